Context: an optimization exercise on an open-source flow, tuned for small area, a short achievable clock period and few clock cycles. The choices shown serve that exercise and are no tape-out recipe. At most, simulation tests tie the RTL to the original design; equivalence was not proved. The runs stand in the order in which they began. Some may have run side by side, so a run need not build on the results above it, and the first need not be the original design. Not every run is shown, and edits may drop behaviour that the tests do not exercise. Only the layout flow was run in runs 2, 3, 6, 7 and 17 to 19; the RTL was not checked for function there. Power is estimated from default activity; no workload was simulated.

File: flow/constraint.sdc
create_clock -name core_clock -period 15.0 [get_ports {clk}]
set_input_delay 3.0000 -clock core_clock [delete_from_list [all_inputs] [get_ports {clk}]]
set_output_delay 3.0000 -clock core_clock [all_outputs]
set_load 0.01 [all_outputs]
File: flow/run.sh
#!/bin/bash
# synth_recipe.tcl (not shown) runs the flow's synth.tcl, then flattens the netlist and writes it again
# the make line also repeats each setting of config.mk as NAME=value (left out here)
make -C /OpenROAD-flow-scripts/flow DESIGN_CONFIG=/design/flow/config.mk WORK_HOME=/design/flow/orfs CLKGATE_MAP_FILE= SYNTH_SCRIPT=/design/flow/synth_recipe.tcl finish
File: flow/design.v
module ook_rx (
    input  wire          clk,
    input  wire          rst,
    input  wire          c_valid,
    output wire          c_ready,
    input  wire [17:0]   c_word,
    input  wire          f_pop,
    output wire          f_avail,
    output wire [6:0]    f_len,
    output wire [47:0]   f_payload,
    input  wire [2:0]    r_num,
    output reg  [31:0]   r_data
);
    localparam integer W       = 2;
    localparam integer G       = 300;
    localparam integer THR_NUM = 1;
    localparam integer THR_DEN = 20;
    localparam integer MINGAP  = 1;
    localparam integer PERIOD  = 2;
    localparam integer AW      = 16;
    localparam integer AF      = 15;
    localparam integer NMAX    = 96;
    localparam integer LMAX    = NMAX - W + 1;
    localparam integer PAYMAX  = 6;              
    localparam integer PW      = 8 * PAYMAX;
    localparam integer CW  = 7;                   
    localparam integer SW  = AW + $clog2(W);      
    localparam integer TW  = SW + CW;             
    localparam integer XW  = 48;                  
    localparam [1:0] OP_NOP = 2'd0, OP_SAMPLE = 2'd1, OP_LAST = 2'd2, OP_END = 2'd3;
    reg              scan;             
    reg  [CW-1:0]    cnt;              
    reg  [AW-1:0]    win [0:W-2];      
    reg  [SW-1:0]    rsum;             
    reg  [SW-1:0]    env [0:LMAX-1];   
    reg  [TW-1:0]    tsum;             
    reg  [CW-1:0]    idx;
    reg  [CW-1:0]    last;
    reg  [CW-1:0]    pendf;
    reg              pendt;
    reg  [6:0]       explen;
    reg  [7:0]       pbyte;
    reg  [2:0]       pbits;
    reg  [PW-1:0]    pay;
    reg  [6:0]       paycnt;
    reg              fq_valid;
    reg  [6:0]       fq_len;
    reg  [PW-1:0]    fq_data;
    integer i;
    wire [1:0]    op   = c_word[17:16];
    wire [AW-1:0] d    = c_word[AW-1:0];
    wire          room = (cnt < NMAX);
    assign c_ready = (op == OP_NOP) ||
                     (!scan && (op == OP_END || room));
    wire fire      = c_valid && c_ready;
    wire do_sample = fire && (op == OP_SAMPLE || op == OP_LAST);
    wire do_close  = fire && (op == OP_LAST || op == OP_END);
    wire [SW-1:0] wsum     = rsum + d;                  
    wire          win_full = (cnt >= W - 1);
    wire [CW-1:0] env_wa   = cnt - (W - 1);
    wire [CW-1:0] len_env = (cnt >= W) ? (cnt - (W - 1)) : {CW{1'b0}};
    wire          pending = (pendf != 0) || pendt;
    wire          fq_full = fq_valid;
    wire do_bit   = scan && pending && !fq_full;
    wire do_slice = scan && !pending && (idx < len_env);
    wire do_done  = scan && !pending && (idx == len_env);
    wire [SW-1:0]        s_cur = env[idx];
    wire signed [XW-1:0] diff  = $signed({{(XW-CW-SW){1'b0}}, len_env} * {{(XW-SW){1'b0}}, s_cur})
                               - $signed({{(XW-TW){1'b0}}, tsum});
    wire signed [XW-1:0] lhs   = diff * G * THR_DEN;
    wire signed [XW-1:0] rhs   = $signed({{(XW-CW){1'b0}}, len_env}) * (THR_NUM * W * (1 << AF));
    wire                 cand  = lhs > rhs;
    wire [CW-1:0] gap  = idx - last;
    wire          mark = cand && (gap > MINGAP);
    wire [CW-1:0] nf   = (gap - 1) / PERIOD;
    wire       bit_in    = (pendf == 0);           
    wire [7:0] pbyte_nx  = pbyte | ({7'd0, bit_in} << pbits);
    wire       byte_done = (pbits == 3'd7);
    wire       is_hdr    = (explen == 0);
    wire       emit      = byte_done && !is_hdr && (paycnt + 7'd1 == explen);
    always @(posedge clk) begin
        if (rst) begin
            scan     <= 1'b0;
            cnt      <= 0;
            rsum     <= 0;
            tsum     <= 0;
            idx      <= 0;
            last     <= 0;
            pendf    <= 0;
            pendt    <= 1'b0;
            explen   <= 0;
            pbyte    <= 0;
            pbits    <= 0;
            pay      <= 0;
            paycnt   <= 0;
            fq_valid <= 1'b0;
            fq_len   <= 0;
            fq_data  <= 0;
        end else begin
            if (f_pop && fq_valid) begin
                fq_valid <= 1'b0;
                fq_len   <= 0;
                fq_data  <= 0;
            end
            if (do_sample) begin
                win[0] <= d;
                for (i = 1; i < W - 1; i = i + 1)
                    win[i] <= win[i-1];
                cnt <= cnt + 1'b1;
                if (win_full) begin
                    env[env_wa] <= wsum;
                    tsum        <= tsum + wsum;
                    rsum        <= wsum - win[W-2];
                end else begin
                    rsum <= wsum;
                end
            end
            if (do_close) begin
                scan   <= 1'b1;
                idx    <= 0;
                last   <= 0;
                pendf  <= 0;
                pendt  <= 1'b0;
                explen <= 0;
                pay    <= 0;
                paycnt <= 0;
                pbyte  <= 0;
                pbits  <= 0;
            end
            if (do_slice) begin
                if (mark) begin
                    pendf <= nf;
                    pendt <= 1'b1;
                    last  <= idx;
                end
                idx <= idx + 1'b1;
            end
            if (do_bit) begin
                if (pendf != 0)
                    pendf <= pendf - 1'b1;
                else
                    pendt <= 1'b0;
                if (byte_done) begin
                    pbyte <= 0;
                    pbits <= 0;
                    if (is_hdr) begin
                        explen <= pbyte_nx[7:1];
                    end else if (emit) begin
                        fq_valid <= 1'b1;
                        fq_len   <= explen;
                        fq_data  <= pay | ({{(PW-8){1'b0}}, pbyte_nx} << (8 * paycnt));
                        pay      <= 0;
                        paycnt   <= 0;
                        explen   <= 0;
                    end else begin
                        pay[8*paycnt +: 8] <= pbyte_nx;
                        paycnt             <= paycnt + 1'b1;
                    end
                end else begin
                    pbyte <= pbyte_nx;
                    pbits <= pbits + 1'b1;
                end
            end
            if (do_done) begin
                scan   <= 1'b0;
                cnt    <= 0;
                rsum   <= 0;
                tsum   <= 0;
                idx    <= 0;
                last   <= 0;
                pendf  <= 0;
                pendt  <= 1'b0;
                explen <= 0;
                pay    <= 0;
                paycnt <= 0;
                pbyte  <= 0;
                pbits  <= 0;
            end
        end
    end
    assign f_avail   = fq_valid;
    assign f_len     = fq_len;
    assign f_payload = fq_data;
    wire [31:0] status = {10'd0, paycnt, explen, pbits, (explen == 0),
                          (cnt == NMAX), fq_full, fq_valid, scan};
    always @(*) begin
        case (r_num)
            3'd0:    r_data = W;
            3'd1:    r_data = G;
            3'd2:    r_data = THR_NUM;
            3'd3:    r_data = THR_DEN;
            3'd4:    r_data = MINGAP;
            3'd5:    r_data = PERIOD;
            3'd6:    r_data = status;
            default: r_data = {{(32-CW){1'b0}}, cnt};
        endcase
    end
endmodule
File: flow/config.mk
export PLATFORM = sky130hd
export DESIGN_NAME = ook_rx
export DESIGN_NICKNAME = ook_rx
export VERILOG_FILES = /design/flow/design.v
export SDC_FILE = /design/flow/constraint.sdc
export NUM_CORES = 4
export LEC_CHECK = 0
export CAP_MARGIN = 20
export CORE_MARGIN = 2
export CORE_UTILIZATION = 40
export PLACE_DENSITY = 0.6
export SLEW_MARGIN = 20
==> results.cfg, run 1 <==
[outcome]
outcome = finished clean

[floorplanning]
start_util_pct = 40.2
fp.dieH_um = 463
core_sq_mm = 0.209
die_area_sq_mm = 0.214
fp-row-count = 168
die_w_um = 463
ios = 114

[layout]
final_cells = 8498
fin_nets = 5980
register_area_sq_mm = 0.0531
fillers = 18000
multiInputGateArea_sq_mm = 0.0293
layout-drive-gt1-share_pct = 19.9
syn2layout_area_growth_pct = 14.6

[timing]
final_max_slew_viol_count = 0
min_period_over_period_pct = 95.8
worst_pin_slew_ps = 1210
rsz0062_at_grt = false
setup_viol = 0
finClkSkew_ps = 41.2
fin_crit_ps = 14370
setup_ws_ps = 625
fmax_mhz = 69.6
hold_violations = 0
fin_setup_tns_ps = 0
maxSlewHeadroom_pct = 19.1
whs_ps = 471

[drt]
vias = 47200
viasPerCell = 5.56
wire_per_inst_um = 25.0
routed_wl_mm = 213
postRouteAntennaNets = 0
drc_errors = 0
firstDrtPassIters = 5
drtIter0Drc = 4640

[clock_network]
cts_hold_buf = 0
htree_levels = 4
cts_buffer_depth = 3
cts_tree = built
clkLatencyLatePin_ps = 840
clock-sinks = 1838
cts.clk_slew.worst_paths_ps = 60
clock-root-buffer = clkbuf_16
cts_buffers = 186

[critical_path]
critPathBufInv = 7
cp.arrival_ps = 15110
critPathMaxStageDelay_ps = 550
timing_worst_setup_path_type = reg -> reg
crit_required_ps = 15740
r2r-end = pendf[0]$_SDFF_PP0_
critPathTopFamily = adder cells
slowest_stage = fa_1
worstSetupEndpointType = flip-flop
reg2reg_slack_ps = 630
reg2regPathDepth = 52
start_kind = flip-flop
path_max_fanout = 22

[grt]
grtUsageTotal_pct = 19.7
use_met1_pct = 27.3
grt_pass1_wl_mm = 315
grt_pass1_vias = 47600
grt_use_met3_pct = 3.24
grt_overflow = 0
antenna_found_initial = 8
top_usage_layer = met2
grtUsageMet2_pct = 31.8
grt_max_degree = 109

[synth]
synth_top_area_share_pct = 58.2
synth.area.top_cells = edfxtp_1 58%, mux4_2 14%, dfxtp_1 4.9%
yosys.area.top_type = edfxtp_1
synth_most_common_cell = edfxtp_1
yosys_warnings = 2
ys_seq_area_share_pct = 63.1
synth_area_sq_mm = 0.0842
ys_ff_latch = 1838
synthFlopType = edfxtp_1
synthCells = 5244
ys_async_sr_fraction_pct = 0
ys_types = 80
synth_edf_count = 1631
ys_top_cells_by_count = 1631 x edfxtp_1, 510 x mux4_2, 387 x nor2_1, 325 x inv_1, 308 x a21oi_1
avgSynthCellArea_sq_um = 16.0

[placed_design]
post-place-ws_ps = 306
dp.cells = 8143
post-dp-hpwl_mm = 135
io_buffers = 103
globalplace.congestion = 0.871

[min_path]
hold_start = tsum[15]$_SDFFE_PP0P_
hold_depth = 2
hp-class = reg -> reg
hold_end = tsum[15]$_SDFFE_PP0P_

[job]
maxCapViolCount = 0
==> sequential cells by signal, indices dropped and copies added, names as in the netlist, named ones only <==
register and flops:
env 1615, fq_data 48, pay 48, tsum 24
rsum 17, win 16, pbyte 8, cnt 7
explen 7, fq_len 7, idx 7, last 7
paycnt 7, pendf 7, pbits 3, fq_valid 1
pendt 1, scan 1
==> layout by cell type (no fill, tap or decap), types with 70 or more instances in the layout <==
cell             synthesis  final
a21oi_1                308    308
buf_4                   10    217
dfxtp_1                207    202
a211oi_1                71     70
mux4_2                 510    510
ha_1                   268    267
fa_1                   149    148
and2_1                  91     91
clkdlybuf4s50_1          0    102
edfxtp_1              1631   1631
inv_1                  325    325
nor2_1                 387    339
clkbuf_16                0    194
o21ai_0                 90     89
nand2_1                212    212
xnor2_1                110     95
==> layer usage <==
metal  routed length [um]  part of all wire, %  vias up
met5                   34                0.016        -
met4                 6680                  3.1        6
met3                14000                  6.6      312
met2               101000                   48     1550
met1                90500                   43    24600
li1                     -                    -    20800
==> tightest hold or removal path, stage by stage, from the launching register on <==
cell and delay (ps):
dfxtp_1 320, nand2_1 60, a21oi_1 50
==> how the worst max path moves through the flow <==
stage,slack [ps],end,cells after the start
after detailed placement,310,last[5]$_SDFF_PP0_,52
after global placement,490,last[2]$_SDFF_PP0_,52
after global routing,1,pendf[0]$_SDFF_PP0_,52
after floorplan,1390,last[2]$_SDFF_PP0_,55
final,630,pendf[0]$_SDFF_PP0_,52
after CTS,250,last[5]$_SDFF_PP0_,52
==> stage by stage <==
stage / util (%) / instance area [sq um]
after CTS: 45.9 / 96100
after global placement: 43.0 / 90100
final: 46.1 / 96500
after global routing: 46.1 / 96400
after floorplan: - / 84200
after detailed placement: 43.1 / 90200
==> timing repair <==
| item | in CTS | in global routing |
|---|---|---|
| setup buffers | 0 | 9 |
| endpoints found under the setup margin | 0 | 14 |
| resized for setup | 0 | 20 |
| hold endpoints to repair | 0 | 0 |
==> final cells by class <==
| cell class | instances | share of cell area [%] |
|---|---|---|
| tap | 2805 | 3.64 |
| clock buffer | 242 | 5.23 |
| inverter | 325 | 1.26 |
| antenna | 4 | 0.0104 |
| timing repair buffer | 353 | 3.45 |
| clock inverter | 97 | 0.986 |
| sequential | 1838 | 55.1 |
| multi-input combinational | 2834 | 30.3 |
==> cells by family (layout without fill, tap and decap cells) <==
kind of cell | Yosys count | in the layout | synth area share, %
DFF | 1838 | 1838 | 63.1
and+or+nand+nor | 944 | 944 | 5.18
AOI/OAI and AO/OA | 741 | 741 | 5.57
buffers and inverters | 581 | 1017 | 2.66
muxes | 553 | 553 | 14.2
adders and majority gates | 417 | 417 | 7.53
xor gates and xnor gates | 169 | 169 | 1.77
other | 1 | 14 | 0.00446
Testbench counts, summed over its fixed seeds: cycles 15,442.
Power of run 1 is left out: the tool's default activity adds up to more than one toggle a clock period on the data nets, which glitch-free logic cannot reach.
==> inputs of run 2 (changes only) <==
==> flow/design.v (replaced) <==
module ook_rx (
    input  wire          clk,
    input  wire          rst,
    input  wire          c_valid,
    output wire          c_ready,
    input  wire [17:0]   c_word,
    input  wire          f_pop,
    output wire          f_avail,
    output wire [6:0]    f_len,
    output wire [47:0]   f_payload,
    input  wire [2:0]    r_num,
    output reg  [31:0]   r_data
);
    localparam integer W       = 2;
    localparam integer G       = 300;
    localparam integer THR_NUM = 1;
    localparam integer THR_DEN = 20;
    localparam integer MINGAP  = 1;
    localparam integer PERIOD  = 2;
    localparam integer NMAX    = 96;
    localparam integer LMAX    = NMAX - W + 1;    
    localparam integer P   = 8;                   
    localparam integer NG  = (LMAX + P - 1) / P;  
    localparam integer SW  = 17;                  
    localparam integer NBV = 57;                  
    localparam [1:0] OP_NOP = 2'd0, OP_SAMPLE = 2'd1, OP_LAST = 2'd2, OP_END = 2'd3;
    reg              busy;
    reg  [6:0]       cnt;        
    reg  [6:0]       lw;         
    reg  [15:0]      sreg;       
    reg  [SW-1:0]    sacc;       
    reg              sval;
    reg  [23:0]      tsum;       
    reg  [10:0]      coff;       
    reg  [1:0]       dcyc;       
    reg              aligned;
    reg  [6:0]       acnt;       
    reg              scan;
    reg              tail;
    reg  [3:0]       grp;
    reg  [6:0]       rr;         
    reg  [17:0]      qt;         
    reg              mkp;        
    reg              lpar;       
    reg  [6:0]       zc;         
    reg  [6:0]       nb;         
    reg  [NBV-1:0]   bv;         
    reg  [2:0]       hp;         
    reg              hlen;       
    reg  [2:0]       explen;     
    reg  [2:0]       fh;         
    reg              fq_valid;
    wire [1:0]  op   = c_word[17:16];
    wire [15:0] d    = c_word[15:0];
    wire        full = (cnt == NMAX);
    assign c_ready = (op == OP_NOP) || (!busy && (op == OP_END || !full));
    wire fire      = c_valid && c_ready;
    wire do_sample = fire && (op == OP_SAMPLE || op == OP_LAST);
    wire do_close  = fire && (op == OP_LAST || op == OP_END);
    wire do_sw     = do_sample && (cnt != 0);        
    wire [SW-1:0] s_new = sreg + d;
    wire [6:0]  lw_cl  = lw + (do_sw ? 7'd1 : 7'd0);   
    wire c_step10 = (lw == 7'd12) || (lw == 7'd25) || (lw == 7'd38) || (lw == 7'd51) ||
                    (lw == 7'd64) || (lw == 7'd77) || (lw == 7'd90);
    wire [SW-1:0] head [0:P-1];
    wire          scan_adv = scan;
    wire          alg_step = busy && !aligned;
    genvar gj;
    generate
        for (gj = 0; gj < P; gj = gj + 1) begin : g_lane
            localparam integer DEP   = (LMAX - 1 - gj) / P + 1;
            localparam integer KLAST = (DEP - 1) * P + gj;
            reg  [SW-1:0] sl [0:DEP-1];
            wire en = (do_sw && lw[2:0] == gj) || scan_adv ||
                      (alg_step && acnt <= KLAST);
            integer e;
            always @(posedge clk) begin
                if (en) begin
                    for (e = 0; e < DEP - 1; e = e + 1)
                        sl[e] <= sl[e+1];
                    sl[DEP-1] <= s_new;
                end
            end
            assign head[gj] = sl[0];
        end
    endgenerate
    wire [23:0] dvd0 = tsum + (sval ? {7'd0, sacc} : 24'd0) + {13'd0, coff};
    wire [23:0] dvd  = (dcyc == 2'd3) ? dvd0 : tsum;
    localparam integer N1 = 5, N2 = 7, N3 = 6;    
    reg  [6:0]  dv_r;
    reg  [6:0]  dv_q;
    reg  [7:0]  dv_t;
    reg  [6:0]  dv_n;
    integer     si, nsteps, bpos;
    always @(*) begin
        case (dcyc)
            2'd3:    begin dv_r = {1'b0, dvd[23:18]}; nsteps = N1; bpos = 17; end
            2'd2:    begin dv_r = rr; nsteps = N2; bpos = 17 - N1; end
            default: begin dv_r = rr; nsteps = N3; bpos = 17 - N1 - N2; end
        endcase
        dv_q = 7'd0;
        for (si = 0; si < 7; si = si + 1) begin
            if (si < nsteps) begin
                dv_t = {dv_r, dvd[bpos - si]};
                if (dv_t >= {1'b0, lw}) begin
                    dv_n = dv_t - {1'b0, lw};
                    dv_q = {dv_q[5:0], 1'b1};
                end else begin
                    dv_n = dv_t[6:0];
                    dv_q = {dv_q[5:0], 1'b0};
                end
                dv_r = dv_n;
            end
        end
    end
    wire [6:0] kb = {grp, 3'b000};
    reg  [P-1:0] cand, mk, setm;
    reg  [6:0]   w;            
    reg          sc_pm, sc_lp, sc_any;
    reg  [2:0]   sc_f;         
    reg  [3:0]   sc_o;
    reg  [3:0]   sc_olast;
    integer j;
    always @(*) begin
        sc_pm  = mkp;
        sc_lp  = lpar;
        sc_f   = 3'd0;
        sc_any = 1'b0;
        sc_olast = 4'd0;
        w      = 7'd0;
        for (j = 0; j < P; j = j + 1) begin
            cand[j] = ({1'b0, head[j]} > qt) && ((kb + j) < lw);
            if (grp == 0 && j == 0) begin
                mk[j]   = 1'b1;           
                setm[j] = 1'b0;
            end else begin
                mk[j]   = cand[j] && !sc_pm;
                setm[j] = mk[j];
            end
            if (mk[j] && ((j % 2 == 1) != sc_lp))
                sc_f = sc_f + 3'd1;
            if (mk[j])
                sc_lp = (j % 2 == 1);
            sc_o = (j + zc[0] + sc_f) >> 1;
            if (setm[j]) begin
                w[sc_o[2:0]] = 1'b1;
                sc_any   = 1'b1;
                sc_olast = sc_o;
            end
            sc_pm = mk[j];
        end
    end
    wire [6:0] base1 = {1'b0, grp, 2'b00} + {1'b0, zc[6:1]};    
    wire [14:0] wsh  = {8'd0, w} << base1[2:0];
    wire [3:0]  bci  = base1[6:3];
    reg  [63:0] bset;
    integer c;
    always @(*) begin
        bset = 64'd0;
        for (c = 0; c < 8; c = c + 1) begin
            if (bci == c)
                bset[8*c +: 8] = bset[8*c +: 8] | wsh[7:0];
            if (bci + 4'd1 == c)
                bset[8*c +: 8] = bset[8*c +: 8] | {1'b0, wsh[14:8]};
        end
    end
    wire last_grp = ({1'b0, kb} + 8'd8 >= {1'b0, lw});
    wire [63:0] bvx = {{(64-NBV){1'b0}}, bv};
    reg  [7:0]  hbyte;
    integer hb;
    always @(*) begin
        hbyte = 8'd0;
        for (hb = 0; hb < 7; hb = hb + 1)
            if (hp == hb) hbyte = bvx[8*hb+1 +: 8];
    end
    wire [2:0] hl_s   = (hbyte[7:1] >= 7'd7) ? 3'd7 : hbyte[3:1];
    wire [2:0] len_e  = hlen ? explen : hl_s;
    wire       hdr_ok = hlen || ({1'b0, nb} >= {1'b0, hp, 3'b000} + 8'd8);
    wire [3:0] fr_end = {1'b0, hp} + {1'b0, len_e} + 4'd1;
    wire       fr_ok  = {1'b0, nb} >= {1'b0, fr_end, 3'b000};
    wire       p_act  = !fq_valid && hdr_ok;
    wire       p_zero = p_act && (len_e == 3'd0);
    wire       p_emit = p_act && !p_zero && fr_ok;
    wire       p_len  = p_act && !p_zero && !fr_ok && !hlen;
    wire [2:0] hp_n   = p_zero ? hp + 3'd1 : (p_emit ? fr_end[2:0] : hp);
    wire       hlen_n = p_len ? 1'b1 : (p_emit ? 1'b0 : hlen);
    wire [2:0] exl_n  = (p_len || p_emit) ? len_e : explen;
    wire [3:0] fr_end_n = {1'b0, hp_n} + {1'b0, exl_n} + 4'd1;
    wire       prog_n = hlen_n ? ({1'b0, nb} >= {1'b0, fr_end_n, 3'b000})
                               : ({1'b0, nb} >= {1'b0, hp_n, 3'b000} + 8'd8);
    wire       done   = tail && !prog_n;
    always @(posedge clk) begin
        if (rst) begin
            busy     <= 1'b0;
            cnt      <= 7'd0;
            lw       <= 7'd0;
            sval     <= 1'b0;
            tsum     <= 24'd0;
            coff     <= 11'd0;
            dcyc     <= 2'd0;
            aligned  <= 1'b1;
            scan     <= 1'b0;
            tail     <= 1'b0;
            fq_valid <= 1'b0;
            nb       <= 7'd0;
            hp       <= 3'd0;
            hlen     <= 1'b0;
        end else begin
            hp     <= hp_n;
            hlen   <= hlen_n;
            explen <= exl_n;
            if (p_emit) begin
                fq_valid <= 1'b1;
                fh       <= hp;
            end
            if (f_pop && fq_valid)
                fq_valid <= 1'b0;
            if (do_sample) begin
                sreg <= d;
                cnt  <= cnt + 7'd1;
            end
            if (do_sw) begin
                sacc <= s_new;
                lw   <= lw + 7'd1;
                coff <= coff + (c_step10 ? 11'd10 : 11'd11);
            end
            sval <= do_sw;
            if (sval && !busy)
                tsum <= tsum + {7'd0, sacc};
            if (do_close) begin
                if (lw_cl == 7'd0) begin
                    cnt  <= 7'd0;
                    lw   <= 7'd0;
                    tsum <= 24'd0;
                    coff <= 11'd0;
                end else begin
                    busy    <= 1'b1;
                    dcyc    <= 2'd3;
                    aligned <= (lw_cl == LMAX);
                    acnt    <= lw_cl;
                end
                nb   <= 7'd0;
                hp   <= 3'd0;
                hlen <= 1'b0;
            end
            if (busy && dcyc != 2'd0) begin
                if (dcyc == 2'd3)
                    tsum <= dvd0;
                rr   <= dv_r;
                case (dcyc)
                    2'd3:    qt <= {qt[17-N1:0], dv_q[N1-1:0]};
                    2'd2:    qt <= {qt[17-N2:0], dv_q[N2-1:0]};
                    default: qt <= {qt[17-N3:0], dv_q[N3-1:0]};
                endcase
                dcyc <= dcyc - 2'd1;
            end
            if (alg_step) begin
                acnt <= acnt + P;
                if (acnt + P >= LMAX)
                    aligned <= 1'b1;
            end
            if (busy && !scan && !tail && dcyc == 2'd0 && aligned && !fq_valid) begin
                scan <= 1'b1;
                grp  <= 4'd0;
                mkp  <= 1'b1;
                lpar <= 1'b0;
                zc   <= 7'd0;
            end
            if (scan) begin
                bv   <= (grp == 0 ? {NBV{1'b0}} : bv) | bset[NBV-1:0];
                mkp  <= mk[P-1];
                lpar <= sc_lp;
                zc   <= zc + {4'd0, sc_f};
                if (sc_any)
                    nb <= base1 + {3'd0, sc_olast};
                grp  <= grp + 4'd1;
                if (last_grp) begin
                    scan <= 1'b0;
                    tail <= 1'b1;
                end
            end
            if (done) begin
                tail <= 1'b0;
                busy <= 1'b0;
                cnt  <= 7'd0;
                lw   <= 7'd0;
                tsum <= 24'd0;
                coff <= 11'd0;
            end
        end
    end
    reg [47:0] pay;
    integer fi, fs;
    always @(*) begin
        pay = 48'd0;
        for (fi = 0; fi < 6; fi = fi + 1)
            for (fs = 0; fs < 6 - fi; fs = fs + 1)
                if (fh == fs && fi < explen)
                    pay[8*fi +: 8] = bvx[8*(fs+1+fi)+1 +: 8];
    end
    assign f_avail   = fq_valid;
    assign f_len     = fq_valid ? {4'd0, explen} : 7'd0;
    assign f_payload = fq_valid ? pay : 48'd0;
    wire [31:0] status = {10'd0, 17'd0, 1'b1, full, fq_valid, fq_valid, busy};
    always @(*) begin
        case (r_num)
            3'd0:    r_data = W;
            3'd1:    r_data = G;
            3'd2:    r_data = THR_NUM;
            3'd3:    r_data = THR_DEN;
            3'd4:    r_data = MINGAP;
            3'd5:    r_data = PERIOD;
            3'd6:    r_data = status;
            default: r_data = {25'd0, cnt};
        endcase
    end
endmodule
==> run 2 against run 1 <==
Now fails the layout checks on setup timing. Core utilization grew 1.5 points. Register-to-register slack lost 1200 ps. Maximum frequency shrank 8.0%. Critical path depth grew 32. Synthesized cell count shrank 10%. Count of clock-buffer cells in the layout shrank 28. First-iteration DRC count shrank 21%. Global-route usage shrank 3.0 points. Worst setup slack lost 1200 ps. Non-clock buffer count grew 111. Largest cell class unchanged. Highest routed layer is now met4.
==> results.cfg, run 2 <==
[min_path]
hold_end = g_lane[3].sl[8][16]$_DFFE_PP_
hold_start = g_lane[3].sl[9][16]$_DFFE_PP_
hp-class = reg -> reg
hold_depth = 0

[critical_path]
r2r-end = rr[5]$_DFFE_PP_
crit_required_ps = 15480
cp.arrival_ps = 16110
slowest_stage = fa_1
reg2reg_from = sval$_SDFF_PP0_
start_kind = flip-flop
reg2reg_slack_ps = -620
reg2regPathDepth = 84
worstSetupEndpointType = flip-flop
timing_worst_setup_path_type = reg -> reg
path_max_fanout = 8
crit_top_cell = a21o_1
critPathMaxStageDelay_ps = 540

[floorplanning]
ios = 114
start_util_pct = 40.3
fp.dieH_um = 434
die_w_um = 434
die_area_sq_mm = 0.188
fp-row-count = 157
core_sq_mm = 0.183

[synth]
ys_ff_latch = 1822
ys_async_sr_fraction_pct = 0
synthCells = 4717
yosys.area.top_type = edfxtp_1
avgSynthCellArea_sq_um = 15.6
ys_top_cells_by_count = 1754 x edfxtp_1, 350 x ha_1, 289 x nor2_1, 226 x nand2_1, 214 x a21oi_1
synth_top_area_share_pct = 71.4
synth_edf_count = 1754
synth.area.top_cells = edfxtp_1 71%, ha_1 5.9%, dfxtp_1 1.8%
synthFlopType = edfxtp_1
yosys_warnings = 9
synth_most_common_cell = edfxtp_1
ys_types = 104
ys_seq_area_share_pct = 73.2
synth_area_sq_mm = 0.0738

[placed_design]
post-place-ws_ps = -1120
post-dp-hpwl_mm = 105
io_buffers = 85
globalplace.congestion = 0.885

[timing]
worst_pin_slew_ps = 1260
finClkSkew_ps = 92.6
fmax_mhz = 64.0
setup_ws_ps = -624
maxSlewHeadroom_pct = 15.2
final_max_slew_viol_count = 0
rsz0062_at_grt = true
hold_violations = 0
fin_crit_ps = 15620
min_period_over_period_pct = 104
setup_viol = 8

[grt]
grt_max_degree = 184
antenna_found_initial = 6
grtUsageTotal_pct = 16.7
grt_pass1_vias = 39300
grt_pass1_wl_mm = 239
grt_overflow = 0

[clock_network]
htree_levels = 4
cts_buffer_depth = 3
clock-root-buffer = clkbuf_16
cts_tree = built
cts_buffers = 184
clock-sinks = 1822
clkLatencyLatePin_ps = 820
cts.clk_slew.worst_paths_ps = 60

[power]
leakagePower_nw = 30.1
p_per_area_mw_per_mm2 = 137
ir_worst_vdd_v = 0.000136

[job]
maxCapViolCount = 0

[outcome]
outcome = failed layout checks
layout.failed_checks = setup timing

[drt]
drtIter0Drc = 3659
dr_wl_met3_mm = 6.90
wl_met2_mm = 73.3
wire_per_inst_um = 20.0
vias = 40600
drt-met1-wl_mm = 73.3
top_layer = met4
viasPerCell = 5.17
postRouteAntennaNets = 0
routed_wl_mm = 157
firstDrtPassIters = 6
drc_errors = 0

[layout]
final_cell_mix = 1754 x edfxtp_1, 368 x buf_4, 337 x ha_1, 282 x nor2_1, 224 x nand2_1
largest_register_ffs = 1615
fillers = 15500
final_common_cell = edfxtp_1
largestRegisters = g_lane.sl x1615, bv x55, tsum x24
diodes = 0
fin_nets = 5639
registers.top_by_ff_count = g_lane.sl
layout-drive-gt1-share_pct = 15.8
syn2layout_area_growth_pct = 18.1
final_core_utilization_pct = 47.6
## run 2: kinds of logic (layout without fill, tap and decap cells)
| kind of cell | Yosys count | in the layout | share of synthesized area (%) |
|---|---|---|---|
| flops | 1822 | 1822 | 73.2 |
| simple gates | 1001 | 1001 | 6.64 |
| compound gates | 961 | 961 | 8.86 |
| buf+inv | 356 | 1008 | 1.97 |
| xor+xnor | 127 | 127 | 1.57 |
| fa+ha+maj | 376 | 376 | 6.64 |
| mux | 73 | 73 | 1.11 |
| other cells | 1 | 28 | 0.00508 |
## run 2: cell type report
cell class              count  area [sq um]  share of cell area, %
flip-flops and latches   1822         54000                   62.0
multi-input cells        2566         19200                   22.0
clock buffers             214          4750                   5.45
repair buffers            464          3770                   4.33
well taps                2464          3080                   3.54
clock inverters           130          1550                   1.78
inverters                 200           753                  0.864
## run 2: per-layer routing
layer / global-route usage (%) / vias to the layer above
li1: - / 19300
met1: 23.9 / 20100
met2: 26.5 / 984
met3: 2.33 / 252
met4: 4.92 / 0
met5: 0 / -
## run 2: worst max path at each step
stage                                from              end  slack (ps)  depth (start not counted)
after floorplan           sval$_SDFF_PP0_  rr[3]$_DFFE_PP_        -370                         87
after global placement    sval$_SDFF_PP0_  rr[3]$_DFFE_PP_        -890                         86
after detailed placement  sval$_SDFF_PP0_  rr[0]$_DFFE_PP_       -1120                         86
after CTS                 sval$_SDFF_PP0_  rr[5]$_DFFE_PP_        -580                         87
after global routing      sval$_SDFF_PP0_  rr[0]$_DFFE_PP_       -1410                         86
final                     sval$_SDFF_PP0_  rr[5]$_DFFE_PP_        -620                         84
## run 2: critical path, delay by kind of cell (launching register included)
| family | cells | cell delay [ps] |
|---|---|---|
| muxes | 7 | 1720 |
| AOI/OAI and AO/OA | 40 | 6820 |
| xor gates and xnor gates | 1 | 150 |
| DFF | 1 | 350 |
| adders and majority gates | 10 | 2940 |
| and+or+nand+nor | 15 | 2040 |
| buffers and inverters | 11 | 1250 |
## run 2: through the flow
step	std cells	instance area [sq um]	setup TNS, ps	power (W)	hold slack (ps)
floorplan	4744	74200	-2140	0.00667	400
global placement	7458	80000	-6370	0.00724	400
finish	7860	87100	-4060	0.0120	369
global route	7860	87100	-10740	0.0125	381
detailed placement	7458	80000	-7900	0.00723	405
CTS	7839	86800	-3580	0.0120	354
## run 2: repair_timing
action	4_1_cts	5_1_grt
setup buffers	37	22
hold buffers	0	0
cloned	0	0
resized for setup	39	41
endpoints found under the setup margin	8	9
pin swaps	39	31
## run 2: power breakdown
group | internal (W) | leakage [nW] | total [W] | switching, W
registers | 0.00573 | 16.4 | 0.00577 | 0.0000409
logic | 0.000759 | 10.7 | 0.00156 | 0.000805
clock network | 0.00269 | 3.02 | 0.00465 | 0.00196
==> inputs of run 3 (changes only) <==
--- a/flow/design.v
+++ b/flow/design.v
@@ -22,5 +22,8 @@
     localparam integer P   = 8;                   
-    localparam integer NG  = (LMAX + P - 1) / P;  
     localparam integer SW  = 17;                  
     localparam integer NBV = 57;                  
+    localparam integer K0    = 2;
+    localparam integer K     = 4;
+    localparam integer NC    = 4;           
+    localparam integer NSTEP = K0 + K * NC;       
     localparam [1:0] OP_NOP = 2'd0, OP_SAMPLE = 2'd1, OP_LAST = 2'd2, OP_END = 2'd3;
@@ -32,15 +35,17 @@
     reg              sval;
+    reg              sc10;       
     reg  [23:0]      tsum;       
-    reg  [10:0]      coff;       
-    reg  [1:0]       dcyc;       
+    reg  [3:0]       dcyc;       
+    reg  [6:0]       rr;         
     reg              aligned;
     reg  [6:0]       acnt;       
-    reg              scan;
+    reg              sa;         
+    reg  [3:0]       ga;
+    reg              sb;         
+    reg  [3:0]       gb;
+    reg  [P-1:0]     cr;         
     reg              tail;
-    reg  [3:0]       grp;
-    reg  [6:0]       rr;         
-    reg  [17:0]      qt;         
     reg              mkp;        
     reg              lpar;       
-    reg  [6:0]       zc;         
+    reg  [6:0]       uc;         
     reg  [6:0]       nb;         
@@ -62,6 +67,5 @@
     wire [6:0]  lw_cl  = lw + (do_sw ? 7'd1 : 7'd0);   
-    wire c_step10 = (lw == 7'd12) || (lw == 7'd25) || (lw == 7'd38) || (lw == 7'd51) ||
-                    (lw == 7'd64) || (lw == 7'd77) || (lw == 7'd90);
+    wire c_step10 = (lw == 7'd0) || (lw == 7'd12) || (lw == 7'd25) || (lw == 7'd38) ||
+                    (lw == 7'd51) || (lw == 7'd64) || (lw == 7'd77) || (lw == 7'd90);
     wire [SW-1:0] head [0:P-1];
-    wire          scan_adv = scan;
     wire          alg_step = busy && !aligned;
@@ -73,3 +77,3 @@
             reg  [SW-1:0] sl [0:DEP-1];
-            wire en = (do_sw && lw[2:0] == gj) || scan_adv ||
+            wire en = (do_sw && lw[2:0] == gj) || sa ||
                       (alg_step && acnt <= KLAST);
@@ -86,71 +90,86 @@
     endgenerate
-    wire [23:0] dvd0 = tsum + (sval ? {7'd0, sacc} : 24'd0) + {13'd0, coff};
-    wire [23:0] dvd  = (dcyc == 2'd3) ? dvd0 : tsum;
-    localparam integer N1 = 5, N2 = 7, N3 = 6;    
-    reg  [6:0]  dv_r;
-    reg  [6:0]  dv_q;
-    reg  [7:0]  dv_t;
-    reg  [6:0]  dv_n;
-    integer     si, nsteps, bpos;
+    wire [23:0] dvd0 = tsum + (sval ? {7'd0, sacc} + (sc10 ? 24'd10 : 24'd11) : 24'd0);
+    function [7:0] dstep;             
+        input [6:0] r;
+        input       b;
+        input [6:0] l;
+        reg   [8:0] df;
+        reg   [7:0] t;
+        begin
+            t  = {r, b};
+            df = {1'b0, t} - {2'b0, l};
+            dstep = df[8] ? {t[6:0], 1'b0} : {df[6:0], 1'b1};
+        end
+    endfunction
+    reg [6:0]  d1_r;  reg [23:0] d1_q;
+    reg [6:0]  dk_r;  reg [23:0] dk_q;
+    reg [7:0]  dst;
+    integer si;
     always @(*) begin
-        case (dcyc)
-            2'd3:    begin dv_r = {1'b0, dvd[23:18]}; nsteps = N1; bpos = 17; end
-            2'd2:    begin dv_r = rr; nsteps = N2; bpos = 17 - N1; end
-            default: begin dv_r = rr; nsteps = N3; bpos = 17 - N1 - N2; end
-        endcase
-        dv_q = 7'd0;
-        for (si = 0; si < 7; si = si + 1) begin
-            if (si < nsteps) begin
-                dv_t = {dv_r, dvd[bpos - si]};
-                if (dv_t >= {1'b0, lw}) begin
-                    dv_n = dv_t - {1'b0, lw};
-                    dv_q = {dv_q[5:0], 1'b1};
-                end else begin
-                    dv_n = dv_t[6:0];
-                    dv_q = {dv_q[5:0], 1'b0};
-                end
-                dv_r = dv_n;
-            end
+        d1_r = dvd0 >> NSTEP;
+        d1_q = dvd0 << (24 - NSTEP);
+        for (si = 0; si < K0; si = si + 1) begin
+            dst  = dstep(d1_r, d1_q[23], lw);
+            d1_r = dst[7:1];
+            d1_q = {d1_q[22:0], dst[0]};
+        end
+        dk_r = rr;
+        dk_q = tsum;
+        for (si = 0; si < K; si = si + 1) begin
+            dst  = dstep(dk_r, dk_q[23], lw);
+            dk_r = dst[7:1];
+            dk_q = {dk_q[22:0], dst[0]};
         end
     end
-    wire [6:0] kb = {grp, 3'b000};
-    reg  [P-1:0] cand, mk, setm;
-    reg  [6:0]   w;            
-    reg          sc_pm, sc_lp, sc_any;
-    reg  [2:0]   sc_f;         
-    reg  [3:0]   sc_o;
-    reg  [3:0]   sc_olast;
-    integer j;
+    wire [17:0] qt = tsum[17:0];
+    wire [6:0] kba = {ga, 3'b000};
+    reg  [P-1:0] cand;
+    integer ja;
+    always @(*)
+        for (ja = 0; ja < P; ja = ja + 1)
+            cand[ja] = ({1'b0, head[ja]} > qt) && ((kba + ja) < lw);
+    wire last_ga = ({1'b0, kba} + 8'd8 >= {1'b0, lw});
+    reg  [P-1:0] mk;
+    reg          pv;           
+    reg          lpe;          
+    reg  [1:0]   ut;           
+    reg  [5:0]   w;            
+    reg          any;
+    reg  [2:0]   olast;
+    reg          pm;
+    integer jb, ip;
     always @(*) begin
-        sc_pm  = mkp;
-        sc_lp  = lpar;
-        sc_f   = 3'd0;
-        sc_any = 1'b0;
-        sc_olast = 4'd0;
-        w      = 7'd0;
-        for (j = 0; j < P; j = j + 1) begin
-            cand[j] = ({1'b0, head[j]} > qt) && ((kb + j) < lw);
-            if (grp == 0 && j == 0) begin
-                mk[j]   = 1'b1;           
-                setm[j] = 1'b0;
-            end else begin
-                mk[j]   = cand[j] && !sc_pm;
-                setm[j] = mk[j];
-            end
-            if (mk[j] && ((j % 2 == 1) != sc_lp))
-                sc_f = sc_f + 3'd1;
-            if (mk[j])
-                sc_lp = (j % 2 == 1);
-            sc_o = (j + zc[0] + sc_f) >> 1;
-            if (setm[j]) begin
-                w[sc_o[2:0]] = 1'b1;
-                sc_any   = 1'b1;
-                sc_olast = sc_o;
+        pv    = mkp;
+        lpe   = lpar;
+        ut    = 2'b00;
+        w     = 6'd0;
+        any   = 1'b0;
+        olast = 3'd0;
+        for (ip = 0; ip < P / 2; ip = ip + 1) begin
+            jb = 2 * ip;
+            if (gb == 4'd0 && jb == 0)
+                mk[jb] = 1'b1;               
+            else
+                mk[jb] = cr[jb] && !pv;
+            if (mk[jb]) lpe = 1'b0;
+            pv = mk[jb];
+            jb = 2 * ip + 1;
+            mk[jb] = cr[jb] && !pv;
+            if (mk[jb] && !lpe) ut = {ut[0], 1'b1};
+            if (mk[jb]) lpe = 1'b1;
+            pv = mk[jb];
+            pm = (mk[2*ip] && !(gb == 4'd0 && ip == 0)) || mk[2*ip+1];
+            if (pm) begin
+                any = 1'b1;
+                case (ut)
+                    2'b00: begin w[ip]     = 1'b1; olast = ip;     end
+                    2'b01: begin w[ip + 1] = 1'b1; olast = ip + 1; end
+                    default: begin w[ip + 2] = 1'b1; olast = ip + 2; end
+                endcase
             end
-            sc_pm = mk[j];
         end
     end
-    wire [6:0] base1 = {1'b0, grp, 2'b00} + {1'b0, zc[6:1]};    
-    wire [14:0] wsh  = {8'd0, w} << base1[2:0];
-    wire [3:0]  bci  = base1[6:3];
+    wire [6:0]  base1 = {1'b0, gb, 2'b00} + uc;    
+    wire [12:0] wsh   = {7'd0, w} << base1[2:0];
+    wire [3:0]  bci   = base1[6:3];
     reg  [63:0] bset;
@@ -163,6 +182,6 @@
             if (bci + 4'd1 == c)
-                bset[8*c +: 8] = bset[8*c +: 8] | {1'b0, wsh[14:8]};
+                bset[8*c +: 8] = bset[8*c +: 8] | {3'b0, wsh[12:8]};
         end
     end
-    wire last_grp = ({1'b0, kb} + 8'd8 >= {1'b0, lw});
+    wire last_gb = ({1'b0, gb, 3'b000} + 8'd8 >= {1'b0, lw});
     wire [63:0] bvx = {{(64-NBV){1'b0}}, bv};
@@ -198,6 +217,6 @@
             tsum     <= 24'd0;
-            coff     <= 11'd0;
-            dcyc     <= 2'd0;
+            dcyc     <= 4'd0;
             aligned  <= 1'b1;
-            scan     <= 1'b0;
+            sa       <= 1'b0;
+            sb       <= 1'b0;
             tail     <= 1'b0;
@@ -223,4 +242,4 @@
                 sacc <= s_new;
+                sc10 <= c_step10;
                 lw   <= lw + 7'd1;
-                coff <= coff + (c_step10 ? 11'd10 : 11'd11);
             end
@@ -228,3 +247,3 @@
             if (sval && !busy)
-                tsum <= tsum + {7'd0, sacc};
+                tsum <= tsum + {7'd0, sacc} + (sc10 ? 24'd10 : 24'd11);
             if (do_close) begin
@@ -234,6 +253,5 @@
                     tsum <= 24'd0;
-                    coff <= 11'd0;
                 end else begin
                     busy    <= 1'b1;
-                    dcyc    <= 2'd3;
+                    dcyc    <= NC + 1;
                     aligned <= (lw_cl == LMAX);
@@ -245,12 +263,11 @@
             end
-            if (busy && dcyc != 2'd0) begin
-                if (dcyc == 2'd3)
-                    tsum <= dvd0;
-                rr   <= dv_r;
-                case (dcyc)
-                    2'd3:    qt <= {qt[17-N1:0], dv_q[N1-1:0]};
-                    2'd2:    qt <= {qt[17-N2:0], dv_q[N2-1:0]};
-                    default: qt <= {qt[17-N3:0], dv_q[N3-1:0]};
-                endcase
-                dcyc <= dcyc - 2'd1;
+            if (busy && dcyc != 4'd0) begin
+                if (dcyc == NC + 1) begin
+                    rr   <= d1_r;
+                    tsum <= d1_q;
+                end else begin
+                    rr   <= dk_r;
+                    tsum <= dk_q;
+                end
+                dcyc <= dcyc - 4'd1;
             end
@@ -261,21 +278,28 @@
             end
-            if (busy && !scan && !tail && dcyc == 2'd0 && aligned && !fq_valid) begin
-                scan <= 1'b1;
-                grp  <= 4'd0;
-                mkp  <= 1'b1;
-                lpar <= 1'b0;
-                zc   <= 7'd0;
-            end
-            if (scan) begin
-                bv   <= (grp == 0 ? {NBV{1'b0}} : bv) | bset[NBV-1:0];
+            if (busy && !sa && !sb && !tail && dcyc == 4'd0 && aligned && !fq_valid) begin
+                sa   <= 1'b1;
+                ga   <= 4'd0;
+            end
+            if (sa) begin
+                cr <= cand;
+                ga <= ga + 4'd1;
+                if (last_ga)
+                    sa <= 1'b0;
+            end
+            sb <= sa;
+            gb <= ga;
+            if (sb) begin
+                bv   <= (gb == 4'd0 ? {NBV{1'b0}} : bv) | bset[NBV-1:0];
                 mkp  <= mk[P-1];
-                lpar <= sc_lp;
-                zc   <= zc + {4'd0, sc_f};
-                if (sc_any)
-                    nb <= base1 + {3'd0, sc_olast};
-                grp  <= grp + 4'd1;
-                if (last_grp) begin
-                    scan <= 1'b0;
+                lpar <= lpe;
+                uc   <= uc + {5'd0, ut[1], ut[0] & !ut[1]};
+                if (any)
+                    nb <= base1 + {4'd0, olast};
+                if (last_gb)
                     tail <= 1'b1;
-                end
+            end
+            if (sa && ga == 4'd0) begin
+                mkp  <= 1'b1;
+                lpar <= 1'b0;
+                uc   <= 7'd0;
             end
@@ -287,3 +311,2 @@
                 tsum <= 24'd0;
-                coff <= 11'd0;
             end
--- a/flow/config.mk
+++ b/flow/config.mk
@@ -11,2 +11,3 @@
 export PLACE_DENSITY = 0.6
+export SETUP_SLACK_MARGIN = 5
 export SLEW_MARGIN = 20
==> run 3 against run 2 <==
The run now finishes clean. Synthesized area down 5.7%. Maximum frequency up 70%. Routed wire length down 17%. Non-clock buffer count down 332. Clock power down 7.1%.
==> results.cfg, run 3 <==
[outcome]
outcome = finished clean

[layout]
largest_register_ffs = 1615
final_cell_mix = 1749 x edfxtp_1, 321 x ha_1, 211 x nor2_1, 202 x nand2_1, 178 x clkbuf_16
layout-drive-gt1-share_pct = 8.35
largestRegisters = g_lane.sl x1615, bv x55, tsum x24
syn2layout_area_growth_pct = 13.9
fin_nets = 4701
registers.top_by_ff_count = g_lane.sl
final_common_cell = edfxtp_1
fillers = 14900

[synth]
ys_async_sr_fraction_pct = 0
synth.area.top_cells = edfxtp_1 75%, ha_1 5.8%, dfxtp_1 1.7%
synthCells = 4129
ys_seq_area_share_pct = 77.2
synthFlopType = edfxtp_1
yosys.area.top_type = edfxtp_1
ys_top_cells_by_count = 1749 x edfxtp_1, 321 x ha_1, 212 x nor2_1, 202 x nand2_1, 154 x a21oi_1
yosys_warnings = 9
synth_most_common_cell = edfxtp_1
synth_area_sq_mm = 0.0696
synth_top_area_share_pct = 75.5
ys_types = 87
synth_edf_count = 1749
avgSynthCellArea_sq_um = 16.9
ys_ff_latch = 1809

[power]
p_per_area_mw_per_mm2 = 132
ir_worst_vdd_v = 0.0000989
leakagePower_nw = 26.3

[timing]
finClkSkew_ps = 83.2
hold_violations = 0
maxSlewHeadroom_pct = 23.8
setup_viol = 0
fmax_mhz = 109
fin_setup_tns_ps = 0
rsz0062_at_grt = false
setup_ws_ps = 5810
fin_crit_ps = 9190
min_period_over_period_pct = 61.3
worst_pin_slew_ps = 1130
final_max_slew_viol_count = 0

[grt]
grtUsageTotal_pct = 14.5
grt_pass1_vias = 33500
grt_pass1_wl_mm = 200
antenna_found_initial = 9
grt_max_degree = 92
grt_overflow = 0

[floorplanning]
fp-row-count = 153
ios = 114
fp.dieH_um = 421
die_w_um = 421
die_area_sq_mm = 0.177
core_sq_mm = 0.173
start_util_pct = 40.1

[drt]
drc_errors = 0
postRouteAntennaNets = 0
wire_per_inst_um = 19.1
routed_wl_mm = 130
drtIter0Drc = 3150
firstDrtPassIters = 6
vias = 34600
viasPerCell = 5.07

[critical_path]
reg2reg_from = lw[0]$_SDFF_PP0_
timing_worst_setup_path_type = reg -> reg
startpoint = lw[0]$_SDFF_PP0_
worstSetupEndpointType = flip-flop
slowest_stage = dfxtp_1
crit_required_ps = 15540
path_max_fanout = 13
cp.arrival_ps = 9730
start_kind = flip-flop
critPathMaxStageDelay_ps = 700

[clock_network]
clkLatencyLatePin_ps = 800
cts.clk_slew.worst_paths_ps = 60
htree_levels = 4
clock-sinks = 1809
clock-root-buffer = clkbuf_16
cts_buffer_depth = 3
cts_buffers = 178
cts_tree = built

[job]
maxCapViolCount = 0

[min_path]
hp-class = reg -> reg
hold_start = g_lane[3].sl[5][4]$_DFFE_PP_

[placed_design]
post-place-ws_ps = 5690
globalplace.congestion = 0.884
io_buffers = 85
post-dp-hpwl_mm = 83.6
[run 3: report_power, final]
| part | switching, W | internal, W | total, W | leakage (nW) |
|---|---|---|---|---|
| clock | 0.00186 | 0.00245 | 0.00432 | 2.78 |
| sequential | 0.0000399 | 0.00568 | 0.00572 | 16.3 |
| combinational | 0.000297 | 0.000127 | 0.000424 | 7.27 |
| total | 0.00220 | 0.00826 | 0.0105 | 26.3 |
[run 3: timing repair]
item,4_1_cts,5_1_grt
hold buffers,0,0
setup buffers,0,0
resized for setup,0,1
setup endpoints to repair,0,7
[run 3: metal layers]
| metal | vias to the layer above | wire, um | track usage [%] |
|---|---|---|---|
| met4 | 4 | 3880 | 4.93 |
| met5 | - | 21 | 0 |
| met2 | 891 | 59600 | 22.7 |
| met3 | 232 | 6990 | 2.77 |
| met1 | 17000 | 59500 | 20.3 |
| li1 | 16500 | - | - |
[run 3: worst paths after layout]
path                                  endpoint  slack (ps)  depth (start not counted)
setup / recovery               rr[1]$_DFFE_PP_        5810                         32
hold reg to reg   g_lane[3].sl[4][4]$_DFFE_PP_         380                          0
hold / removal    g_lane[3].sl[4][4]$_DFFE_PP_         380                          0
setup reg to reg               rr[1]$_DFFE_PP_        5810                         32
[run 3: final cells by class]
class	instances	area [sq um]	share of cell area (%)
diodes	4	10.0	0.0126
inverters	134	503	0.635
repair buffers	132	1240	1.56
clock inverters	111	1160	1.47
clock buffers	218	4600	5.81
flip-flops and latches	1809	53700	67.8
well taps	2325	2910	3.67
multi-input cells	2085	15100	19.1
[run 3: cells by family after synthesis]
kind of cell             Yosys count  share of synthesized area, %
AO/OA/AOI/OAI                    747                          7.18
other                              1                       0.00539
flip-flops                      1809                          77.2
adder cells (fa/ha/maj)          336                          6.20
buffers and inverters            262                          1.59
multiplexers                      42                         0.663
AND/OR/NAND/NOR                  817                          5.73
XOR/XNOR                         115                          1.45
[run 3: worst max-delay path: cells and delay by family (launching register included)]
kind	cells	cell delay [ps]
flip-flops	1	700
AO/OA/AOI/OAI	18	4390
AND/OR/NAND/NOR	6	1080
buffers and inverters	1	60
adder cells (fa/ha/maj)	5	1990
multiplexers	2	780
[run 3: per-stage QoR]
step | hold WS [ps] | cells | power (W) | utilization [%] | instance area [sq um]
after floorplan | 400 | 4156 | 0.00611 | - | 69700
after global placement | 400 | 6483 | 0.00624 | 42.3 | 73400
after detailed placement | 405 | 6483 | 0.00626 | 42.3 | 73400
after CTS | 375 | 6812 | 0.0106 | 45.7 | 79200
after global routing | 388 | 6814 | 0.0109 | 45.7 | 79200
final | 384 | 6818 | 0.0105 | 45.7 | 79300
==> inputs of run 4 (changes only) <==
--- a/flow/design.v
+++ b/flow/design.v
@@ -24,5 +24,5 @@
     localparam integer NBV = 57;                  
-    localparam integer K0    = 2;
-    localparam integer K     = 4;
-    localparam integer NC    = 4;           
+    localparam integer K0    = 0;
+    localparam integer K     = 3;
+    localparam integer NC    = 6;           
     localparam integer NSTEP = K0 + K * NC;       
==> run 4 against run 3 <==
Still clean. Register-to-register slack gained 1500 ps. Count of clock-buffer cells in the layout down 8. Non-clock buffer count increased by 11. Critical endpoint is now r_data[1]. Synthesized area fell by 1.9%. Die area fell by 1.9%. Largest cell class unchanged. Via count shrank 3.5%. Critical path depth fell by 26.
==> results.cfg, run 4 <==
[synth]
avgSynthCellArea_sq_um = 17.4
synth_area_sq_mm = 0.0683
synthFlopType = edfxtp_1
synth_most_common_cell = edfxtp_1
ys_types = 92
ys_seq_area_share_pct = 78.7
ys_top_cells_by_count = 1749 x edfxtp_1, 300 x ha_1, 192 x nand2_1, 174 x nor2_1, 142 x a21oi_1
yosys_warnings = 9
ys_ff_latch = 1809
synth_top_area_share_pct = 76.9
synth.area.top_cells = edfxtp_1 77%, ha_1 5.5%, dfxtp_1 1.8%
ys_async_sr_fraction_pct = 0
synth_edf_count = 1749
yosys.area.top_type = edfxtp_1
synthCells = 3929

[placed_design]
post-dp-hpwl_mm = 80.0
post-place-ws_ps = 7210
place_area_sq_mm = 0.0721
io_buffers = 85
globalplace.congestion = 0.878

[critical_path]
startpoint = r_num[0]
reg2reg_slack_ps = 7350
reg2regPathDepth = 30
crit_required_ps = 12000
start_kind = input port
timing_worst_setup_path_type = in -> out
crit_path_end = r_data[1]
path_max_fanout = 15
cp.arrival_ps = 4680
reg2reg_from = hp[2]$_SDFF_PP0_
r2r-end = lw[2]$_SDFF_PP0_
worstSetupEndpointType = output port

[drt]
drc_errors = 0
routed_wl_mm = 126
firstDrtPassIters = 6
vias = 33400
drtIter0Drc = 3335
wire_per_inst_um = 19.3
postRouteAntennaNets = 0
viasPerCell = 5.10

[floorplanning]
die_w_um = 417
fp.dieH_um = 417
die_area_sq_mm = 0.174
start_util_pct = 40.3
fp-row-count = 151
core_sq_mm = 0.169
ios = 114

[layout]
fillers = 14300
final_core_utilization_pct = 46.1
fin_nets = 4508
layout-drive-gt1-share_pct = 8.71
final_common_cell = edfxtp_1
final_area_sq_mm = 0.0781
largest_register_ffs = 1615
final_cell_mix = 1749 x edfxtp_1, 300 x ha_1, 192 x nand2_1, 173 x clkbuf_16, 170 x nor2_1
largestRegisters = g_lane.sl x1615, bv x55, tsum x24
syn2layout_area_growth_pct = 14.3
registers.top_by_ff_count = g_lane.sl

[timing]
maxSlewHeadroom_pct = 27.9
setup_viol = 0
whs_ps = 373
rsz0062_at_grt = false
final_max_slew_viol_count = 0
hold_violations = 0
min_period_over_period_pct = 51.2
setup_ws_ps = 7320
fmax_mhz = 130
finClkSkew_ps = 64.1
worst_pin_slew_ps = 1080
fin_crit_ps = 7680
fin_setup_tns_ps = 0

[outcome]
outcome = finished clean

[grt]
grtUsageTotal_pct = 14.3
grt_pass1_wl_mm = 191
grt_overflow = 0
grt_max_degree = 169
antenna_found_initial = 14
grt_pass1_vias = 32300

[min_path]
hp-class = reg -> reg

[clock_network]
cts.clk_slew.worst_paths_ps = 70
post_cts_buffers = 0
cts_buffers = 173
htree_levels = 4
cts_buffer_depth = 3
cts_hold_buf = 0
cts_resized = 0
cts_tree = built
clock-root-buffer = clkbuf_16
clock-sinks = 1809
clkLatencyLatePin_ps = 810

[power]
leakagePower_nw = 25.9
p_per_area_mw_per_mm2 = 135
ir_worst_vdd_v = 0.000154

[job]
maxCapViolCount = 0
[run 4: changes by cell type after synthesis, sizes merged, moves of 8 or more]
cell | previous run | this run
o221ai | 34 | 15
nand2 | 202 | 192
mux2 | 24 | 11
nor2b | 54 | 46
nor3 | 79 | 63
inv | 132 | 141
a21oi | 154 | 146
nor2 | 212 | 174
clkbuf | 88 | 64
o21a | 38 | 24
ha | 321 | 300
[run 4: cell families (layout without fill, tap and decap cells)]
logic type	after synthesis	in the layout	share of synthesized area, %
flops	1809	1809	78.7
simple gates	723	723	5.18
compound gates	701	701	6.90
fa+ha+maj	312	312	5.85
buf+inv	244	607	1.53
xor+xnor	111	111	1.42
mux	28	28	0.431
other cells	1	30	0.00549
[run 4: final cells by class]
type                            count  area, sq um  share of cell area, %
Tap cell                         2218         2780                   3.55
Clock buffer                      210         4480                   5.74
Sequential cell                  1809        53700                   68.8
Timing Repair Buffer              143         1310                   1.67
Inverter                          141          529                  0.678
Antenna cell                        2         5.00                0.00641
Clock inverter                    113         1430                   1.84
Multi-Input combinational cell   1903        13800                   17.7
[run 4: worst min-delay path by stage]
stage                     slack, ps  cells past startpoint                       endpoint                     startpoint
after detailed placement        400                      0  g_lane[0].sl[0][14]$_DFFE_PP_  g_lane[0].sl[1][14]$_DFFE_PP_
final                           370                      0   g_lane[6].sl[4][3]$_DFFE_PP_   g_lane[6].sl[5][3]$_DFFE_PP_
after global placement          400                      0   g_lane[7].sl[1][3]$_DFFE_PP_   g_lane[7].sl[2][3]$_DFFE_PP_
after CTS                       380                      0  g_lane[6].sl[4][15]$_DFFE_PP_  g_lane[6].sl[5][15]$_DFFE_PP_
after floorplan                 400                      0   g_lane[0].sl[0][0]$_DFFE_PP_   g_lane[0].sl[1][0]$_DFFE_PP_
after global routing            380                      0   g_lane[6].sl[4][3]$_DFFE_PP_   g_lane[6].sl[5][3]$_DFFE_PP_
[run 4: worst max-delay path, cell delays in order]
cell	delay, ps
clkdlybuf4s50_1	720
o21ai_0	150
o31ai_1	90
nand2_1	80
o31ai_1	70
clkdlybuf4s50_1	570
[run 4: power by group]
part | switching, W | total (W) | internal (W) | leakage (nW)
clock network | 0.00187 | 0.00443 | 0.00256 | 2.86
registers | 0.0000411 | 0.00573 | 0.00568 | 16.3
logic | 0.000274 | 0.000381 | 0.000107 | 6.76
[run 4: metal layers]
layer	track usage, %	vias up	part of all wire, %
met5	0	-	0
met4	4.70	0	2.9
met3	2.38	222	5.3
met2	22.1	927	45
met1	20.7	16500	47
li1	-	15800	-
[run 4: metrics by stage]
step	power, W	cells
floorplan	0.00607	3956
global placement	0.00621	6214
detailed placement	0.00622	6214
CTS	0.0107	6537
global route	0.0109	6537
finish	0.0105	6539
Testbench counts for the RTL of run 4, summed over its fixed seeds: cycles 7,553.
==> inputs of run 5 (changes only) <==
--- a/flow/design.v
+++ b/flow/design.v
@@ -125,2 +125,14 @@
     wire [6:0] kba = {ga, 3'b000};
+    function gtc;
+        input [17:0] a;
+        input [17:0] b;
+        integer i;
+        reg c;
+        begin
+            c = 1'b0;
+            for (i = 0; i < 18; i = i + 1)
+                c = (a[i] & ~b[i]) | ((a[i] | ~b[i]) & c);
+            gtc = c;
+        end
+    endfunction
     reg  [P-1:0] cand;
@@ -129,3 +141,3 @@
         for (ja = 0; ja < P; ja = ja + 1)
-            cand[ja] = ({1'b0, head[ja]} > qt) && ((kba + ja) < lw);
+            cand[ja] = gtc({1'b0, head[ja]}, qt) && ((kba + ja) < lw);
     wire last_ga = ({1'b0, kba} + 8'd8 >= {1'b0, lw});
==> flow/flow/run.sh (new file) <==
#!/bin/bash
# Standard layout, with timing repair aimed below the clock period: repair
# works until every path has SETUP_SLACK_MARGIN of slack, and ports get
# ordinary buffers instead of the delay cells buffer_ports picks by default.
set -euo pipefail
bash standard.sh \
  SETUP_SLACK_MARGIN=8.2 \
  "BUFFER_PORTS_ARGS=-buffer_cell sky130_fd_sc_hd__buf_4" \
  finish > standard.log 2>&1
==> flow/standard.sh (new file) <==
#!/bin/bash
# synth_recipe.tcl (not shown) runs the flow's synth.tcl, then flattens the netlist and writes it again
# the make line also repeats each setting of config.mk as NAME=value (left out here)
make -C /OpenROAD-flow-scripts/flow DESIGN_CONFIG=/design/flow/config.mk WORK_HOME=/design/flow/orfs CLKGATE_MAP_FILE= SYNTH_SCRIPT=/design/flow/synth_recipe.tcl "${@:-finish}"
--- a/flow/config.mk
+++ b/flow/config.mk
@@ -11,3 +11,2 @@
 export PLACE_DENSITY = 0.6
-export SETUP_SLACK_MARGIN = 5
 export SLEW_MARGIN = 20
removed: flow/run.sh
==> run 5 against run 4 <==
Still clean on timing, DRC and antenna. First-iteration DRC count down 4.0%. Sequential share of layout area up 1.4 points. Register-to-register slack better by 1100 ps. Hold slack better by 15 ps. Maximum frequency up 14%. Synthesized cell count down 0.74%. Via count down 2.1%. Global-route usage down 0.26 points. Count of clock-buffer cells in the layout up 18. Power down 2.4%. Clock skew down 25 ps. Cell count down 0.81%. Largest power group unchanged. Highest routed layer unchanged.
==> results.cfg, run 5 <==
[critical_path]
critPathTopFamily = compound AO/OA/AOI/OAI gates
crit_top_cell = buf_4
timing_worst_setup_path_type = in -> out
crit_required_ps = 12000
path_max_fanout = 10
start_kind = input port
worstPathCellList = buf_4 > inv_4 > a21oi_1 > a21o_1 > a22o_1 > buf_4
critPathBufInv = 3
worstSetupEndpointType = output port
critPathMaxStageDelay_ps = 180
cp.arrival_ps = 3750
slowest_stage = a22o_1

[synth]
ys_async_sr_fraction_pct = 0
synth_most_common_cell = edfxtp_1
synth_area_sq_mm = 0.0671
synth_edf_count = 1749
yosys_warnings = 9
synthCells = 3900
ys_ff_latch = 1809
ys_types = 85
avgSynthCellArea_sq_um = 17.2
synth.area.top_cells = edfxtp_1 78%, ha_1 3.1%, dfxtp_1 1.8%
ys_top_cells_by_count = 1749 x edfxtp_1, 239 x nor2_1, 195 x nand2_1, 164 x ha_1, 151 x a21oi_1
ys_seq_area_share_pct = 80.1
synthFlopType = edfxtp_1
synth_top_area_share_pct = 78.3
yosys.area.top_type = edfxtp_1

[layout]
final_cell_mix = 1749 x edfxtp_1, 234 x nor2_1, 194 x nand2_1, 177 x clkbuf_16, 161 x ha_1
final_common_cell = edfxtp_1
syn2layout_area_growth_pct = 14.0
fillers = 14100
fin_nets = 4335
registers.top_by_ff_count = g_lane.sl
layout-drive-gt1-share_pct = 11.3
largestRegisters = g_lane.sl x1615, bv x55, tsum x24
final_core_utilization_pct = 45.9
final_area_sq_mm = 0.0765
largest_register_ffs = 1615

[clock_network]
cts.clk_slew.worst_paths_ps = 60
htree_levels = 4
clock-sinks = 1809
clock-root-buffer = clkbuf_16
cts_buffers = 174
cts_hold_buf = 0
cts_buffer_depth = 3
clkLatencyLatePin_ps = 790
cts_tree = built

[timing]
min_period_over_period_pct = 45.0
final_max_slew_viol_count = 0
maxSlewHeadroom_pct = 5.71
fin_crit_ps = 6750
setup_viol = 0
rsz0062_at_grt = true
fmax_mhz = 148
hold_violations = 0
worst_pin_slew_ps = 1410
fin_setup_tns_ps = 0
finClkSkew_ps = 38.6
whs_ps = 388

[job]
maxCapViolCount = 0

[drt]
firstDrtPassIters = 6
wire_per_inst_um = 18.8
postRouteAntennaNets = 0
drc_errors = 0
vias = 32700
drtIter0Drc = 3201
routed_wl_mm = 122
viasPerCell = 5.03

[placed_design]
globalplace.congestion = 0.857
io_buffers = 85
place_area_sq_mm = 0.0706
post-dp-hpwl_mm = 75.6

[power]
ir_worst_vdd_v = 0.0000947
finalPower_w = 0.0103
p_per_area_mw_per_mm2 = 134
leakagePower_nw = 25.2

[floorplanning]
die_w_um = 414
die_area_sq_mm = 0.171
start_util_pct = 40.2
fp-row-count = 150
ios = 114
core_sq_mm = 0.167
fp.dieH_um = 414

[grt]
grt_max_degree = 133
grt_pass1_vias = 31700
grtUsageTotal_pct = 14.1
grt_overflow = 0
antenna_found_initial = 6
grt_pass1_wl_mm = 186

[outcome]
outcome = finished clean

[min_path]
hp-class = reg -> reg
-- run 5: changes by cell type in the layout (fill, tap and decap cells not counted), sizes merged, moves of 17 or more --
| cell | change |
|---|---|
| buf | +94 |
| ha | -136 |
| clkbuf | +18 |
| a21o | -42 |
| clkdlybuf4s50 | -85 |
| maj3 | +43 |
| nor2 | +65 |
| o21a | -17 |
| nand4 | -18 |
-- run 5: final timing paths --
kind | from | to | slack, ps | depth (start not counted)
min | g_lane[7].sl[3][6]$_DFFE_PP_ | g_lane[7].sl[2][6]$_DFFE_PP_ | 390 | 0
max | r_num[0] | r_data[1] | 8250 | 6
min reg2reg | g_lane[7].sl[3][6]$_DFFE_PP_ | g_lane[7].sl[2][6]$_DFFE_PP_ | 390 | 0
max reg2reg | lw[1]$_SDFF_PP0_ | rr[5]$_DFFE_PP_ | 8460 | 29
-- run 5: cell families after synthesis --
group / count (synthesis) / synth area share (%)
simple gates: 772 / 5.43
flops: 1809 / 80.1
mux: 22 / 0.347
buf+inv: 275 / 1.71
fa+ha+maj: 219 / 4.08
xor+xnor: 110 / 1.44
compound gates: 692 / 6.91
other cells: 1 / 0.00559
-- run 5: per-layer routing --
metal | vias up | wire [um] | track usage [%]
met5 | - | 0 | 0
met4 | 0 | 2760 | 4.46
met3 | 213 | 5950 | 2.80
met2 | 811 | 56500 | 22.0
met1 | 16200 | 56900 | 19.8
li1 | 15500 | - | -
-- run 5: final cells by class --
class	count	area (sq um)	area share [%]
repair buffers	152	1200	1.57
clock buffers	228	4640	6.07
inverters	151	579	0.757
well taps	2204	2760	3.60
flip-flops and latches	1809	53700	70.2
diodes	1	2.50	0.00327
multi-input cells	1846	12600	16.5
clock inverters	95	957	1.25
-- run 5: what timing repair did --
item	4_1_cts	5_1_grt
setup buffers	0	18
cloned	0	3
pin swaps	0	6
setup endpoints to repair	105	281
gates resized for setup	11	34
-- run 5: power by group --
part	internal, W	leakage [nW]	switching [W]
Sequential	0.00569	16.3	0.0000427
Clock	0.00243	2.70	0.00180
Combinational	0.0000852	6.21	0.000238
-- run 5: through the flow --
stage / instances / worst slack (ps)
after detailed placement: 6139 / 7330
final: 6486 / 8250
after CTS: 6462 / 8180
after floorplan: 3927 / 7890
after global routing: 6485 / 8170
after global placement: 6138 / 7440
Testbench counts for the RTL of run 5, summed over its fixed seeds: cycles 7,553.
==> inputs of run 6 (changes only) <==
--- a/flow/design.v
+++ b/flow/design.v
@@ -43,2 +43,3 @@
     reg  [3:0]       ga;
+    reg  [6:0]       rema;       
     reg              sb;         
@@ -141,4 +142,4 @@
         for (ja = 0; ja < P; ja = ja + 1)
-            cand[ja] = gtc({1'b0, head[ja]}, qt) && ((kba + ja) < lw);
-    wire last_ga = ({1'b0, kba} + 8'd8 >= {1'b0, lw});
+            cand[ja] = gtc({1'b0, head[ja]}, qt) && (rema > ja);
+    wire last_ga = (rema <= P);
     reg  [P-1:0] mk;
@@ -197,3 +198,3 @@
     end
-    wire last_gb = ({1'b0, gb, 3'b000} + 8'd8 >= {1'b0, lw});
+    reg  last_gb;
     wire [63:0] bvx = {{(64-NBV){1'b0}}, bv};
@@ -258,4 +259,4 @@
             sval <= do_sw;
-            if (sval && !busy)
-                tsum <= tsum + {7'd0, sacc} + (sc10 ? 24'd10 : 24'd11);
+            if (!busy)
+                tsum <= dvd0;
             if (do_close) begin
@@ -271,5 +272,2 @@
                 end
-                nb   <= 7'd0;
-                hp   <= 3'd0;
-                hlen <= 1'b0;
             end
@@ -293,8 +291,18 @@
                 ga   <= 4'd0;
+                rema <= lw;
+                nb   <= 7'd0;
+                hp   <= 3'd0;
+                hlen <= 1'b0;
             end
             if (sa) begin
-                cr <= cand;
-                ga <= ga + 4'd1;
-                if (last_ga)
-                    sa <= 1'b0;
+                cr   <= cand;
+                ga   <= ga + 4'd1;
+                rema <= rema - P;
+                if (last_ga) begin
+                    sa   <= 1'b0;
+                    busy <= 1'b0;
+                    cnt  <= 7'd0;
+                    lw   <= 7'd0;
+                    tsum <= 24'd0;
+                end
             end
@@ -302,2 +310,3 @@
             gb <= ga;
+            last_gb <= last_ga;
             if (sb) begin
@@ -317,9 +326,4 @@
             end
-            if (done) begin
+            if (done)
                 tail <= 1'b0;
-                busy <= 1'b0;
-                cnt  <= 7'd0;
-                lw   <= 7'd0;
-                tsum <= 24'd0;
-            end
         end
==> run 6 against run 5 <==
Count of clock-buffer cells in the layout is 11 lower. Critical path depth did not move. Maximum frequency up 0.20%. Clock skew up 17 ps. Routed wire length decreased by 5.5%. Via count shrank 4.3%.
==> results.cfg, run 6 <==
[floorplanning]
die_area_sq_mm = 0.168
ios = 114
fp.dieH_um = 410
core_sq_mm = 0.164
start_util_pct = 40.2
fp-row-count = 149
die_w_um = 410

[synth]
yosys_warnings = 9
synth.area.top_cells = edfxtp_1 80%, ha_1 2.2%, dfxtp_1 1.8%
synthCells = 3721
synth_edf_count = 1757
ys_ff_latch = 1817
yosys.area.top_type = edfxtp_1
synth_top_area_share_pct = 79.9
synth_most_common_cell = edfxtp_1
ys_types = 83
ys_async_sr_fraction_pct = 0
ys_top_cells_by_count = 1757 x edfxtp_1, 236 x nor2_1, 172 x nand2_1, 156 x a21oi_1, 122 x inv_1
synth_area_sq_mm = 0.0661
ys_seq_area_share_pct = 81.7
synthFlopType = edfxtp_1
avgSynthCellArea_sq_um = 17.8

[critical_path]
crit_required_ps = 12000
path_max_fanout = 14
worstPathCellList = buf_6 > nor2b_4 > a22o_1 > nand2_1 > o31ai_2 > buf_4
timing_worst_setup_path_type = in -> out
start_kind = input port
slowest_stage = a22o_1
cp.arrival_ps = 3730
worstSetupEndpointType = output port
critPathMaxStageDelay_ps = 200

[drt]
firstDrtPassIters = 6
vias = 31300
wire_per_inst_um = 18.4
drc_errors = 0
routed_wl_mm = 115
postRouteAntennaNets = 0
drtIter0Drc = 3031
viasPerCell = 4.98

[timing]
fmax_mhz = 149
maxSlewHeadroom_pct = 25.8
setup_viol = 0
worst_pin_slew_ps = 1100
rsz0062_at_grt = true
finClkSkew_ps = 55.8
fin_setup_tns_ps = 0
final_max_slew_viol_count = 0
min_period_over_period_pct = 44.9
fin_crit_ps = 6730
hold_violations = 0
setup_ws_ps = 8270

[grt]
antenna_found_initial = 11
grt_pass1_wl_mm = 178
grt_overflow = 0
grt_pass1_vias = 30200
grt_max_degree = 152
grtUsageTotal_pct = 13.6

[clock_network]
cts_buffers = 176
clock-sinks = 1817
htree_levels = 4
cts_hold_buf = 0
cts.clk_slew.worst_paths_ps = 60
cts_tree = built
clkLatencyLatePin_ps = 810
clock-root-buffer = clkbuf_16
cts_buffer_depth = 3

[min_path]
hp-class = reg -> reg

[job]
maxCapViolCount = 0

[power]
leakagePower_nw = 24.5
p_per_area_mw_per_mm2 = 139
ir_worst_vdd_v = 0.000117

[layout]
final_area_sq_mm = 0.0754
fillers = 13900
registers.top_by_ff_count = g_lane.sl
final_common_cell = edfxtp_1
syn2layout_area_growth_pct = 14.2
largest_register_ffs = 1615
layout-drive-gt1-share_pct = 11.3
largestRegisters = g_lane.sl x1615, bv x55, tsum x24
final_cell_mix = 1757 x edfxtp_1, 234 x nor2_1, 176 x clkbuf_16, 171 x nand2_1, 152 x a21oi_1
fin_nets = 4102

[placed_design]
place_area_sq_mm = 0.0695
io_buffers = 85
post-dp-hpwl_mm = 72.0
globalplace.congestion = 0.868
post-place-ws_ps = 7260

[outcome]
outcome = finished clean
## run 6: area by class of cell
class / count / area (sq um) / area share [%]
flip-flops and latches: 1817 / 54000 / 71.6
clock inverters: 96 / 1150 / 1.52
repair buffers: 147 / 1140 / 1.52
multi-input cells: 1680 / 11400 / 15.1
diodes: 1 / 2.50 / 0.00332
inverters: 129 / 488 / 0.647
clock buffers: 217 / 4570 / 6.06
well taps: 2189 / 2740 / 3.63
## run 6: cell families after synthesis
kind of cell / after synthesis / synth area share [%]
buffers and inverters: 251 / 1.60
other: 1 / 0.00568
xor gates and xnor gates: 95 / 1.26
muxes: 52 / 0.814
adders and majority gates: 182 / 3.37
DFF: 1817 / 81.7
AOI/OAI and AO/OA: 633 / 6.42
and+or+nand+nor: 690 / 4.85
## run 6: through the flow
| stage | utilization (%) | power, W | cells | hold slack (ps) |
|---|---|---|---|---|
| 3_3_place_gp | 42.3 | 0.00630 | 5949 | 400 |
| 4_1_cts | 45.8 | 0.0106 | 6265 | 382 |
| 6_report | 45.9 | 0.0105 | 6276 | 382 |
| 2_1_floorplan | - | 0.00616 | 3748 | 400 |
| 5_1_grt | 45.9 | 0.0109 | 6276 | 388 |
| 3_5_place_dp | 42.3 | 0.00632 | 5950 | 405 |
## run 6: final timing paths
kind | endpoint | depth (start not counted) | startpoint | slack, ps
max reg2reg | tail$_SDFFE_PP0P_ | 29 | hp[0]$_SDFF_PP0_ | 8510
max | r_data[1] | 6 | r_num[1] | 8270
min | g_lane[5].sl[0][9]$_DFFE_PP_ | 0 | g_lane[5].sl[1][9]$_DFFE_PP_ | 380
min reg2reg | g_lane[5].sl[0][9]$_DFFE_PP_ | 0 | g_lane[5].sl[1][9]$_DFFE_PP_ | 380
## run 6: power breakdown
group	total, W	internal [W]	switching [W]
Combinational	0.000438	0.000135	0.000302
Clock	0.00429	0.00246	0.00183
Sequential	0.00577	0.00572	0.0000481
## run 6: critical path: cells and delay by family
| family | cells | cell delay, ps |
|---|---|---|
| compound gates | 2 | 260 |
| buf+inv | 2 | 260 |
| simple gates | 2 | 210 |
## run 6: layer usage
| metal | GRT usage [%] | wire length, um | vias to the layer above |
|---|---|---|---|
| met3 | 3.11 | 5820 | 225 |
| met4 | 4.85 | 3120 | 12 |
| met5 | 0 | 77 | - |
| li1 | - | - | 14800 |
| met1 | 18.9 | 53300 | 15500 |
| met2 | 21.1 | 53100 | 723 |
## run 6: timing repair
action	in CTS	in global routing
setup buffers	2	9
setup endpoints to repair	94	244
pin swaps	1	2
gates resized for setup	10	19
gates cloned	0	0
==> inputs of run 7 (changes only) <==
--- a/flow/config.mk
+++ b/flow/config.mk
@@ -10,2 +10,3 @@
 export CORE_UTILIZATION = 40
+export CTS_BUF_LIST = sky130_fd_sc_hd__clkbuf_4 sky130_fd_sc_hd__clkbuf_8
 export PLACE_DENSITY = 0.6
==> run 7 against run 6 <==
Critical path depth unchanged. First-iteration DRC count down 3.0%. Core utilization down 0.23 points. Global-route usage up 0.12 points. Clock skew up 23 ps. Critical path type unchanged. Largest cell class unchanged. Largest power group unchanged.
==> results.cfg, run 7 <==
[timing]
hold_violations = 0
worst_pin_slew_ps = 1100
fin_crit_ps = 6730
fin_setup_tns_ps = 0
whs_ps = 377
finClkSkew_ps = 78.3
final_max_slew_viol_count = 0
setup_ws_ps = 8270
fmax_mhz = 149
rsz0062_at_grt = true
setup_viol = 0
maxSlewHeadroom_pct = 26.0
min_period_over_period_pct = 44.9

[grt]
grt_max_degree = 152
antenna_found_initial = 13
grt_pass1_vias = 31400
grt_pass1_wl_mm = 179
grt_overflow = 0
grtUsageTotal_pct = 13.7

[layout]
largestRegisters = g_lane.sl x1615, bv x55, tsum x24
final_cell_mix = 1757 x edfxtp_1, 303 x clkbuf_8, 234 x nor2_1, 171 x nand2_1, 152 x a21oi_1
final_core_utilization_pct = 45.6
fin_nets = 4221
final_common_cell = edfxtp_1
largest_register_ffs = 1615
syn2layout_area_growth_pct = 13.6
registers.top_by_ff_count = g_lane.sl
layout-drive-gt1-share_pct = 15.4
final_area_sq_mm = 0.0750
fillers = 14100

[synth]
synth_most_common_cell = edfxtp_1
synth_area_sq_mm = 0.0661
ys_types = 83
synth_top_area_share_pct = 79.9
synthCells = 3721
avgSynthCellArea_sq_um = 17.8
ys_top_cells_by_count = 1757 x edfxtp_1, 236 x nor2_1, 172 x nand2_1, 156 x a21oi_1, 122 x inv_1
yosys.area.top_type = edfxtp_1
yosys_warnings = 9
ys_ff_latch = 1817
synthFlopType = edfxtp_1
synth.area.top_cells = edfxtp_1 80%, ha_1 2.2%, dfxtp_1 1.8%
synth_edf_count = 1757
ys_async_sr_fraction_pct = 0
ys_seq_area_share_pct = 81.7

[clock_network]
clock-sinks = 1817
htree_levels = 5
clkLatencyLatePin_ps = 990
cts_tree = built
cts_buffers = 295
clock-root-buffer = clkbuf_8
cts.clk_slew.worst_paths_ps = 60
cts_buffer_depth = 4
cts_hold_buf = 0

[critical_path]
critPathTopFamily = buffers and inverters
reg2reg_slack_ps = 8370
slowest_stage = a22o_1
critPathBufInv = 2
worstPathCellList = buf_6 > nor2b_4 > a22o_1 > nand2_1 > o31ai_2 > buf_4
reg2regPathDepth = 27
r2r-end = tail$_SDFFE_PP0P_
path_max_fanout = 14
crit_required_ps = 12000
timing_worst_setup_path_type = in -> out
cp.arrival_ps = 3730
worstSetupEndpointType = output port
critPathMaxStageDelay_ps = 200
reg2reg_from = hp[2]$_SDFF_PP0_
start_kind = input port

[min_path]
hp-class = reg -> reg
hold_end = g_lane[5].sl[6][13]$_DFFE_PP_
hold_depth = 0
hold_start = g_lane[5].sl[7][13]$_DFFE_PP_

[placed_design]
place_area_sq_mm = 0.0695
post-dp-hpwl_mm = 72.0
io_buffers = 85
globalplace.congestion = 0.868
post-place-ws_ps = 7260

[power]
p_int_w = 0.00803
switching_share_pct = 20.6
seqPwrFrac_pct = 57.1
netSwitchingPower_w = 0.00209
p_clk_share_pct = 38.6
leakagePower_nw = 24.6
ir_worst_vdd_v = 0.0000616
p_per_area_mw_per_mm2 = 135
combinationalPowerShare_pct = 4.3

[floorplanning]
start_util_pct = 40.2
fp-row-count = 149
ios = 114
die_w_um = 410
fp.dieH_um = 410
core_sq_mm = 0.164
die_area_sq_mm = 0.168

[outcome]
outcome = finished clean

[drt]
viasPerCell = 4.94
postRouteAntennaNets = 0
vias = 31800
routed_wl_mm = 117
firstDrtPassIters = 8
wire_per_inst_um = 18.1
drc_errors = 0
drtIter0Drc = 2941

[job]
maxCapViolCount = 0
[run 7: cell counts after synthesis]
Identical to the previous run, type by type.
[run 7: repair_timing]
action | in CTS | in global routing
setup buffers | 2 | 9
setup endpoints to repair | 9 | 177
resized for setup | 10 | 15
pin swaps | 1 | 2
cloned | 0 | 0
[run 7: kinds of logic after synthesis]
group           after synthesis  share of synthesized area [%]
mux                          52                          0.814
fa+ha+maj                   182                           3.37
simple gates                690                           4.85
compound gates              633                           6.42
buf+inv                     251                           1.60
flops                      1817                           81.7
xor+xnor                     95                           1.26
other cells                   1                        0.00568
[run 7: power groups by stage]
stage	combinational [W]	sequential (W)	clock [W]
floorplan	0.000297	0.00586	0
finish	0.000439	0.00577	0.00391
global route	0.000488	0.00578	0.00428
CTS	0.000443	0.00577	0.00406
global placement	0.000428	0.00587	0
detailed placement	0.000440	0.00588	0
[run 7: layer usage]
layer	global-route usage (%)	part of all wire, %	vias to the layer above
met5	0	0.066	-
met4	5.69	2.8	12
met3	3.39	5.6	254
met2	21.2	46	818
met1	18.6	45	15700
li1	-	-	15100
[run 7: worst max-delay path by stage]
stage	start	end	slack, ps	cells after the start
floorplan	c_word[16]	g_lane[4].sl[0][0]$_DFFE_PP_	7790	6
global placement	c_word[17]	g_lane[5].sl[0][1]$_DFFE_PP_	7390	9
detailed placement	c_word[17]	g_lane[5].sl[3][0]$_DFFE_PP_	7260	9
CTS	r_num[1]	r_data[1]	8220	6
global route	hp[2]$_SDFF_PP0_	tail$_SDFFE_PP0P_	8000	27
finish	r_num[1]	r_data[1]	8270	6
[run 7: cell type report]
| type | count | area [sq um] | area share [%] |
|---|---|---|---|
| clock buffers | 412 | 4990 | 6.65 |
| multi-input cells | 1680 | 11400 | 15.1 |
| repair buffers | 147 | 1130 | 1.51 |
| flip-flops and latches | 1817 | 54000 | 71.9 |
| well taps | 2189 | 2740 | 3.65 |
| clock inverters | 65 | 349 | 0.465 |
| inverters | 129 | 488 | 0.650 |
| diodes | 2 | 5.00 | 0.00667 |
[run 7: through the flow]
step           total power (W)  std cells
3_3_place_gp           0.00630       5949
3_5_place_dp           0.00632       5950
6_report                0.0101       6441
5_1_grt                 0.0105       6441
2_1_floorplan          0.00616       3748
4_1_cts                 0.0103       6429
==> inputs of run 8 (changes only) <==
--- a/flow/design.v
+++ b/flow/design.v
@@ -24,5 +24,5 @@
     localparam integer NBV = 57;                  
-    localparam integer K0    = 0;
+    localparam integer K0    = 3;
     localparam integer K     = 3;
-    localparam integer NC    = 6;           
+    localparam integer NC    = 5;           
     localparam integer NSTEP = K0 + K * NC;       
@@ -33,5 +33,2 @@
     reg  [15:0]      sreg;       
-    reg  [SW-1:0]    sacc;       
-    reg              sval;
-    reg              sc10;       
     reg  [23:0]      tsum;       
@@ -53,6 +50,4 @@
     reg  [NBV-1:0]   bv;         
-    reg  [2:0]       hp;         
-    reg              hlen;       
-    reg  [2:0]       explen;     
-    reg  [2:0]       fh;         
+    reg  [2:0]       dofs;       
+    reg  [2:0]       dropn;      
     reg              fq_valid;
@@ -91,3 +86,2 @@
     endgenerate
-    wire [23:0] dvd0 = tsum + (sval ? {7'd0, sacc} + (sc10 ? 24'd10 : 24'd11) : 24'd0);
     function [7:0] dstep;             
@@ -109,4 +103,4 @@
     always @(*) begin
-        d1_r = dvd0 >> NSTEP;
-        d1_q = dvd0 << (24 - NSTEP);
+        d1_r = tsum >> NSTEP;
+        d1_q = tsum << (24 - NSTEP);
         for (si = 0; si < K0; si = si + 1) begin
@@ -144,2 +138,4 @@
     wire last_ga = (rema <= P);
+    wire        t_clr    = sa && last_ga;
+    wire [23:0] tsum_acc = (t_clr ? 24'd0 : tsum) + {7'd0, s_new} + (c_step10 ? 24'd10 : 24'd11);
     reg  [P-1:0] mk;
@@ -184,3 +180,3 @@
     end
-    wire [6:0]  base1 = {1'b0, gb, 2'b00} + uc;    
+    wire [6:0]  base1 = {1'b0, gb, 2'b00} + uc - {1'b0, dofs, 3'b000};    
     wire [12:0] wsh   = {7'd0, w} << base1[2:0];
@@ -199,26 +195,13 @@
     reg  last_gb;
-    wire [63:0] bvx = {{(64-NBV){1'b0}}, bv};
-    reg  [7:0]  hbyte;
-    integer hb;
-    always @(*) begin
-        hbyte = 8'd0;
-        for (hb = 0; hb < 7; hb = hb + 1)
-            if (hp == hb) hbyte = bvx[8*hb+1 +: 8];
-    end
-    wire [2:0] hl_s   = (hbyte[7:1] >= 7'd7) ? 3'd7 : hbyte[3:1];
-    wire [2:0] len_e  = hlen ? explen : hl_s;
-    wire       hdr_ok = hlen || ({1'b0, nb} >= {1'b0, hp, 3'b000} + 8'd8);
-    wire [3:0] fr_end = {1'b0, hp} + {1'b0, len_e} + 4'd1;
-    wire       fr_ok  = {1'b0, nb} >= {1'b0, fr_end, 3'b000};
-    wire       p_act  = !fq_valid && hdr_ok;
+    wire [NBV-1:0] bv_nx = !sb ? bv : ((gb == 4'd0 ? {NBV{1'b0}} : bv) | bset[NBV-1:0]);
+    wire [6:0]     nb_nx = (sb && any) ? base1 + {4'd0, olast} : nb;
+    wire [7:0] hbyte  = bv[8:1];
+    wire [2:0] len_e  = (hbyte[7:4] != 4'd0 || hbyte[3:1] == 3'd7) ? 3'd7 : hbyte[3:1];
+    wire       hdr_ok = (nb >= 7'd8);
+    wire       fr_ok  = ({1'b0, nb} >= {1'b0, len_e, 3'b000} + 8'd8);
+    wire       p_act  = !fq_valid && dropn == 3'd0 && hdr_ok;
     wire       p_zero = p_act && (len_e == 3'd0);
     wire       p_emit = p_act && !p_zero && fr_ok;
-    wire       p_len  = p_act && !p_zero && !fr_ok && !hlen;
-    wire [2:0] hp_n   = p_zero ? hp + 3'd1 : (p_emit ? fr_end[2:0] : hp);
-    wire       hlen_n = p_len ? 1'b1 : (p_emit ? 1'b0 : hlen);
-    wire [2:0] exl_n  = (p_len || p_emit) ? len_e : explen;
-    wire [3:0] fr_end_n = {1'b0, hp_n} + {1'b0, exl_n} + 4'd1;
-    wire       prog_n = hlen_n ? ({1'b0, nb} >= {1'b0, fr_end_n, 3'b000})
-                               : ({1'b0, nb} >= {1'b0, hp_n, 3'b000} + 8'd8);
-    wire       done   = tail && !prog_n;
+    wire       p_drop = p_zero || dropn != 3'd0;
+    wire       done   = tail && !p_drop && !p_emit && !fq_valid;
     always @(posedge clk) begin
@@ -228,3 +211,2 @@
             lw       <= 7'd0;
-            sval     <= 1'b0;
             tsum     <= 24'd0;
@@ -237,14 +219,11 @@
             nb       <= 7'd0;
-            hp       <= 3'd0;
-            hlen     <= 1'b0;
+            dofs     <= 3'd0;
+            dropn    <= 3'd0;
         end else begin
-            hp     <= hp_n;
-            hlen   <= hlen_n;
-            explen <= exl_n;
-            if (p_emit) begin
+            if (p_emit)
                 fq_valid <= 1'b1;
-                fh       <= hp;
-            end
-            if (f_pop && fq_valid)
+            if (f_pop && fq_valid) begin
                 fq_valid <= 1'b0;
+                dropn    <= len_e + 3'd1;
+            end
             if (do_sample) begin
@@ -254,9 +233,5 @@
             if (do_sw) begin
-                sacc <= s_new;
-                sc10 <= c_step10;
                 lw   <= lw + 7'd1;
+                tsum <= tsum_acc;
             end
-            sval <= do_sw;
-            if (!busy)
-                tsum <= dvd0;
             if (do_close) begin
@@ -265,3 +240,2 @@
                     lw   <= 7'd0;
-                    tsum <= 24'd0;
                 end else begin
@@ -292,5 +266,7 @@
                 rema <= lw;
-                nb   <= 7'd0;
-                hp   <= 3'd0;
-                hlen <= 1'b0;
+                if (lw <= 2 * P) begin
+                    busy <= 1'b0;
+                    cnt  <= 7'd0;
+                    lw   <= 7'd0;
+                end
             end
@@ -300,4 +276,3 @@
                 rema <= rema - P;
-                if (last_ga) begin
-                    sa   <= 1'b0;
+                if (rema > 2 * P && rema <= 3 * P) begin
                     busy <= 1'b0;
@@ -305,3 +280,7 @@
                     lw   <= 7'd0;
-                    tsum <= 24'd0;
+                end
+                if (last_ga) begin
+                    sa   <= 1'b0;
+                    if (!do_sw)
+                        tsum <= 24'd0;
                 end
@@ -312,3 +291,2 @@
             if (sb) begin
-                bv   <= (gb == 4'd0 ? {NBV{1'b0}} : bv) | bset[NBV-1:0];
                 mkp  <= mk[P-1];
@@ -316,4 +294,2 @@
                 uc   <= uc + {5'd0, ut[1], ut[0] & !ut[1]};
-                if (any)
-                    nb <= base1 + {4'd0, olast};
                 if (last_gb)
@@ -321,2 +297,13 @@
             end
+            bv <= p_drop ? {8'd0, bv_nx[NBV-1:8]} : bv_nx;
+            nb <= p_drop ? nb_nx - 7'd8 : nb_nx;
+            if (p_drop) begin
+                dofs <= dofs + 3'd1;
+                if (dropn != 3'd0)
+                    dropn <= dropn - 3'd1;
+            end
+            if (busy && !sa && !sb && !tail && dcyc == 4'd0 && aligned && !fq_valid) begin
+                nb   <= 7'd0;         
+                dofs <= 3'd0;
+            end
             if (sa && ga == 4'd0) begin
@@ -331,12 +318,8 @@
     reg [47:0] pay;
-    integer fi, fs;
-    always @(*) begin
-        pay = 48'd0;
+    integer fi;
+    always @(*)
         for (fi = 0; fi < 6; fi = fi + 1)
-            for (fs = 0; fs < 6 - fi; fs = fs + 1)
-                if (fh == fs && fi < explen)
-                    pay[8*fi +: 8] = bvx[8*(fs+1+fi)+1 +: 8];
-    end
+            pay[8*fi +: 8] = (fi < len_e) ? bv[8*fi+9 +: 8] : 8'd0;
     assign f_avail   = fq_valid;
-    assign f_len     = fq_valid ? {4'd0, explen} : 7'd0;
+    assign f_len     = fq_valid ? {4'd0, len_e} : 7'd0;
     assign f_payload = fq_valid ? pay : 48'd0;
--- a/flow/config.mk
+++ b/flow/config.mk
@@ -9,5 +9,4 @@
 export CORE_MARGIN = 2
-export CORE_UTILIZATION = 40
-export CTS_BUF_LIST = sky130_fd_sc_hd__clkbuf_4 sky130_fd_sc_hd__clkbuf_8
-export PLACE_DENSITY = 0.6
+export CORE_UTILIZATION = 45
+export PLACE_DENSITY = 0.65
 export SLEW_MARGIN = 20
==> run 8 against run 7 <==
Count of clock-buffer cells in the layout decreased by 205. Via count decreased by 3.7%. Critical path depth decreased by 1. Core utilization increased by 5.9 points. Global-route usage increased by 1.4 points. Flip-flop and latch count decreased by 23. Largest power group unchanged.
==> results.cfg, run 8 <==
[outcome]
outcome = finished clean

[floorplanning]
die_area_sq_mm = 0.149
fp-row-count = 140
ios = 114
core_sq_mm = 0.145
die_w_um = 386
fp.dieH_um = 386
start_util_pct = 45.2

[synth]
synthCells = 3667
synth.area.top_cells = edfxtp_1 79%, ha_1 2.6%, dfxtp_1 1.9%
yosys_warnings = 9
ys_ff_latch = 1794
synthFlopType = edfxtp_1
synth_edf_count = 1733
synth_top_area_share_pct = 79.2
ys_types = 97
ys_top_cells_by_count = 1733 x edfxtp_1, 180 x nor2_1, 162 x nand2_1, 142 x inv_1, 139 x ha_1
ys_seq_area_share_pct = 81.1
synth_area_sq_mm = 0.0657
yosys.area.top_type = edfxtp_1
avgSynthCellArea_sq_um = 17.9
ys_async_sr_fraction_pct = 0
synth_most_common_cell = edfxtp_1

[critical_path]
start_kind = input port
r2r-end = rr[0]$_DFFE_PP_
crit_top_cell = buf_4
reg2regPathDepth = 29
path_max_fanout = 11
crit_required_ps = 12000
timing_worst_setup_path_type = in -> out
worstSetupEndpointType = output port
reg2reg_slack_ps = 8540
critPathTopFamily = compound AO/OA/AOI/OAI gates
cp.arrival_ps = 3810
critPathMaxStageDelay_ps = 200
slowest_stage = a22o_1
critPathBufInv = 2
reg2reg_from = lw[1]$_SDFF_PP0_
worstPathCellList = buf_4 > nor2b_1 > a22o_1 > a21o_1 > buf_4

[layout]
largestRegisters = g_lane.sl x1615, bv x53, tsum x24
final_cells = 5963
registers.top_by_ff_count = g_lane.sl
layout-drive-gt1-share_pct = 13.3
largest_register_ffs = 1615
fillers = 11500
fin_nets = 4087
final_cell_mix = 1733 x edfxtp_1, 174 x nor2_1, 172 x clkbuf_16, 161 x nand2_1, 157 x buf_4
final_common_cell = edfxtp_1
syn2layout_area_growth_pct = 14.0
final_area_sq_mm = 0.0749

[power]
p_int_w = 0.00848
ir_worst_vdd_v = 0.0000918
switching_share_pct = 23.0
netSwitchingPower_w = 0.00254
finalPower_w = 0.0110
combinationalPowerShare_pct = 10.0
seqPwrFrac_pct = 53.2
p_clk_share_pct = 36.8
p_per_area_mw_per_mm2 = 147
leakagePower_nw = 24.9

[drt]
routed_wl_mm = 113
wire_per_inst_um = 18.9
drtIter0Drc = 2894
vias = 30600
viasPerCell = 5.14
firstDrtPassIters = 8
drc_errors = 0
postRouteAntennaNets = 0

[placed_design]
io_buffers = 85
place_area_sq_mm = 0.0689
dp.cells = 5622
post-dp-hpwl_mm = 68.4
post-place-ws_ps = 6680
globalplace.congestion = 0.855

[min_path]
hold_depth = 0
hold_start = g_lane[6].sl[5][14]$_DFFE_PP_
hold_end = g_lane[6].sl[4][14]$_DFFE_PP_
hp-class = reg -> reg

[timing]
worst_pin_slew_ps = 1030
fmax_mhz = 147
final_max_slew_viol_count = 0
min_period_over_period_pct = 45.4
setup_ws_ps = 8190
maxSlewHeadroom_pct = 31.5
fin_setup_tns_ps = 0
rsz0062_at_grt = true
finClkSkew_ps = 38.0
fin_crit_ps = 6810
setup_viol = 0
hold_violations = 0

[grt]
grt_overflow = 0
grt_pass1_vias = 29600
grt_pass1_wl_mm = 172
grt_max_degree = 155
grtUsageTotal_pct = 15.1
antenna_found_initial = 5

[clock_network]
clock-root-buffer = clkbuf_16
clock-sinks = 1794
cts_tree = built
cts_buffer_depth = 3
cts.clk_slew.worst_paths_ps = 60
htree_levels = 4
clkLatencyLatePin_ps = 790
cts_buffers = 170

[job]
maxCapViolCount = 0
[run 8: cell types whose count changed in the layout (fill, tap and decap cells not counted), moves of 19 or more]
cell	change
clkbuf_4	-109
nor2_1	-60
clkbuf_8	-302
and2_1	+20
clkbuf_1	+34
a22oi_1	-57
clkbuf_16	+172
nor2b_1	+27
clkinv_2	+21
a21oi_1	-39
edfxtp_1	-24
a222oi_1	+19
o21ai_0	-22
[run 8: metrics by stage]
stage,hold slack [ps],util (%)
floorplan,400,-
global placement,400,47.4
detailed placement,405,47.4
CTS,389,51.3
global route,396,51.5
finish,393,51.5
[run 8: layer usage]
layer  GRT usage [%]  share of wire [%]  vias to the layer above
li1                -                  -                    14500
met1            21.2                 46                    15100
met2            23.5                 46                      749
met3            2.91                5.2                      201
met4            5.43                2.5                        8
met5               0              0.048                        -
[run 8: worst max-delay path by stage]
| stage | from | endpoint | slack (ps) | cells past startpoint |
|---|---|---|---|---|
| 2_1_floorplan | c_word[1] | tsum[17]$_SDFF_PP0_ | 7980 | 21 |
| 3_3_place_gp | c_word[0] | tsum[17]$_SDFF_PP0_ | 6730 | 24 |
| 3_5_place_dp | c_word[0] | tsum[17]$_SDFF_PP0_ | 6680 | 24 |
| 4_1_cts | r_num[2] | r_data[2] | 8200 | 5 |
| 5_1_grt | c_word[0] | tsum[16]$_SDFF_PP0_ | 8110 | 23 |
| 6_report | r_num[2] | r_data[2] | 8190 | 5 |
[run 8: power by group through the flow]
stage / registers, W / logic [W] / clock network (W)
after floorplan: 0.00592 / 0.000760 / 0
after global placement: 0.00596 / 0.00102 / 0
after detailed placement: 0.00597 / 0.00104 / 0
after CTS: 0.00586 / 0.00109 / 0.00416
after global routing: 0.00588 / 0.00122 / 0.00436
final: 0.00586 / 0.00110 / 0.00405
[run 8: cell families (layout without fill, tap and decap cells)]
logic type	count (synthesis)	after routing	share of synthesized area (%)
flip-flops	1794	1794	81.1
AND/OR/NAND/NOR	660	660	4.94
AO/OA/AOI/OAI	561	561	5.91
buffers and inverters	276	626	1.74
adder cells (fa/ha/maj)	201	201	3.80
XOR/XNOR	94	94	1.25
multiplexers	80	81	1.29
other	1	29	0.00571
[run 8: final cells by class]
cell class | count | area, sq um | share of cell area, %
inverter | 152 | 582 | 0.777
clock inverter | 101 | 898 | 1.20
clock buffer | 207 | 4450 | 5.93
antenna | 1 | 2.50 | 0.00334
sequential | 1794 | 53300 | 71.1
timing repair buffer | 166 | 1340 | 1.78
tap | 1917 | 2400 | 3.20
multi-input combinational | 1625 | 12000 | 16.0
[run 8: worst register-to-register path: cells and delay by family (launching register included)]
family | cells | cell delay [ps]
AOI/OAI and AO/OA | 18 | 3200
adders and majority gates | 3 | 1260
muxes | 2 | 480
DFF | 1 | 440
buffers and inverters | 3 | 430
and+or+nand+nor | 3 | 380
[run 8: timing repair]
item	4_1_cts	5_1_grt
pin swaps	11	16
setup buffers	15	15
hold buffers	0	0
gates cloned	1	0
setup endpoints to repair	22	130
gates resized for setup	34	37
Testbench counts for the RTL of run 8, summed over its fixed seeds: cycles 7,239.
==> inputs of run 9 (changes only) <==
--- a/flow/config.mk
+++ b/flow/config.mk
@@ -9,4 +9,4 @@
 export CORE_MARGIN = 2
-export CORE_UTILIZATION = 45
-export PLACE_DENSITY = 0.65
+export CORE_UTILIZATION = 40
+export PLACE_DENSITY = 0.6
 export SLEW_MARGIN = 20
==> run 9 against run 8 <==
Clock power increased by 4%. Combinational power about the same. Clock skew increased by 9.2 ps. Final area increased by 0.66%. Cell count increased by 4.4%. Non-clock buffer count increased by 1. Global-route usage decreased by 1.5 points. Critical path depth unchanged.
==> results.cfg, run 9 <==
[outcome]
outcome = finished clean

[critical_path]
cp.arrival_ps = 3750
crit_required_ps = 12000
worstSetupEndpointType = output port
start_kind = input port
timing_worst_setup_path_type = in -> out
reg2reg_slack_ps = 8580
path_max_fanout = 11

[layout]
final_area_sq_mm = 0.0754
registers.top_by_ff_count = g_lane.sl
final_common_cell = edfxtp_1
syn2layout_area_growth_pct = 14.8
largest_register_ffs = 1615
largestRegisters = g_lane.sl x1615, bv x53, tsum x24
final_cell_mix = 1733 x edfxtp_1, 174 x clkbuf_16, 173 x nor2_1, 162 x buf_4, 161 x nand2_1
diodes = 0
layout-drive-gt1-share_pct = 13.6
fin_nets = 4090

[floorplanning]
core_sq_mm = 0.163
fp-row-count = 148
die_area_sq_mm = 0.168
start_util_pct = 40.3
ios = 114
die_w_um = 409
fp.dieH_um = 409

[synth]
synth_most_common_cell = edfxtp_1
synth.area.top_cells = edfxtp_1 79%, ha_1 2.6%, dfxtp_1 1.9%
ys_ff_latch = 1794
ys_seq_area_share_pct = 81.1
avgSynthCellArea_sq_um = 17.9
synth_edf_count = 1733
ys_top_cells_by_count = 1733 x edfxtp_1, 180 x nor2_1, 162 x nand2_1, 142 x inv_1, 139 x ha_1
synth_area_sq_mm = 0.0657
ys_async_sr_fraction_pct = 0
synthFlopType = edfxtp_1
ys_types = 97
synth_top_area_share_pct = 79.2
synthCells = 3667
yosys.area.top_type = edfxtp_1
yosys_warnings = 9

[timing]
min_period_over_period_pct = 45.0
finClkSkew_ps = 47.2
worst_pin_slew_ps = 1190
fmax_mhz = 148
setup_viol = 0
hold_violations = 0
maxSlewHeadroom_pct = 20.9
fin_crit_ps = 6750
rsz0062_at_grt = true
final_max_slew_viol_count = 0
fin_setup_tns_ps = 0

[clock_network]
clock-root-buffer = clkbuf_16
cts_tree = built
cts_buffers = 172
htree_levels = 4
cts_hold_buf = 0
cts.clk_slew.worst_paths_ps = 60
clock-sinks = 1794
cts_buffer_depth = 3
clkLatencyLatePin_ps = 790

[min_path]
hp-class = reg -> reg

[power]
p_int_w = 0.00864
combinationalPowerShare_pct = 9.9
netSwitchingPower_w = 0.00255
p_per_area_mw_per_mm2 = 148
ir_worst_vdd_v = 0.0000892
p_clk_share_pct = 37.8
seqPwrFrac_pct = 52.4
switching_share_pct = 22.8
finalPower_w = 0.0112
leakagePower_nw = 25.0

[grt]
grt_pass1_wl_mm = 176
grtUsageTotal_pct = 13.5
grt_pass1_vias = 30200
grt_overflow = 0
antenna_found_initial = 7
grt_max_degree = 97

[drt]
firstDrtPassIters = 5
wire_per_inst_um = 18.4
vias = 30900
routed_wl_mm = 115
drtIter0Drc = 2696
viasPerCell = 4.97
postRouteAntennaNets = 0
drc_errors = 0

[placed_design]
post-dp-hpwl_mm = 70.5
globalplace.congestion = 0.820
io_buffers = 85
place_area_sq_mm = 0.0692

[job]
maxCapViolCount = 0
## run 9: power groups by stage
stage          combinational [W]  sequential (W)  clock (W)
2_1_floorplan           0.000760         0.00592          0
3_3_place_gp             0.00101         0.00596          0
6_report                 0.00110         0.00586    0.00423
4_1_cts                  0.00106         0.00587    0.00436
3_5_place_dp             0.00104         0.00597          0
5_1_grt                  0.00121         0.00588    0.00455
## run 9: area by class of cell
class	count	area, sq um
inverter	152	582
sequential	1794	53300
multi-input combinational	1625	11900
tap	2175	2720
clock buffer	215	4520
fill	13700	87500
timing repair buffer	167	1270
clock inverter	98	1100
## run 9: stage by stage
stage                     util (%)  hold WS (ps)  setup WS [ps]  std cells
after global routing          46.3           397           8090       6226
final                         46.3           388           8250       6226
after CTS                     46.1           376           8190       6207
after floorplan                  -           400           7980       3694
after detailed placement      42.5           405           6800       5882
after global placement        42.5           400           6820       5882
## run 9: repair_timing
| action | 4_1_cts | 5_1_grt |
|---|---|---|
| pin swaps | 5 | 14 |
| endpoints found under the setup margin | 21 | 134 |
| endpoints found under the hold margin | 0 | 0 |
| cloned | 0 | 1 |
| gates resized for setup | 32 | 42 |
| setup buffers | 12 | 18 |
## run 9: critical path, cell delays in order
cell and delay, ps:
buf_6 120, nor2b_4 130, a22o_1 190, a21o_1 180, buf_4 140
## run 9: cells by family (layout without fill, tap and decap cells)
group / count (synthesis) / count (layout) / share of synthesized area [%]
adders and majority gates: 201 / 201 / 3.80
xor gates and xnor gates: 94 / 94 / 1.25
AOI/OAI and AO/OA: 561 / 561 / 5.91
other: 1 / 28 / 0.00571
DFF: 1794 / 1794 / 81.1
muxes: 80 / 81 / 1.29
buffers and inverters: 276 / 632 / 1.74
and+or+nand+nor: 660 / 660 / 4.94
## run 9: worst paths after layout
kind,startpoint,end,depth (start not counted)
worst max-delay path,r_num[2],r_data[2],5
worst max register to register,lw[1]$_SDFF_PP0_,rr[0]$_DFFE_PP_,30
worst min-delay path,g_lane[3].sl[2][16]$_DFFE_PP_,g_lane[3].sl[1][16]$_DFFE_PP_,0
worst min register to register,g_lane[3].sl[2][16]$_DFFE_PP_,g_lane[3].sl[1][16]$_DFFE_PP_,0
## run 9: per-layer routing
metal | track usage [%] | routed length (um) | vias to the layer above
met5 | 0 | 60 | -
met4 | 4.94 | 2990 | 10
met3 | 2.99 | 6010 | 238
met2 | 20.9 | 52300 | 745
met1 | 18.9 | 53400 | 15400
li1 | - | - | 14600
==> inputs of run 10 (changes only) <==
--- a/flow/config.mk
+++ b/flow/config.mk
@@ -10,2 +10,5 @@
 export CORE_UTILIZATION = 40
+export CTS_BUF_LIST = sky130_fd_sc_hd__clkbuf_16
+export CTS_CLUSTER_DIAMETER = 80
+export CTS_CLUSTER_SIZE = 30
 export PLACE_DENSITY = 0.6
==> run 10 against run 9 <==
Sequential share of layout area rose by 3.1 points. Critical path depth did not move. Core utilization fell by 2.0 points. Worst setup slack got worse by 62 ps. First-iteration DRC count rose by 1.2%. Global-route usage fell by 0.42 points. Count of clock-buffer cells in the layout fell by 139. Cell count fell by 3.2%.
==> results.cfg, run 10 <==
[layout]
layout-drive-gt1-share_pct = 11.1
final_common_cell = edfxtp_1
largestRegisters = g_lane.sl x1615, bv x53, tsum x24
fin_nets = 4003
diodes = 0
largest_register_ffs = 1615
syn2layout_area_growth_pct = 9.92
final_cell_mix = 1733 x edfxtp_1, 174 x nor2_1, 172 x buf_4, 161 x nand2_1, 141 x inv_1
registers.top_by_ff_count = g_lane.sl

[synth]
synthFlopType = edfxtp_1
ys_async_sr_fraction_pct = 0
ys_seq_area_share_pct = 81.1
yosys.area.top_type = edfxtp_1
ys_ff_latch = 1794
avgSynthCellArea_sq_um = 17.9
yosys_warnings = 9
synth_most_common_cell = edfxtp_1
synth_area_sq_mm = 0.0657
synthCells = 3667
ys_top_cells_by_count = 1733 x edfxtp_1, 180 x nor2_1, 162 x nand2_1, 142 x inv_1, 139 x ha_1
synth.area.top_cells = edfxtp_1 79%, ha_1 2.6%, dfxtp_1 1.9%
ys_types = 97
synth_edf_count = 1733
synth_top_area_share_pct = 79.2

[critical_path]
worstSetupEndpointType = output port
path_max_fanout = 13
cp.arrival_ps = 3810
crit_required_ps = 12000
timing_worst_setup_path_type = in -> out
start_kind = input port

[placed_design]
post-place-ws_ps = 6800
io_buffers = 85
globalplace.congestion = 0.820
post-dp-hpwl_mm = 70.5

[timing]
finClkSkew_ps = 34.4
hold_violations = 0
worst_pin_slew_ps = 1100
setup_ws_ps = 8190
fmax_mhz = 147
final_max_slew_viol_count = 0
fin_setup_tns_ps = 0
maxSlewHeadroom_pct = 27.0
fin_crit_ps = 6810
min_period_over_period_pct = 45.4
rsz0062_at_grt = true
setup_viol = 0

[grt]
grt_pass1_wl_mm = 172
grt_overflow = 0
antenna_found_initial = 7
grt_pass1_vias = 29100
grtUsageTotal_pct = 13.1
grt_max_degree = 97

[clock_network]
cts_tree = built
cts_buffer_depth = 3
clkLatencyLatePin_ps = 720
cts.clk_slew.worst_paths_ps = 110
cts_hold_buf = 0
cts_buffers = 76
clock-sinks = 1794
clock-root-buffer = clkbuf_16
htree_levels = 3

[job]
maxCapViolCount = 0

[floorplanning]
die_w_um = 409
start_util_pct = 40.3
core_sq_mm = 0.163
ios = 114
fp.dieH_um = 409
die_area_sq_mm = 0.168
fp-row-count = 148

[drt]
drc_errors = 0
firstDrtPassIters = 6
wire_per_inst_um = 18.7
postRouteAntennaNets = 0
vias = 30300
viasPerCell = 5.02
drtIter0Drc = 2728
routed_wl_mm = 113

[power]
ir_worst_vdd_v = 0.0000745
netSwitchingPower_w = 0.00223
combinationalPowerShare_pct = 11.8
p_per_area_mw_per_mm2 = 130
seqPwrFrac_pct = 62.2
switching_share_pct = 23.7
p_int_w = 0.00718
p_clk_share_pct = 26.0
leakagePower_nw = 23.4

[min_path]
hp-class = reg -> reg

[outcome]
outcome = finished clean
==> run 10: cell types whose count changed in the layout (fill, tap and decap cells not counted), sizes merged <==
cell / delta
buf: +9
bufinv: -16
clkbuf: -139
clkinvlp: -8
inv: +15
clkinv: -58
==> run 10: area by class of cell <==
cell class	count	area, sq um
clock buffers	76	1900
clock inverters	31	384
fillers	14000	90700
inverters	152	582
multi-input cells	1625	12000
flip-flops and latches	1794	53300
well taps	2175	2720
repair buffers	176	1340
==> run 10: worst max-delay path, cell delays in order <==
cell and delay [ps]:
buf_4 150, nor2b_2 170, nor2b_2 150, a31o_2 210, buf_4 140
==> run 10: cell families (layout without fill, tap and decap cells) <==
group,Yosys count,in the layout,synth area share (%)
xor+xnor,94,94,1.25
mux,80,81,1.29
compound gates,561,561,5.91
flops,1794,1794,81.1
other cells,1,28,0.00571
fa+ha+maj,201,201,3.80
simple gates,660,660,4.94
buf+inv,276,435,1.74
==> run 10: worst paths after layout <==
check / startpoint / endpoint / slack (ps) / cells past startpoint
max: r_num[0] / r_data[3] / 8190 / 5
min: g_lane[0].sl[7][14]$_DFFE_PP_ / g_lane[0].sl[6][14]$_DFFE_PP_ / 410 / 0
max reg2reg: lw[1]$_SDFF_PP0_ / rr[0]$_DFFE_PP_ / 8630 / 29
min reg2reg: g_lane[0].sl[7][14]$_DFFE_PP_ / g_lane[0].sl[6][14]$_DFFE_PP_ / 410 / 0
==> run 10: power groups by stage <==
stage / combinational, W / sequential [W] / clock [W]
finish: 0.00111 / 0.00585 / 0.00245
detailed placement: 0.00104 / 0.00597 / 0
floorplan: 0.000760 / 0.00592 / 0
global route: 0.00122 / 0.00588 / 0.00271
CTS: 0.00109 / 0.00586 / 0.00256
global placement: 0.00101 / 0.00596 / 0
==> run 10: routing by layer <==
metal / track usage (%) / vias to the layer above / wire [um]
li1: - / 14300 / -
met1: 18.9 / 15200 / 53400
met2: 20.5 / 685 / 51200
met3: 1.99 / 157 / 5510
met4: 4.18 / 8 / 2580
met5: 0 / - / 46
==> run 10: what timing repair did <==
| item | CTS | global route |
|---|---|---|
| endpoints found under the setup margin | 21 | 194 |
| gates cloned | 1 | 0 |
| pin swaps | 9 | 18 |
| setup buffers | 13 | 26 |
| gates resized for setup | 37 | 46 |
==> run 10: per-stage QoR <==
| stage | hold slack, ps | total power (W) | area (sq um) | util, % | cells |
|---|---|---|---|---|---|
| 2_1_floorplan | 400 | 0.00668 | 66000 | - | 3694 |
| 3_3_place_gp | 400 | 0.00698 | 69200 | 42.5 | 5882 |
| 3_5_place_dp | 405 | 0.00701 | 69200 | 42.5 | 5882 |
| 4_1_cts | 414 | 0.00951 | 71800 | 44.1 | 6003 |
| 5_1_grt | 420 | 0.00981 | 72200 | 44.3 | 6029 |
| 6_report | 408 | 0.00941 | 72200 | 44.3 | 6029 |
==> inputs of run 11 (changes only) <==
--- a/flow/design.v
+++ b/flow/design.v
@@ -326,13 +326,19 @@
     wire [31:0] status = {10'd0, 17'd0, 1'b1, full, fq_valid, fq_valid, busy};
+    wire [7:0] rs;
+    genvar gr;
+    generate
+        for (gr = 0; gr < 8; gr = gr + 1) begin : g_rs
+            assign rs[gr] = (r_num == gr);
+        end
+    endgenerate
     always @(*) begin
-        case (r_num)
-            3'd0:    r_data = W;
-            3'd1:    r_data = G;
-            3'd2:    r_data = THR_NUM;
-            3'd3:    r_data = THR_DEN;
-            3'd4:    r_data = MINGAP;
-            3'd5:    r_data = PERIOD;
-            3'd6:    r_data = status;
-            default: r_data = {25'd0, cnt};
-        endcase
+        r_data = 32'd0;
+        r_data[0] = rs[2] | rs[4] | (rs[6] & busy)     | (rs[7] & cnt[0]);
+        r_data[1] = rs[0] | rs[5] | (rs[6] & fq_valid) | (rs[7] & cnt[1]);
+        r_data[2] = rs[1] | rs[3] | (rs[6] & fq_valid) | (rs[7] & cnt[2]);
+        r_data[3] = rs[1] |         (rs[6] & full)     | (rs[7] & cnt[3]);
+        r_data[4] = rs[3] | rs[6] |                      (rs[7] & cnt[4]);
+        r_data[5] = rs[1] |                              (rs[7] & cnt[5]);
+        r_data[6] =                                      (rs[7] & cnt[6]);
+        r_data[8] = rs[1];
     end
==> run 11 against run 10 <==
Worst setup slack gained 71 ps. Synthesized area shrank 0.55%. Count of clock-buffer cells in the layout grew 1. Synthesized cell count shrank 1.4%. Combinational power shrank 5%. Clock skew shrank 2.2 ps. Still clean on timing, DRC and antenna. Final area shrank 0.32%. Flip-flop and latch count is the same. Core utilization is essentially flat. Largest cell class unchanged. Critical endpoint is now r_data[1]. Via count shrank 0.63%. Non-clock buffer count grew 3.
==> results.cfg, run 11 <==
[outcome]
outcome = finished clean

[grt]
antenna_found_initial = 9
grt_overflow = 0
grt_pass1_wl_mm = 173
grt_max_degree = 157
grt_pass1_vias = 29100
grtUsageTotal_pct = 13.4

[synth]
synthCells = 3616
synthFlopType = edfxtp_1
ys_async_sr_fraction_pct = 0
synth_most_common_cell = edfxtp_1
synth_top_area_share_pct = 79.6
ys_types = 86
synth.area.top_cells = edfxtp_1 80%, ha_1 2.6%, dfxtp_1 1.9%
avgSynthCellArea_sq_um = 18.1
yosys.area.top_type = edfxtp_1
ys_seq_area_share_pct = 81.5
ys_top_cells_by_count = 1733 x edfxtp_1, 173 x nor2_1, 151 x nand2_1, 140 x inv_1, 138 x ha_1
synth_edf_count = 1733
yosys_warnings = 9
ys_ff_latch = 1794
synth_area_sq_mm = 0.0653

[floorplanning]
ios = 114
die_area_sq_mm = 0.167
start_util_pct = 40.2
fp.dieH_um = 408
core_sq_mm = 0.163
fp-row-count = 148
die_w_um = 408

[power]
ir_worst_vdd_v = 0.000102
leakagePower_nw = 23.3
finalPower_w = 0.00935
p_per_area_mw_per_mm2 = 130

[min_path]
hp-class = reg -> reg
hold_start = g_lane[2].sl[8][2]$_DFFE_PP_

[critical_path]
worstPathCellList = buf_6 > nor2b_4 > a22o_1 > nand2_1 > o31ai_1 > buf_4
reg2reg_slack_ps = 8480
timing_worst_setup_path_type = in -> out
crit_required_ps = 12000
slowest_stage = a22o_1
path_max_fanout = 14
cp.arrival_ps = 3740
critPathMaxStageDelay_ps = 220
start_kind = input port
startpoint = r_num[1]
reg2reg_from = tsum[23]$_SDFF_PP0_
worstSetupEndpointType = output port

[clock_network]
cts_tree = built
cts_buffers = 75
cts_buffer_depth = 3
clkLatencyLatePin_ps = 720
clock-sinks = 1794
htree_levels = 3
clock-root-buffer = clkbuf_16
cts.clk_slew.worst_paths_ps = 100

[timing]
finClkSkew_ps = 32.2
hold_violations = 0
maxSlewHeadroom_pct = 23.6
fin_setup_tns_ps = 0
worst_pin_slew_ps = 1140
fin_crit_ps = 6740
whs_ps = 407
fmax_mhz = 148
rsz0062_at_grt = true
final_max_slew_viol_count = 0
min_period_over_period_pct = 44.9
setup_viol = 0

[drt]
viasPerCell = 5.02
postRouteAntennaNets = 0
routed_wl_mm = 115
vias = 30100
drtIter0Drc = 3002
wire_per_inst_um = 19.1
firstDrtPassIters = 6
drc_errors = 0

[layout]
final_cells = 5987
multiInputGateArea_sq_mm = 0.0118
syn2layout_area_growth_pct = 10.2
layout-drive-gt1-share_pct = 11.0
largestRegisters = g_lane.sl x1615, bv x53, tsum x24
final_common_cell = edfxtp_1
register_area_sq_mm = 0.0533
final_cell_mix = 1733 x edfxtp_1, 169 x buf_4, 167 x nor2_1, 149 x nand2_1, 146 x inv_1
fillers = 14000
registers.top_by_ff_count = g_lane.sl
largest_register_ffs = 1615
fin_nets = 3955

[placed_design]
dp.cells = 5832
post-dp-hpwl_mm = 69.6
io_buffers = 85
globalplace.congestion = 0.834

[job]
maxCapViolCount = 0
-- run 11: final cells by class --
class / count / share of cell area, %
inverters: 148 / 0.794
repair inverters: 1 / 0.00695
clock buffers: 77 / 2.68
clock inverters: 33 / 0.454
repair buffers: 179 / 1.97
flip-flops and latches: 1794 / 74.0
diodes: 1 / 0.00348
multi-input cells: 1579 / 16.3
well taps: 2175 / 3.78
-- run 11: critical path: cells and delay by family --
kind	cells	cell delay, ps
simple gates	2	190
compound gates	2	280
buf+inv	2	260
-- run 11: path summary, 6_finish.rpt --
check	to	depth (start not counted)
worst max-delay path	r_data[1]	6
worst min-delay path	g_lane[2].sl[7][2]$_DFFE_PP_	0
worst max register to register	rr[5]$_DFFE_PP_	30
worst min register to register	g_lane[2].sl[7][2]$_DFFE_PP_	0
-- run 11: metrics by stage --
step           util, %  instance area [sq um]  worst slack (ps)
2_1_floorplan        -                  65800              8160
3_3_place_gp      42.5                  69000              6860
3_5_place_dp      42.5                  69000              6780
4_1_cts           44.0                  71600              8150
5_1_grt           44.3                  72000              8130
6_report          44.3                  72000              8260
-- run 11: power breakdown --
part           leakage [nW]  internal, W  switching, W
Sequential             16.2      0.00576      0.000106
Combinational          5.97     0.000418      0.000628
Clock                  1.14     0.000975       0.00146
Total                  23.3      0.00715       0.00220
-- run 11: metal layers --
metal	routed length, um	up-vias	part of all wire (%)	GRT usage (%)
li1	-	14200	-	-
met1	52400	15100	46	19.1
met5	49	-	0.043	0
met2	53200	682	46	21.3
met3	6160	165	5.4	1.99
met4	2860	10	2.5	4.40
-- run 11: cells by family after synthesis --
kind of cell	synth area share (%)
AO/OA/AOI/OAI	5.94
XOR/XNOR	1.26
adder cells (fa/ha/maj)	3.73
buffers and inverters	1.72
flip-flops	81.5
multiplexers	1.13
other	0.00574
AND/OR/NAND/NOR	4.72
-- run 11: what timing repair did --
item                                    4_1_cts  5_1_grt
endpoints found under the setup margin       91      682
gates cloned                                  1        2
gates resized for setup                      29       45
hold endpoints to repair                      0        0
setup buffers                                17       24
hold buffers                                  0        0
pin swaps                                     9       31
Testbench counts for the RTL of run 11, summed over its fixed seeds: cycles 7,239.
==> inputs of run 12 (changes only) <==
--- a/flow/flow/run.sh
+++ b/flow/flow/run.sh
@@ -6,3 +6,3 @@
 bash standard.sh \
-  SETUP_SLACK_MARGIN=8.2 \
+  SETUP_SLACK_MARGIN=8.5 \
   "BUFFER_PORTS_ARGS=-buffer_cell sky130_fd_sc_hd__buf_4" \
==> run 12 against run 11 <==
Still clean on timing, DRC and antenna. Flip-flop and latch count unchanged. Synthesized cell count unchanged. Critical path depth unchanged. Largest cell class unchanged. Largest power group unchanged. Highest routed layer unchanged.
==> results.cfg, run 12 <==
[clock_network]
htree_levels = 3
cts_buffer_depth = 3
clkLatencyLatePin_ps = 710
clock-root-buffer = clkbuf_16
cts_tree = built
cts_buffers = 76
cts.clk_slew.worst_paths_ps = 100
clock-sinks = 1794

[synth]
ys_types = 86
avgSynthCellArea_sq_um = 18.1
ys_async_sr_fraction_pct = 0
synth_edf_count = 1733
synth_compound_area_share_pct = 5.94
synth_fa_ha_area_share_pct = 3.73
yosys_warnings = 9
yosys.area.top_type = edfxtp_1
ys_seq_area_share_pct = 81.5
muxShareOfSynthArea_pct = 1.13
synthCells = 3616
ys_ff_latch = 1794
synth_comb_area_leader = compound AO/OA/AOI/OAI gates
synth_simple_gate_area_share_pct = 4.72
synthFlopType = edfxtp_1
synth_top_area_share_pct = 79.6
synth_most_common_cell = edfxtp_1
ys_top_cells_by_count = 1733 x edfxtp_1, 173 x nor2_1, 151 x nand2_1, 140 x inv_1, 138 x ha_1
synth_area_sq_mm = 0.0653
synth.area.top_cells = edfxtp_1 80%, ha_1 2.6%, dfxtp_1 1.9%
synthXorXnorAreaFrac_pct = 1.26

[layout]
registers.top_by_ff_count = g_lane.sl
syn2layout_area_growth_pct = 11.2
largest_register_ffs = 1615
layout-drive-gt1-share_pct = 12.8
diodes = 0
largestRegisters = g_lane.sl x1615, bv x53, tsum x24
final_cell_mix = 1733 x edfxtp_1, 180 x buf_4, 164 x nor2_1, 150 x nand2_1, 134 x inv_1
fin_nets = 3981
final_common_cell = edfxtp_1

[drt]
routed_wl_mm = 116
firstDrtPassIters = 6
drtIter0Drc = 2987
vias = 30200
viasPerCell = 5.03
wire_per_inst_um = 19.3
postRouteAntennaNets = 0
drc_errors = 0

[timing]
setup_ws_ps = 8280
fin_setup_tns_ps = 0
min_period_over_period_pct = 44.8
final_max_slew_viol_count = 0
worst_pin_slew_ps = 1170
maxSlewHeadroom_pct = 21.3
fmax_mhz = 149
fin_crit_ps = 6720
hold_violations = 0
setup_viol = 0
rsz0062_at_grt = true
finClkSkew_ps = 36.5

[critical_path]
start_kind = input port
critPathBufInv = 2
worstSetupEndpointType = output port
crit_required_ps = 12000
worstPathCellList = buf_12 > nor2b_4 > a22o_1 > nand2_1 > o31ai_2 > buf_4
critPathMaxStageDelay_ps = 220
path_max_fanout = 7
cp.arrival_ps = 3720
slowest_stage = a22o_1
timing_worst_setup_path_type = in -> out
critPathTopFamily = compound AO/OA/AOI/OAI gates

[grt]
antenna_found_initial = 6
grtUsageMet2_pct = 21.4
top_usage_layer = met2
grt_overflow = 0
grt_pass1_wl_mm = 176
grt_use_met3_pct = 1.86
use_met1_pct = 19.6
grtUsageTotal_pct = 13.6
grt_max_degree = 145
grt_pass1_vias = 29200

[power]
p_per_area_mw_per_mm2 = 130
p_clk_share_pct = 26.4
leakagePower_nw = 23.5
ir_worst_vdd_v = 0.0000989
switching_share_pct = 23.5
combinationalPowerShare_pct = 11.5
netSwitchingPower_w = 0.00222
seqPwrFrac_pct = 62.1
p_int_w = 0.00722

[floorplanning]
die_area_sq_mm = 0.167
ios = 114
start_util_pct = 40.2
fp-row-count = 148
core_sq_mm = 0.163
die_w_um = 408
fp.dieH_um = 408

[min_path]
hp-class = reg -> reg

[outcome]
outcome = finished clean

[placed_design]
globalplace.congestion = 0.846
io_buffers = 85
post-place-ws_ps = 6590
post-dp-hpwl_mm = 70.2

[job]
maxCapViolCount = 0
==> run 12: cell families after synthesis <==
group	count (synthesis)
muxes	71
xor gates and xnor gates	94
adders and majority gates	194
DFF	1794
AOI/OAI and AO/OA	561
other	1
and+or+nand+nor	630
buffers and inverters	271
==> run 12: layout make-up <==
cell class	count	area, sq um
fillers	13900	89900
flip-flops and latches	1794	53300
well taps	2175	2720
inverters	148	572
clock buffers	78	1950
repair inverters	1	5.00
clock inverters	26	377
multi-input cells	1581	12100
repair buffers	202	1640
==> run 12: power groups by stage <==
stage	Sequential [W]	Clock, W	Combinational [W]
after floorplan	0.00593	0	0.000720
after global placement	0.00597	0	0.000987
after detailed placement	0.00598	0	0.00101
after CTS	0.00586	0.00260	0.00106
after global routing	0.00588	0.00276	0.00119
final	0.00586	0.00249	0.00109
==> run 12: through the flow <==
step	hold slack, ps	area [sq um]	util (%)	cells	power (W)
floorplan	400	65800	-	3643	0.00665
global placement	400	69100	42.5	5831	0.00696
detailed placement	405	69100	42.5	5831	0.00699
CTS	398	72200	44.4	5983	0.00952
global route	402	72700	44.7	6005	0.00983
finish	392	72700	44.7	6005	0.00944
==> run 12: routing by layer <==
layer | share of wire [%] | vias up | wire, um
met5 | 0.022 | - | 26
met4 | 2.4 | 4 | 2790
met3 | 4.2 | 157 | 4880
met2 | 46 | 675 | 53300
met1 | 47 | 15200 | 54600
li1 | - | 14200 | -
==> run 12: timing repair <==
action | 4_1_cts | 5_1_grt
cloned | 3 | 1
setup buffers | 45 | 21
endpoints found under the setup margin | 373 | 550
hold buffers | 0 | 0
resized for setup | 85 | 49
pin swaps | 59 | 41
==> run 12: final timing paths <==
path	start	end	slack, ps	cells past startpoint
max	r_num[1]	r_data[1]	8280	6
min	g_lane[3].sl[9][13]$_DFFE_PP_	g_lane[3].sl[8][13]$_DFFE_PP_	390	0
max reg2reg	lw[1]$_SDFF_PP0_	rr[1]$_DFFE_PP_	8720	30
min reg2reg	g_lane[3].sl[9][13]$_DFFE_PP_	g_lane[3].sl[8][13]$_DFFE_PP_	390	0
==> inputs of run 13 (changes only) <==
--- a/flow/config.mk
+++ b/flow/config.mk
@@ -9,3 +9,3 @@
 export CORE_MARGIN = 2
-export CORE_UTILIZATION = 40
+export CORE_UTILIZATION = 60
 export CTS_BUF_LIST = sky130_fd_sc_hd__clkbuf_16
@@ -13,3 +13,3 @@
 export CTS_CLUSTER_SIZE = 30
-export PLACE_DENSITY = 0.6
+export PLACE_DENSITY = 0.8
 export SLEW_MARGIN = 20
==> run 13 against run 12 <==
Synthesized cell count did not move. Power fell by 1.7%. Sequential power barely moved. Clock power fell by 6%. Routed wire length rose by 4.6%. Die area fell by 33%. First-iteration DRC count rose by 10%. Clock skew fell by 4.5 ps. Worst setup slack got worse by 34 ps. Synthesized area did not move. Critical path type is now in -> reg. Largest cell class unchanged. Highest routed layer is now met4.
==> results.cfg, run 13 <==
[outcome]
outcome = finished clean

[grt]
grt_pass1_vias = 30800
grtUsageTotal_pct = 21.7
grt_pass1_wl_mm = 183
antenna_found_initial = 2
grt_max_degree = 166
grt_overflow = 0

[critical_path]
worstSetupEndpointType = flip-flop
crit_required_ps = 15570
reg2regPathDepth = 30
start_kind = input port
slowest_stage = fa_2
cp.arrival_ps = 7330
startpoint = c_word[0]
timing_worst_setup_path_type = in -> reg
reg2reg_slack_ps = 8590
path_max_fanout = 5
reg2reg_from = tsum[23]$_SDFF_PP0_
critPathBufInv = 3
crit_path_end = tsum[17]$_SDFF_PP0_
worst-path-stages = 25
critPathTopFamily = compound AO/OA/AOI/OAI gates
critPathMaxStageDelay_ps = 340
r2r-end = rr[5]$_DFFE_PP_

[synth]
avgSynthCellArea_sq_um = 18.1
synth_top_area_share_pct = 79.6
ys_seq_area_share_pct = 81.5
synth_area_sq_mm = 0.0653
yosys_warnings = 9
synth.area.top_cells = edfxtp_1 80%, ha_1 2.6%, dfxtp_1 1.9%
synthFlopType = edfxtp_1
yosys.area.top_type = edfxtp_1
ys_ff_latch = 1794
ys_async_sr_fraction_pct = 0
synth_edf_count = 1733
ys_types = 86
synth_most_common_cell = edfxtp_1
synthCells = 3616
ys_top_cells_by_count = 1733 x edfxtp_1, 173 x nor2_1, 151 x nand2_1, 140 x inv_1, 138 x ha_1

[floorplanning]
fp-row-count = 121
ios = 114
core_sq_mm = 0.108
fp.dieH_um = 334
die_w_um = 334
die_area_sq_mm = 0.112
start_util_pct = 60.3

[layout]
layout-drive-gt1-share_pct = 12.0
largestRegisters = g_lane.sl x1615, bv x53, tsum x24
syn2layout_area_growth_pct = 9.23
final_area_sq_mm = 0.0714
fin_nets = 3963
largest_register_ffs = 1615
final_core_utilization_pct = 65.9
diodes = 0
registers.top_by_ff_count = g_lane.sl
final_common_cell = edfxtp_1
final_cell_mix = 1733 x edfxtp_1, 166 x nor2_1, 156 x buf_4, 148 x nand2_1, 139 x inv_1

[drt]
wire_per_inst_um = 23.2
postRouteAntennaNets = 0
vias = 31000
routed_wl_mm = 121
viasPerCell = 5.94
firstDrtPassIters = 8
drc_errors = 0
drtIter0Drc = 3287

[timing]
fin_setup_tns_ps = 0
setup_viol = 0
fmax_mhz = 148
finClkSkew_ps = 32.0
final_max_slew_viol_count = 0
hold_violations = 0
maxSlewHeadroom_pct = 13.1
worst_pin_slew_ps = 1300
fin_crit_ps = 6760
min_period_over_period_pct = 45.0
rsz0062_at_grt = true

[placed_design]
place_area_sq_mm = 0.0680
globalplace.congestion = 0.866
post-dp-hpwl_mm = 69.7
io_buffers = 85

[clock_network]
cts_tree = built
clock-sinks = 1794
clock-root-buffer = clkbuf_16
htree_levels = 3
cts.clk_slew.worst_paths_ps = 110
cts_buffer_depth = 3
cts_hold_buf = 0
clkLatencyLatePin_ps = 670
cts_buffers = 73

[power]
ir_worst_vdd_v = 0.0000947
finalPower_w = 0.00928
p_per_area_mw_per_mm2 = 130
leakagePower_nw = 23.3

[job]
maxCapViolCount = 0

[min_path]
hold_start = g_lane[2].sl[11][14]$_DFFE_PP_
hp-class = reg -> reg
==> run 13: power by group <==
part           leakage (nW)  switching (W)  internal, W
registers              16.2       0.000111      0.00576
logic                  6.10       0.000639     0.000436
clock network          1.02        0.00142     0.000919
==> run 13: worst min path at each step <==
stage,endpoint,slack [ps],depth (start not counted)
after detailed placement,g_lane[0].sl[0][16]$_DFFE_PP_,400,0
after global placement,g_lane[7].sl[9][16]$_DFFE_PP_,400,0
after global routing,g_lane[6].sl[10][13]$_DFFE_PP_,420,0
final,g_lane[2].sl[10][14]$_DFFE_PP_,400,0
after CTS,g_lane[2].sl[10][14]$_DFFE_PP_,400,0
after floorplan,g_lane[0].sl[0][0]$_DFFE_PP_,400,0
==> run 13: through the flow <==
step,hold slack [ps],instances,setup WS [ps]
6_report,400,5219,8240
3_3_place_gp,400,5060,6800
2_1_floorplan,400,3643,7610
5_1_grt,420,5219,8070
3_5_place_dp,405,5060,6680
4_1_cts,402,5197,8260
==> run 13: logic make-up (layout without fill, tap and decap cells) <==
family | Yosys count | count (layout) | synth area share [%]
flops | 1794 | 1794 | 81.5
simple gates | 630 | 630 | 4.72
compound gates | 561 | 563 | 5.94
buf+inv | 271 | 431 | 1.72
fa+ha+maj | 194 | 194 | 3.73
xor+xnor | 94 | 94 | 1.26
mux | 71 | 71 | 1.13
other cells | 1 | 28 | 0.00574
==> run 13: timing repair <==
action	4_1_cts	5_1_grt
resized for setup	109	47
pin swaps	73	45
setup buffers	40	22
endpoints found under the setup margin	618	349
gates cloned	3	0
==> run 13: area by class of cell <==
cell class | count | area [sq um]
flip-flops and latches | 1794 | 53300
fillers | 6854 | 37000
multi-input cells | 1580 | 12100
clock buffers | 73 | 1830
well taps | 1414 | 1770
repair buffers | 189 | 1630
inverters | 148 | 571
clock inverters | 21 | 250
==> run 13: routing by layer <==
layer	part of all wire, %	wire, um	GRT usage (%)
met5	0	0	0
met4	3.6	4360	8.13
met1	41	49100	29.3
met3	6.4	7750	3.02
met2	49	59800	36.2
==> inputs of run 14 (changes only) <==
--- a/flow/config.mk
+++ b/flow/config.mk
@@ -9,3 +9,3 @@
 export CORE_MARGIN = 2
-export CORE_UTILIZATION = 60
+export CORE_UTILIZATION = 50
 export CTS_BUF_LIST = sky130_fd_sc_hd__clkbuf_16
@@ -13,3 +13,3 @@
 export CTS_CLUSTER_SIZE = 30
-export PLACE_DENSITY = 0.8
+export PLACE_DENSITY = 0.75
 export SLEW_MARGIN = 20
==> run 14 against run 13 <==
Flip-flop and latch count did not move. Non-clock buffer count rose by 33. Critical path depth shrank 19. Still clean on timing, DRC and antenna. Power hardly changed. Largest power group unchanged.
==> results.cfg, run 14 <==
[outcome]
outcome = finished clean

[floorplanning]
ios = 114
fp-row-count = 132
die_area_sq_mm = 0.134
core_sq_mm = 0.130
fp.dieH_um = 366
die_w_um = 366
start_util_pct = 50.4

[layout]
final_core_utilization_pct = 55.6
syn2layout_area_growth_pct = 10.2
largest_register_ffs = 1615
final_common_cell = edfxtp_1
fillers = 9516
final_cell_mix = 1733 x edfxtp_1, 197 x buf_4, 165 x nor2_1, 150 x nand2_1, 141 x inv_1
layout-drive-gt1-share_pct = 12.7
multiInputGateArea_sq_mm = 0.0120
final_area_sq_mm = 0.0720
registers.top_by_ff_count = g_lane.sl
largestRegisters = g_lane.sl x1615, bv x53, tsum x24
diodes = 0
register_area_sq_mm = 0.0533
fin_nets = 3995
final_cells = 5583

[drt]
top_layer = met5
wl_met2_mm = 54.4
drt-met1-wl_mm = 49.5
wire_per_inst_um = 20.3
postRouteAntennaNets = 0
vias = 30500
viasPerCell = 5.47
dr_wl_met3_mm = 6.37
drtIter0Drc = 3498
drc_errors = 0
firstDrtPassIters = 9
routed_wl_mm = 113

[min_path]
hp-class = reg -> reg

[critical_path]
worstSetupEndpointType = output port
start_kind = input port
crit_required_ps = 12000
path_max_fanout = 5
cp.arrival_ps = 3720
timing_worst_setup_path_type = in -> out

[synth]
synth.area.top_cells = edfxtp_1 80%, ha_1 2.6%, dfxtp_1 1.9%
yosys_warnings = 9
synthCells = 3616
synth_area_sq_mm = 0.0653
avgSynthCellArea_sq_um = 18.1
yosys.area.top_type = edfxtp_1
synth_most_common_cell = edfxtp_1
synth_top_area_share_pct = 79.6
ys_ff_latch = 1794
synthFlopType = edfxtp_1
ys_async_sr_fraction_pct = 0
synth_edf_count = 1733
ys_seq_area_share_pct = 81.5
ys_types = 86
ys_top_cells_by_count = 1733 x edfxtp_1, 173 x nor2_1, 151 x nand2_1, 140 x inv_1, 138 x ha_1

[timing]
fin_setup_tns_ps = 0
rsz0062_at_grt = true
setup_viol = 0
final_max_slew_viol_count = 0
fin_crit_ps = 6720
finClkSkew_ps = 56.4
maxSlewHeadroom_pct = 23.2
worst_pin_slew_ps = 1150
min_period_over_period_pct = 44.8
hold_violations = 0
fmax_mhz = 149

[power]
ir_worst_vdd_v = 0.0000846
finalPower_w = 0.00927
leakagePower_nw = 23.5
p_per_area_mw_per_mm2 = 129

[placed_design]
place_area_sq_mm = 0.0685
globalplace.congestion = 0.858
post-dp-hpwl_mm = 68.6
io_buffers = 85
dp.cells = 5390

[job]
maxCapViolCount = 0

[clock_network]
clock-sinks = 1794
cts_tree = built
clkLatencyLatePin_ps = 690
cts_buffers = 73
htree_levels = 3
clock-root-buffer = clkbuf_16
cts_buffer_depth = 3
cts.clk_slew.worst_paths_ps = 110

[grt]
grt_max_degree = 152
antenna_found_initial = 8
grt_pass1_wl_mm = 172
grt_overflow = 0
grt_pass1_vias = 29600
grtUsageTotal_pct = 16.7
run 14: cell counts after synthesis:
No cell type changed its count.
run 14: worst paths after layout:
path / start / end / slack [ps] / depth (start not counted)
setup / recovery: r_num[1] / r_data[1] / 8280 / 6
hold / removal: g_lane[4].sl[1][10]$_DFFE_PP_ / g_lane[4].sl[0][10]$_DFFE_PP_ / 390 / 0
setup reg to reg: lw[1]$_SDFF_PP0_ / rr[1]$_DFFE_PP_ / 8740 / 30
hold reg to reg: g_lane[4].sl[1][10]$_DFFE_PP_ / g_lane[4].sl[0][10]$_DFFE_PP_ / 390 / 0
run 14: critical path, stage by stage:
cell and delay (ps):
buf_12 100, nor2b_4 120, a22o_1 210, nand2_1 70
o31ai_2 60, buf_4 140
run 14: layout make-up:
class / count / share of cell area [%]
inverters: 148 / 0.801
multi-input cells: 1579 / 16.7
clock buffers: 75 / 2.61
well taps: 1742 / 3.03
flip-flops and latches: 1794 / 74.0
repair buffers: 222 / 2.60
clock inverters: 23 / 0.340
run 14: per-layer routing:
metal / global-route usage (%) / vias to the layer above
met2: 27.3 / 878
met1: 23.2 / 15300
met4: 5.69 / 10
met3: 2.47 / 191
li1: - / 14200
met5: 0 / -
run 14: kinds of logic (layout without fill, tap and decap cells):
family          count (synthesis)  after routing  share of synthesized area [%]
compound gates                561            562                           5.94
flops                        1794           1794                           81.5
other cells                     1             28                        0.00574
buf+inv                       271            468                           1.72
mux                            71             71                           1.13
simple gates                  630            630                           4.72
xor+xnor                       94             94                           1.26
fa+ha+maj                     194            194                           3.73
run 14: repair_timing:
| item | 4_1_cts | 5_1_grt |
|---|---|---|
| gates cloned | 2 | 1 |
| hold buffers | 0 | 0 |
| pin swaps | 57 | 47 |
| gates resized for setup | 87 | 48 |
| endpoints found under the setup margin | 328 | 33 |
| setup buffers | 61 | 31 |
run 14: metrics by stage:
stage,setup slack (ps),hold slack (ps)
finish,8280,391
global route,8260,398
CTS,8280,400
detailed placement,6940,405
global placement,7010,400
floorplan,7610,400
run 14: where the power goes:
group	switching, W	internal, W	total, W
clock	0.00140	0.000939	0.00234
sequential	0.000107	0.00576	0.00586
combinational	0.000632	0.000442	0.00107
total	0.00214	0.00714	0.00927
==> inputs of run 15 (changes only) <==
==> flow/run.sh (new file) <==
#!/bin/bash
# synth_recipe.tcl (not shown) runs the flow's synth.tcl, then flattens the netlist and writes it again
# the make line also repeats each setting of config.mk as NAME=value (left out here)
make -C /OpenROAD-flow-scripts/flow DESIGN_CONFIG=/design/flow/config.mk WORK_HOME=/design/flow/orfs CLKGATE_MAP_FILE= SYNTH_SCRIPT=/design/flow/synth_recipe.tcl finish
--- a/flow/config.mk
+++ b/flow/config.mk
@@ -9,3 +9,3 @@
 export CORE_MARGIN = 2
-export CORE_UTILIZATION = 50
+export CORE_UTILIZATION = 40
 export CTS_BUF_LIST = sky130_fd_sc_hd__clkbuf_16
@@ -13,3 +13,4 @@
 export CTS_CLUSTER_SIZE = 30
-export PLACE_DENSITY = 0.75
+export PLACE_DENSITY = 0.6
+export SETUP_SLACK_MARGIN = 5
 export SLEW_MARGIN = 20
removed: flow/flow/run.sh
removed: flow/standard.sh
==> run 15 against run 14 <==
Global-route usage decreased by 3.7 points. First-iteration DRC count decreased by 14%. Synthesized area unchanged. Cell count increased by 6.5%. Via count decreased by 2.1%. Register-to-register slack got worse by 1600 ps. Non-clock buffer count decreased by 82. Maximum frequency decreased by 27%. Combinational power decreased by 7%. Synthesized cell count unchanged. Worst setup slack got worse by 2400 ps. Hold slack improved by 23 ps. Largest power group unchanged.
==> results.cfg, run 15 <==
[drt]
viasPerCell = 5.03
dr_wl_met3_mm = 4.85
wl_met2_mm = 51.7
drt-met1-wl_mm = 52.2
drc_errors = 0
firstDrtPassIters = 5
wire_per_inst_um = 18.7
vias = 29900
postRouteAntennaNets = 0
top_layer = met5
drtIter0Drc = 3005
routed_wl_mm = 111

[timing]
fin_crit_ps = 9150
finClkSkew_ps = 32.8
worst_pin_slew_ps = 1140
rsz0062_at_grt = false
min_period_over_period_pct = 61.0
hold_violations = 0
final_max_slew_viol_count = 0
whs_ps = 414
fmax_mhz = 109
fin_setup_tns_ps = 0
maxSlewHeadroom_pct = 24.2
setup_viol = 0

[power]
p_per_area_mw_per_mm2 = 130
leakagePower_nw = 22.9
ir_worst_vdd_v = 0.0000724

[synth]
synth_edf_count = 1733
ys_ff_latch = 1794
avgSynthCellArea_sq_um = 18.1
synth_area_sq_mm = 0.0653
synthCells = 3616
ys_types = 86
ys_top_cells_by_count = 1733 x edfxtp_1, 173 x nor2_1, 151 x nand2_1, 140 x inv_1, 138 x ha_1
yosys.area.top_type = edfxtp_1
ys_seq_area_share_pct = 81.5
synth.area.top_cells = edfxtp_1 80%, ha_1 2.6%, dfxtp_1 1.9%
synthFlopType = edfxtp_1
ys_async_sr_fraction_pct = 0
synth_top_area_share_pct = 79.6
yosys_warnings = 9
synth_most_common_cell = edfxtp_1

[layout]
registers.top_by_ff_count = g_lane.sl
final_cell_mix = 1733 x edfxtp_1, 170 x nor2_1, 155 x inv_1, 150 x nand2_1, 138 x ha_1
largest_register_ffs = 1615
final_common_cell = edfxtp_1
layout-drive-gt1-share_pct = 5.94
syn2layout_area_growth_pct = 9.16
fin_nets = 3913
largestRegisters = g_lane.sl x1615, bv x53, tsum x24

[critical_path]
reg2regPathDepth = 29
critPathBufInv = 2
timing_worst_setup_path_type = in -> reg
worstPathCellList = clkdlybuf4s50_1 > ha_1 > a21o_1 > a21oi_1 > o21bai_1 > a21oi_1 > o21bai_1 > a21oi_1 > o21bai_1 > a2111oi_0 > nor2_1 > xnor2_1 > buf_4 > ha_1 > ha_1 > o21a_1 > and3_1 > a31oi_1 > o21a_1 > o21ai_0 > nand4_1 > xnor2_1 > a211oi_1
reg2reg_slack_ps = 7170
start_kind = input port
critPathMaxStageDelay_ps = 780
critPathTopFamily = compound AO/OA/AOI/OAI gates
crit_required_ps = 15620
startpoint = c_word[1]
path_max_fanout = 7
slowest_stage = a2111oi_0
worstSetupEndpointType = flip-flop
cp.arrival_ps = 9770
reg2reg_from = lw[1]$_SDFF_PP0_
r2r-end = rr[0]$_DFFE_PP_

[grt]
grt_pass1_vias = 28500
antenna_found_initial = 9
grt_max_degree = 166
grt_pass1_wl_mm = 169
grt_overflow = 0
grtUsageTotal_pct = 13.0

[floorplanning]
fp.dieH_um = 408
fp-row-count = 148
die_area_sq_mm = 0.167
die_w_um = 408
ios = 114
start_util_pct = 40.2
core_sq_mm = 0.163

[clock_network]
htree_levels = 3
clock-sinks = 1794
cts_buffer_depth = 3
clkLatencyLatePin_ps = 710
post_cts_buffers = 0
cts_resized = 0
cts_hold_buf = 0
clock-root-buffer = clkbuf_16
cts.clk_slew.worst_paths_ps = 110
cts_buffers = 74
cts_tree = built

[job]
maxCapViolCount = 0

[placed_design]
globalplace.congestion = 0.833
io_buffers = 85
post-dp-hpwl_mm = 69.8

[min_path]
hold_depth = 0
hp-class = reg -> reg
hold_start = g_lane[1].sl[1][13]$_DFFE_PP_
hold_end = g_lane[1].sl[0][13]$_DFFE_PP_

[outcome]
outcome = finished clean
==> run 15: routing by layer <==
metal / up-vias / GRT usage, %
met3: 133 / 1.93
met2: 635 / 20.5
met5: - / 0
met4: 12 / 3.93
met1: 15100 / 18.7
li1: 14100 / -
==> run 15: cells by family (layout without fill, tap and decap cells) <==
logic type / after synthesis / after routing / synth area share [%]
buf+inv: 271 / 398 / 1.72
simple gates: 630 / 630 / 4.72
flops: 1794 / 1794 / 81.5
mux: 71 / 71 / 1.13
other cells: 1 / 29 / 0.00574
xor+xnor: 94 / 94 / 1.26
compound gates: 561 / 561 / 5.94
fa+ha+maj: 194 / 194 / 3.73
==> run 15: per-stage QoR <==
step	instances	worst slack, ps	instance area (sq um)	power, W	utilization, %
floorplan	3643	5080	65400	0.00665	-
global placement	5834	5280	69100	0.00695	42.5
detailed placement	5834	5160	69100	0.00699	42.5
CTS	5944	5890	71300	0.00938	43.8
global route	5946	5230	71300	0.00965	43.9
finish	5946	5850	71300	0.00926	43.9
==> run 15: worst max-delay path by stage <==
stage | endpoint | slack [ps] | cells after the start
after floorplan | g_lane[3].sl[0][0]$_DFFE_PP_ | 5080 | 10
after global placement | tsum[23]$_SDFF_PP0_ | 5280 | 23
after detailed placement | tsum[23]$_SDFF_PP0_ | 5160 | 23
after CTS | tsum[23]$_SDFF_PP0_ | 5890 | 23
after global routing | tsum[23]$_SDFF_PP0_ | 5230 | 23
final | tsum[23]$_SDFF_PP0_ | 5850 | 23
==> run 15: report_power, final <==
group / switching [W] / total (W) / internal [W]
clock network: 0.00144 / 0.00239 / 0.000959
registers: 0.000104 / 0.00586 / 0.00576
logic: 0.000605 / 0.00100 / 0.000397
total: 0.00214 / 0.00926 / 0.00711
==> run 15: area by class of cell <==
type	instances	area, sq um
clock buffers	76	1900
flip-flops and latches	1794	53300
diodes	1	2.50
multi-input cells	1578	11200
well taps	2175	2720
repair buffers	140	1310
clock inverters	34	340
inverters	148	556
fillers	14100	91300
==> inputs of run 16 (changes only) <==
==> flow/flow/run.sh (new file) <==
#!/bin/bash
# Standard layout, with timing repair aimed below the clock period: repair
# works until every path has SETUP_SLACK_MARGIN of slack, and ports get
# ordinary buffers instead of the delay cells buffer_ports picks by default.
set -euo pipefail
bash standard.sh \
  SETUP_SLACK_MARGIN=8.8 \
  "BUFFER_PORTS_ARGS=-buffer_cell sky130_fd_sc_hd__buf_4" \
  finish > standard.log 2>&1
==> flow/standard.sh (new file) <==
#!/bin/bash
# synth_recipe.tcl (not shown) runs the flow's synth.tcl, then flattens the netlist and writes it again
# the make line also repeats each setting of config.mk as NAME=value (left out here)
make -C /OpenROAD-flow-scripts/flow DESIGN_CONFIG=/design/flow/config.mk WORK_HOME=/design/flow/orfs CLKGATE_MAP_FILE= SYNTH_SCRIPT=/design/flow/synth_recipe.tcl "${@:-finish}"
--- a/flow/config.mk
+++ b/flow/config.mk
@@ -14,3 +14,2 @@
 export PLACE_DENSITY = 0.6
-export SETUP_SLACK_MARGIN = 5
 export SLEW_MARGIN = 20
removed: flow/run.sh
==> run 16 against run 15 <==
Largest power group unchanged. Via count up 1.1%. Largest cell class unchanged. Sequential share of layout area decreased by 1.7 points. Count of clock-buffer cells in the layout is the same. Routed wire length up 2.8%. Highest routed layer unchanged. Still clean. Clock power about the same. Critical path depth shrank 17. Global-route usage increased by 0.39 points. Cell count increased by 1.2%. Final area rose by 2.3%. First-iteration DRC count down 9.7%. Non-clock buffer count up 85. Synthesized cell count unchanged.
==> results.cfg, run 16 <==
[floorplanning]
die_w_um = 408
fp-row-count = 148
start_util_pct = 40.2
die_area_sq_mm = 0.167
fp.dieH_um = 408
core_sq_mm = 0.163
ios = 114

[critical_path]
critPathBufInv = 2
path_max_fanout = 6
worstSetupEndpointType = output port
slowest_stage = a22o_1
crit_required_ps = 12000
worst-path-stages = 6
timing_worst_setup_path_type = in -> out
start_kind = input port
reg2reg_slack_ps = 9010
cp.arrival_ps = 3730
reg2regPathDepth = 31
critPathMaxStageDelay_ps = 210
critPathTopFamily = compound AO/OA/AOI/OAI gates
worstPathCellList = buf_12 > nor2b_4 > a22o_1 > nand2_2 > o31ai_4 > buf_4

[grt]
grt_pass1_vias = 29300
grt_pass1_wl_mm = 174
grtUsageTotal_pct = 13.4
grt_overflow = 0
grt_max_degree = 162
antenna_found_initial = 11

[layout]
fin_nets = 3999
final_core_utilization_pct = 44.9
fillers = 14000
layout-drive-gt1-share_pct = 13.9
register_area_sq_mm = 0.0533
syn2layout_area_growth_pct = 11.7
largest_register_ffs = 1615
registers.top_by_ff_count = g_lane.sl
final_cell_mix = 1733 x edfxtp_1, 193 x buf_4, 162 x nor2_1, 149 x nand2_1, 132 x inv_1
multiInputGateArea_sq_mm = 0.0123
largestRegisters = g_lane.sl x1615, bv x53, tsum x24
final_common_cell = edfxtp_1

[synth]
synth.area.top_cells = edfxtp_1 80%, ha_1 2.6%, dfxtp_1 1.9%
yosys_warnings = 9
ys_top_cells_by_count = 1733 x edfxtp_1, 173 x nor2_1, 151 x nand2_1, 140 x inv_1, 138 x ha_1
yosys.area.top_type = edfxtp_1
synthFlopType = edfxtp_1
ys_seq_area_share_pct = 81.5
synth_top_area_share_pct = 79.6
synth_most_common_cell = edfxtp_1
ys_ff_latch = 1794
synth_area_sq_mm = 0.0653
ys_async_sr_fraction_pct = 0
ys_types = 86
synth_edf_count = 1733
avgSynthCellArea_sq_um = 18.1
synthCells = 3616

[clock_network]
clock-sinks = 1794
cts_tree = built
htree_levels = 3
cts_buffer_depth = 3
cts.clk_slew.worst_paths_ps = 120
cts_buffers = 73
cts_hold_buf = 0
clkLatencyLatePin_ps = 710
clock-root-buffer = clkbuf_16

[timing]
worst_pin_slew_ps = 1070
fin_setup_tns_ps = 0
final_max_slew_viol_count = 0
rsz0062_at_grt = true
finClkSkew_ps = 33.3
fmax_mhz = 149
min_period_over_period_pct = 44.9
setup_viol = 0
fin_crit_ps = 6730
maxSlewHeadroom_pct = 27.1
hold_violations = 0

[placed_design]
post-dp-hpwl_mm = 70.2
globalplace.congestion = 0.837
io_buffers = 85

[power]
leakagePower_nw = 23.6
ir_worst_vdd_v = 0.0000895
p_per_area_mw_per_mm2 = 128

[drt]
wire_per_inst_um = 19.0
postRouteAntennaNets = 0
drtIter0Drc = 2715
routed_wl_mm = 114
firstDrtPassIters = 9
drc_errors = 0
viasPerCell = 5.03
vias = 30300

[outcome]
outcome = finished clean

[job]
maxCapViolCount = 0

[min_path]
hold_depth = 0
hp-class = reg -> reg
[run 16: cell counts after synthesis]
Identical to the previous run, type by type.
[run 16: cell type report]
type / instances / share of cell area, %
timing repair inverter: 1 / 0.00686
antenna: 1 / 0.00343
multi-input combinational: 1579 / 16.9
timing repair buffer: 225 / 2.61
inverter: 148 / 0.799
sequential: 1794 / 73.0
tap: 2175 / 3.73
clock buffer: 76 / 2.61
clock inverter: 16 / 0.341
[run 16: worst paths after layout]
check                                               endpoint                          from
worst max-delay path                               r_data[1]                      r_num[1]
worst min-delay path            g_lane[6].sl[0][6]$_DFFE_PP_  g_lane[6].sl[1][6]$_DFFE_PP_
worst max register to register               rr[5]$_DFFE_PP_           tsum[23]$_SDFF_PP0_
worst min register to register  g_lane[6].sl[0][6]$_DFFE_PP_  g_lane[6].sl[1][6]$_DFFE_PP_
[run 16: timing repair]
action	4_1_cts	5_1_grt
endpoints found under the setup margin	714	258
setup buffers	55	35
hold endpoints to repair	0	0
gates resized for setup	101	81
gates cloned	3	0
pin swaps	70	82
[run 16: cells by family after synthesis]
group	after synthesis	synth area share (%)
other	1	0.00574
DFF	1794	81.5
xor gates and xnor gates	94	1.26
buffers and inverters	271	1.72
AOI/OAI and AO/OA	561	5.94
muxes	71	1.13
and+or+nand+nor	630	4.72
adders and majority gates	194	3.73
[run 16: metal layers]
| layer | vias up | share of wire [%] | routed length (um) | track usage (%) |
|---|---|---|---|---|
| li1 | 14200 | - | - | - |
| met1 | 15200 | 46 | 52800 | 19.0 |
| met2 | 646 | 45 | 51900 | 20.7 |
| met3 | 171 | 5.3 | 6090 | 2.45 |
| met4 | 12 | 3.0 | 3430 | 4.91 |
| met5 | - | 0.079 | 90 | 0 |
[run 16: per-stage QoR]
| stage | hold WS [ps] | setup slack (ps) | cell area, sq um | cells | power, W |
|---|---|---|---|---|---|
| floorplan | 400 | 8170 | 66000 | 3643 | 0.00665 |
| global placement | 400 | 6860 | 69200 | 5828 | 0.00695 |
| detailed placement | 405 | 6920 | 69200 | 5828 | 0.00698 |
| CTS | 412 | 8270 | 72400 | 5978 | 0.00943 |
| global route | 412 | 8230 | 73000 | 6015 | 0.00975 |
| finish | 405 | 8270 | 73000 | 6015 | 0.00936 |
[run 16: power by group]
| part | switching, W | total (W) | internal [W] |
|---|---|---|---|
| sequential | 0.000104 | 0.00586 | 0.00576 |
| clock | 0.00141 | 0.00239 | 0.000976 |
| combinational | 0.000645 | 0.00111 | 0.000469 |
| total | 0.00216 | 0.00936 | 0.00720 |
==> inputs of run 17 (changes only) <==
--- a/flow/design.v
+++ b/flow/design.v
@@ -21,3 +21,3 @@
     localparam integer LMAX    = NMAX - W + 1;    
-    localparam integer P   = 8;                   
+    localparam integer P   = 12;                  
     localparam integer SW  = 17;                  
@@ -32,2 +32,3 @@
     reg  [6:0]       lw;         
+    reg  [3:0]       wl;         
     reg  [15:0]      sreg;       
@@ -73,3 +74,3 @@
             reg  [SW-1:0] sl [0:DEP-1];
-            wire en = (do_sw && lw[2:0] == gj) || sa ||
+            wire en = (do_sw && wl == gj) || sa ||
                       (alg_step && acnt <= KLAST);
@@ -119,3 +120,2 @@
     wire [17:0] qt = tsum[17:0];
-    wire [6:0] kba = {ga, 3'b000};
     function gtc;
@@ -140,2 +140,3 @@
     wire [23:0] tsum_acc = (t_clr ? 24'd0 : tsum) + {7'd0, s_new} + (c_step10 ? 24'd10 : 24'd11);
+    wire         first = (gb == 4'd0);
     reg  [P-1:0] mk;
@@ -143,6 +144,6 @@
     reg          lpe;          
-    reg  [1:0]   ut;           
-    reg  [5:0]   w;            
+    reg  [2:0]   ut;           
+    reg  [8:0]   w;            
     reg          any;
-    reg  [2:0]   olast;
+    reg  [3:0]   olast;
     reg          pm;
@@ -152,9 +153,9 @@
         lpe   = lpar;
-        ut    = 2'b00;
-        w     = 6'd0;
+        ut    = 3'b000;
+        w     = 9'd0;
         any   = 1'b0;
-        olast = 3'd0;
+        olast = 4'd0;
         for (ip = 0; ip < P / 2; ip = ip + 1) begin
             jb = 2 * ip;
-            if (gb == 4'd0 && jb == 0)
+            if (first && jb == 0)
                 mk[jb] = 1'b1;               
@@ -166,6 +167,6 @@
             mk[jb] = cr[jb] && !pv;
-            if (mk[jb] && !lpe) ut = {ut[0], 1'b1};
+            if (mk[jb] && !lpe) ut = {ut[1:0], 1'b1};
             if (mk[jb]) lpe = 1'b1;
             pv = mk[jb];
-            pm = (mk[2*ip] && !(gb == 4'd0 && ip == 0)) || mk[2*ip+1];
+            pm = (mk[2*ip] && !(first && ip == 0)) || mk[2*ip+1];
             if (pm) begin
@@ -173,5 +174,6 @@
                 case (ut)
-                    2'b00: begin w[ip]     = 1'b1; olast = ip;     end
-                    2'b01: begin w[ip + 1] = 1'b1; olast = ip + 1; end
-                    default: begin w[ip + 2] = 1'b1; olast = ip + 2; end
+                    3'b000:  begin w[ip]     = 1'b1; olast = ip;     end
+                    3'b001:  begin w[ip + 1] = 1'b1; olast = ip + 1; end
+                    3'b011:  begin w[ip + 2] = 1'b1; olast = ip + 2; end
+                    default: begin w[ip + 3] = 1'b1; olast = ip + 3; end
                 endcase
@@ -180,4 +182,4 @@
     end
-    wire [6:0]  base1 = {1'b0, gb, 2'b00} + uc - {1'b0, dofs, 3'b000};    
-    wire [12:0] wsh   = {7'd0, w} << base1[2:0];
+    wire [6:0]  base1 = {1'b0, gb, 2'b00} + {2'b0, gb, 1'b0} + uc - {1'b0, dofs, 3'b000};
+    wire [15:0] wsh   = {7'd0, w} << base1[2:0];
     wire [3:0]  bci   = base1[6:3];
@@ -191,3 +193,3 @@
             if (bci + 4'd1 == c)
-                bset[8*c +: 8] = bset[8*c +: 8] | {3'b0, wsh[12:8]};
+                bset[8*c +: 8] = bset[8*c +: 8] | wsh[15:8];
         end
@@ -211,2 +213,3 @@
             lw       <= 7'd0;
+            wl       <= 4'd0;
             tsum     <= 24'd0;
@@ -234,2 +237,3 @@
                 lw   <= lw + 7'd1;
+                wl   <= (wl == P - 1) ? 4'd0 : wl + 4'd1;
                 tsum <= tsum_acc;
@@ -240,2 +244,3 @@
                     lw   <= 7'd0;
+                    wl   <= 4'd0;
                 end else begin
@@ -270,2 +275,3 @@
                     lw   <= 7'd0;
+                    wl   <= 4'd0;
                 end
@@ -280,2 +286,3 @@
                     lw   <= 7'd0;
+                    wl   <= 4'd0;
                 end
@@ -293,3 +300,3 @@
                 lpar <= lpe;
-                uc   <= uc + {5'd0, ut[1], ut[0] & !ut[1]};
+                uc   <= uc + {5'd0, ut[1], ut[2] | (ut[0] & !ut[1])};
                 if (last_gb)
--- a/flow/flow/run.sh
+++ b/flow/flow/run.sh
@@ -6,3 +6,3 @@
 bash standard.sh \
-  SETUP_SLACK_MARGIN=8.8 \
+  SETUP_SLACK_MARGIN=8.5 \
   "BUFFER_PORTS_ARGS=-buffer_cell sky130_fd_sc_hd__buf_4" \
==> run 17 against run 16 <==
Still clean on timing, DRC and antenna. Critical path depth rose by 20. Cell count rose by 7.2%. Clock skew rose by 1.4 ps. Largest cell class unchanged.
==> results.cfg, run 17 <==
[outcome]
outcome = finished clean

[synth]
ys_seq_area_share_pct = 78.7
yosys_warnings = 13
synth_area_sq_mm = 0.0680
avgSynthCellArea_sq_um = 16.8
synth_edf_count = 1737
synth.area.top_cells = edfxtp_1 77%, ha_1 2.7%, dfxtp_1 1.9%
ys_ff_latch = 1802
ys_async_sr_fraction_pct = 0
synth_most_common_cell = edfxtp_1
ys_top_cells_by_count = 1737 x edfxtp_1, 227 x nor2_1, 203 x nand2_1, 191 x a21oi_1, 162 x inv_1
synthCells = 4048
synthFlopType = edfxtp_1
ys_types = 91
yosys.area.top_type = edfxtp_1
synth_top_area_share_pct = 76.7

[floorplanning]
fp-row-count = 151
start_util_pct = 40.2
ios = 114
core_sq_mm = 0.169
fp.dieH_um = 416
die_area_sq_mm = 0.173
die_w_um = 416

[clock_network]
htree_levels = 3
clock-root-buffer = clkbuf_16
cts_tree = built
clkLatencyLatePin_ps = 710
cts_buffer_depth = 3
cts_buffers = 75
cts.clk_slew.worst_paths_ps = 110
cts_hold_buf = 0
clock-sinks = 1802

[min_path]
hp-class = reg -> reg
hold_depth = 0
hold_start = g_lane[5].sl[2][14]$_DFFE_PP_

[placed_design]
globalplace.congestion = 0.819
dp.cells = 6275
post-dp-hpwl_mm = 78.0
io_buffers = 85

[timing]
fin_crit_ps = 6870
final_max_slew_viol_count = 0
maxSlewHeadroom_pct = 30.3
setup_viol = 0
rsz0062_at_grt = true
fin_setup_tns_ps = 0
fmax_mhz = 146
min_period_over_period_pct = 45.8
hold_violations = 0
worst_pin_slew_ps = 1050
finClkSkew_ps = 34.7

[critical_path]
reg2regPathDepth = 32
timing_worst_setup_path_type = in -> reg
start_kind = input port
worstSetupEndpointType = flip-flop
reg2reg_from = lw[1]$_SDFF_PP0_
startpoint = c_word[0]
crit_required_ps = 15610
cp.arrival_ps = 7480
path_max_fanout = 4

[drt]
postRouteAntennaNets = 0
routed_wl_mm = 125
drc_errors = 0
viasPerCell = 5.11
firstDrtPassIters = 6
wire_per_inst_um = 19.4
vias = 32900
drtIter0Drc = 2918

[layout]
registers.top_by_ff_count = g_lane.sl
final_cell_mix = 1737 x edfxtp_1, 222 x nor2_1, 196 x nand2_1, 187 x buf_4, 169 x a21oi_1
largest_register_ffs = 1615
largestRegisters = g_lane.sl x1615, bv x53, tsum x24
fin_nets = 4389
fillers = 14600
final_common_cell = edfxtp_1
final_cells = 6446
syn2layout_area_growth_pct = 10.3
layout-drive-gt1-share_pct = 11.6

[power]
ir_worst_vdd_v = 0.000115
leakagePower_nw = 24.2
p_per_area_mw_per_mm2 = 127

[grt]
grt_pass1_wl_mm = 191
antenna_found_initial = 11
grt_pass1_vias = 31900
grtUsageTotal_pct = 14.2
grt_max_degree = 78
grt_overflow = 0

[job]
maxCapViolCount = 0
==> run 17: cell types whose count changed in the layout (fill, tap and decap cells not counted), moves of 23 or more <==
cell,before,now
a21oi_1,107,169
nor2_1,162,222
o21ai_0,61,113
nand2_1,149,196
nor3_1,24,51
inv_1,132,158
ha_1,109,133
maj3_1,36,59
==> run 17: timing repair <==
item | 4_1_cts | 5_1_grt
cloned | 0 | 1
pin swaps | 35 | 28
gates resized for setup | 74 | 41
setup buffers | 41 | 26
setup endpoints to repair | 29 | 78
==> run 17: metal layers <==
metal | up-vias | routed length, um | track usage, %
met2 | 669 | 60400 | 23.7
li1 | 15700 | - | -
met3 | 153 | 4630 | 1.61
met1 | 16400 | 57600 | 19.7
met5 | - | 0 | 0
met4 | 0 | 2660 | 3.91
==> run 17: where the power goes <==
group | switching, W | internal (W)
clock | 0.00148 | 0.000976
sequential | 0.000101 | 0.00573
combinational | 0.000752 | 0.000494
==> run 17: path summary, 6_finish.rpt <==
path / slack (ps) / end
max: 8130 / tsum[22]$_SDFF_PP0_
min: 400 / g_lane[5].sl[1][14]$_DFFE_PP_
max reg2reg: 8790 / rr[2]$_DFFE_PP_
min reg2reg: 400 / g_lane[5].sl[1][14]$_DFFE_PP_
==> run 17: logic make-up after synthesis <==
logic type | after synthesis | synth area share, %
muxes | 59 | 0.924
AOI/OAI and AO/OA | 732 | 7.25
and+or+nand+nor | 779 | 5.49
adders and majority gates | 240 | 4.35
DFF | 1802 | 78.7
other | 1 | 0.00552
xor gates and xnor gates | 101 | 1.30
buffers and inverters | 334 | 2.01
==> run 17: final cells by class <==
class / count / area, sq um / share of cell area, %
antenna: 2 / 5.00 / 0.00668
timing repair buffer: 213 / 1740 / 2.33
clock buffer: 77 / 1930 / 2.57
clock inverter: 24 / 333 / 0.444
inverter: 171 / 663 / 0.885
sequential: 1802 / 53500 / 71.4
multi-input combinational: 1939 / 14000 / 18.7
tap: 2218 / 2780 / 3.70
==> run 17: per-stage QoR <==
stage          util [%]  hold slack (ps)  setup WS (ps)  area, sq um  total power, W
6_report           44.3              403           8130        74900         0.00953
5_1_grt            44.3              413           7900        74900         0.00994
4_1_cts            44.1              409           8170        74500         0.00962
3_5_place_dp       42.4              405           6480        71600         0.00712
3_3_place_gp       42.4              400           6510        71600         0.00709
2_1_floorplan         -              400           6570        68400         0.00676
==> run 17: critical path: stages <==
cell and delay (ps):
buf_8 100, ha_4 150, fa_2 360, a21o_1 180, a21oi_2 160, o21bai_1 90, a21oi_2 170, o21bai_1 100
a21oi_2 220, o21bai_4 130, a21oi_2 170, o21bai_1 90, a21oi_2 210, o21ai_4 110, buf_4 160, a21oi_2 140
o21bai_1 130, buf_6 150, ha_4 230, ha_4 270, and3_1 140, o211ai_1 110, a41oi_2 350, nand2_1 120
xnor2_1 150, a221oi_1 270
==> inputs of run 18 (changes only) <==
--- a/flow/design.v
+++ b/flow/design.v
@@ -21,3 +21,3 @@
     localparam integer LMAX    = NMAX - W + 1;    
-    localparam integer P   = 12;                  
+    localparam integer P   = 8;                   
     localparam integer SW  = 17;                  
@@ -32,3 +32,2 @@
     reg  [6:0]       lw;         
-    reg  [3:0]       wl;         
     reg  [15:0]      sreg;       
@@ -74,3 +73,3 @@
             reg  [SW-1:0] sl [0:DEP-1];
-            wire en = (do_sw && wl == gj) || sa ||
+            wire en = (do_sw && lw[2:0] == gj) || sa ||
                       (alg_step && acnt <= KLAST);
@@ -120,2 +119,3 @@
     wire [17:0] qt = tsum[17:0];
+    wire [6:0] kba = {ga, 3'b000};
     function gtc;
@@ -140,3 +140,2 @@
     wire [23:0] tsum_acc = (t_clr ? 24'd0 : tsum) + {7'd0, s_new} + (c_step10 ? 24'd10 : 24'd11);
-    wire         first = (gb == 4'd0);
     reg  [P-1:0] mk;
@@ -144,6 +143,6 @@
     reg          lpe;          
-    reg  [2:0]   ut;           
-    reg  [8:0]   w;            
+    reg  [1:0]   ut;           
+    reg  [5:0]   w;            
     reg          any;
-    reg  [3:0]   olast;
+    reg  [2:0]   olast;
     reg          pm;
@@ -153,9 +152,9 @@
         lpe   = lpar;
-        ut    = 3'b000;
-        w     = 9'd0;
+        ut    = 2'b00;
+        w     = 6'd0;
         any   = 1'b0;
-        olast = 4'd0;
+        olast = 3'd0;
         for (ip = 0; ip < P / 2; ip = ip + 1) begin
             jb = 2 * ip;
-            if (first && jb == 0)
+            if (gb == 4'd0 && jb == 0)
                 mk[jb] = 1'b1;               
@@ -167,6 +166,6 @@
             mk[jb] = cr[jb] && !pv;
-            if (mk[jb] && !lpe) ut = {ut[1:0], 1'b1};
+            if (mk[jb] && !lpe) ut = {ut[0], 1'b1};
             if (mk[jb]) lpe = 1'b1;
             pv = mk[jb];
-            pm = (mk[2*ip] && !(first && ip == 0)) || mk[2*ip+1];
+            pm = (mk[2*ip] && !(gb == 4'd0 && ip == 0)) || mk[2*ip+1];
             if (pm) begin
@@ -174,6 +173,5 @@
                 case (ut)
-                    3'b000:  begin w[ip]     = 1'b1; olast = ip;     end
-                    3'b001:  begin w[ip + 1] = 1'b1; olast = ip + 1; end
-                    3'b011:  begin w[ip + 2] = 1'b1; olast = ip + 2; end
-                    default: begin w[ip + 3] = 1'b1; olast = ip + 3; end
+                    2'b00: begin w[ip]     = 1'b1; olast = ip;     end
+                    2'b01: begin w[ip + 1] = 1'b1; olast = ip + 1; end
+                    default: begin w[ip + 2] = 1'b1; olast = ip + 2; end
                 endcase
@@ -182,4 +180,4 @@
     end
-    wire [6:0]  base1 = {1'b0, gb, 2'b00} + {2'b0, gb, 1'b0} + uc - {1'b0, dofs, 3'b000};
-    wire [15:0] wsh   = {7'd0, w} << base1[2:0];
+    wire [6:0]  base1 = {1'b0, gb, 2'b00} + uc - {1'b0, dofs, 3'b000};    
+    wire [12:0] wsh   = {7'd0, w} << base1[2:0];
     wire [3:0]  bci   = base1[6:3];
@@ -193,3 +191,3 @@
             if (bci + 4'd1 == c)
-                bset[8*c +: 8] = bset[8*c +: 8] | wsh[15:8];
+                bset[8*c +: 8] = bset[8*c +: 8] | {3'b0, wsh[12:8]};
         end
@@ -213,3 +211,2 @@
             lw       <= 7'd0;
-            wl       <= 4'd0;
             tsum     <= 24'd0;
@@ -237,3 +234,2 @@
                 lw   <= lw + 7'd1;
-                wl   <= (wl == P - 1) ? 4'd0 : wl + 4'd1;
                 tsum <= tsum_acc;
@@ -244,3 +240,2 @@
                     lw   <= 7'd0;
-                    wl   <= 4'd0;
                 end else begin
@@ -275,3 +270,2 @@
                     lw   <= 7'd0;
-                    wl   <= 4'd0;
                 end
@@ -286,3 +280,2 @@
                     lw   <= 7'd0;
-                    wl   <= 4'd0;
                 end
@@ -300,3 +293,3 @@
                 lpar <= lpe;
-                uc   <= uc + {5'd0, ut[1], ut[2] | (ut[0] & !ut[1])};
+                uc   <= uc + {5'd0, ut[1], ut[0] & !ut[1]};
                 if (last_gb)
@@ -333,19 +326,7 @@
     wire [31:0] status = {10'd0, 17'd0, 1'b1, full, fq_valid, fq_valid, busy};
-    wire [7:0] rs;
-    genvar gr;
-    generate
-        for (gr = 0; gr < 8; gr = gr + 1) begin : g_rs
-            assign rs[gr] = (r_num == gr);
-        end
-    endgenerate
+    reg  [31:0] rd_lo, rd_hi;
     always @(*) begin
-        r_data = 32'd0;
-        r_data[0] = rs[2] | rs[4] | (rs[6] & busy)     | (rs[7] & cnt[0]);
-        r_data[1] = rs[0] | rs[5] | (rs[6] & fq_valid) | (rs[7] & cnt[1]);
-        r_data[2] = rs[1] | rs[3] | (rs[6] & fq_valid) | (rs[7] & cnt[2]);
-        r_data[3] = rs[1] |         (rs[6] & full)     | (rs[7] & cnt[3]);
-        r_data[4] = rs[3] | rs[6] |                      (rs[7] & cnt[4]);
-        r_data[5] = rs[1] |                              (rs[7] & cnt[5]);
-        r_data[6] =                                      (rs[7] & cnt[6]);
-        r_data[8] = rs[1];
+        rd_lo  = r_num[1] ? (r_num[0] ? THR_DEN : THR_NUM) : (r_num[0] ? G : W);
+        rd_hi  = r_num[1] ? (r_num[0] ? {25'd0, cnt} : status) : (r_num[0] ? PERIOD : MINGAP);
+        r_data = r_num[2] ? rd_hi : rd_lo;
     end
--- a/flow/flow/run.sh
+++ b/flow/flow/run.sh
@@ -6,3 +6,3 @@
 bash standard.sh \
-  SETUP_SLACK_MARGIN=8.5 \
+  SETUP_SLACK_MARGIN=8.6 \
   "BUFFER_PORTS_ARGS=-buffer_cell sky130_fd_sc_hd__buf_4" \
==> run 18 against run 17 <==
The layout now fails its checks (capacitance limit, slew limit). Maximum frequency fell by 0.18%. Final area fell by 1.8%. Clock skew rose by 9.0 ps. Global-route usage fell by 0.94 points. Flip-flop and latch count fell by 8.
==> results.cfg, run 18 <==
[layout]
largest_register_ffs = 1615
diodes = 0
layout-drive-gt1-share_pct = 14.1
largestRegisters = g_lane.sl x1615, bv x53, tsum x24
final_cell_mix = 1733 x edfxtp_1, 209 x buf_4, 170 x nor2_1, 151 x a21oi_1, 143 x nand2_1
registers.top_by_ff_count = g_lane.sl
final_cells = 6096
syn2layout_area_growth_pct = 12.2
fin_nets = 4052
fillers = 13800
final_common_cell = edfxtp_1

[floorplanning]
start_util_pct = 40.3
fp.dieH_um = 409
core_sq_mm = 0.163
ios = 114
die_w_um = 409
fp-row-count = 148
die_area_sq_mm = 0.167

[drt]
wire_per_inst_um = 18.9
firstDrtPassIters = 7
vias = 30400
viasPerCell = 4.99
drtIter0Drc = 3149
postRouteAntennaNets = 0
routed_wl_mm = 115
drc_errors = 0

[timing]
maxSlewHeadroom_pct = -13.1
min_period_over_period_pct = 45.9
final_max_slew_viol_count = 3
fmax_mhz = 145
worst_pin_slew_ps = 1680
finClkSkew_ps = 43.7
setup_viol = 0
hold_violations = 0
fin_setup_tns_ps = 0
fin_crit_ps = 6880
rsz0062_at_grt = true

[critical_path]
r2r-end = rr[0]$_DFFE_PP_
reg2regPathDepth = 31
reg2reg_from = lw[1]$_SDFF_PP0_
reg2reg_slack_ps = 8840
path_max_fanout = 4
start_kind = input port
timing_worst_setup_path_type = in -> reg
crit_required_ps = 15630
worstSetupEndpointType = flip-flop
cp.arrival_ps = 7510

[clock_network]
htree_levels = 3
cts_tree = built
clock-sinks = 1794
cts_buffers = 81
cts_buffer_depth = 3
clkLatencyLatePin_ps = 730
cts_hold_buf = 0
cts.clk_slew.worst_paths_ps = 100
clock-root-buffer = clkbuf_16

[min_path]
hold_depth = 0
hold_start = g_lane[5].sl[6][2]$_DFFE_PP_
hp-class = reg -> reg
hold_end = g_lane[5].sl[5][2]$_DFFE_PP_

[synth]
synthCells = 3660
avgSynthCellArea_sq_um = 17.9
ys_ff_latch = 1794
synthFlopType = edfxtp_1
ys_async_sr_fraction_pct = 0
synth_most_common_cell = edfxtp_1
yosys_warnings = 9
ys_seq_area_share_pct = 81.2
synth_edf_count = 1733
synth_area_sq_mm = 0.0656
ys_top_cells_by_count = 1733 x edfxtp_1, 180 x nor2_1, 169 x a21oi_1, 147 x nand2_1, 139 x ha_1
yosys.area.top_type = edfxtp_1
ys_types = 81
synth_top_area_share_pct = 79.4
synth.area.top_cells = edfxtp_1 79%, ha_1 2.7%, dfxtp_1 1.9%

[placed_design]
post-dp-hpwl_mm = 69.5
globalplace.congestion = 0.825
dp.cells = 5874
io_buffers = 85

[grt]
grt_pass1_wl_mm = 173
grt_overflow = 0
grt_pass1_vias = 29200
grt_max_degree = 159
antenna_found_initial = 6
grtUsageTotal_pct = 13.2

[outcome]
layout.failed_checks = capacitance limit, slew limit
outcome = failed layout checks

[job]
maxCapViolCount = 1

[power]
p_per_area_mw_per_mm2 = 132
ir_worst_vdd_v = 0.0000896
leakagePower_nw = 23.9
run 18: cell types whose count changed after synthesis, moves of 15 or more:
cell      change
nor3_1       -21
a22oi_1      +16
a221oi_1     -27
nand2_1      -56
nor2_1       -47
inv_1        -25
clkbuf_1     -26
o21ai_0      -40
o22ai_1      -15
a21oi_1      -22
run 18: layer usage:
| metal | wire length (um) | global-route usage (%) | vias to the layer above |
|---|---|---|---|
| met5 | 41 | 0 | - |
| met1 | 54000 | 19.3 | 15200 |
| met4 | 2550 | 3.98 | 6 |
| met2 | 53000 | 20.5 | 644 |
| met3 | 5910 | 2.02 | 142 |
| li1 | - | - | 14400 |
run 18: how the worst max path moves through the flow:
stage	end	cells past startpoint	slack, ps	start
2_1_floorplan	g_lane[3].sl[0][0]$_DFFE_PP_	5	3730	busy$_SDFF_PP0_
3_3_place_gp	tsum[18]$_SDFF_PP0_	23	5800	c_word[1]
3_5_place_dp	tsum[18]$_SDFF_PP0_	26	5730	c_word[0]
4_1_cts	tsum[18]$_SDFF_PP0_	26	8230	c_word[0]
5_1_grt	tsum[18]$_SDFF_PP0_	26	7980	c_word[0]
6_report	tsum[18]$_SDFF_PP0_	26	8120	c_word[0]
run 18: logic make-up after synthesis:
group	after synthesis	synth area share [%]
flip-flops	1794	81.2
multiplexers	64	1.01
AND/OR/NAND/NOR	631	4.70
adder cells (fa/ha/maj)	215	4.04
other	1	0.00572
XOR/XNOR	95	1.27
AO/OA/AOI/OAI	581	5.91
buffers and inverters	279	1.82
run 18: report_power, final:
group / internal, W / switching (W)
logic: 0.000505 / 0.000678
clock network: 0.00112 / 0.00156
registers: 0.00575 / 0.000104
total: 0.00737 / 0.00234
run 18: repair_timing:
action	CTS	global route
endpoints found under the hold margin	0	0
gates cloned	2	4
setup buffers	54	31
pin swaps	70	74
gates resized for setup	137	77
endpoints found under the setup margin	95	328
run 18: area by class of cell:
type	instances	area [sq um]	area share, %
Timing Repair Buffer	236	1990	2.70
Tap cell	2175	2720	3.70
Clock buffer	82	2050	2.79
Inverter	145	566	0.769
Sequential cell	1794	53300	72.4
Clock inverter	48	667	0.906
Multi-Input combinational cell	1616	12300	16.7
run 18: critical path, stage by stage:
cell and delay (ps):
buf_8 100, ha_4 160, fa_2 390, a21o_1 200, a21oi_2 170, o21bai_1 110
a21oi_2 170, o21bai_2 120, a21oi_2 190, nor2b_2 80, o21a_2 240, nor2_4 140
xnor2_4 140, ha_4 230, ha_4 220, and3_4 170, and3_4 150, a211oi_4 190
o21ai_4 100, o31ai_4 250, o21ai_2 110, a311oi_2 310, nor2b_2 100, mux2i_1 150
o22ai_1 100, a211oi_1 200
run 18: through the flow:
stage / power, W / worst slack, ps / util (%) / hold WS, ps / instance area (sq um)
floorplan: 0.00669 / 3730 / - / 400 / 65700
global placement: 0.00695 / 5800 / 42.4 / 400 / 68900
detailed placement: 0.00698 / 5730 / 42.4 / 405 / 69000
CTS: 0.00975 / 8230 / 44.8 / 391 / 72900
global route: 0.0101 / 7980 / 45.2 / 398 / 73600
finish: 0.00972 / 8120 / 45.2 / 394 / 73600
==> inputs of run 19 (changes only) <==
--- a/flow/design.v
+++ b/flow/design.v
@@ -326,7 +326,14 @@
     wire [31:0] status = {10'd0, 17'd0, 1'b1, full, fq_valid, fq_valid, busy};
-    reg  [31:0] rd_lo, rd_hi;
+    wire r2 = r_num[2], r1 = r_num[1], r0 = r_num[0];
+    wire hi = r2 & r1;                        
     always @(*) begin
-        rd_lo  = r_num[1] ? (r_num[0] ? THR_DEN : THR_NUM) : (r_num[0] ? G : W);
-        rd_hi  = r_num[1] ? (r_num[0] ? {25'd0, cnt} : status) : (r_num[0] ? PERIOD : MINGAP);
-        r_data = r_num[2] ? rd_hi : rd_lo;
+        r_data = 32'd0;
+        r_data[0] = (~r0 & (r2 ^ r1))  | (hi & (r0 ? cnt[0] : busy));
+        r_data[1] = (~r1 & ~(r2 ^ r0)) | (hi & (r0 ? cnt[1] : fq_valid));
+        r_data[2] = (~r2 & r0)         | (hi & (r0 ? cnt[2] : fq_valid));
+        r_data[3] = (~r2 & ~r1 & r0)   | (hi & (r0 ? cnt[3] : full));
+        r_data[4] = (r1 & (r2 ^ r0))   | (hi & r0 & cnt[4]);
+        r_data[5] = (~r2 & ~r1 & r0)   | (hi & r0 & cnt[5]);
+        r_data[6] =                      (hi & r0 & cnt[6]);
+        r_data[8] = (~r2 & ~r1 & r0);
     end
==> run 19 against run 18 <==
Now clean on timing, DRC and antenna. Power shrank 1.4%. Hold slack gained 3.1 ps. Count of clock-buffer cells in the layout is the same. Worst setup slack lost 57 ps. Synthesized area grew 0.46%.
==> results.cfg, run 19 <==
[critical_path]
reg2reg_from = tsum[23]$_SDFF_PP0_
reg2regPathDepth = 29
startpoint = c_word[0]
worstSetupEndpointType = flip-flop
start_kind = input port
crit_path_end = tsum[19]$_SDFF_PP0_
reg2reg_slack_ps = 8600
cp.arrival_ps = 7540
path_max_fanout = 3
slowest_stage = o41ai_4
critPathMaxStageDelay_ps = 410
timing_worst_setup_path_type = in -> reg
r2r-end = rr[1]$_DFFE_PP_
crit_required_ps = 15600

[timing]
finClkSkew_ps = 35.9
setup_viol = 0
final_max_slew_viol_count = 0
fin_crit_ps = 6940
fin_setup_tns_ps = 0
worst_pin_slew_ps = 1190
maxSlewHeadroom_pct = 20.6
rsz0062_at_grt = true
hold_violations = 0
fmax_mhz = 144
min_period_over_period_pct = 46.2

[layout]
final_core_utilization_pct = 45.0
final_cells = 6099
final_area_sq_mm = 0.0735
syn2layout_area_growth_pct = 11.5
registers.top_by_ff_count = g_lane.sl
fin_nets = 4062
layout-drive-gt1-share_pct = 12.9
final_common_cell = edfxtp_1
fillers = 13800
final_cell_mix = 1733 x edfxtp_1, 188 x buf_4, 170 x nor2_1, 154 x nand2_1, 149 x inv_1
largestRegisters = g_lane.sl x1615, bv x53, tsum x24
largest_register_ffs = 1615

[placed_design]
post-dp-hpwl_mm = 72.5
dp.cells = 5896
io_buffers = 85
globalplace.congestion = 0.847
place_area_sq_mm = 0.0696

[grt]
grtUsageTotal_pct = 13.6
grt_pass1_wl_mm = 177
antenna_found_initial = 5
grt_pass1_vias = 29600
grt_overflow = 0
grt_max_degree = 158

[power]
leakagePower_nw = 23.9
finalPower_w = 0.00958
p_per_area_mw_per_mm2 = 130
ir_worst_vdd_v = 0.0000780

[synth]
synth_area_sq_mm = 0.0659
synth_most_common_cell = edfxtp_1
synth_fa_ha_area_share_pct = 3.71
synthXorXnorAreaFrac_pct = 1.29
ys_types = 94
yosys_warnings = 9
ys_seq_area_share_pct = 80.9
synth_comb_area_leader = compound AO/OA/AOI/OAI gates
synth_compound_area_share_pct = 6.12
ys_async_sr_fraction_pct = 0
synth_edf_count = 1733
muxShareOfSynthArea_pct = 1.05
synthCells = 3689
synth.area.top_cells = edfxtp_1 79%, ha_1 2.7%, dfxtp_1 1.9%
synth_top_area_share_pct = 79.0
synth_simple_gate_area_share_pct = 5.16
yosys.area.top_type = edfxtp_1
ys_top_cells_by_count = 1733 x edfxtp_1, 181 x nor2_1, 158 x nand2_1, 145 x inv_1, 142 x ha_1
synthFlopType = edfxtp_1
ys_ff_latch = 1794
avgSynthCellArea_sq_um = 17.9

[clock_network]
cts_buffer_depth = 3
cts_buffers = 80
cts_tree = built
cts.clk_slew.worst_paths_ps = 100
clock-root-buffer = clkbuf_16
clkLatencyLatePin_ps = 720
htree_levels = 3
clock-sinks = 1794

[floorplanning]
ios = 114
fp-row-count = 148
start_util_pct = 40.4
fp.dieH_um = 410
die_area_sq_mm = 0.168
die_w_um = 410
core_sq_mm = 0.163

[drt]
viasPerCell = 5.05
vias = 30800
routed_wl_mm = 118
drc_errors = 0
firstDrtPassIters = 6
postRouteAntennaNets = 0
drtIter0Drc = 2926
wire_per_inst_um = 19.3

[job]
maxCapViolCount = 0

[min_path]
hp-class = reg -> reg

[outcome]
outcome = finished clean
[run 19: cell types whose count changed after synthesis, moves of 9 or more]
cell,change
a21oi_1,-48
a311oi_1,+9
and2_1,+13
and3_1,+9
maj3_1,-18
nand2_1,+11
nand2b_1,+10
nor3_1,+16
o21ai_0,-25
[run 19: cell type report]
type                            count  area, sq um  share of cell area, %
Clock buffer                       82         2050                   2.79
Inverter                          155          614                  0.836
Tap cell                         2175         2720                   3.71
Multi-Input combinational cell   1636        12400                   16.9
Antenna cell                        1         2.50                0.00341
Timing Repair Buffer              214         1790                   2.44
Clock inverter                     42          587                  0.799
Sequential cell                  1794        53300                   72.5
[run 19: per-layer routing]
metal  track usage [%]  wire, um  up-vias
li1                  -         -    14500
met1              20.0     55600    15500
met2              21.2     53700      663
met3              2.14      5860      130
met4              3.90      2380        8
met5                 0        45        -
[run 19: how the worst min path moves through the flow]
stage                                       start                             to  slack [ps]  cells past startpoint
floorplan            g_lane[0].sl[1][0]$_DFFE_PP_   g_lane[0].sl[0][0]$_DFFE_PP_         400                      0
global placement     g_lane[4].sl[4][8]$_DFFE_PP_   g_lane[4].sl[3][8]$_DFFE_PP_         400                      0
detailed placement   g_lane[0].sl[1][9]$_DFFE_PP_   g_lane[0].sl[0][9]$_DFFE_PP_         400                      0
CTS                 g_lane[4].sl[6][13]$_DFFE_PP_  g_lane[4].sl[5][13]$_DFFE_PP_         390                      0
global route        g_lane[4].sl[6][13]$_DFFE_PP_  g_lane[4].sl[5][13]$_DFFE_PP_         400                      0
finish              g_lane[4].sl[6][13]$_DFFE_PP_  g_lane[4].sl[5][13]$_DFFE_PP_         400                      0
[run 19: worst max-delay path, delay by kind of cell]
family / cells / cell delay [ps]
AO/OA/AOI/OAI: 13 / 2780
adder cells (fa/ha/maj): 4 / 940
AND/OR/NAND/NOR: 4 / 280
XOR/XNOR: 2 / 270
buffers and inverters: 2 / 260
[run 19: where the power goes]
part | internal [W] | switching, W | total [W]
Sequential | 0.00576 | 0.000116 | 0.00588
Clock | 0.00110 | 0.00154 | 0.00264
Combinational | 0.000420 | 0.000644 | 0.00106
[run 19: kinds of logic after synthesis]
family,count (synthesis)
AOI/OAI and AO/OA,563
xor gates and xnor gates,97
buffers and inverters,286
other,1
DFF,1794
muxes,66
and+or+nand+nor,688
adders and majority gates,194
[run 19: what timing repair did]
| action | 4_1_cts | 5_1_grt |
|---|---|---|
| resized for setup | 77 | 44 |
| setup buffers | 41 | 35 |
| setup endpoints to repair | 31 | 159 |
| hold buffers | 0 | 0 |
| pin swaps | 39 | 33 |
| cloned | 1 | 0 |
[run 19: through the flow]
stage               setup WS [ps]  hold slack [ps]
floorplan                    7720              400
CTS                          8200              389
detailed placement           6700              405
finish                       8060              397
global route                 7920              399
global placement             6750              400
==> inputs of run 20 (changes only) <==
--- a/flow/design.v
+++ b/flow/design.v
@@ -24,5 +24,5 @@
     localparam integer NBV = 57;                  
-    localparam integer K0    = 3;
+    localparam integer K0    = 0;
     localparam integer K     = 3;
-    localparam integer NC    = 5;           
+    localparam integer NC    = 6;           
     localparam integer NSTEP = K0 + K * NC;       
@@ -33,2 +33,5 @@
     reg  [15:0]      sreg;       
+    reg  [SW-1:0]    sacc;       
+    reg              sval;
+    reg              sc10;       
     reg  [23:0]      tsum;       
@@ -86,2 +89,3 @@
     endgenerate
+    wire [23:0] dvd0 = tsum + (sval ? {7'd0, sacc} + (sc10 ? 24'd10 : 24'd11) : 24'd0);
     function [7:0] dstep;             
@@ -103,4 +107,4 @@
     always @(*) begin
-        d1_r = tsum >> NSTEP;
-        d1_q = tsum << (24 - NSTEP);
+        d1_r = dvd0 >> NSTEP;
+        d1_q = dvd0 << (24 - NSTEP);
         for (si = 0; si < K0; si = si + 1) begin
@@ -138,4 +142,2 @@
     wire last_ga = (rema <= P);
-    wire        t_clr    = sa && last_ga;
-    wire [23:0] tsum_acc = (t_clr ? 24'd0 : tsum) + {7'd0, s_new} + (c_step10 ? 24'd10 : 24'd11);
     reg  [P-1:0] mk;
@@ -211,2 +213,3 @@
             lw       <= 7'd0;
+            sval     <= 1'b0;
             tsum     <= 24'd0;
@@ -234,4 +237,8 @@
                 lw   <= lw + 7'd1;
-                tsum <= tsum_acc;
+                sacc <= s_new;
+                sc10 <= c_step10;
             end
+            sval <= do_sw;
+            if (!busy)
+                tsum <= dvd0;
             if (do_close) begin
@@ -283,4 +290,3 @@
                     sa   <= 1'b0;
-                    if (!do_sw)
-                        tsum <= 24'd0;
+                    tsum <= 24'd0;
                 end
@@ -326,14 +332,19 @@
     wire [31:0] status = {10'd0, 17'd0, 1'b1, full, fq_valid, fq_valid, busy};
-    wire r2 = r_num[2], r1 = r_num[1], r0 = r_num[0];
-    wire hi = r2 & r1;                        
+    wire [7:0] rs;
+    genvar gr;
+    generate
+        for (gr = 0; gr < 8; gr = gr + 1) begin : g_rs
+            assign rs[gr] = (r_num == gr);
+        end
+    endgenerate
     always @(*) begin
         r_data = 32'd0;
-        r_data[0] = (~r0 & (r2 ^ r1))  | (hi & (r0 ? cnt[0] : busy));
-        r_data[1] = (~r1 & ~(r2 ^ r0)) | (hi & (r0 ? cnt[1] : fq_valid));
-        r_data[2] = (~r2 & r0)         | (hi & (r0 ? cnt[2] : fq_valid));
-        r_data[3] = (~r2 & ~r1 & r0)   | (hi & (r0 ? cnt[3] : full));
-        r_data[4] = (r1 & (r2 ^ r0))   | (hi & r0 & cnt[4]);
-        r_data[5] = (~r2 & ~r1 & r0)   | (hi & r0 & cnt[5]);
-        r_data[6] =                      (hi & r0 & cnt[6]);
-        r_data[8] = (~r2 & ~r1 & r0);
+        r_data[0] = rs[2] | rs[4] | (rs[6] & busy)     | (rs[7] & cnt[0]);
+        r_data[1] = rs[0] | rs[5] | (rs[6] & fq_valid) | (rs[7] & cnt[1]);
+        r_data[2] = rs[1] | rs[3] | (rs[6] & fq_valid) | (rs[7] & cnt[2]);
+        r_data[3] = rs[1] |         (rs[6] & full)     | (rs[7] & cnt[3]);
+        r_data[4] = rs[3] | rs[6] |                      (rs[7] & cnt[4]);
+        r_data[5] = rs[1] |                              (rs[7] & cnt[5]);
+        r_data[6] =                                      (rs[7] & cnt[6]);
+        r_data[8] = rs[1];
     end
==> flow/run.sh (new file) <==
#!/bin/bash
# synth_recipe.tcl (not shown) runs the flow's synth.tcl, then flattens the netlist and writes it again
# the make line also repeats each setting of config.mk as NAME=value (left out here)
make -C /OpenROAD-flow-scripts/flow DESIGN_CONFIG=/design/flow/config.mk WORK_HOME=/design/flow/orfs CLKGATE_MAP_FILE= SYNTH_SCRIPT=/design/flow/synth_recipe.tcl finish
--- a/flow/config.mk
+++ b/flow/config.mk
@@ -14,2 +14,3 @@
 export PLACE_DENSITY = 0.6
+export SETUP_SLACK_MARGIN = 5
 export SLEW_MARGIN = 20
removed: flow/flow/run.sh
removed: flow/standard.sh
==> run 20 against run 19 <==
Still clean on timing, DRC and antenna. Synthesized cell count is 3.3% lower. Critical path depth is 19 lower. Core utilization is 0.80 points lower. Maximum frequency is 12% lower. Flip-flop and latch count is 19 higher. Die area is 0.68% lower. First-iteration DRC count is 9.1% lower. Clock power is 2% higher. Register-to-register slack worse by 640 ps. Largest power group unchanged.
==> results.cfg, run 20 <==
[timing]
hold_violations = 0
maxSlewHeadroom_pct = 22.4
worst_pin_slew_ps = 1150
final_max_slew_viol_count = 0
rsz0062_at_grt = false
fmax_mhz = 127
min_period_over_period_pct = 52.5
fin_crit_ps = 7880
whs_ps = 404
setup_viol = 0
fin_setup_tns_ps = 0
finClkSkew_ps = 32.6

[clock_network]
clock-root-buffer = clkbuf_16
htree_levels = 3
post_cts_buffers = 0
cts_hold_buf = 0
clock-sinks = 1813
clkLatencyLatePin_ps = 710
cts_buffer_depth = 3
cts_buffers = 82
cts_resized = 0
cts_tree = built
cts.clk_slew.worst_paths_ps = 100

[synth]
synth.area.top_cells = edfxtp_1 80%, ha_1 2.0%, dfxtp_1 1.9%
synth_top_area_share_pct = 80.4
synth_area_sq_mm = 0.0654
synth_most_common_cell = edfxtp_1
ys_seq_area_share_pct = 82.3
avgSynthCellArea_sq_um = 18.3
synthCells = 3568
yosys.area.top_type = edfxtp_1
synthFlopType = edfxtp_1
ys_ff_latch = 1813
yosys_warnings = 9
synth_edf_count = 1751
ys_types = 93
ys_async_sr_fraction_pct = 0
ys_top_cells_by_count = 1751 x edfxtp_1, 161 x nor2_1, 141 x inv_1, 131 x nand2_1, 124 x a21oi_1

[critical_path]
worstSetupEndpointType = output port
worst-path-stages = 6
critPathBufInv = 2
timing_worst_setup_path_type = in -> out
crit_required_ps = 12000
reg2regPathDepth = 26
crit_top_cell = clkdlybuf4s50_1
critPathTopFamily = buffers and inverters
start_kind = input port
slowest_stage = clkdlybuf4s50_1
worstPathCellList = clkdlybuf4s50_1 > nor2b_1 > a22o_1 > nand2_1 > o31ai_1 > clkdlybuf4s50_1
path_max_fanout = 14
critPathMaxStageDelay_ps = 720
cp.arrival_ps = 4880

[layout]
multiInputGateArea_sq_mm = 0.0108
layout-drive-gt1-share_pct = 6.94
largest_register_ffs = 1615
final_core_utilization_pct = 44.2
register_area_sq_mm = 0.0538
syn2layout_area_growth_pct = 9.93
fin_nets = 3845
fillers = 14100
final_cells = 5926
final_common_cell = edfxtp_1
registers.top_by_ff_count = g_lane.sl
largestRegisters = g_lane.sl x1615, bv x53, tsum x24
final_area_sq_mm = 0.0719
final_cell_mix = 1751 x edfxtp_1, 158 x nor2_1, 145 x inv_1, 130 x nand2_1, 124 x a21oi_1

[power]
netSwitchingPower_w = 0.00221
seqPwrFrac_pct = 62.4
p_int_w = 0.00729
switching_share_pct = 23.3
p_per_area_mw_per_mm2 = 132
ir_worst_vdd_v = 0.0000908
p_clk_share_pct = 28.4
leakagePower_nw = 23.0
combinationalPowerShare_pct = 9.2

[drt]
routed_wl_mm = 110
drc_errors = 0
viasPerCell = 4.97
wire_per_inst_um = 18.6
vias = 29400
firstDrtPassIters = 8
postRouteAntennaNets = 0
drtIter0Drc = 2660

[placed_design]
io_buffers = 85
place_area_sq_mm = 0.0691
globalplace.congestion = 0.829
post-dp-hpwl_mm = 68.6
dp.cells = 5794

[min_path]
hp-class = reg -> reg
hold_depth = 0

[grt]
grt_pass1_vias = 27900
grt_max_degree = 172
grtUsageTotal_pct = 12.9
grt_pass1_wl_mm = 168
grt_overflow = 0
antenna_found_initial = 5

[floorplanning]
die_area_sq_mm = 0.167
fp.dieH_um = 408
die_w_um = 408
fp-row-count = 148
ios = 114
start_util_pct = 40.2
core_sq_mm = 0.163

[outcome]
outcome = finished clean

[job]
maxCapViolCount = 0
==> run 20: cell types whose count changed in the layout (fill, tap and decap cells not counted), moves of 14 or more <==
| cell | before | now |
|---|---|---|
| a21oi_1 | 110 | 124 |
| buf_6 | 15 | 1 |
| o21ai_0 | 56 | 86 |
| nor2b_1 | 61 | 38 |
| xnor2_1 | 52 | 70 |
| clkdlybuf4s50_1 | 0 | 85 |
| buf_4 | 188 | 48 |
| nor3_1 | 47 | 30 |
| nand2_1 | 154 | 130 |
| edfxtp_1 | 1733 | 1751 |
| ha_1 | 127 | 104 |
==> run 20: through the flow <==
step           power [W]  setup WS (ps)
5_1_grt          0.00988           6890
3_5_place_dp     0.00693           6640
3_3_place_gp     0.00690           6760
4_1_cts          0.00961           7130
6_report         0.00950           7120
2_1_floorplan    0.00664           5970
==> run 20: kinds of logic after synthesis <==
logic type,count (synthesis),synth area share (%)
AO/OA/AOI/OAI,537,5.80
XOR/XNOR,100,1.34
adder cells (fa/ha/maj),169,3.15
buffers and inverters,265,1.68
flip-flops,1813,82.3
multiplexers,66,1.03
other,1,0.00573
AND/OR/NAND/NOR,617,4.70
==> run 20: metal layers <==
layer / vias to the layer above / share of wire, % / track usage [%] / routed length, um
met5: - / 0.013 / 0 / 14
met4: 2 / 1.7 / 3.40 / 1890
met3: 98 / 4.4 / 1.75 / 4800
met2: 605 / 46 / 20.1 / 50600
met1: 14800 / 48 / 19.1 / 52700
li1: 13900 / - / - / -
==> run 20: final timing paths <==
check,slack (ps),startpoint,to
worst max-delay path,7120,r_num[1],r_data[1]
worst max register to register,7960,lw[1]$_SDFF_PP0_,rr[1]$_DFFE_PP_
worst min register to register,400,g_lane[4].sl[7][14]$_DFFE_PP_,g_lane[4].sl[6][14]$_DFFE_PP_
worst min-delay path,400,g_lane[4].sl[7][14]$_DFFE_PP_,g_lane[4].sl[6][14]$_DFFE_PP_
==> run 20: power groups by stage <==
stage          Sequential, W  Clock (W)  Combinational (W)
2_1_floorplan        0.00602          0           0.000616
3_3_place_gp         0.00604          0           0.000857
3_5_place_dp         0.00605          0           0.000879
4_1_cts              0.00593    0.00280           0.000884
5_1_grt              0.00596    0.00296           0.000967
6_report             0.00593    0.00270           0.000873
==> run 20: area by class of cell <==
type / count / share of cell area, %
clock buffer: 83 / 2.89
timing repair buffer: 137 / 1.80
antenna: 3 / 0.0104
tap: 2175 / 3.78
inverter: 155 / 0.809
sequential: 1813 / 74.9
clock inverter: 43 / 0.863
multi-input combinational: 1517 / 15.0
==> run 20: worst register-to-register path: stages, from the launching register on <==
cell and delay (ps):
dfxtp_1 580, inv_1 320, fa_1 530, a21o_1 180
a21oi_1 230, o21bai_1 90, a21oi_1 280, o21ai_1 270
nor2_1 160, a21oi_1 100, fa_1 480, a21o_1 180
a21oi_1 250, o21bai_1 110, a21oi_1 220, nor2_1 70
a211oi_1 210, buf_4 220, mux2_2 360, ha_1 320
a21oi_1 150, o21bai_1 100, a21o_1 190, a21o_1 220
a211oi_4 550, mux2_2 400, mux2i_1 130
Testbench counts for the RTL of run 20, summed over its fixed seeds: cycles 7,303.
==> inputs of run 21 (changes only) <==
--- a/flow/design.v
+++ b/flow/design.v
@@ -24,5 +24,5 @@
     localparam integer NBV = 57;                  
-    localparam integer K0    = 0;
+    localparam integer K0    = 3;
     localparam integer K     = 3;
-    localparam integer NC    = 6;           
+    localparam integer NC    = 5;           
     localparam integer NSTEP = K0 + K * NC;       
@@ -33,5 +33,2 @@
     reg  [15:0]      sreg;       
-    reg  [SW-1:0]    sacc;       
-    reg              sval;
-    reg              sc10;       
     reg  [23:0]      tsum;       
@@ -89,3 +86,2 @@
     endgenerate
-    wire [23:0] dvd0 = tsum + (sval ? {7'd0, sacc} + (sc10 ? 24'd10 : 24'd11) : 24'd0);
     function [7:0] dstep;             
@@ -107,4 +103,4 @@
     always @(*) begin
-        d1_r = dvd0 >> NSTEP;
-        d1_q = dvd0 << (24 - NSTEP);
+        d1_r = tsum >> NSTEP;
+        d1_q = tsum << (24 - NSTEP);
         for (si = 0; si < K0; si = si + 1) begin
@@ -142,2 +138,4 @@
     wire last_ga = (rema <= P);
+    wire        t_clr    = sa && last_ga;
+    wire [23:0] tsum_acc = (t_clr ? 24'd0 : tsum) + {7'd0, s_new} + (c_step10 ? 24'd10 : 24'd11);
     reg  [P-1:0] mk;
@@ -213,3 +211,2 @@
             lw       <= 7'd0;
-            sval     <= 1'b0;
             tsum     <= 24'd0;
@@ -237,8 +234,4 @@
                 lw   <= lw + 7'd1;
-                sacc <= s_new;
-                sc10 <= c_step10;
+                tsum <= tsum_acc;
             end
-            sval <= do_sw;
-            if (!busy)
-                tsum <= dvd0;
             if (do_close) begin
@@ -290,3 +283,4 @@
                     sa   <= 1'b0;
-                    tsum <= 24'd0;
+                    if (!do_sw)
+                        tsum <= 24'd0;
                 end
==> flow/flow/run.sh (new file) <==
#!/bin/bash
# Standard layout, with timing repair aimed below the clock period: repair
# works until every path has SETUP_SLACK_MARGIN of slack, and ports get
# ordinary buffers instead of the delay cells buffer_ports picks by default.
set -euo pipefail
bash standard.sh \
  SETUP_SLACK_MARGIN=8.5 \
  "BUFFER_PORTS_ARGS=-buffer_cell sky130_fd_sc_hd__buf_4" \
  finish > standard.log 2>&1
==> flow/standard.sh (new file) <==
#!/bin/bash
# synth_recipe.tcl (not shown) runs the flow's synth.tcl, then flattens the netlist and writes it again
# the make line also repeats each setting of config.mk as NAME=value (left out here)
make -C /OpenROAD-flow-scripts/flow DESIGN_CONFIG=/design/flow/config.mk WORK_HOME=/design/flow/orfs CLKGATE_MAP_FILE= SYNTH_SCRIPT=/design/flow/synth_recipe.tcl "${@:-finish}"
--- a/flow/config.mk
+++ b/flow/config.mk
@@ -7,2 +7,3 @@
 export LEC_CHECK = 0
+export ABC_AREA = 1
 export CAP_MARGIN = 20
@@ -14,3 +15,2 @@
 export PLACE_DENSITY = 0.6
-export SETUP_SLACK_MARGIN = 5
 export SLEW_MARGIN = 20
removed: flow/run.sh
==> run 21 against run 20 <==
Still clean on timing, DRC and antenna. Count of clock-buffer cells in the layout rose by 2. Via count rose by 8.8%. Core utilization barely moved. Maximum frequency rose by 16%. Routed wire length rose by 3.1%. Non-clock buffer count rose by 6. Synthesized cell count rose by 19%. Worst setup slack improved by 1100 ps. Power rose by 5.2%.
==> results.cfg, run 21 <==
[timing]
fmax_mhz = 147
final_max_slew_viol_count = 0
fin_setup_tns_ps = 0
finClkSkew_ps = 36.5
whs_ps = 397
min_period_over_period_pct = 45.4
rsz0062_at_grt = true
fin_crit_ps = 6800
worst_pin_slew_ps = 1070
maxSlewHeadroom_pct = 28.7
hold_violations = 0
setup_viol = 0

[synth]
synth_area_sq_mm = 0.0660
ys_seq_area_share_pct = 80.7
synth_edf_count = 1733
avgSynthCellArea_sq_um = 15.6
yosys.area.top_type = edfxtp_1
ys_top_cells_by_count = 1733 x edfxtp_1, 742 x nand2_1, 381 x inv_1, 210 x nor2_1, 168 x nand3_1
yosys_warnings = 9
synth.area.top_cells = edfxtp_1 79%, nand2_1 4.2%, ha_1 2.6%
ys_types = 66
synthCells = 4241
synth_most_common_cell = edfxtp_1
synth_top_area_share_pct = 78.9
synthFlopType = edfxtp_1
ys_ff_latch = 1794
ys_async_sr_fraction_pct = 0

[layout]
syn2layout_area_growth_pct = 10.1
fin_nets = 4574
largestRegisters = g_lane.sl x1615, bv x53, tsum x24
final_area_sq_mm = 0.0726
final_cells = 6635
registers.top_by_ff_count = g_lane.sl
final_cell_mix = 1733 x edfxtp_1, 734 x nand2_1, 382 x inv_1, 200 x nor2_1, 165 x nand3_1
largest_register_ffs = 1615
final_common_cell = edfxtp_1
layout-drive-gt1-share_pct = 9.56

[clock_network]
cts_hold_buf = 0
clock-sinks = 1794
cts.clk_slew.worst_paths_ps = 100
htree_levels = 3
cts_tree = built
clock-root-buffer = clkbuf_16
clkLatencyLatePin_ps = 720
cts_buffer_depth = 3
cts_buffers = 82

[grt]
grt_pass1_wl_mm = 176
antenna_found_initial = 3
grt_overflow = 0
grtUsageTotal_pct = 13.3
grt_pass1_vias = 30700
grt_max_degree = 157

[critical_path]
crit_required_ps = 12000
cp.arrival_ps = 3800
timing_worst_setup_path_type = in -> out
worstSetupEndpointType = output port
path_max_fanout = 3
start_kind = input port
slowest_stage = or2_4
critPathMaxStageDelay_ps = 260
worstPathCellList = buf_8 > or2_4 > nor2_4 > nand2_2 > o211ai_1 > buf_4

[drt]
top_layer = met5
wl_met2_mm = 52.6
viasPerCell = 4.83
vias = 32000
firstDrtPassIters = 5
drt-met1-wl_mm = 53.1
wire_per_inst_um = 17.1
drc_errors = 0
postRouteAntennaNets = 0
dr_wl_met3_mm = 4.93
drtIter0Drc = 2947
routed_wl_mm = 113

[floorplanning]
ios = 114
die_area_sq_mm = 0.168
die_w_um = 410
fp.dieH_um = 410
core_sq_mm = 0.164
start_util_pct = 40.1
fp-row-count = 149

[placed_design]
dp.cells = 6478
place_area_sq_mm = 0.0694
io_buffers = 85
globalplace.congestion = 0.855
post-dp-hpwl_mm = 70.6

[power]
p_per_area_mw_per_mm2 = 138
leakagePower_nw = 25.5
finalPower_w = 0.0100
ir_worst_vdd_v = 0.0000948

[min_path]
hp-class = reg -> reg

[job]
maxCapViolCount = 0

[outcome]
outcome = finished clean
==> run 21: layer usage <==
layer  track usage [%]  up-vias
met5                 0        -
met4              3.99        4
met3              1.95      170
met2              21.1      692
met1              19.0    15700
li1                  -    15400
==> run 21: path summary, 6_finish.rpt <==
check,start,end,slack (ps),depth (start not counted)
setup / recovery,r_num[0],r_data[2],8200,6
hold / removal,g_lane[2].sl[8][3]$_DFFE_PP_,g_lane[2].sl[7][3]$_DFFE_PP_,400,0
setup reg to reg,lw[0]$_SDFF_PP0_,rr[3]$_DFFE_PP_,8960,32
hold reg to reg,g_lane[2].sl[8][3]$_DFFE_PP_,g_lane[2].sl[7][3]$_DFFE_PP_,400,0
==> run 21: timing repair <==
item | CTS | global route
gates resized for setup | 52 | 69
pin swaps | 12 | 17
endpoints found under the setup margin | 122 | 266
setup buffers | 10 | 14
==> run 21: power by group <==
| group | total, W | leakage (nW) | switching, W | internal, W |
|---|---|---|---|---|
| Clock | 0.00261 | 1.31 | 0.00153 | 0.00108 |
| Combinational | 0.00133 | 7.92 | 0.000910 | 0.000420 |
| Sequential | 0.00606 | 16.2 | 0.000127 | 0.00593 |
| Total | 0.0100 | 25.5 | 0.00256 | 0.00744 |
==> run 21: metrics by stage <==
stage / util, % / worst slack (ps)
global placement: 42.2 / 6450
finish: 44.2 / 8200
global route: 44.2 / 8140
CTS: 43.9 / 8180
floorplan: - / 3000
detailed placement: 42.2 / 6300
==> run 21: area by class of cell <==
class | instances | area [sq um]
Timing Repair Buffer | 143 | 1190
Tap cell | 2189 | 2740
Multi-Input combinational cell | 1971 | 11300
Antenna cell | 2 | 5.00
Clock buffer | 85 | 2130
Inverter | 405 | 1550
Fill cell | 14400 | 91800
Sequential cell | 1794 | 53300
Clock inverter | 46 | 457
==> run 21: kinds of logic after synthesis <==
logic type,count (synthesis),synth area share (%)
flip-flops,1794,80.7
AND/OR/NAND/NOR,1245,7.97
buffers and inverters,503,3.10
AO/OA/AOI/OAI,479,4.26
adder cells (fa/ha/maj),152,3.04
XOR/XNOR,65,0.874
multiplexers,2,0.0322
other,1,0.00568
==> run 21: worst max-delay path, delay by kind of cell <==
kind                   cells  cell delay (ps)
AOI/OAI and AO/OA          1              120
buffers and inverters      2              250
and+or+nand+nor            3              430
Testbench counts for the RTL of run 21, summed over its fixed seeds: cycles 7,239.
==> inputs of run 22 (changes only) <==
--- a/flow/design.v
+++ b/flow/design.v
@@ -24,5 +24,5 @@
     localparam integer NBV = 57;                  
-    localparam integer K0    = 3;
+    localparam integer K0    = 0;
     localparam integer K     = 3;
-    localparam integer NC    = 5;           
+    localparam integer NC    = 6;           
     localparam integer NSTEP = K0 + K * NC;       
@@ -33,2 +33,5 @@
     reg  [15:0]      sreg;       
+    reg  [SW-1:0]    sacc;       
+    reg              sval;
+    reg              sc10;       
     reg  [23:0]      tsum;       
@@ -86,2 +89,3 @@
     endgenerate
+    wire [23:0] dvd0 = tsum + (sval ? {7'd0, sacc} + (sc10 ? 24'd10 : 24'd11) : 24'd0);
     function [7:0] dstep;             
@@ -103,4 +107,4 @@
     always @(*) begin
-        d1_r = tsum >> NSTEP;
-        d1_q = tsum << (24 - NSTEP);
+        d1_r = dvd0 >> NSTEP;
+        d1_q = dvd0 << (24 - NSTEP);
         for (si = 0; si < K0; si = si + 1) begin
@@ -138,4 +142,2 @@
     wire last_ga = (rema <= P);
-    wire        t_clr    = sa && last_ga;
-    wire [23:0] tsum_acc = (t_clr ? 24'd0 : tsum) + {7'd0, s_new} + (c_step10 ? 24'd10 : 24'd11);
     reg  [P-1:0] mk;
@@ -211,2 +213,3 @@
             lw       <= 7'd0;
+            sval     <= 1'b0;
             tsum     <= 24'd0;
@@ -234,4 +237,8 @@
                 lw   <= lw + 7'd1;
-                tsum <= tsum_acc;
+                sacc <= s_new;
+                sc10 <= c_step10;
             end
+            sval <= do_sw;
+            if (!busy)
+                tsum <= dvd0;
             if (do_close) begin
@@ -283,4 +290,3 @@
                     sa   <= 1'b0;
-                    if (!do_sw)
-                        tsum <= 24'd0;
+                    tsum <= 24'd0;
                 end
--- a/flow/config.mk
+++ b/flow/config.mk
@@ -7,3 +7,2 @@
 export LEC_CHECK = 0
-export ABC_AREA = 1
 export CAP_MARGIN = 20
==> run 22 against run 21 <==
Critical endpoint is now r_data[1]. Routed wire length fell by 3.2%. Highest routed layer unchanged. Clock skew fell by 7.0 ps. Sequential share of layout area rose by 1.5 points. Still clean on timing, DRC and antenna. Die area fell by 0.87%.
==> results.cfg, run 22 <==
[grt]
grtUsageTotal_pct = 12.9
grt_pass1_wl_mm = 169
grt_max_degree = 168
grt_overflow = 0
antenna_found_initial = 6
grt_pass1_vias = 28600

[critical_path]
cp.arrival_ps = 3710
critPathBufInv = 2
slowest_stage = a22o_1
start_kind = input port
critPathTopFamily = compound AO/OA/AOI/OAI gates
crit_required_ps = 12000
path_max_fanout = 7
timing_worst_setup_path_type = in -> out
reg2reg_slack_ps = 8850
worstSetupEndpointType = output port
worstPathCellList = buf_12 > nor2b_4 > a22o_1 > nand2_1 > o31ai_1 > buf_4
critPathMaxStageDelay_ps = 220

[synth]
yosys.area.top_type = edfxtp_1
synthFlopType = edfxtp_1
ys_seq_area_share_pct = 82.3
synth.area.top_cells = edfxtp_1 80%, ha_1 2.0%, dfxtp_1 1.9%
synth_top_area_share_pct = 80.4
synth_edf_count = 1751
synth_area_sq_mm = 0.0654
yosys_warnings = 9
ys_top_cells_by_count = 1751 x edfxtp_1, 161 x nor2_1, 141 x inv_1, 131 x nand2_1, 124 x a21oi_1
ys_async_sr_fraction_pct = 0
synth_most_common_cell = edfxtp_1
ys_types = 93
avgSynthCellArea_sq_um = 18.3
ys_ff_latch = 1813
synthCells = 3568

[timing]
finClkSkew_ps = 29.5
rsz0062_at_grt = true
setup_ws_ps = 8290
fmax_mhz = 149
min_period_over_period_pct = 44.8
hold_violations = 0
fin_crit_ps = 6710
worst_pin_slew_ps = 1170
maxSlewHeadroom_pct = 21.8
final_max_slew_viol_count = 0
setup_viol = 0
fin_setup_tns_ps = 0

[clock_network]
clock-sinks = 1813
cts_buffer_depth = 3
htree_levels = 3
cts.clk_slew.worst_paths_ps = 100
cts_tree = built
cts_hold_buf = 0
clock-root-buffer = clkbuf_16
cts_buffers = 81
clkLatencyLatePin_ps = 700

[layout]
syn2layout_area_growth_pct = 9.91
final_cells = 5925
final_area_sq_mm = 0.0719
final_common_cell = edfxtp_1
layout-drive-gt1-share_pct = 9.98
fillers = 14000
final_cell_mix = 1751 x edfxtp_1, 159 x nor2_1, 138 x inv_1, 134 x buf_4, 130 x nand2_1
fin_nets = 3853
largest_register_ffs = 1615
largestRegisters = g_lane.sl x1615, bv x53, tsum x24
registers.top_by_ff_count = g_lane.sl

[placed_design]
dp.cells = 5786
post-dp-hpwl_mm = 68.3
place_area_sq_mm = 0.0689
io_buffers = 85
globalplace.congestion = 0.825
post-place-ws_ps = 7900

[floorplanning]
die_area_sq_mm = 0.167
fp.dieH_um = 408
die_w_um = 408
start_util_pct = 40.2
ios = 114
core_sq_mm = 0.163
fp-row-count = 148

[job]
maxCapViolCount = 0

[power]
ir_worst_vdd_v = 0.000107
p_per_area_mw_per_mm2 = 131
leakagePower_nw = 23.2

[drt]
routed_wl_mm = 110
wire_per_inst_um = 18.5
viasPerCell = 4.97
drc_errors = 0
drtIter0Drc = 2872
vias = 29400
postRouteAntennaNets = 0
firstDrtPassIters = 6

[min_path]
hp-class = reg -> reg

[outcome]
outcome = finished clean
-- run 22: cell count changes in the layout (fill, tap and decap cells not counted), moves of 41 or more --
cell	previous run	this run
and2_1	3	63
inv_1	382	138
maj3_1	0	48
mux2i_1	1	53
nand2_1	734	130
nand3_1	165	55
nor2_1	200	159
o21ai_0	126	84
xnor2_1	21	69
-- run 22: cell families after synthesis --
| family | after synthesis | share of synthesized area [%] |
|---|---|---|
| flops | 1813 | 82.3 |
| simple gates | 617 | 4.70 |
| compound gates | 537 | 5.80 |
| buf+inv | 265 | 1.68 |
| fa+ha+maj | 169 | 3.15 |
| xor+xnor | 100 | 1.34 |
| mux | 66 | 1.03 |
| other cells | 1 | 0.00573 |
-- run 22: per-layer routing --
layer	wire length, um	track usage (%)	vias to the layer above	share of wire, %
met3	4410	1.60	126	4.0
met4	2560	3.92	4	2.3
li1	-	-	14000	-
met5	23	0	-	0.021
met2	49600	19.9	600	45
met1	53300	19.3	14700	48
-- run 22: power by group --
part | internal (W) | switching, W
registers | 0.00582 | 0.000114
clock network | 0.00110 | 0.00154
logic | 0.000326 | 0.000546
total | 0.00725 | 0.00220
-- run 22: cell type report --
class | count | area [sq um] | area share (%)
Sequential cell | 1813 | 53800 | 74.9
Multi-Input combinational cell | 1517 | 10900 | 15.2
Tap cell | 2175 | 2720 | 3.79
Clock buffer | 84 | 2100 | 2.92
Timing Repair Buffer | 146 | 1210 | 1.69
Inverter | 155 | 597 | 0.830
Clock inverter | 34 | 529 | 0.736
Antenna cell | 1 | 2.50 | 0.00348
-- run 22: worst paths after layout --
kind | from | to | cells past startpoint
min reg2reg | g_lane[1].sl[3][0]$_DFFE_PP_ | g_lane[1].sl[2][0]$_DFFE_PP_ | 0
max | r_num[1] | r_data[1] | 6
min | g_lane[1].sl[3][0]$_DFFE_PP_ | g_lane[1].sl[2][0]$_DFFE_PP_ | 0
max reg2reg | tsum[23]$_SDFF_PP0_ | rr[1]$_DFFE_PP_ | 28
-- run 22: timing repair --
action / CTS / global route
pin swaps: 6 / 3
setup endpoints to repair: 17 / 26
gates resized for setup: 32 / 13
setup buffers: 8 / 11
-- run 22: stage by stage --
step	total power, W	hold slack (ps)	util, %
finish	0.00945	413	44.2
detailed placement	0.00692	405	42.4
global route	0.00983	417	44.2
global placement	0.00689	400	42.4
CTS	0.00956	411	44.1
floorplan	0.00662	400	-
-- run 22: worst register-to-register path: cells and delay by family (launching register included) --
| kind | cells | cell delay [ps] |
|---|---|---|
| muxes | 4 | 1150 |
| buffers and inverters | 4 | 570 |
| DFF | 1 | 390 |
| adders and majority gates | 4 | 1220 |
| AOI/OAI and AO/OA | 15 | 2610 |
| and+or+nand+nor | 1 | 60 |
Testbench counts for the RTL of run 22, summed over its fixed seeds: cycles 7,303.

## separate check: timing with driven ports
The flow's constraints put no driver on any port. The routed layouts listed below were extracted and timed again, unchanged, in two steps. Step 1, drivers: a clkbuf_16 drives clk and a buf_2 each remaining input, both assumed. Step 2, shift: input delay + t, output delay - t, t = (earliest + latest rising clock arrival at the registers) / 2. This alone moves slack from input paths to output paths. a / b / c = ideal ports / drivers / drivers and shift; a / b = the first two.
run | shift t [ns] | setup WS [ns] | worst data-port slew with drivers (ns)
run 1 | 0.911 | 0.625 / 0.625 / 0.625 | 0.16
run 2 | 0.859 | -0.624 / -0.624 / -0.624 | 0.03
run 3 | 0.838 | 5.805 / 5.805 / 5.805 | 0.05
run 4 | 0.853 | 7.319 / 7.291 / 7.164 | 0.05
run 5 | 0.850 | 8.255 / 8.230 / 7.682 | 0.04
run 6 | 0.858 | 8.268 / 8.237 / 7.683 | 0.24
run 7 | 1.012 | 8.269 / 8.238 / 7.501 | 0.24
run 8 | 0.849 | 8.189 / 8.166 / 7.511 | 0.11
run 9 | 0.852 | 8.250 / 8.218 / 7.460 | 0.14
run 10 | 0.782 | 8.189 / 8.160 / 7.648 | 0.14
run 11 | 0.776 | 8.260 / 8.227 / 7.561 | 0.14
run 12 | 0.770 | 8.277 / 8.225 / 7.729 | 0.15
run 13 | 0.730 | 8.243 / 8.157 / 7.550 | 0.14
run 14 | 0.734 | 8.281 / 8.187 / 7.724 | 0.14
run 15 | 0.768 | 5.845 / 5.890 / 5.121 | 0.09
run 16 | 0.770 | 8.271 / 8.220 / 7.668 | 0.19
run 17 | 0.769 | 8.132 / 8.171 / 7.402 | 0.19
run 18 | 0.779 | 8.120 / 8.154 / 7.375 | 0.15
run 19 | 0.778 | 8.063 / 8.104 / 7.326 | 0.15
run 20 | 0.770 | 7.121 / 7.093 / 6.677 | 0.09
run 21 | 0.776 | 8.195 / 8.149 / 7.888 | 0.27
run 22 | 0.750 | 8.286 / 8.232 / 8.148 | 0.08
For run 9, which loses most, drivers alone change the setup slack by -0.032 ns; drivers and shift together by -0.790 ns.
